This design comes from an exercise in tuning for small area, a short achievable clock period and few clock cycles on the open sky130 flow, not from production work.
Function was checked by simulation only, so behaviour that the tests miss may differ from the original.
The runs stand in the order in which they began. Some may have run side by side, so a run need not build on the results above it, and the first need not be the original design.
Not every run is shown, and edits may drop behaviour that the tests do not exercise.
No activity file was given, so power comes from the tool's default toggle rates.

--- flow/run.sh ---
#!/bin/bash
# synth_recipe.tcl (not shown) runs the flow's synth.tcl, then flattens the netlist and writes it again
# the make line also repeats each setting of config.mk as NAME=value (left out here)
make -C /OpenROAD-flow-scripts/flow DESIGN_CONFIG=/design/flow/config.mk WORK_HOME=/design/flow/orfs CLKGATE_MAP_FILE= SYNTH_SCRIPT=/design/flow/synth_recipe.tcl finish
--- flow/config.mk ---
export PLATFORM = sky130hd
export DESIGN_NAME = bcd_codec
export DESIGN_NICKNAME = bcd_codec
export VERILOG_FILES = /design/flow/design.v
export SDC_FILE = /design/flow/constraint.sdc
export NUM_CORES = 4
export LEC_CHECK = 0
export CAP_MARGIN = 20
export CORE_MARGIN = 2
export CORE_UTILIZATION = 40
export PLACE_DENSITY = 0.6
export SLEW_MARGIN = 20
--- flow/constraint.sdc ---
create_clock -name core_clock -period 8.0 [get_ports {clk}]
set_input_delay 1.6000 -clock core_clock [delete_from_list [all_inputs] [get_ports {clk}]]
set_output_delay 1.6000 -clock core_clock [all_outputs]
set_load 0.01 [all_outputs]
--- flow/design.v ---
module bcd_codec (
    input  wire        clk,
    input  wire        rst,
    input  wire        start,
    input  wire        op,        
    input  wire [63:0] amt,
    input  wire [4:0]  scale,
    input  wire [47:0] bcd_in,
    output wire        ready,
    output reg         done,
    output reg         error,
    output reg  [47:0] result
);
    localparam [2:0] S_IDLE  = 3'd0,
                     S_PREP  = 3'd1,
                     S_DIV   = 3'd2,
                     S_ROUND = 3'd3,
                     S_DD    = 3'd4,
                     S_CHECK = 3'd5,
                     S_DEC   = 3'd6;
    localparam [70:0] M_MAX = 71'd999999999999;
    function [63:0] pow10;
        input [4:0] k;
        begin
            case (k)
                5'd1:  pow10 = 64'd10;
                5'd2:  pow10 = 64'd100;
                5'd3:  pow10 = 64'd1000;
                5'd4:  pow10 = 64'd10000;
                5'd5:  pow10 = 64'd100000;
                5'd6:  pow10 = 64'd1000000;
                5'd7:  pow10 = 64'd10000000;
                5'd8:  pow10 = 64'd100000000;
                5'd9:  pow10 = 64'd1000000000;
                5'd10: pow10 = 64'd10000000000;
                5'd11: pow10 = 64'd100000000000;
                5'd12: pow10 = 64'd1000000000000;
                5'd13: pow10 = 64'd10000000000000;
                5'd14: pow10 = 64'd100000000000000;
                5'd15: pow10 = 64'd1000000000000000;
                5'd16: pow10 = 64'd10000000000000000;
                5'd17: pow10 = 64'd100000000000000000;
                5'd18: pow10 = 64'd1000000000000000000;
                5'd19: pow10 = 64'd10000000000000000000;
                default: pow10 = 64'd1;
            endcase
        end
    endfunction
    reg  [2:0]  state;
    reg  [4:0]  scale_q;
    reg  [63:0] quo_q;      
    reg  [63:0] div_q;      
    reg  [64:0] rem_q;      
    reg  [6:0]  cnt;
    reg  [39:0] m_q;        
    reg  [47:0] bcd_q;      
    assign ready = (state == S_IDLE);
    wire [70:0] m_scaled = (scale_q == 5'd0) ? {7'd0, quo_q} * 71'd100 :
                           (scale_q == 5'd1) ? {7'd0, quo_q} * 71'd10  :
                                               {7'd0, quo_q};
    wire [64:0] rem_shift = {rem_q[63:0], quo_q[63]};
    wire        rem_ge    = rem_shift >= {1'b0, div_q};
    wire        round_up  = {rem_q[63:0], 1'b0} >= {1'b0, div_q};
    wire [70:0] m_rounded = {7'd0, quo_q} + {70'd0, round_up};
    reg  [47:0] bcd_adj;
    integer i;
    always @(*) begin
        for (i = 0; i < 12; i = i + 1)
            bcd_adj[4*i +: 4] = (bcd_q[4*i +: 4] >= 4'd5) ? bcd_q[4*i +: 4] + 4'd3
                                                           : bcd_q[4*i +: 4];
    end
    reg bad_digit;
    always @(*) begin
        bad_digit = 1'b0;
        for (i = 0; i < 12; i = i + 1)
            if (bcd_q[4*i +: 4] > 4'd9)
                bad_digit = 1'b1;
    end
    always @(posedge clk) begin
        if (rst) begin
            state <= S_IDLE;
            done  <= 1'b0;
        end else begin
            done <= 1'b0;
            case (state)
                S_IDLE: begin
                    if (start) begin
                        scale_q <= scale;
                        quo_q   <= amt;
                        bcd_q   <= bcd_in;
                        state   <= op ? S_CHECK : S_PREP;
                    end
                end
                S_PREP: begin
                    if (scale_q <= 5'd2) begin
                        if (m_scaled > M_MAX) begin
                            done  <= 1'b1;
                            error <= 1'b1;
                            state <= S_IDLE;
                        end else begin
                            m_q   <= m_scaled[39:0];
                            bcd_q <= 48'd0;
                            cnt   <= 7'd40;
                            state <= S_DD;
                        end
                    end else if (scale_q >= 5'd22) begin
                        m_q   <= 40'd0;
                        bcd_q <= 48'd0;
                        cnt   <= 7'd40;
                        state <= S_DD;
                    end else begin
                        div_q <= pow10(scale_q - 5'd2);
                        rem_q <= 65'd0;
                        cnt   <= 7'd64;
                        state <= S_DIV;
                    end
                end
                S_DIV: begin
                    if (rem_ge) begin
                        rem_q <= rem_shift - {1'b0, div_q};
                        quo_q <= {quo_q[62:0], 1'b1};
                    end else begin
                        rem_q <= rem_shift;
                        quo_q <= {quo_q[62:0], 1'b0};
                    end
                    cnt <= cnt - 7'd1;
                    if (cnt == 7'd1)
                        state <= S_ROUND;
                end
                S_ROUND: begin
                    if (m_rounded > M_MAX) begin
                        done  <= 1'b1;
                        error <= 1'b1;
                        state <= S_IDLE;
                    end else begin
                        m_q   <= m_rounded[39:0];
                        bcd_q <= 48'd0;
                        cnt   <= 7'd40;
                        state <= S_DD;
                    end
                end
                S_DD: begin
                    bcd_q <= {bcd_adj[46:0], m_q[39]};
                    m_q   <= {m_q[38:0], 1'b0};
                    cnt   <= cnt - 7'd1;
                    if (cnt == 7'd1) begin
                        done   <= 1'b1;
                        error  <= 1'b0;
                        result <= {bcd_adj[46:0], m_q[39]};
                        state  <= S_IDLE;
                    end
                end
                S_CHECK: begin
                    if (bad_digit) begin
                        done  <= 1'b1;
                        error <= 1'b1;
                        state <= S_IDLE;
                    end else begin
                        m_q   <= 40'd0;
                        cnt   <= 7'd12;
                        state <= S_DEC;
                    end
                end
                S_DEC: begin
                    m_q   <= m_q * 40'd10 + {36'd0, bcd_q[47:44]};
                    bcd_q <= {bcd_q[43:0], 4'd0};
                    cnt   <= cnt - 7'd1;
                    if (cnt == 7'd1) begin
                        done   <= 1'b1;
                        error  <= 1'b0;
                        result <= {8'd0, m_q * 40'd10 + {36'd0, bcd_q[47:44]}};
                        state  <= S_IDLE;
                    end
                end
                default: state <= S_IDLE;
            endcase
        end
    end
endmodule
==> impl_results.md, run 1 <==
* Status: timing/DRC/antenna clean
* Post-synth EDFFs at 331
* Die ar. at 102,500 um2
* Crit path DAT at 7.62 ns
* Worst slew pin tran at 1.083 ns
* Total Wirelength at 143.5 mm
* Core ar. at 98,710 um2
* Mapped Cells at 4,978
* Finish-stage setup viols at 0
* Synth top area cells: edfxtp_1 (25%), ha_1 (15%), nand2_1 (5.1%)
* Syn Area/Cell at 8.031 um2
* Register clock-pin slew on the reported worst setup and hold paths at 0.06 ns
* Critical path type: reg2reg
* Sequential share of the synthesized area at 0.2506
* Warnings, synthesis at 1
* FILL cells at 10,050
* Clock Path Buffers at 3
* Fin area at 44,630 um2
* Area leader, netlist: edfxtp_1
* Wirelength per Cell at 22.57 um
* Final Cycle Share at 0.9167
* # port buffers at 171
* Switching part of the total power at 0.4460
* Sw power at 4.065 mW
* Final design utilization at 0.4521
* Tot GR Track Use at 0.2732
* Worst hold slack at 0.5941 ns
* Maximum fanout along the worst path at 8
* First-pass GRT wire length at 219.1 mm
* Buf+Inv Stages, Crit Path at 3
* # clock sinks at 335
* Largest net degree at the start of global routing at 91
* Mapped cell area at 39,980 um2
* Final Worst Setup Slack at 0.6661 ns
* Vias in the first global route at 36,020
* Final net count at 5,709
* Placer Congestion at 0.9720
* Final Non-Filler Cells at 6,356
* Pins Over Slew Limit at 0
* DRT Pass-1 Iters at 6
* Delay-heaviest family, CP: simple AND/OR/NAND/NOR gates
* Share of the synthesized area in the top cell type at 0.2486
* Comb power frac at 0.512
* Ys async rst share at 0
* Worst EP required at 8.28 ns
* Area of the multi-input gates at 27,660 um2
* CP peak stage delay at 0.47 ns
* Flop pwr share at 0.251
* Via/cell ratio at 6.012
* Height of the die at 320.1 um
* Area Growth Syn to Fin at 11.64%
* Initial antenna violation count at 6
* Pleak at 18.40 nW
* P per Cell Area at 204.2 nW/um2
* I/O pin total at 172
* P_int at 5.049 mW
* Share of post-route cells with drive strength above 1 at 0.04084
* Hold Crit Class: reg2reg
* Endpoints failing hold at 0
* Clk root buf: clkbuf_16
* Syn Nets at 5,654
* Critical path capture point type: register
* CTS tree: done
* Final routed DRC violation total at 0
* Minimum clock period at 7.334 ns
* CTS buffer count at 46
* Rows at 115
* Clk Latency, worst-skew pair at 0.64 ns
* Reg area at 10,030 um2
* Clock power share at 0.237
* Worst setup SP type: register
* Placed cell count at 6,271
* Fmax at 136.4 MHz
* CP max stage cell: nor4_2
* Placed Area at 43,080 um2
* Max-slew headroom at 0.2754
* Total Neg Setup Slack at 0 ns
* GR Overflow Total at 0
* Hpwl dp at 112.9 mm
* Clk_skew at 0.02838 ns
* Final antenna-violating net count at 0
* Max cap viols at 0
* DRT iter0 DRCs at 3,860
* Dpl ws at 0.4917 ns
* Synth Flop Type: edfxtp_1
* H-tree level count at 2
* Cell variety after synth at 95
* Vias post-DR at 38,210
* #FFs+latches synth at 335
* Worst VDD drop at 180.6 uV
* Initial core utilization at 0.4050
* Power Total at 9.114 mW
* Unrepaired setup endpoints after global routing: no
* Die Width at 320.1 um
## routing by layer
| layer | vias up | global-route usage | part of all wire |
|---|---|---|---|
| li1 | 18270 | - | - |
| met1 | 18340 | 0.3855 | 0.45 |
| met2 | 1385 | 0.4361 | 0.45 |
| met3 | 225 | 0.03094 | 0.067 |
| met4 | 2 | 0.08618 | 0.033 |
| met5 | - | 0 | 0.000063 |
## layout by cell type (no fill, tap or decap), drive strengths merged, types with 33 or more instances in the layout
cell / Yosys / routed
buf: 19 / 66
o21ai: 426 / 426
fa: 63 / 63
o21a: 42 / 42
nand2: 545 / 545
clkbuf: 211 / 50
a21o: 117 / 117
a21oi: 405 / 405
edfxtp: 331 / 331
a31oi: 47 / 47
xnor2: 179 / 179
nor4: 38 / 38
nor3: 114 / 114
inv: 413 / 416
ha: 492 / 492
xor2: 94 / 94
nand4: 96 / 96
o21bai: 45 / 45
nand3: 126 / 126
clkdlybuf4s50: 0 / 171
nor2b: 56 / 56
a211oi: 60 / 60
o211ai: 59 / 59
mux2i: 78 / 78
and3: 33 / 33
nand2b: 48 / 48
nor2: 397 / 397
## power by group through the flow
stage	clock (mW)	combinational (mW)	sequential [mW]
global placement	0	4.53	2.32
finish	2.16	4.66	2.29
detailed placement	0	4.55	2.32
global route	2.27	5.15	2.30
CTS	2.21	4.58	2.29
floorplan	0	3.28	2.25
## layout make-up
| cell class | count | area share |
|---|---|---|
| inverter | 414 | 0.03482 |
| clock buffer | 50 | 0.02613 |
| antenna | 1 | 0.00005607 |
| tap | 1287 | 0.03608 |
| clock inverter | 33 | 0.008187 |
| timing repair buffer | 237 | 0.05030 |
| multi-input combinational | 3999 | 0.6197 |
| sequential | 335 | 0.2247 |
## timing repair
action,in CTS,in global routing
setup buffers,0,1
endpoints found under the setup margin,0,95
hold buffers,0,0
hold endpoints to repair,0,0
gates resized for setup,0,3
## tightest hold or removal path: cells and delay by family, from the launching register on
kind            cells  cell delay [ns]
flops               1             0.35
simple gates        1             0.07
compound gates      1             0.06
## sequential cells by signal, summed over array words and instances, names as in the netlist
signal and flops:
error 1, done 1, scale_q 5, quo_q 64, rem_q 64, result 48
cnt 7, m_q 40, bcd_q 48, state 3, div_q 54
## worst paths after layout
| check | endpoint | cells past startpoint | start | slack [ns] |
|---|---|---|---|---|
| worst max-delay path | cnt[3] | 27 | rem_q[55] | 0.67 |
| worst min-delay path | rem_q[29] | 2 | rem_q[28] | 0.59 |
| worst max register to register | cnt[3] | 27 | rem_q[55] | 0.67 |
| worst min register to register | rem_q[29] | 2 | rem_q[28] | 0.59 |
## cells by family (layout without fill, tap and decap cells)
logic type | count (synthesis) | in the layout | synth area share
multiplexers | 88 | 88 | 0.02235
buffers and inverters | 644 | 734 | 0.06072
AO/OA/AOI/OAI | 1479 | 1479 | 0.2319
adder cells (fa/ha/maj) | 556 | 556 | 0.1858
AND/OR/NAND/NOR | 1603 | 1603 | 0.1888
other | 0 | 1 | 0
flip-flops | 335 | 335 | 0.2506
XOR/XNOR | 273 | 273 | 0.05981
## synth_stat cells, drive strengths merged, types with 33 or more instances
master	instances
a211oi	60
a21o	117
a21oi	405
a31oi	47
and3	33
clkbuf	211
edfxtp	331
fa	63
ha	492
inv	413
mux2i	78
nand2	545
nand2b	48
nand3	126
nand4	96
nor2	397
nor2b	56
nor3	114
nor4	38
o211ai	59
o21a	42
o21ai	426
o21bai	45
xnor2	179
xor2	94
Testbench counts, summed over its fixed seeds: cycles 116,312.
==> inputs of run 2 (changes only) <==
==> flow/design.v (replaced) <==
module bcd_codec (
    input  wire        clk,
    input  wire        rst,
    input  wire        start,
    input  wire        op,        
    input  wire [63:0] amt,
    input  wire [4:0]  scale,
    input  wire [47:0] bcd_in,
    output wire        ready,
    output reg         done,
    output wire        error,
    output wire [47:0] result
);
    localparam [1:0] P_DD = 2'd0, P_SH = 2'd1, P_DEC = 2'd2;
    reg         busy;
    reg  [1:0]  phase;
    reg         op_q;
    reg  [3:0]  ptr;       
    reg  [4:0]  nsh;       
    reg  [2:0]  inj;       
    reg  [63:0] b_q;       
    reg  [79:0] acc;       
    reg         sticky;    
    reg         err_q;
    assign ready = ~busy;
    wire accept = start & ~busy;
    wire [63:0] src = op ? {16'd0, bcd_in} : amt;
    reg  [15:0] nz;
    reg  [11:0] bad;
    integer i;
    always @(*) begin
        for (i = 0; i < 16; i = i + 1) nz[i] = |src[4*i +: 4];
        for (i = 0; i < 12; i = i + 1) bad[i] = bcd_in[4*i+3] & (bcd_in[4*i+2] | bcd_in[4*i+1]);
    end
    reg [3:0] top;
    always @(*) begin
        top = 4'd0;
        for (i = 0; i < 16; i = i + 1) if (nz[i]) top = i[3:0];
    end
    wire quick = ~(|nz) | (op ? (|bad) : (scale >= 5'd22));
    wire [3:0] nib = b_q[4*ptr +: 4];
    function [3:0] mod5;
        input [3:0] d;
        begin
            mod5[3] = d[3] | (d[2] & (d[1] | d[0]));
            mod5[2] = (d[2] & ~d[1] & ~d[0]) | (d[3] & d[0]);
            mod5[1] = (~d[3] & ~d[2] & d[1]) | (d[2] & d[1] & d[0]) | (d[3] & ~d[0]);
            mod5[0] = (~d[3] & ~d[2] & d[0]) | (d[2] & d[1] & ~d[0]) | (d[3] & ~d[0]);
        end
    endfunction
    function [80:0] dd_step;    
        input [79:0] a;
        input        bit_in;
        input [2:0]  at;
        integer j;
        reg c;
        reg [3:0] m;
        begin
            c = 1'b0;
            for (j = 0; j < 20; j = j + 1) begin
                if (j < 5 && at == j) c = c | bit_in;
                m = mod5(a[4*j +: 4]);
                dd_step[4*j +: 4] = {m[2:0], c};
                c = m[3];
            end
            dd_step[80] = c;
        end
    endfunction
    reg [79:0] dd_acc;
    reg        dd_ovf;
    reg [80:0] t;
    integer k;
    always @(*) begin
        dd_acc = acc;
        dd_ovf = 1'b0;
        for (k = 3; k >= 0; k = k - 1) begin
            t = dd_step(dd_acc, nib[k], inj);
            dd_acc = t[79:0];
            dd_ovf = dd_ovf | t[80];
        end
    end
    wire [39:0] hacc = acc[47:8];
    wire [39:0] hor  = {hacc[36:0], 3'b0} + {hacc[38:0], 1'b0} + {36'd0, nib};
    wire last_dd = (ptr == 4'd0);
    always @(posedge clk) begin
        if (rst) begin
            busy <= 1'b0;
            done <= 1'b0;
        end else begin
            done <= 1'b0;
            if (accept) begin
                busy <= ~quick;
                done <= quick;
            end else if (busy) begin
                if ((phase == P_SH) ? (nsh == 5'd1 || nsh == 5'd4)
                                    : (last_dd && (phase == P_DEC || nsh == 5'd0))) begin
                    busy <= 1'b0;
                    done <= 1'b1;
                end
            end
        end
    end
    always @(posedge clk) begin
        if (accept) begin
            op_q   <= op;
            b_q    <= src;
            acc    <= 80'd0;
            sticky <= 1'b0;
            err_q  <= op & (|bad);
            phase  <= op ? P_DEC : P_DD;
            ptr    <= top;
            nsh    <= (scale >= 5'd5) ? scale - 5'd4 : 5'd0;
            inj    <= (scale <= 5'd4) ? 3'd4 - scale[2:0] : 3'd0;
        end else begin
            case (phase)
                P_DD: begin
                    acc    <= dd_acc;
                    sticky <= sticky | dd_ovf;
                    ptr    <= ptr - 4'd1;
                    if (last_dd) phase <= P_SH;
                end
                P_SH: begin
                    if (nsh >= 5'd4) begin
                        acc <= {16'd0, acc[79:16]};
                        nsh <= nsh - 5'd4;
                    end else begin
                        acc <= {4'd0, acc[79:4]};
                        nsh <= nsh - 5'd1;
                    end
                end
                default: begin
                    acc[47:8] <= hor;
                    ptr       <= ptr - 4'd1;
                end
            endcase
        end
    end
    wire        rnd = ~op_q & (acc[7] | (acc[6] & (acc[5] | acc[4])));
    reg  [47:0] inc;
    reg         all9;
    reg  [3:0]  d;
    always @(*) begin
        all9 = rnd;
        for (i = 0; i < 12; i = i + 1) begin
            d = acc[8+4*i +: 4];
            inc[4*i +: 4] = all9 ? ((d[3] & d[0]) ? 4'd0 : d + 4'd1) : d;
            all9 = all9 & d[3] & d[0];
        end
    end
    wire enc_ovf = sticky | (|acc[79:56]) | all9;
    assign result = inc;
    assign error  = op_q ? err_q : enc_ovf;
endmodule
--- a/flow/config.mk
+++ b/flow/config.mk
@@ -5,6 +5,7 @@
 export SDC_FILE = /design/flow/constraint.sdc
 export NUM_CORES = 4
 export LEC_CHECK = 0
+export ABC_AREA = 1
 export CAP_MARGIN = 20
 export CORE_MARGIN = 2
 export CORE_UTILIZATION = 40
==> impl_results.md, run 2 <==
* Most flops, register: acc
* First-pass GRT wire length at 94.71 mm (was 219.1 mm)
* Final antenna-violating net count at 0 (unchanged)
* Top flop regs: acc: 80 flops, b_q: 64 flops, nsh: 5 flops (was quo_q: 64 flops, rem_q: 64 flops, div_q: 54 flops)
* Final Non-Filler Cells at 3,712 (was 6,356)
* Vias in the first global route at 18,830 (was 36,020)
* Clk_skew at 0.01507 ns (was 0.02838 ns)
* Max reg flops at 80
* Setup bufs post-CTS at 0 (unchanged)
* Hold Crit Class: reg2reg (unchanged)
* Post-synth EDFFs at 80 (was 331)
* Mapped cell area at 17,890 um2 (was 39,980 um2)
* Critical path capture point type: primary output (was register)
* Critical path type: reg2out (was reg2reg)
* P per Cell Area at 364.0 nW/um2 (was 204.2 nW/um2)
* Share of post-route cells with drive strength above 1 at 0.02886 (was 0.04084)
* Clk Latency, worst-skew pair at 0.44 ns (was 0.64 ns)
* Unrepaired setup endpoints after global routing: no (unchanged)
* Finish-stage setup viols at 0 (unchanged)
* Maximum fanout along the worst path at 10 (was 8)
* Reg2reg end: acc[40] (was cnt[3])
* Syn Nets at 3,211 (was 5,654)
* Initial core utilization at 0.4046 (was 0.4050)
* CTS buffer count at 17 (was 46)
* M2 GR Usage at 0.4327 (was 0.4361)
* Final Worst Setup Slack at 2.546 ns (was 0.6661 ns)
* Routing usage on met1 at 0.3257 (was 0.3855)
* Most common cell after layout, fill and taps aside: nand2_1 (unchanged)
* Crit path DAT at 3.85 ns (was 7.62 ns)
* Worst EP required at 6.40 ns (was 8.28 ns)
* Worst slew pin tran at 0.9576 ns (was 1.083 ns)
* Final net count at 3,338 (was 5,709)
* Warnings, synthesis at 1 (unchanged)
* Post-CTS Hold Buffers at 0 (unchanged)
* Final Cycle Share at 0.6817 (was 0.9167)
* GR Overflow Total at 0 (unchanged)
* Initial antenna violation count at 2 (was 6)
* Reg-to-Reg Start: ptr[0] (was rem_q[55])
* Power Total at 7.559 mW (was 9.114 mW)
* Total Wirelength at 59.41 mm (was 143.5 mm)
* Area leader, netlist: nand2_1 (was edfxtp_1)
* # clock sinks at 163 (was 335)
* CTS tree: done (unchanged)
* Dpl ws at 2.831 ns (was 0.4917 ns)
* Hpwl dp at 47.31 mm (was 112.9 mm)
* Placed cell count at 3,678 (was 6,271)
* Synth Flop Type: dfxtp_1 (was edfxtp_1)
* R2R depth at 21 (was 27)
* Syn Area/Cell at 6.007 um2 (was 8.031 um2)
* Gr busiest metal: met2 (unchanged)
* Flop2flop setup slack at 2.65 ns (was 0.67 ns)
* Register clock-pin slew on the reported worst setup and hold paths at 0.07 ns (was 0.06 ns)
* Die ar. at 46,440 um2 (was 102,500 um2)
* Pleak at 10.02 nW (was 18.40 nW)
* Tot GR Track Use at 0.2494 (was 0.2732)
* I/O pin total at 172 (unchanged)
* Max cap viols at 0 (unchanged)
* Share of the synthesized area in the top cell type at 0.1592 (was 0.2486)
* Placer Congestion at 0.9188 (was 0.9720)
* DRT Pass-1 Iters at 5 (was 6)
* DRT iter0 DRCs at 1,810 (was 3,860)
* Ys async rst share at 0 (unchanged)
* Mapped Cells at 2,979 (was 4,978)
* Hold Path Depth at 2 (unchanged)
* Worst setup SP type: register (unchanged)
* # port buffers at 171 (unchanged)
* Total Neg Setup Slack at 0 ns (unchanged)
* Max-slew headroom at 0.3616 (was 0.2754)
* Met3 Use GR at 0.02833 (was 0.03094)
* Clock Path Buffers at 2 (was 3)
* Area Growth Syn to Fin at 16.05% (was 11.64%)
* Via/cell ratio at 5.414 (was 6.012)
* Rows at 77 (was 115)
* Endpoints failing hold at 0 (unchanged)
* Worst VDD drop at 153.5 uV (was 180.6 uV)
* Minimum clock period at 5.454 ns (was 7.334 ns)
* Die Width at 215.5 um (was 320.1 um)
* Pins Over Slew Limit at 0 (unchanged)
* Clk root buf: clkbuf_16 (unchanged)
* Gates resized, CTS repair at 0 (unchanged)
* CP Launch Point: acc[8] (was rem_q[55])
* Highest-count cells in the layout ignoring fill and taps: nand2_1 (759), inv_1 (465), nor2_1 (304) (was nand2_1 (543), ha_1 (492), inv_1 (413))
* #FFs+latches synth at 163 (was 335)
* Worst hold slack at 0.4852 ns (was 0.5941 ns)
* Crit path to: error (was cnt[3])
* Height of the die at 215.5 um (was 320.1 um)
* Post-synth top cells: nand2_1 (759), inv_1 (465), nor2_1 (306) (was nand2_1 (545), ha_1 (492), inv_1 (413))
* Sequential share of the synthesized area at 0.2271 (was 0.2506)
* Vias post-DR at 20,100 (was 38,210)
* Fmax at 183.4 MHz (was 136.4 MHz)
* H-tree level count at 4 (was 2)
* Cell with the most instances after synthesis: nand2_1 (unchanged)
* Final routed DRC violation total at 0 (unchanged)
* Synth top area cells: nand2_1 (16%), edfxtp_1 (13%), inv_1 (9.8%) (was edfxtp_1 (25%), ha_1 (15%), nand2_1 (5.1%))
* Largest net degree at the start of global routing at 76 (was 91)
* Wirelength per Cell at 16.00 um (was 22.57 um)
* Status: timing/DRC/antenna clean (unchanged)
* Core ar. at 44,220 um2 (was 98,710 um2)
* Cell variety after synth at 49 (was 95)
[run 2: cell count changes after synthesis, sizes merged, moves of 91 or more]
cell / previous run / this run
nor3: 114 / 23
ha: 492 / 109
nand2: 545 / 766
a21o: 117 / 6
clkbuf: 211 / 62
xnor2: 179 / 12
a21oi: 405 / 222
edfxtp: 331 / 80
o21ai: 426 / 301
[run 2: cell families after synthesis]
logic type,after synthesis,synth area share
XOR/XNOR,37,0.01811
AO/OA/AOI/OAI,719,0.2238
adder cells (fa/ha/maj),111,0.07846
flip-flops,163,0.2271
AND/OR/NAND/NOR,1380,0.3254
buffers and inverters,549,0.1159
multiplexers,20,0.01126
[run 2: worst max-delay path: stages (launching register included)]
cell and delay [ns]:
dfxtp_1 0.55, nand2_1 0.26, nor2_8 0.23, nand2_4 0.10
nor2_8 0.17, nand2_4 0.11, nor2_8 0.17, nand2_4 0.10
nor2_8 0.16, nand2_4 0.11, nor2_8 0.15, inv_2 0.08
nor2_8 0.15, inv_4 0.06, nor2_8 0.13, nand2_1 0.13
a31oi_1 0.17, clkdlybuf4s50_1 0.56
[run 2: final cells by class]
cell class	count	area (um2)
diodes	1	2.502
clock buffers	17	425.4
clock inverters	15	152.6
fillers	4511	23460
inverters	476	1792
multi-input cells	2267	11780
flip-flops and latches	163	4064
well taps	592	740.7
repair buffers	181	1809
[run 2: per-layer routing]
layer  routed length (um)  vias up
met1                27120     9248
met4                 1490        2
met3                 2852       81
met2                27930      611
li1                     -    10150
met5                   13        -
[run 2: worst min-delay path by stage]
stage | startpoint | end
5_1_grt | busy | busy
4_1_cts | sticky | sticky
2_1_floorplan | sticky | sticky
6_report | busy | busy
3_3_place_gp | sticky | sticky
3_5_place_dp | sticky | sticky
[run 2: metrics by stage]
step           utilization  cell area (um2)
3_5_place_dp        0.4561            20170
4_1_cts             0.4692            20750
6_report            0.4696            20760
3_3_place_gp        0.4555            20140
5_1_grt             0.4695            20760
2_1_floorplan            -            17890
[run 2: power breakdown]
group	leakage (nW)	switching (mW)	total [mW]	internal [mW]
clock	0.284	0.414	0.834	0.420
combinational	8.27	3.59	5.39	1.80
sequential	1.46	0.276	1.33	1.06
Testbench counts for the RTL of run 2, summed over its fixed seeds: cycles 21,706.
==> inputs of run 3 (changes only) <==
==> flow/design.v (replaced) <==
module bcd_codec (
    input  wire        clk,
    input  wire        rst,
    input  wire        start,
    input  wire        op,        
    input  wire [63:0] amt,
    input  wire [4:0]  scale,
    input  wire [47:0] bcd_in,
    output wire        ready,
    output reg         done,
    output wire        error,
    output wire [47:0] result
);
    localparam [1:0] P_DD = 2'd0, P_SH = 2'd1, P_DEC = 2'd2;
    reg         busy;
    reg         first;     
    reg  [1:0]  phase;
    reg         op_q;
    reg         zero_q;    
    reg         err_q;     
    reg  [2:0]  ptr;       
    reg  [4:0]  sc;        
    reg  [63:0] b_q;       
    reg  [80:0] acc;       
    reg         r_op, r_err;    
    wire sc_le4 = (sc[4:2] == 3'd0) | (sc == 5'd4);
    wire last = (phase == P_SH) ? (sc == 5'd5 || sc == 5'd8)
                                : (ptr == 3'd0 && (phase == P_DEC || sc_le4 || zero_q));
    assign ready = ~busy | last;
    wire accept = start & ready;
    reg  [47:0] pairs;     
    reg  [7:0]  nz;
    reg  [11:0] bad;
    integer i;
    always @(*) begin
        for (i = 0; i < 6; i = i + 1)
            pairs[8*i +: 8] = {bcd_in[8*i+4 +: 4], 3'b0} + {bcd_in[8*i+4 +: 4], 1'b0} + bcd_in[8*i +: 4];
        for (i = 0; i < 8; i = i + 1) nz[i] = op ? (i < 6 && |bcd_in[8*i +: 8]) : |amt[8*i +: 8];
        for (i = 0; i < 12; i = i + 1) bad[i] = bcd_in[4*i+3] & (bcd_in[4*i+2] | bcd_in[4*i+1]);
    end
    reg [2:0] top;
    always @(*) begin
        top = 3'd0;
        for (i = 0; i < 8; i = i + 1) if (nz[i]) top = i[2:0];
    end
    wire [7:0]  byte_sel = b_q[8*ptr +: 8];
    wire [7:0]  bits     = byte_sel & {8{~zero_q}};
    wire [80:0] acc_in   = first ? 81'd0 : acc;
    function [3:0] dcell;
        input [3:0] a;
        begin
            dcell[3] = (a[2] & a[1]) | (a[2] & a[0]);
            dcell[2] = (a[3] & a[0]) | (a[2] & ~a[1] & ~a[0]);
            dcell[1] = a[3] | (~a[2] & a[1]) | (a[2] & ~a[1] & ~a[0]) | (a[1] & a[0]);
            dcell[0] = a[3] | (~a[2] & a[0]) | (a[2] & ~a[0]);
        end
    endfunction
    reg [4:0] inj;
    always @(*) begin
        inj = 5'd0;
        case (sc)
            5'd0: inj[4] = 1'b1;
            5'd1: inj[3] = 1'b1;
            5'd2: inj[2] = 1'b1;
            5'd3: inj[1] = 1'b1;
            default: inj[0] = 1'b1;
        endcase
    end
    reg [79:0] dd_acc;
    reg        dd_ovf;
    reg        c;
    reg [3:0]  m;
    integer j, k;
    always @(*) begin
        dd_acc = acc_in[79:0];
        dd_ovf = acc_in[80];
        for (k = 7; k >= 0; k = k - 1) begin
            c = 1'b0;
            for (j = 0; j < 20; j = j + 1) begin
                if (j < 5) c = c | (bits[k] & inj[j]);
                m = dcell(dd_acc[4*j +: 4]);
                dd_acc[4*j +: 4] = {m[2:0], c};
                c = m[3];
            end
            dd_ovf = dd_ovf | c;
        end
    end
    wire [39:0] h  = acc_in[47:8];
    wire [39:0] o1 = {h[33:0], 6'b0}, o2 = {h[34:0], 5'b0};
    wire [39:0] o3 = {h[37:0], 2'b0}, o4 = {33'd0, byte_sel[6:0]};
    wire [39:0] s1 = o1 ^ o2 ^ o3;
    wire [39:0] c1 = {((o1[38:0] & o2[38:0]) | (o1[38:0] & o3[38:0]) | (o2[38:0] & o3[38:0])), 1'b0};
    wire [39:0] s2 = s1 ^ c1 ^ o4;
    wire [39:0] c2 = {((s1[38:0] & c1[38:0]) | (s1[38:0] & o4[38:0]) | (c1[38:0] & o4[38:0])), 1'b0};
    reg  [39:0] hg, hp, hor;
    integer s;
    always @(*) begin
        hg = s2 & c2;
        hp = s2 ^ c2;
        for (s = 1; s < 40; s = s * 2)
            for (i = 2*s-1; i < 40; i = i + 2*s) begin
                hg[i] = hg[i] | (hp[i] & hg[i-s]);
                hp[i] = hp[i] & hp[i-s];
            end
        for (s = 16; s >= 1; s = s / 2)
            for (i = 3*s-1; i < 40; i = i + 2*s) begin
                hg[i] = hg[i] | (hp[i] & hg[i-s]);
                hp[i] = hp[i] & hp[i-s];
            end
        hor = s2 ^ c2 ^ {hg[38:0], 1'b0};
    end
    always @(posedge clk) begin
        if (rst) begin
            busy <= 1'b0;
            done <= 1'b0;
        end else begin
            done <= busy & last;
            if (accept)
                busy <= 1'b1;
            else if (last)
                busy <= 1'b0;
        end
    end
    always @(posedge clk) begin
        if (busy & last) begin
            r_op  <= op_q;
            r_err <= err_q;
        end
        if (accept) begin
            first  <= 1'b1;
            op_q   <= op;
            zero_q <= ~op & (scale >= 5'd22);
            err_q  <= |bad;
            b_q    <= op ? {16'd0, pairs} : amt;
            phase  <= op ? P_DEC : P_DD;
            ptr    <= (op & (|bad)) ? 3'd0 : top;
            sc     <= scale;
        end else begin
            first <= 1'b0;
            case (phase)
                P_DD: begin
                    ptr <= ptr - 3'd1;
                    if (ptr == 3'd0) phase <= P_SH;
                end
                P_SH: sc <= (sc >= 5'd8) ? sc - 5'd4 : sc - 5'd1;
                default: ptr <= ptr - 3'd1;
            endcase
        end
        case (phase)
            P_DD: acc <= {dd_ovf, dd_acc};
            P_SH: acc <= (sc >= 5'd8) ? {acc[80], 16'd0, acc[79:16]} : {acc[80], 4'd0, acc[79:4]};
            default: acc <= {acc_in[80:48], hor, acc_in[7:0]};
        endcase
    end
    reg  [47:0] w;
    reg  [11:0] nine;
    always @(*) begin
        for (i = 0; i < 12; i = i + 1) begin
            w[4*i +: 4] = acc[8+4*i +: 4];
            if (~r_op & acc[8+4*i+3]) w[4*i+1 +: 2] = 2'b00;
            nine[i] = acc[8+4*i+3] & acc[8+4*i];
        end
    end
    wire        rnd = ~r_op & acc[6] & (acc[5] | acc[4]);
    reg  [47:0] inc;
    reg  [3:0]  d;
    always @(*) begin
        for (i = 0; i < 12; i = i + 1) begin
            d = w[4*i +: 4];
            if (rnd && (&(nine | ~((12'd1 << i) - 12'd1))))
                inc[4*i +: 4] = nine[i] ? 4'd0 : d + 4'd1;
            else
                inc[4*i +: 4] = d;
        end
    end
    wire enc_ovf = acc[80] | (|acc[79:56]) | (rnd & (&nine));
    assign result = inc;
    assign error  = r_op ? r_err : enc_ovf;
endmodule
==> impl_results.md, run 3 <==
* Unrepaired setup endpoints after global routing: no (unchanged)
* Pins Over Slew Limit at 0 (unchanged)
* Post-synth top cells: nand2_1 (1,019), inv_1 (568), nor2_1 (514) (was nand2_1 (759), inv_1 (465), nor2_1 (306))
* Most flops, register: acc (unchanged)
* Highest-count cells in the layout ignoring fill and taps: nand2_1 (1,018), inv_1 (566), nor2_1 (512) (was nand2_1 (759), inv_1 (465), nor2_1 (304))
* Post-synth EDFFs at 80 (unchanged)
* Critical path capture point type: register (was primary output)
* Syn Nets at 4,173 (was 3,211)
* Fin area at 25,880 um2 (was 20,760 um2)
* R2R depth at 31 (was 21)
* Setup bufs post-CTS at 0 (unchanged)
* Max reg flops at 81 (was 80)
* Warnings, synthesis at 3 (was 1)
* Height of the die at 243.8 um (was 215.5 um)
* Mapped cell area at 23,010 um2 (was 17,890 um2)
* Sequential share of the synthesized area at 0.1766 (was 0.2271)
* Status: timing/DRC/antenna clean (unchanged)
* Final net count at 4,288 (was 3,338)
* I/O pin total at 172 (unchanged)
* Placer Congestion at 0.9513 (was 0.9188)
* Top flop regs: acc: 81 flops, b_q: 64 flops, sc: 5 flops (was acc: 80 flops, b_q: 64 flops, nsh: 5 flops)
* Register clock-pin slew on the reported worst setup and hold paths at 0.08 ns (was 0.07 ns)
* Synth top area cells: nand2_1 (17%), edfxtp_1 (10%), inv_1 (9.3%) (was nand2_1 (16%), edfxtp_1 (13%), inv_1 (9.8%))
* First-pass GRT wire length at 118.9 mm (was 94.71 mm)
* Max-slew headroom at 0.2999 (was 0.3616)
* Tot GR Track Use at 0.2468 (was 0.2494)
* Syn Area/Cell at 5.954 um2 (was 6.007 um2)
* #FFs+latches synth at 163 (unchanged)
* Clk Latency, worst-skew pair at 0.46 ns (was 0.44 ns)
* Die ar. at 59,450 um2 (was 46,440 um2)
* Clk_skew at 0.01235 ns (was 0.01507 ns)
* Clock Path Buffers at 2 (unchanged)
* DRT iter0 DRCs at 1,898 (was 1,810)
* CTS buffer count at 17 (unchanged)
* Cell variety after synth at 72 (was 49)
* Cell with the most instances after synthesis: nand2_1 (unchanged)
* FILL cells at 6,094 (was 4,511)
* # port buffers at 171 (unchanged)
* Cell mode on critical path: nand2_1 (was nor2_8)
* Critical path type: reg2reg (was reg2out)
* Crit path DAT at 7.10 ns (was 3.85 ns)
* Mapped Cells at 3,864 (was 2,979)
* Reg area at 4065 um2 (was 4064 um2)
* Synth Flop Type: dfxtp_1 (unchanged)
* Clk root buf: clkbuf_16 (unchanged)
* Worst hold slack at 0.4326 ns (was 0.4852 ns)
* Worst slew pin tran at 1.050 ns (was 0.9576 ns)
* Maximum fanout along the worst path at 34 (was 10)
* DRT Pass-1 Iters at 6 (was 5)
* Final routed DRC violation total at 0 (unchanged)
* Hpwl dp at 59.61 mm (was 47.31 mm)
* Core ar. at 56,600 um2 (was 44,220 um2)
* Area of the multi-input gates at 16,270 um2 (was 11,780 um2)
* Initial antenna violation count at 4 (was 2)
* Largest net degree at the start of global routing at 92 (was 76)
* Endpoints failing hold at 0 (unchanged)
* # clock sinks at 163 (unchanged)
* Final Non-Filler Cells at 4,748 (was 3,712)
* Area leader, netlist: nand2_1 (unchanged)
* CP max stage cell: edfxtp_1 (was clkdlybuf4s50_1)
* Minimum clock period at 6.697 ns (was 5.454 ns)
* GR Overflow Total at 0 (unchanged)
* Antenna cells at 0 (was 1)
* Gates resized, CTS repair at 0 (unchanged)
* Worst EP required at 8.40 ns (was 6.40 ns)
* Share of the synthesized area in the top cell type at 0.1663 (was 0.1592)
* Initial core utilization at 0.4064 (was 0.4046)
* Rows at 87 (was 77)
* Placed cell count at 4,716 (was 3,678)
* Vias in the first global route at 22,790 (was 18,830)
* Area Growth Syn to Fin at 12.51% (was 16.05%)
* Total Wirelength at 73.77 mm (was 59.41 mm)
* Fmax at 149.3 MHz (was 183.4 MHz)
* Placed Area at 25,290 um2 (was 20,170 um2)
* Finish-stage setup viols at 0 (unchanged)
* Share of post-route cells with drive strength above 1 at 0.04785 (was 0.02886)
* Ys async rst share at 0 (unchanged)
* Wirelength per Cell at 15.54 um (was 16.00 um)
* Total Neg Setup Slack at 0 ns (unchanged)
* CTS tree: done (unchanged)
* Final Cycle Share at 0.8372 (was 0.6817)
* CP peak stage delay at 1.04 ns (was 0.56 ns)
* H-tree level count at 4 (unchanged)
* Vias post-DR at 24,880 (was 20,100)
* Die Width at 243.8 um (was 215.5 um)
* Via/cell ratio at 5.241 (was 5.414)
* Hold Path Depth at 0 (was 2)
* Final antenna-violating net count at 0 (unchanged)
* Worst setup SP type: register (unchanged)
* Post-CTS Hold Buffers at 0 (unchanged)
* Max cap viols at 0 (unchanged)
* Most common cell after layout, fill and taps aside: nand2_1 (unchanged)
* Hold Crit Class: reg2reg (unchanged)
==> run 3: changes by cell type after synthesis, moves of 22 or more <==
cell     previous run  this run
a31oi_1            55        26
fa_1                2        44
ha_1              109       144
inv_1             465       568
nand2_1           759      1019
nand3_1           201       280
nand3_2             0        40
nor2_1            306       514
nor2_2              1        23
o21ai_1             2        55
o22ai_1            43        10
or2_2              23         1
==> run 3: worst paths after layout <==
check                             from  endpoint  slack [ns]
worst min register to register    op_q      r_op        0.43
worst min-delay path              op_q      r_op        0.43
worst max register to register  ptr[0]   acc[47]        1.30
worst max-delay path            ptr[0]   acc[47]        1.30
==> run 3: cell type report <==
type / instances / area share
Inverter: 589 / 0.08570
Clock inverter: 15 / 0.006429
Tap cell: 756 / 0.03654
Multi-Input combinational cell: 3026 / 0.6287
Clock buffer: 17 / 0.01643
Timing Repair Buffer: 182 / 0.06912
Sequential cell: 163 / 0.1570
==> run 3: per-stage QoR <==
stage,utilization,setup slack [ns]
final,0.4573,1.303
after CTS,0.4573,1.320
after floorplan,-,2.942
after global routing,0.4573,0.5243
after detailed placement,0.4468,1.354
after global placement,0.4468,1.532
==> run 3: cell families (layout without fill, tap and decap cells) <==
| kind of cell | Yosys count | count (layout) | synth area share |
|---|---|---|---|
| AND/OR/NAND/NOR | 2006 | 2006 | 0.3731 |
| flip-flops | 163 | 163 | 0.1766 |
| buffers and inverters | 675 | 803 | 0.1169 |
| adder cells (fa/ha/maj) | 189 | 189 | 0.1170 |
| XOR/XNOR | 67 | 67 | 0.02551 |
| AO/OA/AOI/OAI | 762 | 762 | 0.1899 |
| multiplexers | 2 | 2 | 0.0008702 |
==> run 3: worst max-delay path, delay by kind of cell (launching register included) <==
| kind | cells | cell delay, ns |
|---|---|---|
| flip-flops | 1 | 1.04 |
| adder cells (fa/ha/maj) | 3 | 0.90 |
| AO/OA/AOI/OAI | 12 | 2.92 |
| buffers and inverters | 3 | 0.43 |
| XOR/XNOR | 2 | 0.36 |
| AND/OR/NAND/NOR | 11 | 0.98 |
==> run 3: metal layers <==
layer | GRT usage | wire [um] | share of wire | vias up
met5 | 0 | 38 | 0.00052 | -
met4 | 0.05900 | 1542 | 0.021 | 6
met3 | 0.02842 | 4607 | 0.062 | 81
met2 | 0.3864 | 31570 | 0.43 | 728
met1 | 0.3597 | 36010 | 0.49 | 11180
li1 | - | - | - | 12890
Testbench counts for the RTL of run 3, summed over its fixed seeds: cycles 11,024.
Power of run 3 is not shown: default switching activity piles up to over one toggle a cycle in this logic, so the estimate is an artifact.
==> inputs of run 4 (changes only) <==
--- a/flow/config.mk
+++ b/flow/config.mk
@@ -10,4 +10,5 @@
 export CORE_MARGIN = 2
 export CORE_UTILIZATION = 40
 export PLACE_DENSITY = 0.6
+export SETUP_SLACK_MARGIN = 3.5
 export SLEW_MARGIN = 20
==> impl_results.md, run 4 <==
* CTS tree: done (unchanged)
* H-tree level count at 4 (unchanged)
* Final net count at 4,378 (was 4,288)
* Met2 routed wirelength at 33.20 mm (was 31.57 mm)
* Antenna cells at 0 (unchanged)
* Endpoints failing hold at 0 (unchanged)
* Synth top area cells: nand2_1 (17%), edfxtp_1 (10%), inv_1 (9.3%) (unchanged)
* GR Overflow Total at 0 (unchanged)
* Reg2reg end: acc[47] (unchanged)
* # clock sinks at 163 (unchanged)
* Vias in the first global route at 23,470 (was 22,790)
* Initial core utilization at 0.4064 (unchanged)
* Critical path capture point type: register (unchanged)
* CTS buffer count at 17 (unchanged)
* Worst EP required at 8.41 ns (was 8.40 ns)
* Fmax at 195.3 MHz (was 149.3 MHz)
* Height of the die at 243.8 um (unchanged)
* Pins Over Slew Limit at 0 (unchanged)
* Via/cell ratio at 5.280 (was 5.241)
* Post-Route M1 WL at 36.52 mm (was 36.01 mm)
* Critical path type: reg2reg (unchanged)
* Most common cell after layout, fill and taps aside: nand2_1 (unchanged)
* Largest family of logic cells by synthesized area: simple AND/OR/NAND/NOR gates (unchanged)
* Total Neg Setup Slack at 0 ns (unchanged)
* Wirelength per Cell at 15.93 um (was 15.54 um)
* Fin area at 27,480 um2 (was 25,880 um2)
* #FFs+latches synth at 163 (unchanged)
* Placed Area at 25,350 um2 (was 25,290 um2)
* Sequential share of the synthesized area at 0.1766 (unchanged)
* Post-synthesis mux area share at 0.0008702 (unchanged)
* Maximum fanout along the worst path at 9 (was 34)
* Max cap viols at 0 (unchanged)
* R2R depth at 24 (was 31)
* Status: timing/DRC/antenna clean (unchanged)
* Adder-cell share of the synthesized area at 0.1170 (unchanged)
* Warnings, synthesis at 3 (unchanged)
* Reg-to-Reg Start: first (was ptr[0])
* Die Width at 243.8 um (unchanged)
* Max reg flops at 81 (unchanged)
* Area leader, netlist: nand2_1 (unchanged)
* Flop2flop setup slack at 2.88 ns (was 1.30 ns)
* Compound-Gate Fraction of Synth Area at 0.1899 (unchanged)
* Crit path DAT at 5.53 ns (was 7.10 ns)
* Delay-heaviest family, CP: compound AO/OA/AOI/OAI gates (unchanged)
* CP Cell Sequence: buf_4, buf_12, buf_4, nor2_1, inv_1, fa_1, inv_1, ha_1, ha_1, a21o_1, nand3_1, nand2_1, a221oi_1, o21ai_4, a31oi_4, o21ai_2, a31oi_2, fa_2, xor2_2, xor2_1, o21ai_1, a21oi_1, nor2_1, nand2_1
* Largest net degree at the start of global routing at 107 (was 92)
* Tot GR Track Use at 0.2542 (was 0.2468)
* CP peak stage delay at 0.53 ns (was 1.04 ns)
* Mapped cell area at 23,010 um2 (unchanged)
* Cell with the most instances after synthesis: nand2_1 (unchanged)
* Mapped Cells at 3,864 (unchanged)
* First-pass GRT wire length at 122.8 mm (was 118.9 mm)
* Hold Crit Class: reg2reg (unchanged)
* Finish-stage setup viols at 0 (unchanged)
* Minimum clock period at 5.119 ns (was 6.697 ns)
* Share of the synthesized area in the top cell type at 0.1663 (unchanged)
* Placer Congestion at 0.9627 (was 0.9513)
* Highest-count cells in the layout ignoring fill and taps: nand2_1 (1,001), inv_1 (551), nor2_1 (476) (was nand2_1 (1,018), inv_1 (566), nor2_1 (512))
* Worst slew pin tran at 1.044 ns (was 1.050 ns)
* Clk_skew at 0.01605 ns (was 0.01235 ns)
* WHS Endpoint: r_op (unchanged)
* Clk Latency, worst-skew pair at 0.47 ns (was 0.46 ns)
* Post-synth top cells: nand2_1 (1,019), inv_1 (568), nor2_1 (514) (unchanged)
* Syn Area/Cell at 5.954 um2 (unchanged)
* Met3 wire length at 5.696 mm (was 4.607 mm)
* # port buffers at 171 (unchanged)
* Post-CTS Hold Buffers at 0 (unchanged)
* Share of post-route cells with drive strength above 1 at 0.1078 (was 0.04785)
* Die ar. at 59,450 um2 (unchanged)
* Hold_sp: op_q (unchanged)
* Syn Nets at 4,173 (unchanged)
* Final design utilization at 0.4854 (was 0.4573)
* Initial antenna violation count at 4 (unchanged)
* Ys async rst share at 0 (unchanged)
* Clk root buf: clkbuf_16 (unchanged)
* Area Growth Syn to Fin at 19.44% (was 12.51%)
* Hold Path Depth at 0 (unchanged)
* Simple-Gate Fraction of Synth Area at 0.3731 (unchanged)
* Buf+Inv Stages, Crit Path at 5 (was 3)
* Final antenna-violating net count at 0 (unchanged)
* CP Depth at 24 (was 31)
* Post-synth EDFFs at 80 (unchanged)
* Register clock-pin slew on the reported worst setup and hold paths at 0.08 ns (about the same)
* Synth Flop Type: dfxtp_1 (unchanged)
* Final routed DRC violation total at 0 (unchanged)
* Vias post-DR at 25,550 (was 24,880)
* Post-synthesis xor/xnor area fraction at 0.02551 (unchanged)
* Worst setup SP type: register (unchanged)
* Hpwl dp at 60.26 mm (was 59.61 mm)
* Max layer used: met5 (unchanged)
* Final Cycle Share at 0.6399 (was 0.8372)
* Unrepaired setup endpoints after global routing: yes (was no)
* Rows at 87 (unchanged)
* Cell variety after synth at 72 (unchanged)
* Max-slew headroom at 0.3041 (was 0.2999)
* Top flop regs: acc: 81 flops, b_q: 64 flops, sc: 5 flops (unchanged)
* Clock Path Buffers at 2 (unchanged)
* CP max stage cell: fa_1 (was edfxtp_1)
* I/O pin total at 172 (unchanged)
* Total Wirelength at 77.08 mm (was 73.77 mm)
* DRT iter0 DRCs at 2,197 (was 1,898)
* DRT Pass-1 Iters at 5 (was 6)
* Core ar. at 56,600 um2 (unchanged)
* Most flops, register: acc (unchanged)
[run 4: cell counts after synthesis]
No cell type changed its count.
[run 4: cell type report]
cell class | count | area, um2
clock inverter | 15 | 201.4
multi-input combinational | 3026 | 16980
fill | 6012 | 29130
sequential | 163 | 4095
clock buffer | 17 | 425.4
timing repair inverter | 3 | 27.53
timing repair buffer | 269 | 2545
tap | 756 | 945.9
inverter | 589 | 2261
[run 4: logic make-up after synthesis]
group                    Yosys count
AND/OR/NAND/NOR                 2006
AO/OA/AOI/OAI                    762
buffers and inverters            675
adder cells (fa/ha/maj)          189
flip-flops                       163
XOR/XNOR                          67
multiplexers                       2
[run 4: worst max-delay path by stage]
stage | slack (ns) | end | start
6_report | 2.88 | acc[47] | first
5_1_grt | 2.62 | acc[47] | ptr[0]
4_1_cts | 2.84 | error | r_op
3_5_place_dp | 1.81 | acc[47] | ptr[0]
3_3_place_gp | 1.93 | acc[47] | ptr[0]
2_1_floorplan | 3.18 | acc[47] | ptr[0]
[run 4: per-stage QoR]
stage | worst slack (ns) | hold WS, ns | std cells
finish | 2.881 | 0.4223 | 4838
global placement | 1.926 | 0.4052 | 4715
global route | 2.616 | 0.4405 | 4838
detailed placement | 1.806 | 0.4062 | 4715
floorplan | 3.185 | 0.4003 | 3864
CTS | 2.841 | 0.4246 | 4800
[run 4: what timing repair did]
item                       in CTS  in global routing
cloned                          1                  3
setup buffers                  52                 35
resized for setup             129                162
setup endpoints to repair     101                 99
pin swaps                      53                 56
[run 4: layer usage]
metal  track usage  vias up
li1              -    13070
met1        0.3684    11550
met3       0.03602      102
met5             0        -
met2        0.3971      817
met4       0.05667        8
[run 4: worst reg2reg max path: cells and delay by family (launching register included)]
kind	cells	cell delay (ns)
compound gates	8	1.70
flops	1	0.41
xor+xnor	2	0.33
simple gates	5	0.51
fa+ha+maj	4	1.42
buf+inv	5	0.72
Power of run 4 is left out for the same reason.
==> inputs of run 5 (changes only) <==
==> flow/design.v (replaced) <==
module bcd_codec (
    input  wire        clk,
    input  wire        rst,
    input  wire        start,
    input  wire        op,        
    input  wire [63:0] amt,
    input  wire [4:0]  scale,
    input  wire [47:0] bcd_in,
    output wire        ready,
    output reg         done,
    output wire        error,
    output wire [47:0] result
);
    localparam [1:0] P_DD = 2'd0, P_CAP = 2'd1, P_DEC = 2'd2;
    reg         busy;
    reg         first;     
    reg  [1:0]  phase;
    reg         op_q;
    reg         err_q;     
    reg         zero_q;    
    reg  [2:0]  ptr;       
    reg  [4:0]  sc;        
    reg         found;     
    reg  [2:0]  newtop;    
    reg  [63:0] b_q;       
    reg  [9:0]  nv;        
    reg  [52:0] acc;       
    reg         r_op, r_err;    
    wire last = (ptr == 3'd0) & (phase != P_CAP);
    assign ready = ~busy | last;
    wire accept = start & ready;
    reg  [63:0] groups;    
    reg  [7:0]  nz;
    reg  [11:0] bad;
    integer i;
    always @(*) begin
        groups = 64'd0;
        for (i = 0; i < 4; i = i + 1)
            groups[16*i +: 10] = {bcd_in[12*i+8 +: 4], 6'b0} + {bcd_in[12*i+8 +: 4], 5'b0}
                               + {bcd_in[12*i+8 +: 4], 2'b0}
                               + {bcd_in[12*i+4 +: 4], 3'b0} + {bcd_in[12*i+4 +: 4], 1'b0}
                               + bcd_in[12*i +: 4] + 10'd1;
        for (i = 0; i < 8; i = i + 1)
            nz[i] = op ? (i < 4 && |bcd_in[12*i +: 12]) : |amt[8*i +: 8];
        for (i = 0; i < 12; i = i + 1)
            bad[i] = bcd_in[4*i+3] & (bcd_in[4*i+2] | bcd_in[4*i+1]);
    end
    reg [2:0] top;
    reg [9:0] top_v;       
    always @(*) begin
        top   = 3'd0;
        top_v = op ? groups[9:0] : 10'd0;
        for (i = 0; i < 8; i = i + 1)
            if (nz[i]) begin
                top   = i[2:0];
                top_v = op ? groups[16*(i%4) +: 10] : {2'd0, amt[8*i +: 8]};
            end
    end
    wire quick = op ? (|bad) : (scale >= 5'd22);
    wire [7:0]  bits   = nv[7:0] & {8{~zero_q}};
    wire [9:0]  grp    = nv;
    wire [52:0] acc_in = first ? 53'd0 : acc;
    function [3:0] dcell;
        input [3:0] a;
        begin
            dcell[3] = (a[2] & a[1]) | (a[2] & a[0]);
            dcell[2] = (a[3] & a[0]) | (a[2] & ~a[1] & ~a[0]);
            dcell[1] = a[3] | (~a[2] & a[1]) | (a[2] & ~a[1] & ~a[0]) | (a[1] & a[0]);
            dcell[0] = a[3] | (~a[2] & a[0]) | (a[2] & ~a[0]);
        end
    endfunction
    wire       cap_ph = (phase == P_CAP);
    wire [3:0] inj = {~cap_ph & (sc == 5'd0), ~cap_ph & (sc == 5'd1), ~cap_ph & (sc == 5'd2),
                      cap_ph | (sc[4:1] != 4'd0 && sc != 5'd2)};
    reg  [12:0] tap;
    always @(*) begin
        tap = 13'd0;
        for (i = 0; i < 13; i = i + 1) tap[i] = (sc == i + 1);
        if (sc > 5'd13) tap[12] = 1'b1;
    end
    reg [51:0] dd_acc;
    reg        dd_ovf;
    reg [7:0]  cap;
    reg        c;
    reg [3:0]  m;
    integer j, k;
    always @(*) begin
        dd_acc = acc_in[51:0];
        dd_ovf = acc_in[52];
        cap    = 8'd0;
        for (k = 7; k >= 0; k = k - 1) begin
            c = 1'b0;
            for (j = 0; j < 13; j = j + 1) begin
                if (j < 4) c = c | (bits[k] & inj[j]);
                m = dcell(dd_acc[4*j +: 4]);
                dd_acc[4*j +: 4] = {m[2:0], c};
                c = m[3];
                cap[k] = cap[k] | (c & tap[j]);
            end
            dd_ovf = dd_ovf | c;
        end
    end
    wire [39:0] h  = acc_in[43:4];
    wire [39:0] o1 = {h[29:0], 10'b0}, o2 = ~{h[34:0], 5'b0};
    wire [39:0] o3 = {h[36:0], 3'b0},  o4 = {30'd0, grp};
    wire [39:0] s1 = o1 ^ o2 ^ o3;
    wire [39:0] c1 = {((o1[38:0] & o2[38:0]) | (o1[38:0] & o3[38:0]) | (o2[38:0] & o3[38:0])), 1'b0};
    wire [39:0] s2 = s1 ^ c1 ^ o4;
    wire [39:0] c2 = {((s1[38:0] & c1[38:0]) | (s1[38:0] & o4[38:0]) | (c1[38:0] & o4[38:0])), 1'b0};
    reg  [39:0] hg, hp, hor;
    integer s;
    always @(*) begin
        hg = s2 & c2;
        hp = s2 ^ c2;
        for (s = 1; s < 40; s = s * 2)
            for (i = 2*s-1; i < 40; i = i + 2*s) begin
                hg[i] = hg[i] | (hp[i] & hg[i-s]);
                hp[i] = hp[i] & hp[i-s];
            end
        for (s = 16; s >= 1; s = s / 2)
            for (i = 3*s-1; i < 40; i = i + 2*s) begin
                hg[i] = hg[i] | (hp[i] & hg[i-s]);
                hp[i] = hp[i] & hp[i-s];
            end
        hor = s2 ^ c2 ^ {hg[38:0], 1'b0};
    end
    always @(posedge clk) begin
        if (rst) begin
            busy <= 1'b0;
            done <= 1'b0;
        end else begin
            done <= busy & last;
            if (accept)
                busy <= 1'b1;
            else if (last)
                busy <= 1'b0;
        end
    end
    wire [2:0] rd_ix = ptr - 3'd1;
    wire [4:0] sc_drop = (sc > 5'd13) ? 5'd13 : sc;    
    always @(posedge clk) begin
        if (busy & last) begin
            r_op  <= op_q;
            r_err <= err_q;
        end
        if (accept)
            nv <= top_v;
        else if (phase == P_CAP && ptr == 3'd0)
            nv <= found ? {2'd0, b_q[8*newtop +: 8]} : {2'd0, cap};
        else
            nv <= op_q ? b_q[16*rd_ix[1:0] +: 10] : {2'd0, b_q[8*rd_ix +: 8]};
        if (accept) begin
            first  <= 1'b1;
            op_q   <= op;
            err_q  <= |bad;
            zero_q <= ~op & (scale >= 5'd22);
            b_q    <= op ? groups : amt;
            phase  <= op ? P_DEC : (scale >= 5'd4 && scale < 5'd22) ? P_CAP : P_DD;
            ptr    <= quick ? 3'd0 : top;
            sc     <= (scale >= 5'd4) ? scale - 5'd3 : scale;
            found  <= 1'b0;
        end else begin
            first <= 1'b0;
            ptr   <= ptr - 3'd1;
            if (phase == P_CAP) begin
                b_q[8*ptr +: 8] <= cap;
                if (~found && cap != 8'd0) begin
                    found  <= 1'b1;
                    newtop <= ptr;
                end
                if (ptr == 3'd0) begin
                    first <= 1'b1;
                    found <= 1'b0;
                    ptr   <= found ? newtop : 3'd0;
                    sc    <= (sc == sc_drop) ? 5'd3 : sc - sc_drop;
                    if (sc == sc_drop) phase <= P_DD;
                end
            end
        end
        if (phase == P_DEC)
            acc <= {acc_in[52:44], hor, acc_in[3:0]};
        else
            acc <= {dd_ovf, dd_acc};
    end
    reg  [47:0] w;
    reg  [11:0] nine;
    always @(*) begin
        for (i = 0; i < 12; i = i + 1) begin
            w[4*i +: 4] = acc[4+4*i +: 4];
            if (~r_op & acc[4+4*i+3]) w[4*i+1 +: 2] = 2'b00;
            nine[i] = acc[4+4*i+3] & acc[4+4*i];
        end
    end
    wire        rnd = ~r_op & acc[2] & (acc[1] | acc[0]);
    reg  [47:0] inc;
    reg  [3:0]  d;
    always @(*) begin
        for (i = 0; i < 12; i = i + 1) begin
            d = w[4*i +: 4];
            if (rnd && (&(nine | ~((12'd1 << i) - 12'd1))))
                inc[4*i +: 4] = nine[i] ? 4'd0 : d + 4'd1;
            else
                inc[4*i +: 4] = d;
        end
    end
    wire enc_ovf = acc[52] | (rnd & (&nine));
    assign result = inc;
    assign error  = r_op ? r_err : enc_ovf;
endmodule
--- a/flow/config.mk
+++ b/flow/config.mk
@@ -10,5 +10,5 @@
 export CORE_MARGIN = 2
 export CORE_UTILIZATION = 40
 export PLACE_DENSITY = 0.6
-export SETUP_SLACK_MARGIN = 3.5
+export SETUP_SLACK_MARGIN = 4
 export SLEW_MARGIN = 20
==> impl_results.md, run 5 <==
* Wirelength per Cell at 20.38 um (was 15.93 um)
* Worst setup SP type: register (unchanged)
* Core ar. at 56,600 um2 (unchanged)
* Placer Congestion at 1.010 (was 0.9627)
* Endpoints failing hold at 0 (unchanged)
* Pins Over Slew Limit at 0 (unchanged)
* Hpwl dp at 70.42 mm (was 60.26 mm)
* Initial core utilization at 0.4062 (was 0.4064)
* Post-synth top cells: nand2_1 (812), inv_1 (525), nor2_1 (371) (was nand2_1 (1,019), inv_1 (568), nor2_1 (514))
* CP peak stage delay at 0.42 ns (was 0.53 ns)
* Rows at 87 (unchanged)
* Total Neg Setup Slack at 0 ns (unchanged)
* # clock sinks at 149 (was 163)
* Mapped Cells at 3,686 (was 3,864)
* Antenna cells at 0 (unchanged)
* Share of the synthesized area in the top cell type at 0.1325 (was 0.1663)
* Clk Latency, worst-skew pair at 0.50 ns (was 0.47 ns)
* #FFs+latches synth at 149 (was 163)
* Cell variety after synth at 65 (was 72)
* CP Launch Point: first (unchanged)
* Reg-to-Reg Start: first (unchanged)
* Finish-stage setup viols at 0 (unchanged)
* Total Wirelength at 99.92 mm (was 77.08 mm)
* Hold Path Depth at 0 (unchanged)
* DRT iter0 DRCs at 2,423 (was 2,197)
* Die Width at 243.8 um (about the same)
* Critical path type: reg2reg (unchanged)
* Mapped cell area at 22,990 um2 (was 23,010 um2)
* Hold_sp: err_q (was op_q)
* Final net count at 4,502 (was 4,378)
* Worst slew pin tran at 1.085 ns (was 1.044 ns)
* Synth Flop Type: edfxtp_1 (was dfxtp_1)
* Max cap viols at 0 (unchanged)
* I/O pin total at 172 (unchanged)
* Warnings, synthesis at 5 (was 3)
* Status: timing/DRC/antenna clean (unchanged)
* Vias in the first global route at 25,950 (was 23,470)
* Height of the die at 243.8 um (about the same)
* Clk_skew at 0.01829 ns (was 0.01605 ns)
* Top flop regs: b_q: 64 flops, acc: 53 flops, nv: 10 flops (was acc: 81 flops, b_q: 64 flops, sc: 5 flops)
* Area leader, netlist: nand2_1 (unchanged)
* Synth top area cells: nand2_1 (13%), edfxtp_1 (10%), ha_1 (9.4%) (was nand2_1 (17%), edfxtp_1 (10%), inv_1 (9.3%))
* # port buffers at 171 (unchanged)
* Minimum clock period at 5.006 ns (was 5.119 ns)
* Post-synth EDFFs at 79 (was 80)
* Via/cell ratio at 5.766 (was 5.280)
* Area Growth Syn to Fin at 44.06% (was 19.44%)
* H-tree level count at 4 (unchanged)
* Initial antenna violation count at 0 (was 4)
* Final Non-Filler Cells at 4,902 (was 4,838)
* CP max stage cell: dfxtp_4 (was fa_1)
* Ys async rst share at 0 (unchanged)
* Tot GR Track Use at 0.3107 (was 0.2542)
* DRT Pass-1 Iters at 6 (was 5)
* CTS tree: done (unchanged)
* Post-CTS Hold Buffers at 0 (unchanged)
* First-pass GRT wire length at 144.6 mm (was 122.8 mm)
* Clk root buf: clkbuf_16 (unchanged)
* Unrepaired setup endpoints after global routing: yes (unchanged)
* Vias post-DR at 28,260 (was 25,550)
* Final routed DRC violation total at 0 (unchanged)
* Placed cell count at 4,550 (was 4,715)
* Fmax at 199.7 MHz (was 195.3 MHz)
* Final antenna-violating net count at 0 (unchanged)
* Most flops, register: b_q (was acc)
* Clock Path Buffers at 2 (unchanged)
* Highest-count cells in the layout ignoring fill and taps: nand2_1 (614), inv_1 (472), nor2_1 (264) (was nand2_1 (1,001), inv_1 (551), nor2_1 (476))
* Hold Crit Class: reg2reg (unchanged)
* Max reg flops at 64 (was 81)
* Flop2flop setup slack at 2.99 ns (was 2.88 ns)
* Crit path DAT at 5.35 ns (was 5.53 ns)
* Final Cycle Share at 0.6258 (was 0.6399)
* Share of post-route cells with drive strength above 1 at 0.3266 (was 0.1078)
* Most common cell after layout, fill and taps aside: nand2_1 (unchanged)
* Register clock-pin slew on the reported worst setup and hold paths at 0.07 ns (was 0.08 ns)
* Worst EP required at 8.35 ns (was 8.41 ns)
* R2R depth at 36 (was 24)
* Die ar. at 59,420 um2 (was 59,450 um2)
* Critical path capture point type: register (unchanged)
* Syn Area/Cell at 6.238 um2 (was 5.954 um2)
* Syn Nets at 4,055 (was 4,173)
* GR Overflow Total at 0 (unchanged)
* Maximum fanout along the worst path at 5 (was 9)
* Sequential share of the synthesized area at 0.1641 (was 0.1766)
* CTS buffer count at 17 (unchanged)
* Cell with the most instances after synthesis: nand2_1 (unchanged)
* Largest net degree at the start of global routing at 53 (was 107)
* Max-slew headroom at 0.2764 (was 0.3041)
==> run 5: repair_timing <==
item / CTS / global route
gates cloned: 6 / 0
endpoints found under the setup margin: 177 / 156
setup buffers: 170 / 144
gates resized for setup: 742 / 696
pin swaps: 159 / 189
==> run 5: through the flow <==
step                      utilization  setup WS [ns]  cell area (um2)  hold slack, ns
final                          0.5852          2.994            33130          0.4136
after global routing           0.5852          2.765            33130          0.4396
after CTS                      0.5210          3.064            29490          0.4180
after detailed placement       0.4533          1.817            25660          0.4115
after global placement         0.4533          1.892            25660          0.4047
after floorplan                     -          3.231            23200          0.4003
==> run 5: worst paths after layout <==
path,to
setup / recovery,b_q[8]
hold / removal,r_err
setup reg to reg,b_q[8]
hold reg to reg,r_err
==> run 5: cells by family after synthesis <==
kind of cell	synth area share
AND/OR/NAND/NOR	0.3142
AO/OA/AOI/OAI	0.2247
buffers and inverters	0.1171
adder cells (fa/ha/maj)	0.1598
flip-flops	0.1641
XOR/XNOR	0.02019
==> run 5: layout make-up <==
type | count | area (um2)
multi-input combinational | 2837 | 20830
inverter | 616 | 2375
clock inverter | 12 | 103.9
clock buffer | 20 | 456.7
timing repair buffer | 511 | 4586
fill | 5324 | 23480
tap | 756 | 945.9
timing repair inverter | 1 | 11.26
sequential | 149 | 3824
==> run 5: critical path: cells and delay by family (launching register included) <==
| kind | cells | cell delay [ns] |
|---|---|---|
| AND/OR/NAND/NOR | 19 | 2.25 |
| buffers and inverters | 13 | 1.45 |
| AO/OA/AOI/OAI | 4 | 0.71 |
| flip-flops | 1 | 0.42 |
==> run 5: layer usage <==
metal	up-vias	GRT usage	wire (um)
met3	414	0.04560	7169
met4	0	0.1892	7412
met5	-	0	0
met2	1338	0.5257	47400
li1	13330	-	-
met1	13190	0.3713	37940
Testbench counts for the RTL of run 5, summed over its fixed seeds: cycles 9,923.
Power of run 5 is left out for the same reason.
==> inputs of run 6 (changes only) <==
--- a/flow/design.v
+++ b/flow/design.v
@@ -23,7 +23,6 @@
     reg         found;     
     reg  [2:0]  newtop;    
     reg  [63:0] b_q;       
-    reg  [9:0]  nv;        
     reg  [52:0] acc;       
     reg         r_op, r_err;    
     wire last = (ptr == 3'd0) & (phase != P_CAP);
@@ -46,19 +45,25 @@
             bad[i] = bcd_in[4*i+3] & (bcd_in[4*i+2] | bcd_in[4*i+1]);
     end
     reg [2:0] top;
-    reg [9:0] top_v;       
-    always @(*) begin
-        top   = 3'd0;
-        top_v = op ? groups[9:0] : 10'd0;
-        for (i = 0; i < 8; i = i + 1)
-            if (nz[i]) begin
-                top   = i[2:0];
-                top_v = op ? groups[16*(i%4) +: 10] : {2'd0, amt[8*i +: 8]};
-            end
+    always @(*) begin
+        top = 3'd0;
+        for (i = 0; i < 8; i = i + 1) if (nz[i]) top = i[2:0];
     end
     wire quick = op ? (|bad) : (scale >= 5'd22);
-    wire [7:0]  bits   = nv[7:0] & {8{~zero_q}};
-    wire [9:0]  grp    = nv;
+    reg  [7:0]  psel;
+    reg  [7:0]  bsel;
+    reg  [9:0]  grp;
+    always @(*) begin
+        bsel = 8'd0;
+        grp  = 10'd0;
+        for (i = 0; i < 8; i = i + 1) begin
+            psel[i] = (ptr == i);
+            bsel = bsel | (b_q[8*i +: 8] & {8{psel[i]}});
+        end
+        for (i = 0; i < 4; i = i + 1)
+            grp = grp | (b_q[16*i +: 10] & {10{ptr[1:0] == i}});
+    end
+    wire [7:0]  bits   = bsel & {8{~zero_q}};
     wire [52:0] acc_in = first ? 53'd0 : acc;
     function [3:0] dcell;
         input [3:0] a;
@@ -107,21 +112,22 @@
     wire [39:0] c1 = {((o1[38:0] & o2[38:0]) | (o1[38:0] & o3[38:0]) | (o2[38:0] & o3[38:0])), 1'b0};
     wire [39:0] s2 = s1 ^ c1 ^ o4;
     wire [39:0] c2 = {((s1[38:0] & c1[38:0]) | (s1[38:0] & o4[38:0]) | (c1[38:0] & o4[38:0])), 1'b0};
-    reg  [39:0] hg, hp, hor;
+    reg  [39:0] hg, hp, ng, np, hor;
     integer s;
     always @(*) begin
         hg = s2 & c2;
         hp = s2 ^ c2;
-        for (s = 1; s < 40; s = s * 2)
-            for (i = 2*s-1; i < 40; i = i + 2*s) begin
-                hg[i] = hg[i] | (hp[i] & hg[i-s]);
-                hp[i] = hp[i] & hp[i-s];
-            end
-        for (s = 16; s >= 1; s = s / 2)
-            for (i = 3*s-1; i < 40; i = i + 2*s) begin
-                hg[i] = hg[i] | (hp[i] & hg[i-s]);
-                hp[i] = hp[i] & hp[i-s];
-            end
+        for (s = 1; s < 40; s = s * 2) begin
+            ng = hg;
+            np = hp;
+            for (i = 0; i < 40; i = i + 1)
+                if ((i / s) % 2 == 1) begin
+                    ng[i] = hg[i] | (hp[i] & hg[(i/s)*s-1]);
+                    np[i] = hp[i] & hp[(i/s)*s-1];
+                end
+            hg = ng;
+            hp = np;
+        end
         hor = s2 ^ c2 ^ {hg[38:0], 1'b0};
     end
     always @(posedge clk) begin
@@ -136,19 +142,12 @@
                 busy <= 1'b0;
         end
     end
-    wire [2:0] rd_ix = ptr - 3'd1;
     wire [4:0] sc_drop = (sc > 5'd13) ? 5'd13 : sc;    
     always @(posedge clk) begin
         if (busy & last) begin
             r_op  <= op_q;
             r_err <= err_q;
         end
-        if (accept)
-            nv <= top_v;
-        else if (phase == P_CAP && ptr == 3'd0)
-            nv <= found ? {2'd0, b_q[8*newtop +: 8]} : {2'd0, cap};
-        else
-            nv <= op_q ? b_q[16*rd_ix[1:0] +: 10] : {2'd0, b_q[8*rd_ix +: 8]};
         if (accept) begin
             first  <= 1'b1;
             op_q   <= op;
@@ -163,7 +162,8 @@
             first <= 1'b0;
             ptr   <= ptr - 3'd1;
             if (phase == P_CAP) begin
-                b_q[8*ptr +: 8] <= cap;
+                for (i = 0; i < 8; i = i + 1)
+                    if (psel[i]) b_q[8*i +: 8] <= cap;
                 if (~found && cap != 8'd0) begin
                     found  <= 1'b1;
                     newtop <= ptr;
--- a/flow/config.mk
+++ b/flow/config.mk
@@ -10,5 +10,5 @@
 export CORE_MARGIN = 2
 export CORE_UTILIZATION = 40
 export PLACE_DENSITY = 0.6
-export SETUP_SLACK_MARGIN = 4
+export SETUP_SLACK_MARGIN = 3.5
 export SLEW_MARGIN = 20
==> impl_results.md, run 6 <==
* Status: timing/DRC/antenna clean (unchanged)
* Worst setup SP type: register (unchanged)
* Total Neg Setup Slack at 0 ns (unchanged)
* Post-synth EDFFs at 79 (unchanged)
* Final antenna-violating net count at 0 (unchanged)
* Final routed DRC violation total at 0 (unchanged)
* Vias in the first global route at 21,230 (was 25,950)
* Critical path type: reg2reg (unchanged)
* Met3 wire length at 4.302 mm (was 7.169 mm)
* Most common cell after layout, fill and taps aside: nand2_1 (unchanged)
* Placer Congestion at 0.9841 (was 1.010)
* Area leader, netlist: nand2_1 (unchanged)
* # clock sinks at 139 (was 149)
* Unrepaired setup endpoints after global routing: yes (unchanged)
* Clock Path Buffers at 2 (unchanged)
* CP max stage cell: dfxtp_4 (unchanged)
* Clk_skew at 0.01346 ns (was 0.01829 ns)
* Ys async rst share at 0 (unchanged)
* Syn Nets at 3,463 (was 4,055)
* Die Width at 228.6 um (was 243.8 um)
* Minimum clock period at 4.520 ns (was 5.006 ns)
* Rows at 82 (was 87)
* Final design utilization at 0.5421 (was 0.5852)
* Warnings, synthesis at 5 (unchanged)
* DRT Pass-1 Iters at 5 (was 6)
* DRT iter0 DRCs at 1,744 (was 2,423)
* #FFs+latches synth at 139 (was 149)
* Hpwl dp at 60.30 mm (was 70.42 mm)
* Finish-stage setup viols at 0 (unchanged)
* Cell with the most instances after synthesis: nand2_1 (unchanged)
* Critical path capture point type: register (unchanged)
* CTS tree: done (unchanged)
* I/O pin total at 172 (unchanged)
* Initial antenna violation count at 0 (unchanged)
* Antenna cells at 0 (unchanged)
* Wirelength per Cell at 19.34 um (was 20.38 um)
* H-tree level count at 4 (unchanged)
* Pins Over Slew Limit at 0 (unchanged)
* Mapped Cells at 3,101 (was 3,686)
* WHS Endpoint: r_err (unchanged)
* Fmax at 221.3 MHz (was 199.7 MHz)
* Final net count at 3,769 (was 4,502)
* Initial core utilization at 0.4038 (was 0.4062)
* R2R depth at 30 (was 36)
* Largest net degree at the start of global routing at 55 (was 53)
* Worst EP required at 8.20 ns (was 8.35 ns)
* Highest-count cells in the layout ignoring fill and taps: nand2_1 (592), inv_1 (457), nor2_1 (210) (was nand2_1 (614), inv_1 (472), nor2_1 (264))
* Clk Latency, worst-skew pair at 0.47 ns (was 0.50 ns)
* Max-slew headroom at 0.2354 (was 0.2764)
* Final Cycle Share at 0.5650 (was 0.6258)
* CP Launch Point: first (unchanged)
* Sequential share of the synthesized area at 0.1771 (was 0.1641)
* Vias post-DR at 22,820 (was 28,260)
* Max cap viols at 0 (unchanged)
* CTS buffer count at 17 (unchanged)
* Share of the synthesized area in the top cell type at 0.1319 (was 0.1325)
* CP peak stage delay at 0.37 ns (was 0.42 ns)
* Die ar. at 52,250 um2 (was 59,420 um2)
* Synth Flop Type: edfxtp_1 (unchanged)
* Top flop regs: b_q: 64 flops, acc: 53 flops, sc: 5 flops (was b_q: 64 flops, acc: 53 flops, nv: 10 flops)
* Maximum fanout along the worst path at 8 (was 5)
* Worst slew pin tran at 1.147 ns (was 1.085 ns)
* Post-synth top cells: nand2_1 (709), inv_1 (488), nor2_1 (293) (was nand2_1 (812), inv_1 (525), nor2_1 (371))
* # port buffers at 171 (unchanged)
* Register clock-pin slew on the reported worst setup and hold paths at 0.07 ns (about the same)
* Max layer used: met4 (unchanged)
* Met2 routed wirelength at 37.80 mm (was 47.40 mm)
* Mapped cell area at 20,180 um2 (was 22,990 um2)
* Share of post-route cells with drive strength above 1 at 0.2415 (was 0.3266)
* Clk root buf: clkbuf_16 (unchanged)
* Most flops, register: b_q (unchanged)
* Max reg flops at 64 (unchanged)
* Cell variety after synth at 66 (was 65)
* Total Wirelength at 79.16 mm (was 99.92 mm)
* Synth top area cells: nand2_1 (13%), edfxtp_1 (12%), ha_1 (11%) (was nand2_1 (13%), edfxtp_1 (10%), ha_1 (9.4%))
* Crit path DAT at 4.72 ns (was 5.35 ns)
* Syn Area/Cell at 6.506 um2 (was 6.238 um2)
* Hold Path Depth at 0 (unchanged)
* Reg-to-Reg Start: first (unchanged)
* Height of the die at 228.6 um (was 243.8 um)
* Cell mode on critical path: nand2_1
* Hold_sp: err_q (unchanged)
* Via/cell ratio at 5.577 (was 5.766)
* Core ar. at 49,970 um2 (was 56,600 um2)
* Hold Crit Class: reg2reg (unchanged)
* GR Overflow Total at 0 (unchanged)
* Delay-heaviest family, CP: simple AND/OR/NAND/NOR gates (unchanged)
* Flop2flop setup slack at 3.48 ns (was 2.99 ns)
* First-pass GRT wire length at 115.3 mm (was 144.6 mm)
* Area Growth Syn to Fin at 34.25% (was 44.06%)
* Buf+Inv Stages, Crit Path at 7 (was 13)
* Endpoints failing hold at 0 (unchanged)
* Reg2reg end: b_q[32] (was b_q[8])
* Tot GR Track Use at 0.2779 (was 0.3107)
* Post-Route M1 WL at 33.09 mm (was 37.94 mm)
[run 6: metrics by stage]
stage | hold slack [ns] | cells | worst slack (ns) | area [um2]
global route | 0.4288 | 4092 | 3.219 | 27090
global placement | 0.4028 | 3915 | 2.245 | 22610
CTS | 0.4187 | 3985 | 3.323 | 24200
detailed placement | 0.4108 | 3915 | 2.077 | 22610
floorplan | 0.4003 | 3101 | 3.513 | 20180
finish | 0.4176 | 4092 | 3.480 | 27090
[run 6: cells by family after synthesis]
logic type | after synthesis | share of synthesized area
AOI/OAI and AO/OA | 572 | 0.1736
xor gates and xnor gates | 52 | 0.02257
adders and majority gates | 241 | 0.1748
buffers and inverters | 574 | 0.1108
DFF | 139 | 0.1771
muxes | 2 | 0.0009923
and+or+nand+nor | 1521 | 0.3402
[run 6: worst max path at each step]
stage,end,cells past startpoint
2_1_floorplan,acc[41],29
4_1_cts,result[45],18
5_1_grt,b_q[32],30
3_3_place_gp,error,17
6_report,b_q[32],30
3_5_place_dp,error,17
[run 6: area by class of cell]
class | count | area, um2
sequential | 139 | 3615
timing repair inverter | 3 | 30.03
timing repair buffer | 325 | 3118
tap | 672 | 840.8
fill | 4815 | 22880
clock buffer | 20 | 446.7
clock inverter | 12 | 162.7
multi-input combinational | 2388 | 16820
inverter | 533 | 2051
[run 6: per-layer routing]
layer	global-route usage	vias up
met2	0.4806	831
met3	0.03256	179
li1	-	10990
met5	0	-
met1	0.3470	10820
met4	0.1230	0
[run 6: what timing repair did]
action | in CTS | in global routing
resized for setup | 207 | 504
setup endpoints to repair | 145 | 87
setup buffers | 37 | 101
gates cloned | 1 | 5
pin swaps | 26 | 126
hold buffers | 0 | 0
Testbench counts for the RTL of run 6, summed over its fixed seeds: cycles 9,923.
Power of run 6 is left out for the same reason.
==> inputs of run 7 (changes only) <==
--- a/flow/design.v
+++ b/flow/design.v
@@ -24,12 +24,14 @@
     reg  [2:0]  newtop;    
     reg  [63:0] b_q;       
     reg  [52:0] acc;       
+    reg  [23:0] init;      
     reg         r_op, r_err;    
     wire last = (ptr == 3'd0) & (phase != P_CAP);
     assign ready = ~busy | last;
     wire accept = start & ready;
     reg  [63:0] groups;    
-    reg  [7:0]  nz;
+    reg  [7:0]  nze;       
+    reg  [3:0]  nzd;       
     reg  [11:0] bad;
     integer i;
     always @(*) begin
@@ -38,18 +40,65 @@
             groups[16*i +: 10] = {bcd_in[12*i+8 +: 4], 6'b0} + {bcd_in[12*i+8 +: 4], 5'b0}
                                + {bcd_in[12*i+8 +: 4], 2'b0}
                                + {bcd_in[12*i+4 +: 4], 3'b0} + {bcd_in[12*i+4 +: 4], 1'b0}
-                               + bcd_in[12*i +: 4] + 10'd1;
-        for (i = 0; i < 8; i = i + 1)
-            nz[i] = op ? (i < 4 && |bcd_in[12*i +: 12]) : |amt[8*i +: 8];
+                               + bcd_in[12*i +: 4];
+        for (i = 0; i < 8; i = i + 1) nze[i] = |amt[8*i +: 8];
+        for (i = 0; i < 4; i = i + 1) nzd[i] = |bcd_in[12*i +: 12];
         for (i = 0; i < 12; i = i + 1)
             bad[i] = bcd_in[4*i+3] & (bcd_in[4*i+2] | bcd_in[4*i+1]);
     end
-    reg [2:0] top;
-    always @(*) begin
-        top = 3'd0;
-        for (i = 0; i < 8; i = i + 1) if (nz[i]) top = i[2:0];
+    reg [7:0] ohe;
+    reg [3:0] ohd;
+    reg [2:0] tope, topd;
+    reg [7:0] top_b;       
+    reg [9:0] top_g;       
+    always @(*) begin
+        tope  = 3'd0;
+        topd  = 3'd0;
+        top_b = 8'd0;
+        top_g = 10'd0;
+        for (i = 0; i < 8; i = i + 1) begin
+            ohe[i] = nze[i] & ~(|(nze >> (i + 1)));
+            if (ohe[i]) tope = i[2:0];
+            top_b = top_b | (amt[8*i +: 8] & {8{ohe[i]}});
+        end
+        for (i = 0; i < 4; i = i + 1) begin
+            ohd[i] = nzd[i] & ~(|(nzd >> (i + 1)));
+            if (ohd[i]) topd = i[2:0];
+            top_g = top_g | (groups[16*i +: 10] & {10{ohd[i]}});
+        end
     end
     wire quick = op ? (|bad) : (scale >= 5'd22);
+    reg [11:0] md;         
+    reg        mc;
+    reg [3:0]  mm;
+    integer    mj, mk;
+    always @(*) begin
+        md = 12'd0;
+        for (mk = 7; mk >= 0; mk = mk - 1) begin
+            mc = top_b[mk];
+            for (mj = 0; mj < 3; mj = mj + 1) begin
+                mm = dcell(md[4*mj +: 4]);
+                md[4*mj +: 4] = {mm[2:0], mc};
+                mc = mm[3];
+            end
+        end
+    end
+    wire early = op ? (|nzd[3:1]) & ~(|bad) : (|nze[7:1]) & (scale <= 5'd3);
+    reg [23:0] init_v;
+    always @(*) begin
+        init_v = 24'd0;
+        if (early) begin
+            if (op)
+                init_v[13:4] = top_g;
+            else
+                case (scale[1:0])
+                    2'd0: init_v[12 +: 12] = md;
+                    2'd1: init_v[8 +: 12]  = md;
+                    2'd2: init_v[4 +: 12]  = md;
+                    default: init_v[0 +: 12] = md;
+                endcase
+        end
+    end
     reg  [7:0]  psel;
     reg  [7:0]  bsel;
     reg  [9:0]  grp;
@@ -64,7 +113,7 @@
             grp = grp | (b_q[16*i +: 10] & {10{ptr[1:0] == i}});
     end
     wire [7:0]  bits   = bsel & {8{~zero_q}};
-    wire [52:0] acc_in = first ? 53'd0 : acc;
+    wire [52:0] acc_in = first ? {29'd0, init} : acc;
     function [3:0] dcell;
         input [3:0] a;
         begin
@@ -111,7 +160,7 @@
     wire [39:0] s1 = o1 ^ o2 ^ o3;
     wire [39:0] c1 = {((o1[38:0] & o2[38:0]) | (o1[38:0] & o3[38:0]) | (o2[38:0] & o3[38:0])), 1'b0};
     wire [39:0] s2 = s1 ^ c1 ^ o4;
-    wire [39:0] c2 = {((s1[38:0] & c1[38:0]) | (s1[38:0] & o4[38:0]) | (c1[38:0] & o4[38:0])), 1'b0};
+    wire [39:0] c2 = {((s1[38:0] & c1[38:0]) | (s1[38:0] & o4[38:0]) | (c1[38:0] & o4[38:0])), 1'b1};
     reg  [39:0] hg, hp, ng, np, hor;
     integer s;
     always @(*) begin
@@ -155,7 +204,8 @@
             zero_q <= ~op & (scale >= 5'd22);
             b_q    <= op ? groups : amt;
             phase  <= op ? P_DEC : (scale >= 5'd4 && scale < 5'd22) ? P_CAP : P_DD;
-            ptr    <= quick ? 3'd0 : top;
+            ptr    <= quick ? 3'd0 : (op ? topd : tope) - {2'd0, early};
+            init   <= init_v;
             sc     <= (scale >= 5'd4) ? scale - 5'd3 : scale;
             found  <= 1'b0;
         end else begin
--- a/flow/config.mk
+++ b/flow/config.mk
@@ -12,3 +12,4 @@
 export PLACE_DENSITY = 0.6
 export SETUP_SLACK_MARGIN = 3.5
 export SLEW_MARGIN = 20
+export TNS_END_PERCENT = 5
==> impl_results.md, run 7 <==
* Simple-Gate Fraction of Synth Area at 0.3613 (was 0.3402)
* Post-synthesis mux area share at 0.001331 (was 0.0009922)
* Mapped cell area at 22,560 um2 (was 20,180 um2)
* Top flop regs: b_q: 64 flops, acc: 53 flops, init: 22 flops (was b_q: 64 flops, acc: 53 flops, sc: 5 flops)
* Maximum fanout along the worst path at 5 (was 8)
* Worst slew pin tran at 1.081 ns (was 1.147 ns)
* First-pass GRT wire length at 133.4 mm (was 115.3 mm)
* Placer Congestion at 1.071 (was 0.9841)
* Register clock-pin slew on the reported worst setup and hold paths at 0.07 ns (about the same)
* CP peak stage delay at 0.27 ns (was 0.37 ns)
* CTS buffer count at 17 (unchanged)
* Finish-stage setup viols at 0 (unchanged)
* Max layer used: met5 (was met4)
* Syn Nets at 3,870 (was 3,463)
* #FFs+latches synth at 161 (was 139)
* Post-synthesis xor/xnor area fraction at 0.02368 (was 0.02257)
* Die Width at 241.5 um (was 228.6 um)
* Clk Latency, worst-skew pair at 0.50 ns (was 0.47 ns)
* Cell mode on critical path: nand2_1 (unchanged)
* Met3 wire length at 6.619 mm (was 4.302 mm)
* # port buffers at 171 (unchanged)
* Placed cell count at 4,405 (was 3,915)
* Critical path type: in2reg (was reg2reg)
* GR Overflow Total at 0 (unchanged)
* Post-Route M1 WL at 34.58 mm (was 33.09 mm)
* Vias in the first global route at 24,150 (was 21,230)
* Fmax at 206.4 MHz (was 221.3 MHz)
* Largest net degree at the start of global routing at 50 (was 55)
* Final net count at 4,275 (was 3,769)
* Pins Over Slew Limit at 0 (unchanged)
* Clk root buf: clkbuf_16 (unchanged)
* Max-slew headroom at 0.2742 (was 0.2354)
* Endpoints failing hold at 0 (unchanged)
* Adder-cell share of the synthesized area at 0.1537 (was 0.1748)
* Area Growth Syn to Fin at 38.76% (was 34.25%)
* Ys async rst share at 0 (unchanged)
* Buf+Inv Stages, Crit Path at 5 (was 7)
* Clock Path Buffers at 2 (unchanged)
* Cell with the most instances after synthesis: nand2_1 (unchanged)
* Post-synth top cells: nand2_1 (881), inv_1 (555), nor2_1 (386) (was nand2_1 (709), inv_1 (488), nor2_1 (293))
* Wirelength per Cell at 19.77 um (was 19.34 um)
* Initial antenna violation count at 4 (was 0)
* Largest family of logic cells by synthesized area: simple AND/OR/NAND/NOR gates (unchanged)
* Via/cell ratio at 5.637 (was 5.577)
* Reg2reg end: acc[42] (was b_q[32])
* Final Non-Filler Cells at 4,688 (was 4,092)
* H-tree level count at 4 (unchanged)
* Worst setup SP type: input port (was register)
* Hpwl dp at 70.12 mm (was 60.30 mm)
* Met2 routed wirelength at 44.19 mm (was 37.80 mm)
* Initial core utilization at 0.4025 (was 0.4038)
* Share of the synthesized area in the top cell type at 0.1466 (was 0.1319)
* CP max stage cell: dlygate4sd2_1 (was dfxtp_4)
* Die ar. at 58,320 um2 (was 52,250 um2)
* CTS tree: done (unchanged)
* Vias post-DR at 26,430 (was 22,820)
* DRT iter0 DRCs at 2,268 (was 1,744)
* Share of post-route cells with drive strength above 1 at 0.2865 (was 0.2415)
* Max cap viols at 0 (unchanged)
* Clk_skew at 0.01549 ns (was 0.01346 ns)
* Crit path DAT at 5.08 ns (was 4.72 ns)
* Minimum clock period at 4.846 ns (was 4.520 ns)
* Dpl ws at 2.088 ns (was 2.077 ns)
* Final routed DRC violation total at 0 (unchanged)
* Final Cycle Share at 0.6057 (was 0.5650)
* Unrepaired setup endpoints after global routing: yes (unchanged)
* # clock sinks at 161 (was 139)
* Synth Flop Type: edfxtp_1 (unchanged)
* Syn Area/Cell at 6.425 um2 (was 6.506 um2)
* Crit path to: init[10] (was b_q[32])
* Height of the die at 241.5 um (was 228.6 um)
* Flop2flop setup slack at 3.37 ns (was 3.48 ns)
* Most common cell after layout, fill and taps aside: nand2_1 (unchanged)
* Core ar. at 56,060 um2 (was 49,970 um2)
* Max reg flops at 64 (unchanged)
* FILL cells at 5,363 (was 4,815)
* CP Depth at 29 (was 30)
* Warnings, synthesis at 1 (was 5)
* Cell variety after synth at 69 (was 66)
* Hold Crit Class: reg2reg (unchanged)
* Mapped Cells at 3,512 (was 3,101)
* Post-synth EDFFs at 101 (was 79)
* Most flops, register: b_q (unchanged)
* Rows at 87 (was 82)
* Sequential share of the synthesized area at 0.1877 (was 0.1771)
* Compound-Gate Fraction of Synth Area at 0.1646 (was 0.1736)
* Final antenna-violating net count at 0 (unchanged)
* Worst hold slack at 0.4260 ns (was 0.4176 ns)
* Status: timing/DRC/antenna clean (unchanged)
* I/O pin total at 172 (unchanged)
* Reg-to-Reg Start: first (unchanged)
* Total Wirelength at 92.69 mm (was 79.16 mm)
* Final Worst Setup Slack at 3.154 ns (was 3.480 ns)
* Critical path capture point type: register (unchanged)
* CP Launch Point: amt[50] (was first)
* R2R depth at 33 (was 30)
* Total Neg Setup Slack at 0 ns (unchanged)
* DRT Pass-1 Iters at 6 (was 5)
* Synth top area cells: nand2_1 (15%), edfxtp_1 (13%), ha_1 (9.4%) (was nand2_1 (13%), edfxtp_1 (12%), ha_1 (11%))
* Delay-heaviest family, CP: simple AND/OR/NAND/NOR gates (unchanged)
* Hold Path Depth at 0 (unchanged)
* Area leader, netlist: nand2_1 (unchanged)
* Highest-count cells in the layout ignoring fill and taps: nand2_1 (641), inv_1 (482), nor2_1 (272) (was nand2_1 (592), inv_1 (457), nor2_1 (210))
* Worst EP required at 8.23 ns (was 8.20 ns)
* Tot GR Track Use at 0.2927 (was 0.2779)
## run 7: cell count changes after synthesis, sizes merged, moves of 21 or more
cell / delta
inv: +41
edfxtp: +22
nand2: +165
a21oi: -21
nor2: +86
nand3: +26
## run 7: worst min-delay path by stage
stage	startpoint	end	slack, ns
2_1_floorplan	err_q	r_err	0.40
3_3_place_gp	op_q	r_op	0.40
3_5_place_dp	op_q	r_op	0.41
4_1_cts	op_q	r_op	0.43
5_1_grt	err_q	r_err	0.44
6_report	op_q	r_op	0.43
## run 7: area by class of cell
class,count,area [um2],area share
Multi-Input combinational cell,2729,19390,0.6192
Sequential cell,161,4253,0.1358
Tap cell,756,945.9,0.03021
Timing Repair Buffer,434,3908,0.1248
Inverter,572,2202,0.07034
Clock inverter,15,155.1,0.004955
Antenna cell,2,5.005,0.0001599
Clock buffer,17,425.4,0.01359
Timing Repair inverter,2,27.53,0.0008792
## run 7: cell families (layout without fill, tap and decap cells)
logic type / count (synthesis) / in the layout
muxes: 3 / 3
DFF: 161 / 161
buffers and inverters: 622 / 1040
other: 0 / 2
xor gates and xnor gates: 61 / 61
AOI/OAI and AO/OA: 593 / 593
adders and majority gates: 237 / 237
and+or+nand+nor: 1835 / 1835
## run 7: repair_timing
| action | in CTS | in global routing |
|---|---|---|
| hold endpoints to repair | 0 | 0 |
| setup buffers | 88 | 157 |
| hold buffers | 0 | 0 |
| gates cloned | 2 | 2 |
| gates resized for setup | 265 | 788 |
| pin swaps | 65 | 236 |
| endpoints found under the setup margin | 135 | 129 |
## run 7: per-stage QoR
stage / instance area (um2) / util
6_report: 31310 / 0.5585
3_3_place_gp: 25080 / 0.4475
5_1_grt: 31310 / 0.5584
3_5_place_dp: 25080 / 0.4475
2_1_floorplan: 22570 / -
4_1_cts: 27230 / 0.4857
## run 7: layer usage
layer | GRT usage | vias to the layer above
met5 | 0 | -
met4 | 0.1809 | 4
met3 | 0.04273 | 352
met2 | 0.5121 | 1198
met1 | 0.3360 | 12300
li1 | - | 12570
Testbench counts for the RTL of run 7, summed over its fixed seeds: cycles 8,159.
Power of run 7 is left out for the same reason.
==> inputs of run 8 (changes only) <==
--- a/flow/design.v
+++ b/flow/design.v
@@ -83,7 +83,8 @@
             end
         end
     end
-    wire early = op ? (|nzd[3:1]) & ~(|bad) : (|nze[7:1]) & (scale <= 5'd3);
+    wire early = op ? (|nzd[3:1]) & ~(|bad)
+                    : (|nze[7:1]) & (scale <= 5'd3 || (scale >= 5'd6 && scale < 5'd22));
     reg [23:0] init_v;
     always @(*) begin
         init_v = 24'd0;
@@ -91,10 +92,10 @@
             if (op)
                 init_v[13:4] = top_g;
             else
-                case (scale[1:0])
-                    2'd0: init_v[12 +: 12] = md;
-                    2'd1: init_v[8 +: 12]  = md;
-                    2'd2: init_v[4 +: 12]  = md;
+                case (scale)
+                    5'd0: init_v[12 +: 12] = md;
+                    5'd1: init_v[8 +: 12]  = md;
+                    5'd2: init_v[4 +: 12]  = md;
                     default: init_v[0 +: 12] = md;
                 endcase
         end
@@ -221,6 +222,7 @@
                 if (ptr == 3'd0) begin
                     first <= 1'b1;
                     found <= 1'b0;
+                    init  <= 24'd0;
                     ptr   <= found ? newtop : 3'd0;
                     sc    <= (sc == sc_drop) ? 5'd3 : sc - sc_drop;
                     if (sc == sc_drop) phase <= P_DD;
--- a/flow/config.mk
+++ b/flow/config.mk
@@ -12,4 +12,3 @@
 export PLACE_DENSITY = 0.6
 export SETUP_SLACK_MARGIN = 3.5
 export SLEW_MARGIN = 20
-export TNS_END_PERCENT = 5
==> impl_results.md, run 8 <==
* Critical path capture point type: register (unchanged)
* WHS Endpoint: r_op (unchanged)
* Reg2reg end: b_q[16] (was acc[42])
* Mapped cell area at 22,420 um2 (was 22,560 um2)
* I/O pin total at 172 (unchanged)
* Finish-stage setup viols at 0 (unchanged)
* Minimum clock period at 4.565 ns (was 4.846 ns)
* Max reg flops at 64 (unchanged)
* Register clock-pin slew on the reported worst setup and hold paths at 0.07 ns (about the same)
* Rows at 86 (was 87)
* Synth top area cells: nand2_1 (14%), edfxtp_1 (14%), ha_1 (9.5%) (was nand2_1 (15%), edfxtp_1 (13%), ha_1 (9.4%))
* Post-synth EDFFs at 101 (unchanged)
* DRT iter0 DRCs at 1,932 (was 2,268)
* Largest net degree at the start of global routing at 51 (was 50)
* Mapped Cells at 3,495 (was 3,512)
* Share of post-route cells with drive strength above 1 at 0.2854 (was 0.2865)
* Vias in the first global route at 24,080 (was 24,150)
* Flop2flop setup slack at 3.54 ns (was 3.37 ns)
* Critical path type: in2reg (unchanged)
* Warnings, synthesis at 1 (unchanged)
* Pins Over Slew Limit at 0 (unchanged)
* Clk root buf: clkbuf_16 (unchanged)
* Die ar. at 57,970 um2 (was 58,320 um2)
* Endpoints failing hold at 0 (unchanged)
* Top flop regs: b_q: 64 flops, acc: 53 flops, init: 22 flops (unchanged)
* Worst EP required at 8.26 ns (was 8.23 ns)
* Tot GR Track Use at 0.3018 (was 0.2927)
* Cell mode on critical path: nand2_4 (was nand2_1)
* Final Worst Setup Slack at 3.435 ns (was 3.154 ns)
* Worst setup SP type: input port (unchanged)
* Hold Path Depth at 0 (unchanged)
* Hpwl dp at 68.16 mm (was 70.12 mm)
* # port buffers at 171 (unchanged)
* Status: timing/DRC/antenna clean (unchanged)
* CTS buffer count at 17 (unchanged)
* Final antenna-violating net count at 0 (unchanged)
* Reg-to-Reg Start: first (unchanged)
* Max cap viols at 0 (unchanged)
* Total Wirelength at 91.07 mm (was 92.69 mm)
* CP peak stage delay at 0.25 ns (was 0.27 ns)
* Clock Path Buffers at 2 (unchanged)
* Sequential share of the synthesized area at 0.1888 (was 0.1877)
* Area Growth Syn to Fin at 37.14% (was 38.76%)
* Crit path DAT at 4.83 ns (was 5.08 ns)
* Antenna cells at 0 (was 2)
* Die Width at 240.8 um (was 241.5 um)
* DRT Pass-1 Iters at 7 (was 6)
* First-pass GRT wire length at 133.1 mm (was 133.4 mm)
* Most flops, register: b_q (unchanged)
* Synth Flop Type: edfxtp_1 (unchanged)
* Placer Congestion at 1.001 (was 1.071)
* Clk_skew at 0.01782 ns (was 0.01549 ns)
* Vias post-DR at 26,050 (was 26,430)
* Ys async rst share at 0 (unchanged)
* Initial core utilization at 0.4054 (was 0.4025)
* Total Neg Setup Slack at 0 ns (unchanged)
* Fmax at 219.0 MHz (was 206.4 MHz)
* Worst slew pin tran at 1.100 ns (was 1.081 ns)
* Clk Latency, worst-skew pair at 0.51 ns (was 0.50 ns)
* Syn Nets at 3,853 (was 3,870)
* Dpl ws at 2.030 ns (was 2.088 ns)
* R2R depth at 32 (was 33)
* H-tree level count at 4 (unchanged)
* Final Cycle Share at 0.5707 (was 0.6057)
* Hold_sp: op_q (unchanged)
* # clock sinks at 161 (unchanged)
* Final net count at 4,291 (was 4,275)
* Most common cell after layout, fill and taps aside: nand2_1 (unchanged)
* Area leader, netlist: nand2_1 (unchanged)
* Share of the synthesized area in the top cell type at 0.1435 (was 0.1466)
* Maximum fanout along the worst path at 7 (was 5)
* #FFs+latches synth at 161 (unchanged)
* Initial antenna violation count at 1 (was 4)
* Hold Crit Class: reg2reg (unchanged)
* Core ar. at 55,310 um2 (was 56,060 um2)
* Syn Area/Cell at 6.416 um2 (was 6.425 um2)
* Final routed DRC violation total at 0 (unchanged)
* CP max stage cell: o211ai_1 (was dlygate4sd2_1)
* Post-synth top cells: nand2_1 (857), inv_1 (551), nor2_1 (368) (was nand2_1 (881), inv_1 (555), nor2_1 (386))
* Cell variety after synth at 65 (was 69)
* Highest-count cells in the layout ignoring fill and taps: nand2_1 (699), inv_1 (472), nor2_1 (268) (was nand2_1 (641), inv_1 (482), nor2_1 (272))
* GR Overflow Total at 0 (unchanged)
* Unrepaired setup endpoints after global routing: yes (unchanged)
* Via/cell ratio at 5.549 (was 5.637)
* Height of the die at 240.8 um (was 241.5 um)
* Max-slew headroom at 0.2598 (was 0.2742)
* CTS tree: done (unchanged)
* Wirelength per Cell at 19.40 um (was 19.77 um)
* Cell with the most instances after synthesis: nand2_1 (unchanged)
run 8: changes by cell type after synthesis, moves of 7 or more:
cell and delta:
inv_2 +25, nand2_1 -24, o21ai_1 +20, nor2_1 -18, nand3_1 +13, nand3_2 -12, o21ai_0 +7
run 8: repair_timing:
item / 4_1_cts / 5_1_grt
setup endpoints to repair: 159 / 121
setup buffers: 140 / 134
gates cloned: 4 / 0
pin swaps: 81 / 178
resized for setup: 393 / 647
hold buffers: 0 / 0
run 8: area by class of cell:
| type | instances | area [um2] |
|---|---|---|
| multi-input combinational | 2692 | 18610 |
| tap | 748 | 935.9 |
| clock inverter | 13 | 143.9 |
| inverter | 596 | 2310 |
| timing repair buffer | 462 | 4010 |
| sequential | 161 | 4255 |
| timing repair inverter | 3 | 35.03 |
| fill | 5384 | 24560 |
| clock buffer | 19 | 454.2 |
run 8: metal layers:
metal	global-route usage	wire length [um]	vias up
met2	0.5180	43580	1099
met3	0.04198	5681	288
met5	0	0	-
met4	0.1966	6757	0
li1	-	-	12570
met1	0.3528	35050	12080
run 8: cells by family after synthesis:
group / count (synthesis) / synth area share
AOI/OAI and AO/OA: 615 / 0.1698
xor gates and xnor gates: 59 / 0.02305
adders and majority gates: 237 / 0.1547
buffers and inverters: 642 / 0.1115
DFF: 161 / 0.1888
muxes: 2 / 0.0008928
and+or+nand+nor: 1779 / 0.3513
run 8: critical path: cells and delay by family:
| family | cells | cell delay (ns) |
|---|---|---|
| AO/OA/AOI/OAI | 2 | 0.37 |
| buffers and inverters | 6 | 0.51 |
| AND/OR/NAND/NOR | 21 | 2.32 |
run 8: worst max path at each step:
stage / cells past startpoint / slack [ns] / from / to
floorplan: 29 / 3.45 / amt[60] / init[10]
global placement: 17 / 2.15 / r_op / result[35]
detailed placement: 17 / 2.03 / r_op / result[35]
CTS: 18 / 3.38 / r_op / result[35]
global route: 29 / 3.23 / amt[61] / init[9]
finish: 29 / 3.43 / amt[61] / init[9]
run 8: through the flow:
| stage | hold WS, ns | area, um2 | util | cells |
|---|---|---|---|---|
| 3_5_place_dp | 0.4071 | 25050 | 0.4529 | 4384 |
| 3_3_place_gp | 0.4023 | 25050 | 0.4529 | 4384 |
| 2_1_floorplan | 0.4003 | 22530 | - | 3495 |
| 5_1_grt | 0.4515 | 30750 | 0.5560 | 4694 |
| 4_1_cts | 0.4249 | 27730 | 0.5014 | 4560 |
| 6_report | 0.4361 | 30750 | 0.5560 | 4694 |
Testbench counts for the RTL of run 8, summed over its fixed seeds: cycles 7,944.
Power of run 8 is left out for the same reason.
==> inputs of run 9 (changes only) <==
--- a/flow/config.mk
+++ b/flow/config.mk
@@ -10,5 +10,5 @@
 export CORE_MARGIN = 2
 export CORE_UTILIZATION = 40
 export PLACE_DENSITY = 0.6
-export SETUP_SLACK_MARGIN = 3.5
+export SETUP_SLACK_MARGIN = 3.0
 export SLEW_MARGIN = 20
==> impl_results.md, run 9 <==
* Status: timing/DRC/antenna clean (unchanged)
* Initial antenna violation count at 0 (was 1)
* Wirelength per Cell at 18.92 um (was 19.40 um)
* Syn Nets at 3,853 (unchanged)
* FILL cells at 5,797 (was 5,384)
* Die ar. at 57,970 um2 (unchanged)
* Max cap viols at 0 (unchanged)
* Most flops, register: b_q (unchanged)
* Fmax at 202.0 MHz (was 219.0 MHz)
* Vias in the first global route at 23,150 (was 24,080)
* Max reg flops at 64 (unchanged)
* Via/cell ratio at 5.498 (was 5.549)
* Critical path capture point type: register (unchanged)
* CTS tree: done (unchanged)
* Max-slew headroom at 0.2069 (was 0.2598)
* Placed cell count at 4,384 (unchanged)
* H-tree level count at 4 (unchanged)
* Synth Flop Type: edfxtp_1 (unchanged)
* Vias post-DR at 24,600 (was 26,050)
* Crit path DAT at 5.28 ns (was 4.83 ns)
* Post-synth top cells: nand2_1 (857), inv_1 (551), nor2_1 (368) (unchanged)
* CP peak stage delay at 0.43 ns (was 0.25 ns)
* Endpoints failing hold at 0 (unchanged)
* Clk_skew at 0.01460 ns (was 0.01782 ns)
* Final routed DRC violation total at 0 (unchanged)
* Finish-stage setup viols at 0 (unchanged)
* Worst EP required at 8.33 ns (was 8.26 ns)
* DRT iter0 DRCs at 2,023 (was 1,932)
* Total Wirelength at 84.65 mm (was 91.07 mm)
* # port buffers at 171 (unchanged)
* Most common cell after layout, fill and taps aside: nand2_1 (unchanged)
* #FFs+latches synth at 161 (unchanged)
* Final design utilization at 0.4883 (was 0.5560)
* CTS buffer count at 17 (unchanged)
* CP max stage cell: clkdlybuf4s50_1 (was o211ai_1)
* Total Neg Setup Slack at 0 ns (unchanged)
* Post-synthesis xor/xnor area fraction at 0.02305 (unchanged)
* First-pass GRT wire length at 127.5 mm (was 133.1 mm)
* Unrepaired setup endpoints after global routing: yes (unchanged)
* Clk root buf: clkbuf_16 (unchanged)
* Largest family of logic cells by synthesized area: simple AND/OR/NAND/NOR gates (unchanged)
* Register clock-pin slew on the reported worst setup and hold paths at 0.07 ns (about the same)
* Cell with the most instances after synthesis: nand2_1 (unchanged)
* Hpwl dp at 68.99 mm (was 68.16 mm)
* Largest net degree at the start of global routing at 51 (unchanged)
* Mapped cell area at 22,420 um2 (unchanged)
* Sequential share of the synthesized area at 0.1888 (unchanged)
* Share of the synthesized area in the top cell type at 0.1435 (unchanged)
* Tot GR Track Use at 0.2880 (was 0.3018)
* Top flop regs: b_q: 64 flops, acc: 53 flops, init: 22 flops (unchanged)
* # clock sinks at 161 (unchanged)
* Placer Congestion at 0.9976 (was 1.001)
* Final net count at 4,071 (was 4,291)
* DRT Pass-1 Iters at 5 (was 7)
* GR Overflow Total at 0 (unchanged)
* Cell variety after synth at 65 (unchanged)
* Minimum clock period at 4.950 ns (was 4.565 ns)
* Height of the die at 240.8 um (unchanged)
* Adder-cell share of the synthesized area at 0.1547 (unchanged)
* I/O pin total at 172 (unchanged)
* Rows at 86 (unchanged)
* Critical path type: in2reg (unchanged)
* Maximum fanout along the worst path at 7 (unchanged)
* Buf+Inv Stages, Crit Path at 6 (unchanged)
* Core ar. at 55,310 um2 (unchanged)
* Worst setup SP type: input port (unchanged)
* Final Cycle Share at 0.6188 (was 0.5707)
* Area Growth Syn to Fin at 20.43% (was 37.14%)
* Warnings, synthesis at 1 (unchanged)
* Final Non-Filler Cells at 4,474 (was 4,694)
* Worst slew pin tran at 1.179 ns (was 1.100 ns)
* Die Width at 240.8 um (unchanged)
* Highest-count cells in the layout ignoring fill and taps: nand2_1 (816), inv_1 (513), nor2_1 (322) (was nand2_1 (699), inv_1 (472), nor2_1 (268))
* Antenna cells at 0 (unchanged)
* Pins Over Slew Limit at 0 (unchanged)
* Hold Crit Class: reg2reg (unchanged)
* Final antenna-violating net count at 0 (unchanged)
* Syn Area/Cell at 6.416 um2 (unchanged)
* Initial core utilization at 0.4054 (unchanged)
* Mapped Cells at 3,495 (unchanged)
* Delay-heaviest family, CP: simple AND/OR/NAND/NOR gates (unchanged)
* Synth top area cells: nand2_1 (14%), edfxtp_1 (14%), ha_1 (9.5%) (unchanged)
* Simple-Gate Fraction of Synth Area at 0.3513 (unchanged)
* Ys async rst share at 0 (unchanged)
* Post-synth EDFFs at 101 (unchanged)
* Share of post-route cells with drive strength above 1 at 0.1302 (was 0.2854)
* Compound-Gate Fraction of Synth Area at 0.1698 (unchanged)
* Post-synthesis mux area share at 0.0008928 (unchanged)
* Clock Path Buffers at 2 (unchanged)
* Clk Latency, worst-skew pair at 0.49 ns (was 0.51 ns)
* Area leader, netlist: nand2_1 (unchanged)
run 9: cell counts after synthesis:
Identical to the previous run, type by type.
run 9: metrics by stage:
stage | cell area (um2) | worst slack (ns) | hold slack [ns]
after global routing | 27000 | 2.868 | 0.4467
after detailed placement | 24940 | 1.886 | 0.4081
after floorplan | 22420 | 3.113 | 0.4003
after CTS | 25850 | 2.978 | 0.4311
after global placement | 24940 | 1.964 | 0.4064
final | 27000 | 3.050 | 0.4325
run 9: path summary, 6_finish.rpt:
| check | end | start | slack [ns] | cells after the start |
|---|---|---|---|---|
| setup / recovery | init[11] | amt[59] | 3.05 | 28 |
| hold reg to reg | r_err | err_q | 0.43 | 0 |
| hold / removal | r_err | err_q | 0.43 | 0 |
| setup reg to reg | b_q[48] | first | 3.27 | 31 |
run 9: logic make-up (layout without fill, tap and decap cells):
| family | count (synthesis) | after routing |
|---|---|---|
| xor+xnor | 59 | 59 |
| fa+ha+maj | 237 | 237 |
| compound gates | 615 | 615 |
| mux | 2 | 2 |
| simple gates | 1779 | 1779 |
| flops | 161 | 161 |
| buf+inv | 642 | 873 |
run 9: cell type report:
type / count / area (um2) / share of cell area
well taps: 748 / 935.9 / 0.03466
flip-flops and latches: 161 / 4244 / 0.1572
clock buffers: 20 / 446.7 / 0.01654
multi-input cells: 2692 / 16610 / 0.6152
clock inverters: 12 / 122.6 / 0.004541
inverters: 596 / 2257 / 0.08358
repair buffers: 245 / 2385 / 0.08831
run 9: metal layers:
metal,vias up,part of all wire,global-route usage,wire length (um)
met2,914,0.49,0.5147,41150
li1,12110,-,-,-
met5,-,0,0,0
met4,0,0.058,0.1536,4883
met3,201,0.053,0.03180,4466
met1,11370,0.40,0.3382,34160
run 9: timing repair:
action | 4_1_cts | 5_1_grt
pin swaps | 15 | 46
endpoints found under the setup margin | 103 | 90
hold buffers | 0 | 0
setup buffers | 17 | 41
gates resized for setup | 72 | 252
Power of run 9 is left out for the same reason.
==> inputs of run 10 (changes only) <==
--- a/flow/config.mk
+++ b/flow/config.mk
@@ -10,5 +10,5 @@
 export CORE_MARGIN = 2
 export CORE_UTILIZATION = 40
 export PLACE_DENSITY = 0.6
-export SETUP_SLACK_MARGIN = 3.0
+export SETUP_SLACK_MARGIN = 2.5
 export SLEW_MARGIN = 20
==> impl_results.md, run 10 <==
* DRT iter0 DRCs at 1,814 (was 2,023)
* Largest net degree at the start of global routing at 51 (unchanged)
* Die ar. at 57,970 um2 (unchanged)
* Via/cell ratio at 5.450 (was 5.498)
* Final Worst Setup Slack at 2.746 ns (was 3.050 ns)
* Buf+Inv Stages, Crit Path at 4 (was 6)
* Cell mode on critical path: nor2_1
* Clk Latency, worst-skew pair at 0.49 ns (about the same)
* Fmax at 190.3 MHz (was 202.0 MHz)
* CP max stage cell: o21ai_0 (was clkdlybuf4s50_1)
* Synth top area cells: nand2_1 (14%), edfxtp_1 (14%), ha_1 (9.5%) (unchanged)
* Core ar. at 55,310 um2 (unchanged)
* Worst EP required at 8.33 ns (about the same)
* Initial core utilization at 0.4054 (unchanged)
* Vias in the first global route at 22,960 (was 23,150)
* I/O pin total at 172 (unchanged)
* Ys async rst share at 0 (unchanged)
* Cell with the most instances after synthesis: nand2_1 (unchanged)
* # clock sinks at 161 (unchanged)
* Hpwl dp at 68.99 mm (unchanged)
* Syn Nets at 3,853 (unchanged)
* Cell variety after synth at 65 (unchanged)
* Worst slew pin tran at 1.112 ns (was 1.179 ns)
* CP peak stage delay at 0.84 ns (was 0.43 ns)
* Delay-heaviest family, CP: compound AO/OA/AOI/OAI gates (was simple AND/OR/NAND/NOR gates)
* Pins Over Slew Limit at 0 (unchanged)
* Minimum clock period at 5.254 ns (was 4.950 ns)
* Finish-stage setup viols at 0 (unchanged)
* Mapped cell area at 22,420 um2 (unchanged)
* Dpl ws at 1.886 ns (unchanged)
* Post-synth EDFFs at 101 (unchanged)
* Endpoints failing hold at 0 (unchanged)
* FILL cells at 5,863 (was 5,797)
* Total Wirelength at 82.94 mm (was 84.65 mm)
* Area leader, netlist: nand2_1 (unchanged)
* Placer Congestion at 0.9976 (unchanged)
* Register clock-pin slew on the reported worst setup and hold paths at 0.07 ns (about the same)
* Rows at 86 (unchanged)
* Most common cell after layout, fill and taps aside: nand2_1 (unchanged)
* Worst setup SP type: input port (unchanged)
* Die Width at 240.8 um (unchanged)
* CTS buffer count at 17 (unchanged)
* Status: timing/DRC/antenna clean (unchanged)
* Clock Path Buffers at 2 (unchanged)
* Reg-to-Reg Start: first (unchanged)
* GR Overflow Total at 0 (unchanged)
* Synth Flop Type: edfxtp_1 (unchanged)
* Reg area at 4239 um2 (was 4244 um2)
* R2R depth at 23 (was 31)
* Crit path to: init[21] (was init[11])
* First-pass GRT wire length at 126.4 mm (was 127.5 mm)
* Share of post-route cells with drive strength above 1 at 0.07634 (was 0.1302)
* Critical path type: in2reg (unchanged)
* Unrepaired setup endpoints after global routing: yes (unchanged)
* # port buffers at 171 (unchanged)
* Reg2reg end: b_q[17] (was b_q[48])
* Final net count at 4,026 (was 4,071)
* Post-CTS Hold Buffers at 0 (unchanged)
* Sequential share of the synthesized area at 0.1888 (unchanged)
* CTS tree: done (unchanged)
* DRT Pass-1 Iters at 6 (was 5)
* Final routed DRC violation total at 0 (unchanged)
* Initial antenna violation count at 0 (unchanged)
* CP Cell Sequence: clkdlybuf4s50_1, inv_1, ha_1, o22ai_1, nor2_1, o21ai_0, nor2_1, o2111ai_1, o21ai_0, o21a_1, nand2_1, nor2_1, inv_1, nor2_1, inv_1, a21oi_1
* Hold Crit Class: reg2reg (unchanged)
* Highest-count cells in the layout ignoring fill and taps: nand2_1 (849), inv_1 (551), nor2_1 (354) (was nand2_1 (816), inv_1 (513), nor2_1 (322))
* Syn Area/Cell at 6.416 um2 (unchanged)
* Most flops, register: b_q (unchanged)
* Top flop regs: b_q: 64 flops, acc: 53 flops, init: 22 flops (unchanged)
* H-tree level count at 4 (unchanged)
* Crit path DAT at 5.59 ns (was 5.28 ns)
* #FFs+latches synth at 161 (unchanged)
* Flop2flop setup slack at 3.02 ns (was 3.27 ns)
* CP Depth at 16 (was 28)
* Wirelength per Cell at 18.73 um (was 18.92 um)
* Total Neg Setup Slack at 0 ns (unchanged)
* Mapped Cells at 3,495 (unchanged)
* Placed Area at 24,940 um2 (unchanged)
* Final antenna-violating net count at 0 (unchanged)
* Final Cycle Share at 0.6568 (was 0.6188)
* Max-slew headroom at 0.2517 (was 0.2069)
* Fin area at 25,810 um2 (was 27,000 um2)
* Maximum fanout along the worst path at 8 (was 7)
* Tot GR Track Use at 0.2854 (was 0.2880)
* Height of the die at 240.8 um (unchanged)
* Area of the multi-input gates at 15,860 um2 (was 16,610 um2)
* Vias post-DR at 24,140 (was 24,600)
* Post-synth top cells: nand2_1 (857), inv_1 (551), nor2_1 (368) (unchanged)
* CP Launch Point: bcd_in[21] (was amt[59])
* Clk root buf: clkbuf_16 (unchanged)
* Max reg flops at 64 (unchanged)
* Warnings, synthesis at 1 (unchanged)
* Max cap viols at 0 (unchanged)
* Clk_skew at 0.01507 ns (was 0.01460 ns)
* Critical path capture point type: register (unchanged)
* Area Growth Syn to Fin at 15.09% (was 20.43%)
* Antenna cells at 0 (unchanged)
* Share of the synthesized area in the top cell type at 0.1435 (unchanged)
-- run 10: logic make-up (layout without fill, tap and decap cells) --
group	after synthesis	count (layout)	share of synthesized area
simple gates	1779	1779	0.3513
buf+inv	642	828	0.1115
compound gates	615	615	0.1698
fa+ha+maj	237	237	0.1547
flops	161	161	0.1888
xor+xnor	59	59	0.02305
mux	2	2	0.0008928
-- run 10: cell type report --
cell class / count / area share
clock buffer: 20 / 0.01731
sequential: 161 / 0.1643
clock inverter: 12 / 0.004751
timing repair buffer: 200 / 0.07588
tap: 748 / 0.03626
inverter: 596 / 0.08698
multi-input combinational: 2692 / 0.6146
-- run 10: repair_timing --
action	CTS	global route
setup buffers	4	9
resized for setup	13	42
pin swaps	2	6
setup endpoints to repair	38	61
-- run 10: metrics by stage --
| stage | utilization | hold slack, ns | std cells |
|---|---|---|---|
| detailed placement | 0.4510 | 0.4081 | 4384 |
| global placement | 0.4510 | 0.4064 | 4384 |
| global route | 0.4666 | 0.4467 | 4429 |
| finish | 0.4666 | 0.4325 | 4429 |
| floorplan | - | 0.4003 | 3495 |
| CTS | 0.4627 | 0.4311 | 4420 |
-- run 10: routing by layer --
layer	global-route usage	up-vias	routed length, um
li1	-	12010	-
met1	0.3372	11130	33790
met2	0.5106	831	40610
met3	0.02985	163	4243
met4	0.1480	0	4296
met5	0	-	0
-- run 10: how the worst min path moves through the flow --
stage	cells after the start	from	slack [ns]	endpoint
floorplan	0	err_q	0.40	r_err
global placement	0	op_q	0.41	r_op
detailed placement	0	err_q	0.41	r_err
CTS	0	err_q	0.43	r_err
global route	0	op_q	0.45	r_op
finish	0	err_q	0.43	r_err
Power of run 10 is left out for the same reason.
==> inputs of run 11 (changes only) <==
--- a/flow/config.mk
+++ b/flow/config.mk
@@ -6,9 +6,9 @@
 export NUM_CORES = 4
 export LEC_CHECK = 0
 export ABC_AREA = 1
-export CAP_MARGIN = 20
+export CAP_MARGIN = 0
 export CORE_MARGIN = 2
 export CORE_UTILIZATION = 40
 export PLACE_DENSITY = 0.6
-export SETUP_SLACK_MARGIN = 2.5
-export SLEW_MARGIN = 20
+export SETUP_SLACK_MARGIN = 3.0
+export SLEW_MARGIN = 0
==> impl_results.md, run 11 <==
* FILL cells at 5,797 (was 5,863)
* Area Growth Syn to Fin at 20.43% (was 15.09%)
* Wirelength per Cell at 18.92 um (was 18.73 um)
* Maximum fanout along the worst path at 7 (was 8)
* CP peak stage delay at 0.43 ns (was 0.84 ns)
* Area of the multi-input gates at 16,610 um2 (was 15,860 um2)
* Post-synth top cells: nand2_1 (857), inv_1 (551), nor2_1 (368) (unchanged)
* Mapped cell area at 22,420 um2 (unchanged)
* Final Worst Setup Slack at 3.050 ns (was 2.746 ns)
* #FFs+latches synth at 161 (unchanged)
* Pins Over Slew Limit at 0 (unchanged)
* I/O pin total at 172 (unchanged)
* GR Overflow Total at 0 (unchanged)
* Vias in the first global route at 23,150 (was 22,960)
* Placer Congestion at 0.9976 (unchanged)
* Status: timing/DRC/antenna clean (unchanged)
* Placed Area at 24,940 um2 (unchanged)
* Post-synth EDFFs at 101 (unchanged)
* Buf+Inv Stages, Crit Path at 6 (was 4)
* # port buffers at 171 (unchanged)
* Worst EP required at 8.33 ns (about the same)
* Fin area at 27,000 um2 (was 25,810 um2)
* Final Cycle Share at 0.6188 (was 0.6568)
* Dpl ws at 1.886 ns (unchanged)
* Worst setup SP type: input port (unchanged)
* Clk root buf: clkbuf_16 (unchanged)
* Total Wirelength at 84.65 mm (was 82.94 mm)
* Register clock-pin slew on the reported worst setup and hold paths at 0.07 ns (about the same)
* Area leader, netlist: nand2_1 (unchanged)
* Final routed DRC violation total at 0 (unchanged)
* Finish-stage setup viols at 0 (unchanged)
* CP Depth at 28 (was 16)
* Critical path capture point type: register (unchanged)
* Clock Path Buffers at 2 (unchanged)
* Share of post-route cells with drive strength above 1 at 0.1302 (was 0.07634)
* Via/cell ratio at 5.498 (was 5.450)
* Endpoints failing hold at 0 (unchanged)
* Crit path DAT at 5.28 ns (was 5.59 ns)
* Top flop regs: b_q: 64 flops, acc: 53 flops, init: 22 flops (unchanged)
* Synth Flop Type: edfxtp_1 (unchanged)
* Post-CTS Hold Buffers at 0 (unchanged)
* DRT iter0 DRCs at 2,023 (was 1,814)
* Rows at 86 (unchanged)
* Hold Path Depth at 0 (unchanged)
* Hold Crit Class: reg2reg (unchanged)
* Final net count at 4,071 (was 4,026)
* Syn Nets at 3,853 (unchanged)
* First-pass GRT wire length at 127.5 mm (was 126.4 mm)
* Highest-count cells in the layout ignoring fill and taps: nand2_1 (816), inv_1 (513), nor2_1 (322) (was nand2_1 (849), inv_1 (551), nor2_1 (354))
* Largest net degree at the start of global routing at 51 (unchanged)
* CP max stage cell: clkdlybuf4s50_1 (was o21ai_0)
* Total Neg Setup Slack at 0 ns (unchanged)
* Core ar. at 55,310 um2 (unchanged)
* Clk_skew at 0.01460 ns (was 0.01507 ns)
* Share of the synthesized area in the top cell type at 0.1435 (unchanged)
* Clk Latency, worst-skew pair at 0.49 ns (about the same)
* Hpwl dp at 68.99 mm (unchanged)
* Worst hold slack at 0.4325 ns (about the same)
* Ys async rst share at 0 (unchanged)
* Antenna cells at 0 (unchanged)
* Minimum clock period at 4.950 ns (was 5.254 ns)
* Critical path type: in2reg (unchanged)
* Max reg flops at 64 (unchanged)
* CTS buffer count at 17 (unchanged)
* Mapped Cells at 3,495 (unchanged)
* Max-slew headroom at 0.2069 (was 0.2517)
* CTS tree: done (unchanged)
* Initial antenna violation count at 0 (unchanged)
* Delay-heaviest family, CP: simple AND/OR/NAND/NOR gates (was compound AO/OA/AOI/OAI gates)
* Die Width at 240.8 um (unchanged)
* Reg area at 4244 um2 (was 4239 um2)
* Syn Area/Cell at 6.416 um2 (unchanged)
* Die ar. at 57,970 um2 (unchanged)
* # clock sinks at 161 (unchanged)
* Most flops, register: b_q (unchanged)
* Unrepaired setup endpoints after global routing: yes (unchanged)
* Cell variety after synth at 65 (unchanged)
* H-tree level count at 4 (unchanged)
* Cell with the most instances after synthesis: nand2_1 (unchanged)
* Vias post-DR at 24,600 (was 24,140)
* Worst slew pin tran at 1.179 ns (was 1.112 ns)
* Sequential share of the synthesized area at 0.1888 (unchanged)
* Fmax at 202.0 MHz (was 190.3 MHz)
* Most common cell after layout, fill and taps aside: nand2_1 (unchanged)
* R2R depth at 31 (was 23)
* DRT Pass-1 Iters at 5 (was 6)
* Final antenna-violating net count at 0 (unchanged)
* Height of the die at 240.8 um (unchanged)
* Initial core utilization at 0.4054 (unchanged)
* Synth top area cells: nand2_1 (14%), edfxtp_1 (14%), ha_1 (9.5%) (unchanged)
* Tot GR Track Use at 0.2880 (was 0.2854)
* Warnings, synthesis at 1 (unchanged)
* Max cap viols at 0 (unchanged)
run 11: routing by layer:
| layer | wire length (um) | global-route usage | up-vias | share of wire |
|---|---|---|---|---|
| li1 | - | - | 12110 | - |
| met1 | 34160 | 0.3382 | 11370 | 0.40 |
| met2 | 41150 | 0.5147 | 914 | 0.49 |
| met3 | 4466 | 0.03180 | 201 | 0.053 |
| met4 | 4883 | 0.1536 | 0 | 0.058 |
| met5 | 0 | 0 | - | 0 |
run 11: final timing paths:
path              startpoint       end  slack (ns)
hold / removal         err_q     r_err        0.43
setup reg to reg       first   b_q[48]        3.27
hold reg to reg        err_q     r_err        0.43
setup / recovery     amt[59]  init[11]        3.05
run 11: layout make-up:
class                           count  share of cell area
Tap cell                          748             0.03466
Timing Repair Buffer              245             0.08831
Sequential cell                   161              0.1572
Clock buffer                       20             0.01654
Clock inverter                     12            0.004541
Multi-Input combinational cell   2692              0.6152
Inverter                          596             0.08358
run 11: kinds of logic (layout without fill, tap and decap cells):
kind of cell,Yosys count,in the layout,share of synthesized area
AND/OR/NAND/NOR,1779,1779,0.3513
buffers and inverters,642,873,0.1115
AO/OA/AOI/OAI,615,615,0.1698
adder cells (fa/ha/maj),237,237,0.1547
flip-flops,161,161,0.1888
XOR/XNOR,59,59,0.02305
multiplexers,2,2,0.0008928
run 11: timing repair:
item / CTS / global route
resized for setup: 72 / 252
endpoints found under the setup margin: 103 / 90
setup buffers: 17 / 41
pin swaps: 15 / 46
run 11: per-stage QoR:
stage,util,cells
6_report,0.4883,4474
5_1_grt,0.4883,4474
4_1_cts,0.4675,4433
3_5_place_dp,0.4510,4384
3_3_place_gp,0.4510,4384
2_1_floorplan,-,3495
Power of run 11 is left out for the same reason.
==> inputs of run 12 (changes only) <==
--- a/flow/design.v
+++ b/flow/design.v
@@ -198,6 +198,7 @@
             r_op  <= op_q;
             r_err <= err_q;
         end
+        init <= accept ? init_v : 24'd0;
         if (accept) begin
             first  <= 1'b1;
             op_q   <= op;
@@ -206,7 +207,6 @@
             b_q    <= op ? groups : amt;
             phase  <= op ? P_DEC : (scale >= 5'd4 && scale < 5'd22) ? P_CAP : P_DD;
             ptr    <= quick ? 3'd0 : (op ? topd : tope) - {2'd0, early};
-            init   <= init_v;
             sc     <= (scale >= 5'd4) ? scale - 5'd3 : scale;
             found  <= 1'b0;
         end else begin
@@ -222,7 +222,6 @@
                 if (ptr == 3'd0) begin
                     first <= 1'b1;
                     found <= 1'b0;
-                    init  <= 24'd0;
                     ptr   <= found ? newtop : 3'd0;
                     sc    <= (sc == sc_drop) ? 5'd3 : sc - sc_drop;
                     if (sc == sc_drop) phase <= P_DD;
@@ -243,7 +242,7 @@
             nine[i] = acc[4+4*i+3] & acc[4+4*i];
         end
     end
-    wire        rnd = ~r_op & acc[2] & (acc[1] | acc[0]);
+    wire        rnd = acc[2] & (acc[1] | acc[0]);
     reg  [47:0] inc;
     reg  [3:0]  d;
     always @(*) begin
--- a/flow/config.mk
+++ b/flow/config.mk
@@ -6,9 +6,9 @@
 export NUM_CORES = 4
 export LEC_CHECK = 0
 export ABC_AREA = 1
-export CAP_MARGIN = 0
+export CAP_MARGIN = 20
 export CORE_MARGIN = 2
 export CORE_UTILIZATION = 40
 export PLACE_DENSITY = 0.6
 export SETUP_SLACK_MARGIN = 3.0
-export SLEW_MARGIN = 0
+export SLEW_MARGIN = 20
==> impl_results.md, run 12 <==
* Area Growth Syn to Fin at 20.98% (was 20.43%)
* Top flop regs: b_q: 64 flops, acc: 53 flops, init: 22 flops (unchanged)
* Initial antenna violation count at 0 (unchanged)
* Most flops, register: b_q (unchanged)
* # port buffers at 171 (unchanged)
* Die ar. at 57,490 um2 (was 57,970 um2)
* Total Wirelength at 84.06 mm (was 84.65 mm)
* Area leader, netlist: nand2_1 (unchanged)
* Wirelength per Cell at 18.85 um (was 18.92 um)
* Pins Over Slew Limit at 0 (unchanged)
* Syn Area/Cell at 6.406 um2 (was 6.416 um2)
* Unrepaired setup endpoints after global routing: yes (unchanged)
* # clock sinks at 161 (unchanged)
* Rows at 86 (unchanged)
* Minimum clock period at 4.984 ns (was 4.950 ns)
* Post-synth top cells: nand2_1 (858), inv_1 (523), nor2_1 (342) (was nand2_1 (857), inv_1 (551), nor2_1 (368))
* Endpoints failing hold at 0 (unchanged)
* Mapped Cells at 3,471 (was 3,495)
* Fmax at 200.7 MHz (was 202.0 MHz)
* Max cap viols at 0 (unchanged)
* Max reg flops at 64 (unchanged)
* Placer Congestion at 1.002 (was 0.9976)
* Final routed DRC violation total at 0 (unchanged)
* Critical path capture point type: register (unchanged)
* FILL cells at 5,708 (was 5,797)
* Synth Flop Type: dfxtp_1 (was edfxtp_1)
* Hold Crit Class: reg2reg (unchanged)
* DRT Pass-1 Iters at 6 (was 5)
* Tot GR Track Use at 0.2874 (was 0.2880)
* Final net count at 4,055 (was 4,071)
* Total Neg Setup Slack at 0 ns (unchanged)
* Most common cell after layout, fill and taps aside: nand2_1 (unchanged)
* Hpwl dp at 68.79 mm (was 68.99 mm)
* Finish-stage setup viols at 0 (unchanged)
* Mapped cell area at 22,230 um2 (was 22,420 um2)
* DRT iter0 DRCs at 1,992 (was 2,023)
* Post-synth EDFFs at 79 (was 101)
* Maximum fanout along the worst path at 4 (was 7)
* Clk root buf: clkbuf_16 (unchanged)
* Share of post-route cells with drive strength above 1 at 0.1423 (was 0.1302)
* Via/cell ratio at 5.488 (was 5.498)
* CTS buffer count at 17 (unchanged)
* Sequential share of the synthesized area at 0.1805 (was 0.1888)
* Core ar. at 54,990 um2 (was 55,310 um2)
* Cell variety after synth at 67 (was 65)
* Post-CTS Hold Buffers at 0 (unchanged)
* H-tree level count at 4 (unchanged)
* I/O pin total at 172 (unchanged)
* Worst EP required at 8.36 ns (was 8.33 ns)
* Max-slew headroom at 0.2504 (was 0.2069)
* Warnings, synthesis at 1 (unchanged)
* Largest net degree at the start of global routing at 53 (was 51)
* #FFs+latches synth at 161 (unchanged)
* Vias post-DR at 24,470 (was 24,600)
* Synth top area cells: nand2_1 (14%), edfxtp_1 (11%), ha_1 (9.5%) (was nand2_1 (14%), edfxtp_1 (14%), ha_1 (9.5%))
* Final Cycle Share at 0.6230 (was 0.6188)
* CTS tree: done (unchanged)
* Antenna cells at 0 (unchanged)
* Cell with the most instances after synthesis: nand2_1 (unchanged)
* Worst setup SP type: input port (unchanged)
* Final antenna-violating net count at 0 (unchanged)
* Syn Nets at 3,828 (was 3,853)
* Critical path type: in2reg (unchanged)
* Clk_skew at 0.01942 ns (was 0.01460 ns)
* Status: timing/DRC/antenna clean (unchanged)
* Initial core utilization at 0.4044 (was 0.4054)
* R2R depth at 29 (was 31)
* Hold Path Depth at 0 (unchanged)
* First-pass GRT wire length at 126.1 mm (was 127.5 mm)
* Vias in the first global route at 22,830 (was 23,150)
* Share of the synthesized area in the top cell type at 0.1449 (was 0.1435)
* Height of the die at 239.8 um (was 240.8 um)
* Clock Path Buffers at 2 (unchanged)
* Clk Latency, worst-skew pair at 0.50 ns (was 0.49 ns)
* Ys async rst share at 0 (unchanged)
* Register clock-pin slew on the reported worst setup and hold paths at 0.09 ns (was 0.07 ns)
* Crit path DAT at 5.34 ns (was 5.28 ns)
* Highest-count cells in the layout ignoring fill and taps: nand2_1 (812), inv_1 (494), nor2_1 (311) (was nand2_1 (816), inv_1 (513), nor2_1 (322))
* GR Overflow Total at 0 (unchanged)
* Die Width at 239.8 um (was 240.8 um)
* Worst slew pin tran at 1.117 ns (was 1.179 ns)
==> run 12: cell count changes after synthesis, moves of 6 or more <==
| cell | delta |
|---|---|
| a21oi_1 | +14 |
| nor2_2 | +17 |
| inv_2 | +12 |
| nand3_2 | +11 |
| nand4_1 | -6 |
| nor2_1 | -26 |
| inv_1 | -28 |
| edfxtp_1 | -22 |
| nand3_1 | -24 |
| o21ai_0 | -6 |
| dfxtp_1 | +22 |
==> run 12: path summary, 6_finish.rpt <==
path / slack (ns) / startpoint / end
setup / recovery: 3.02 / bcd_in[15] / init[11]
setup reg to reg: 3.27 / first / b_q[40]
hold / removal: 0.43 / op_q / r_op
hold reg to reg: 0.43 / op_q / r_op
==> run 12: timing repair <==
item	in CTS	in global routing
gates cloned	0	2
hold endpoints to repair	0	0
setup buffers	24	47
pin swaps	22	56
endpoints found under the setup margin	103	80
resized for setup	116	185
==> run 12: worst max-delay path, cell delays in order <==
cell and delay [ns]:
clkdlybuf4s50_1 0.53, fa_1 0.59, fa_1 0.42, ha_1 0.23, fa_1 0.46, nand3_1 0.08
and2_1 0.17, xor2_1 0.52, o22ai_1 0.19, o31ai_1 0.42, a21oi_2 0.11
==> run 12: layer usage <==
layer  global-route usage  up-vias  routed length, um
li1                     -    12060                  -
met1               0.3345    11240              33410
met2               0.5137      961              40970
met3              0.03538      209               4927
met4               0.1515        0               4755
met5                    0        -                  0
==> run 12: area by class of cell <==
| class | count | area [um2] | share of cell area |
|---|---|---|---|
| clock inverters | 15 | 206.4 | 0.007675 |
| flip-flops and latches | 161 | 4038 | 0.1501 |
| multi-input cells | 2684 | 16700 | 0.6210 |
| clock buffers | 17 | 425.4 | 0.01582 |
| repair buffers | 255 | 2401 | 0.08926 |
| well taps | 748 | 935.9 | 0.03479 |
| inverters | 579 | 2187 | 0.08131 |
==> run 12: cells by family after synthesis <==
group	synth area share
AOI/OAI and AO/OA	0.1735
xor gates and xnor gates	0.02324
DFF	0.1805
muxes	0.001351
buffers and inverters	0.1104
and+or+nand+nor	0.3555
adders and majority gates	0.1554
==> run 12: through the flow <==
stage / cells / hold WS [ns] / utilization / cell area (um2) / worst slack (ns)
after global routing: 4459 / 0.4297 / 0.4892 / 26900 / 2.850
final: 4459 / 0.4331 / 0.4892 / 26900 / 3.016
after CTS: 4410 / 0.4273 / 0.4695 / 25810 / 2.808
after floorplan: 3471 / 0.4003 / - / 22230 / 3.080
after global placement: 4354 / 0.4039 / 0.4492 / 24700 / 1.803
after detailed placement: 4354 / 0.4063 / 0.4492 / 24700 / 1.596
Testbench counts for the RTL of run 12, summed over its fixed seeds: cycles 7,944.
Power of run 12 is left out for the same reason.
==> inputs of run 13 (changes only) <==
--- a/flow/design.v
+++ b/flow/design.v
@@ -24,7 +24,7 @@
     reg  [2:0]  newtop;    
     reg  [63:0] b_q;       
     reg  [52:0] acc;       
-    reg  [23:0] init;      
+    reg  [11:0] init;      
     reg         r_op, r_err;    
     wire last = (ptr == 3'd0) & (phase != P_CAP);
     assign ready = ~busy | last;
@@ -85,21 +85,7 @@
     end
     wire early = op ? (|nzd[3:1]) & ~(|bad)
                     : (|nze[7:1]) & (scale <= 5'd3 || (scale >= 5'd6 && scale < 5'd22));
-    reg [23:0] init_v;
-    always @(*) begin
-        init_v = 24'd0;
-        if (early) begin
-            if (op)
-                init_v[13:4] = top_g;
-            else
-                case (scale)
-                    5'd0: init_v[12 +: 12] = md;
-                    5'd1: init_v[8 +: 12]  = md;
-                    5'd2: init_v[4 +: 12]  = md;
-                    default: init_v[0 +: 12] = md;
-                endcase
-        end
-    end
+    wire [11:0] init_v = ~early ? 12'd0 : op ? {2'd0, top_g} : md;
     reg  [7:0]  psel;
     reg  [7:0]  bsel;
     reg  [9:0]  grp;
@@ -114,7 +100,11 @@
             grp = grp | (b_q[16*i +: 10] & {10{ptr[1:0] == i}});
     end
     wire [7:0]  bits   = bsel & {8{~zero_q}};
-    wire [52:0] acc_in = first ? {29'd0, init} : acc;
+    wire [3:0]  at = {~op_q & (sc == 5'd0), ~op_q & (sc == 5'd1),
+                      op_q | (sc == 5'd2), ~op_q & (sc[4:1] != 4'd0) & (sc != 5'd2)};
+    wire [23:0] init_at = ({12'd0, init} & {24{at[0]}}) | ({8'd0, init, 4'd0} & {24{at[1]}})
+                        | ({4'd0, init, 8'd0} & {24{at[2]}}) | ({init, 12'd0} & {24{at[3]}});
+    wire [52:0] acc_in = first ? {29'd0, init_at} : acc;
     function [3:0] dcell;
         input [3:0] a;
         begin
@@ -155,7 +145,7 @@
             dd_ovf = dd_ovf | c;
         end
     end
-    wire [39:0] h  = acc_in[43:4];
+    wire [39:0] h  = first ? {30'd0, init[9:0]} : acc[43:4];
     wire [39:0] o1 = {h[29:0], 10'b0}, o2 = ~{h[34:0], 5'b0};
     wire [39:0] o3 = {h[36:0], 3'b0},  o4 = {30'd0, grp};
     wire [39:0] s1 = o1 ^ o2 ^ o3;
@@ -198,7 +188,7 @@
             r_op  <= op_q;
             r_err <= err_q;
         end
-        init <= accept ? init_v : 24'd0;
+        init <= accept ? init_v : 12'd0;
         if (accept) begin
             first  <= 1'b1;
             op_q   <= op;
@@ -229,7 +219,7 @@
             end
         end
         if (phase == P_DEC)
-            acc <= {acc_in[52:44], hor, acc_in[3:0]};
+            acc <= {9'd0, hor, 4'd0};
         else
             acc <= {dd_ovf, dd_acc};
     end
==> impl_results.md, run 13 <==
* Status: timing/DRC/antenna clean (unchanged)
* Register clock-pin slew on the reported worst setup and hold paths at 0.07 ns (was 0.09 ns)
* Post-synth top cells: nand2_1 (802), inv_1 (511), nor2_1 (356) (was nand2_1 (858), inv_1 (523), nor2_1 (342))
* Syn Area/Cell at 6.470 um2 (was 6.406 um2)
* Pins Over Slew Limit at 0 (unchanged)
* Ys async rst share at 0 (unchanged)
* Hpwl dp at 68.98 mm (was 68.79 mm)
* Vias post-DR at 24,660 (was 24,470)
* Die ar. at 57,140 um2 (was 57,490 um2)
* First-pass GRT wire length at 128.5 mm (was 126.1 mm)
* Worst EP required at 8.23 ns (was 8.36 ns)
* Synth Flop Type: edfxtp_1 (was dfxtp_1)
* Worst slew pin tran at 0.9212 ns (was 1.117 ns)
* Final routed DRC violation total at 0 (unchanged)
* Top flop regs: b_q: 64 flops, acc: 53 flops, init: 10 flops (was b_q: 64 flops, acc: 53 flops, init: 22 flops)
* #FFs+latches synth at 149 (was 161)
* Sequential share of the synthesized area at 0.1708 (was 0.1805)
* CP max stage cell: edfxtp_1 (was fa_1)
* Most flops, register: b_q (unchanged)
* Area Growth Syn to Fin at 25.38% (was 20.98%)
* Core ar. at 54,880 um2 (was 54,990 um2)
* Antenna cells at 0 (unchanged)
* Tot GR Track Use at 0.2923 (was 0.2874)
* Worst setup SP type: register (was input port)
* Max-slew headroom at 0.3802 (was 0.2504)
* Final net count at 4,068 (was 4,055)
* Max cap viols at 0 (unchanged)
* GR Overflow Total at 0 (unchanged)
* Largest net degree at the start of global routing at 49 (was 53)
* Clk_skew at 0.01711 ns (was 0.01942 ns)
* Highest-count cells in the layout ignoring fill and taps: nand2_1 (745), inv_1 (481), nor2_1 (303) (was nand2_1 (812), inv_1 (494), nor2_1 (311))
* Initial antenna violation count at 0 (unchanged)
* Cell variety after synth at 71 (was 67)
* # clock sinks at 149 (was 161)
* CP Launch Point: sc[2] (was bcd_in[15])
* DRT iter0 DRCs at 1,965 (was 1,992)
* Hold_sp: err_q (was op_q)
* Final antenna-violating net count at 0 (unchanged)
* Area of the multi-input gates at 17,320 um2 (was 16,700 um2)
* Crit path DAT at 5.12 ns (was 5.34 ns)
* Unrepaired setup endpoints after global routing: yes (unchanged)
* Post-synth EDFFs at 79 (unchanged)
* Mapped cell area at 22,100 um2 (was 22,230 um2)
* Die Width at 239.1 um (was 239.8 um)
* Syn Nets at 3,766 (was 3,828)
* Via/cell ratio at 5.560 (was 5.488)
* Share of post-route cells with drive strength above 1 at 0.1954 (was 0.1423)
* CTS tree: done (unchanged)
* Worst hold slack at 0.4269 ns (was 0.4331 ns)
* Warnings, synthesis at 1 (unchanged)
* CP peak stage delay at 0.48 ns (was 0.59 ns)
* CTS buffer count at 17 (unchanged)
* Clk root buf: clkbuf_16 (unchanged)
* H-tree level count at 4 (unchanged)
* Clk Latency, worst-skew pair at 0.47 ns (was 0.50 ns)
* Minimum clock period at 4.895 ns (was 4.984 ns)
* Height of the die at 239.1 um (was 239.8 um)
* Cell mode on critical path: nand2_2 (was fa_1)
* Post-CTS Hold Buffers at 0 (unchanged)
* Final Cycle Share at 0.6119 (was 0.6230)
* # port buffers at 171 (unchanged)
* Wirelength per Cell at 19.43 um (was 18.85 um)
* Vias in the first global route at 23,050 (was 22,830)
* DRT Pass-1 Iters at 6 (unchanged)
* Most common cell after layout, fill and taps aside: nand2_1 (unchanged)
* Hold Crit Class: reg2reg (unchanged)
* FILL cells at 5,544 (was 5,708)
* Initial core utilization at 0.4027 (was 0.4044)
* Endpoints failing hold at 0 (unchanged)
* Critical path type: reg2reg (was in2reg)
* Cell with the most instances after synthesis: nand2_1 (unchanged)
* Critical path capture point type: register (unchanged)
* Reg area at 3791 um2 (was 4038 um2)
* Rows at 86 (unchanged)
* Placer Congestion at 0.9965 (was 1.002)
* Fmax at 204.3 MHz (was 200.7 MHz)
* I/O pin total at 172 (unchanged)
* Total Wirelength at 86.17 mm (was 84.06 mm)
* Max reg flops at 64 (unchanged)
* Maximum fanout along the worst path at 6 (was 4)
* Synth top area cells: nand2_1 (14%), edfxtp_1 (11%), ha_1 (9.2%) (was nand2_1 (14%), edfxtp_1 (11%), ha_1 (9.5%))
* Total Neg Setup Slack at 0 ns (unchanged)
* Area leader, netlist: nand2_1 (unchanged)
* Finish-stage setup viols at 0 (unchanged)
* Clock Path Buffers at 2 (unchanged)
* Mapped Cells at 3,416 (was 3,471)
* Reg-to-Reg Start: sc[2] (was first)
* Share of the synthesized area in the top cell type at 0.1362 (was 0.1449)
==> run 13: changes by cell type after synthesis, sizes merged, moves of 9 or more <==
| cell | delta |
|---|---|
| a21oi | -15 |
| a221oi | +9 |
| a22oi | -12 |
| dfxtp | -12 |
| inv | -12 |
| nand4 | -35 |
| nor2 | +20 |
| nor3 | +18 |
==> run 13: final timing paths <==
kind                    end  slack [ns]  cells past startpoint
hold / removal        r_err        0.43                      0
hold reg to reg       r_err        0.43                      0
setup reg to reg  newtop[1]        3.10                     31
setup / recovery  newtop[1]        3.10                     31
==> run 13: layer usage <==
metal	share of wire	wire [um]	global-route usage
met1	0.40	34380	0.3516
met2	0.48	41230	0.5120
met3	0.064	5548	0.03764
met4	0.058	5016	0.1453
met5	0	0	0
==> run 13: logic make-up after synthesis <==
kind of cell             count (synthesis)  share of synthesized area
AND/OR/NAND/NOR                       1768                     0.3740
buffers and inverters                  610                     0.1068
AO/OA/AOI/OAI                          599                     0.1717
adder cells (fa/ha/maj)                229                     0.1524
flip-flops                             149                     0.1708
XOR/XNOR                                59                    0.02338
multiplexers                             2                  0.0009059
==> run 13: stage by stage <==
stage | worst slack, ns | util | instances | cell area, um2
floorplan | 3.046 | - | 3416 | 22100
global placement | 1.674 | 0.4486 | 4269 | 24620
detailed placement | 1.602 | 0.4486 | 4269 | 24620
CTS | 2.888 | 0.4727 | 4347 | 25940
global route | 2.875 | 0.5049 | 4435 | 27710
finish | 3.105 | 0.5049 | 4435 | 27710
==> run 13: area by class of cell <==
cell class              count  area share
clock buffers              19     0.01562
clock inverters            13    0.004425
inverters                 569     0.07798
multi-input cells        2658      0.6250
flip-flops and latches    149      0.1368
well taps                 704     0.03179
repair buffers            323      0.1084
==> run 13: repair_timing <==
item / in CTS / in global routing
endpoints found under the setup margin: 109 / 76
endpoints found under the hold margin: 0 / 0
gates resized for setup: 139 / 279
pin swaps: 30 / 117
gates cloned: 0 / 2
setup buffers: 46 / 86
==> run 13: critical path: cells and delay by family (launching register included) <==
family	cells	cell delay, ns
and+or+nand+nor	24	3.22
buffers and inverters	5	0.63
DFF	1	0.48
AOI/OAI and AO/OA	2	0.29
Testbench counts for the RTL of run 13, summed over its fixed seeds: cycles 7,944.
Power of run 13 is left out for the same reason.
==> inputs of run 14 (changes only) <==
==> flow/design.v: back to that of run 12 <==
--- a/flow/config.mk
+++ b/flow/config.mk
@@ -10,5 +10,5 @@
 export CORE_MARGIN = 2
 export CORE_UTILIZATION = 40
 export PLACE_DENSITY = 0.6
-export SETUP_SLACK_MARGIN = 3.0
+export SETUP_SLACK_MARGIN = 3.2
 export SLEW_MARGIN = 20
==> impl_results.md, run 14 <==
* Status: timing/DRC/antenna clean (unchanged)
* Warnings, synthesis at 1 (unchanged)
* Unrepaired setup endpoints after global routing: yes (unchanged)
* Syn Area/Cell at 6.406 um2 (was 6.470 um2)
* Via/cell ratio at 5.477 (was 5.560)
* First-pass GRT wire length at 127.2 mm (was 128.5 mm)
* Hold Crit Class: reg2reg (unchanged)
* Tot GR Track Use at 0.2895 (was 0.2923)
* CTS buffer count at 17 (unchanged)
* Vias in the first global route at 23,160 (was 23,050)
* Die Width at 239.8 um (was 239.1 um)
* CTS tree: done (unchanged)
* Worst EP required at 8.37 ns (was 8.23 ns)
* Initial core utilization at 0.4044 (was 0.4027)
* Maximum fanout along the worst path at 4 (was 6)
* Final routed DRC violation total at 0 (unchanged)
* Finish-stage setup viols at 0 (unchanged)
* DRT iter0 DRCs at 1,994 (was 1,965)
* Top flop regs: b_q: 64 flops, acc: 53 flops, init: 22 flops (was b_q: 64 flops, acc: 53 flops, init: 10 flops)
* Fmax at 204.2 MHz (was 204.3 MHz)
* Most common cell after layout, fill and taps aside: nand2_1 (unchanged)
* Final antenna-violating net count at 0 (unchanged)
* Final net count at 4,098 (was 4,068)
* Flop2flop setup slack at 3.38 ns (was 3.10 ns)
* # clock sinks at 161 (was 149)
* Share of post-route cells with drive strength above 1 at 0.1737 (was 0.1954)
* Post-synth EDFFs at 79 (unchanged)
* Worst slew pin tran at 1.042 ns (was 0.9212 ns)
* Total Neg Setup Slack at 0 ns (unchanged)
* #FFs+latches synth at 161 (was 149)
* Placer Congestion at 0.9877 (was 0.9965)
* Most flops, register: b_q (unchanged)
* Total Wirelength at 84.68 mm (was 86.17 mm)
* Pins Over Slew Limit at 0 (unchanged)
* Max cap viols at 0 (unchanged)
* H-tree level count at 4 (unchanged)
* Core ar. at 54,990 um2 (was 54,880 um2)
* Ys async rst share at 0 (unchanged)
* Syn Nets at 3,828 (was 3,766)
* Synth top area cells: nand2_1 (14%), edfxtp_1 (11%), ha_1 (9.5%) (was nand2_1 (14%), edfxtp_1 (11%), ha_1 (9.2%))
* Area Growth Syn to Fin at 25.00% (was 25.38%)
* # port buffers at 171 (unchanged)
* Critical path type: in2reg (was reg2reg)
* Post-CTS Hold Buffers at 0 (unchanged)
* Height of the die at 239.8 um (was 239.1 um)
* Crit path DAT at 5.27 ns (was 5.12 ns)
* Final Cycle Share at 0.6122 (was 0.6119)
* Minimum clock period at 4.898 ns (was 4.895 ns)
* Post-synth top cells: nand2_1 (858), inv_1 (523), nor2_1 (342) (was nand2_1 (802), inv_1 (511), nor2_1 (356))
* Max reg flops at 64 (unchanged)
* Area leader, netlist: nand2_1 (unchanged)
* Clock Path Buffers at 2 (unchanged)
* Cell variety after synth at 67 (was 71)
* Register clock-pin slew on the reported worst setup and hold paths at 0.08 ns (was 0.07 ns)
* Largest net degree at the start of global routing at 51 (was 49)
* Mapped cell area at 22,230 um2 (was 22,100 um2)
* Worst setup SP type: input port (was register)
* I/O pin total at 172 (unchanged)
* Clk_skew at 0.01262 ns (was 0.01711 ns)
* Clk Latency, worst-skew pair at 0.50 ns (was 0.47 ns)
* Endpoints failing hold at 0 (unchanged)
* Vias post-DR at 24,660 (about the same)
* Hpwl dp at 68.30 mm (was 68.98 mm)
* Cell with the most instances after synthesis: nand2_1 (unchanged)
* Share of the synthesized area in the top cell type at 0.1449 (was 0.1362)
* Wirelength per Cell at 18.81 um (was 19.43 um)
* GR Overflow Total at 0 (unchanged)
* Antenna cells at 0 (unchanged)
* DRT Pass-1 Iters at 6 (unchanged)
* Initial antenna violation count at 0 (unchanged)
* Synth Flop Type: dfxtp_1 (was edfxtp_1)
* Critical path capture point type: register (unchanged)
* Highest-count cells in the layout ignoring fill and taps: nand2_1 (802), inv_1 (474), nor2_1 (301) (was nand2_1 (745), inv_1 (481), nor2_1 (303))
* Die ar. at 57,490 um2 (was 57,140 um2)
* Rows at 86 (unchanged)
* Clk root buf: clkbuf_16 (unchanged)
* Sequential share of the synthesized area at 0.1805 (was 0.1708)
* Max-slew headroom at 0.3005 (was 0.3802)
* Mapped Cells at 3,471 (was 3,416)
run 14: cell families (layout without fill, tap and decap cells):
| family | Yosys count | after routing | share of synthesized area |
|---|---|---|---|
| buffers and inverters | 626 | 909 | 0.1104 |
| muxes | 3 | 3 | 0.001351 |
| and+or+nand+nor | 1765 | 1765 | 0.3555 |
| xor gates and xnor gates | 59 | 59 | 0.02324 |
| AOI/OAI and AO/OA | 621 | 621 | 0.1735 |
| adders and majority gates | 236 | 236 | 0.1554 |
| DFF | 161 | 161 | 0.1805 |
run 14: metrics by stage:
stage               instances  setup slack, ns  cell area [um2]    util  hold slack, ns
floorplan                3471            3.203            22250       -          0.4003
global placement         4353            1.857            24700  0.4492          0.4010
detailed placement       4353            1.606            24700  0.4492          0.4066
CTS                      4428            2.845            26120  0.4750          0.4257
global route             4502            3.022            27790  0.5055          0.4436
finish                   4502            3.102            27790  0.5055          0.4246
run 14: area by class of cell:
type	instances	area [um2]
clock buffer	18	439.2
inverter	579	2217
multi-input combinational	2684	17140
clock inverter	14	145.1
fill	5583	27190
tap	748	935.9
sequential	161	4046
timing repair buffer	298	2873
run 14: timing repair:
| item | 4_1_cts | 5_1_grt |
|---|---|---|
| gates resized for setup | 182 | 304 |
| setup endpoints to repair | 114 | 123 |
| gates cloned | 2 | 2 |
| pin swaps | 36 | 88 |
| setup buffers | 41 | 72 |
| hold endpoints to repair | 0 | 0 |
run 14: worst max-delay path, cell delays in order:
cell and delay, ns:
clkdlybuf4s50_1 0.56, fa_1 0.46, fa_1 0.44, ha_1 0.23
fa_1 0.50, a31oi_2 0.19, xor2_1 0.59, nor2_1 0.13
o31ai_1 0.49, a21oi_2 0.09
run 14: worst paths after layout:
path,cells after the start,to,startpoint
setup reg to reg,27,b_q[48],first
setup / recovery,10,init[11],bcd_in[30]
hold / removal,0,r_err,err_q
hold reg to reg,0,r_err,err_q
run 14: routing by layer:
metal / wire [um] / GRT usage
met1: 33160 / 0.3338
met2: 41080 / 0.5065
met4: 5499 / 0.1775
met5: 0 / 0
met3: 4931 / 0.03988
Testbench counts for the RTL of run 14, summed over its fixed seeds: cycles 7,944.
Power of run 14 is left out for the same reason.
==> inputs of run 15 (changes only) <==
--- a/flow/config.mk
+++ b/flow/config.mk
@@ -8,7 +8,7 @@
 export ABC_AREA = 1
 export CAP_MARGIN = 20
 export CORE_MARGIN = 2
-export CORE_UTILIZATION = 40
-export PLACE_DENSITY = 0.6
-export SETUP_SLACK_MARGIN = 3.2
+export CORE_UTILIZATION = 50
+export PLACE_DENSITY = 0.65
+export SETUP_SLACK_MARGIN = 3.0
 export SLEW_MARGIN = 20
==> impl_results.md, run 15 <==
* Hpwl dp at 72.51 mm (was 68.30 mm)
* Minimum clock period at 5.018 ns (was 4.898 ns)
* Height of the die at 214.9 um (was 239.8 um)
* Max reg flops at 64 (unchanged)
* Placer Congestion at 1.007 (was 0.9877)
* Highest-count cells in the layout ignoring fill and taps: nand2_1 (815), inv_1 (492), nor2_1 (308) (was nand2_1 (802), inv_1 (474), nor2_1 (301))
* Hold_sp: err_q (unchanged)
* DRT Pass-1 Iters at 6 (unchanged)
* Adder-cell share of the synthesized area at 0.1554 (unchanged)
* Share of the synthesized area in the top cell type at 0.1449 (unchanged)
* DRT iter0 DRCs at 2,139 (was 1,994)
* Post-synthesis xor/xnor area fraction at 0.02324 (unchanged)
* Hold Crit Class: reg2reg (unchanged)
* Total Wirelength at 88.77 mm (was 84.68 mm)
* Critical path capture point type: register (unchanged)
* CP Launch Point: amt[45] (was bcd_in[30])
* Syn Area/Cell at 6.406 um2 (unchanged)
* Maximum fanout along the worst path at 5 (was 4)
* Fmax at 199.3 MHz (was 204.2 MHz)
* Vias in the first global route at 24,590 (was 23,160)
* Core ar. at 44,030 um2 (was 54,990 um2)
* #FFs+latches synth at 161 (unchanged)
* Mapped Cells at 3,471 (unchanged)
* Worst slew pin tran at 1.082 ns (was 1.042 ns)
* Finish-stage setup viols at 0 (unchanged)
* Simple-Gate Fraction of Synth Area at 0.3555 (unchanged)
* Register clock-pin slew on the reported worst setup and hold paths at 0.08 ns (about the same)
* Final net count at 4,056 (was 4,098)
* Final routed DRC violation total at 0 (unchanged)
* Post-CTS Hold Buffers at 0 (unchanged)
* Top flop regs: b_q: 64 flops, acc: 53 flops, init: 22 flops (unchanged)
* Tot GR Track Use at 0.3753 (was 0.2895)
* Wirelength per Cell at 20.61 um (was 18.81 um)
* # port buffers at 171 (unchanged)
* Vias post-DR at 25,350 (was 24,660)
* Most common cell after layout, fill and taps aside: nand2_1 (unchanged)
* Clock Path Buffers at 2 (unchanged)
* Post-synth EDFFs at 79 (unchanged)
* FILL cells at 4,204 (was 5,583)
* Post-synthesis mux area share at 0.001351 (unchanged)
* Worst EP required at 8.43 ns (was 8.37 ns)
* Final design utilization at 0.6058 (was 0.5055)
* Rows at 77 (was 86)
* Area leader, netlist: nand2_1 (unchanged)
* Total Neg Setup Slack at 0 ns (unchanged)
* Via/cell ratio at 5.885 (was 5.477)
* Reg-to-Reg Start: ptr[1] (was first)
* Share of post-route cells with drive strength above 1 at 0.1428 (was 0.1737)
* Max cap viols at 0 (unchanged)
* Endpoints failing hold at 0 (unchanged)
* CTS buffer count at 17 (unchanged)
* Clk_skew at 0.02446 ns (was 0.01262 ns)
* GR Overflow Total at 0 (unchanged)
* Pins Over Slew Limit at 0 (unchanged)
* Status: timing/DRC/antenna clean (unchanged)
* Ys async rst share at 0 (unchanged)
* Synth top area cells: nand2_1 (14%), edfxtp_1 (11%), ha_1 (9.5%) (unchanged)
* Syn Nets at 3,828 (unchanged)
* Clk root buf: clkbuf_16 (unchanged)
* Crit path DAT at 5.45 ns (was 5.27 ns)
* Critical path type: in2reg (unchanged)
* Initial core utilization at 0.5050 (was 0.4044)
* CP max stage cell: clkdlybuf4s50_1 (was xor2_1)
* Die ar. at 46,170 um2 (was 57,490 um2)
* First-pass GRT wire length at 133.5 mm (was 127.2 mm)
* Die Width at 214.9 um (was 239.8 um)
* Most flops, register: b_q (unchanged)
* I/O pin total at 172 (unchanged)
* # clock sinks at 161 (unchanged)
* Largest net degree at the start of global routing at 51 (unchanged)
* Final Cycle Share at 0.6273 (was 0.6122)
* Area Growth Syn to Fin at 19.97% (was 25.00%)
* Sequential share of the synthesized area at 0.1805 (unchanged)
* Cell mode on critical path: nand2_2 (was fa_1)
* Final antenna-violating net count at 0 (unchanged)
* Synth Flop Type: dfxtp_1 (unchanged)
* Mapped cell area at 22,230 um2 (unchanged)
* CTS tree: done (unchanged)
* Post-synth top cells: nand2_1 (858), inv_1 (523), nor2_1 (342) (unchanged)
* Cell variety after synth at 67 (unchanged)
* Compound-Gate Fraction of Synth Area at 0.1735 (unchanged)
* Clk Latency, worst-skew pair at 0.52 ns (was 0.50 ns)
* H-tree level count at 4 (unchanged)
* Max-slew headroom at 0.2736 (was 0.3005)
* Largest family of logic cells by synthesized area: simple AND/OR/NAND/NOR gates (unchanged)
* CP peak stage delay at 0.42 ns (was 0.59 ns)
* Unrepaired setup endpoints after global routing: yes (unchanged)
* Warnings, synthesis at 1 (unchanged)
* Flop2flop setup slack at 3.04 ns (was 3.38 ns)
* Cell with the most instances after synthesis: nand2_1 (unchanged)
* Initial antenna violation count at 5 (was 0)
* Worst setup SP type: input port (unchanged)
==> run 15: cell counts after synthesis <==
Identical to the previous run, type by type.
==> run 15: final cells by class <==
cell class | count | area [um2] | area share
flip-flops and latches | 161 | 4049 | 0.1518
inverters | 579 | 2191 | 0.08214
well taps | 592 | 740.7 | 0.02777
clock buffers | 17 | 425.4 | 0.01595
clock inverters | 15 | 188.9 | 0.007083
repair buffers | 255 | 2396 | 0.08983
diodes | 3 | 7.507 | 0.0002815
multi-input cells | 2684 | 16670 | 0.6250
repair inverters | 1 | 5.005 | 0.0001876
==> run 15: metal layers <==
metal	GRT usage	part of all wire	vias up
met5	0	0.00015	-
met1	0.4017	0.37	11750
li1	-	-	12060
met3	0.05619	0.063	351
met4	0.3019	0.085	2
met2	0.6595	0.48	1187
==> run 15: path summary, 6_finish.rpt <==
kind / end / cells after the start
hold / removal: r_err / 0
setup reg to reg: b_q[48] / 30
hold reg to reg: r_err / 0
setup / recovery: init[11] / 33
==> run 15: logic make-up after synthesis <==
group	count (synthesis)
DFF	161
muxes	3
buffers and inverters	626
AOI/OAI and AO/OA	621
xor gates and xnor gates	59
and+or+nand+nor	1765
adders and majority gates	236
==> run 15: metrics by stage <==
stage	hold WS [ns]	setup slack, ns	instance area [um2]	std cells
global route	0.4308	2.796	26670	4307
finish	0.4242	2.982	26670	4307
floorplan	0.4003	3.080	22230	3471
detailed placement	0.4045	1.695	24550	4205
CTS	0.4237	2.845	25720	4266
global placement	0.4031	1.960	24550	4205
==> run 15: repair_timing <==
| action | CTS | global route |
|---|---|---|
| pin swaps | 20 | 60 |
| endpoints found under the setup margin | 90 | 112 |
| cloned | 0 | 1 |
| resized for setup | 131 | 180 |
| setup buffers | 29 | 36 |
==> run 15: worst max-delay path, delay by kind of cell <==
family	cells	cell delay (ns)
and+or+nand+nor	23	2.61
buffers and inverters	6	0.85
AOI/OAI and AO/OA	4	0.37
Power of run 15 is left out for the same reason.
==> inputs of run 16 (changes only) <==
==> flow/flow/run.sh (new file) <==
#!/bin/bash
# The standard layout (standard.sh: ORFS synthesis through finish),
# with the ports buffered by plain buffers (sky130_fd_sc_hd__buf_1) instead
# of the delay buffers ORFS's buffer_ports picks by default. Every port still
# gets its buffer; nothing else changes.
set -euo pipefail
export BUFFER_PORTS_ARGS="-buffer_cell sky130_fd_sc_hd__buf_1"
bash standard.sh > standard.log 2>&1
==> flow/standard.sh (new file) <==
#!/bin/bash
# synth_recipe.tcl (not shown) runs the flow's synth.tcl, then flattens the netlist and writes it again
# the make line also repeats each setting of config.mk as NAME=value (left out here)
make -C /OpenROAD-flow-scripts/flow DESIGN_CONFIG=/design/flow/config.mk WORK_HOME=/design/flow/orfs CLKGATE_MAP_FILE= SYNTH_SCRIPT=/design/flow/synth_recipe.tcl "${@:-finish}"
--- a/flow/config.mk
+++ b/flow/config.mk
@@ -8,7 +8,7 @@
 export ABC_AREA = 1
 export CAP_MARGIN = 20
 export CORE_MARGIN = 2
-export CORE_UTILIZATION = 50
-export PLACE_DENSITY = 0.65
+export CORE_UTILIZATION = 40
+export PLACE_DENSITY = 0.6
 export SETUP_SLACK_MARGIN = 3.0
 export SLEW_MARGIN = 20
removed: flow/run.sh
==> impl_results.md, run 16 <==
* Register clock-pin slew on the reported worst setup and hold paths at 0.08 ns (about the same)
* Core ar. at 54,990 um2 (was 44,030 um2)
* Post-synth top cells: nand2_1 (858), inv_1 (523), nor2_1 (342) (unchanged)
* Initial antenna violation count at 3 (was 5)
* Clk Latency, worst-skew pair at 0.48 ns (was 0.52 ns)
* Synth top area cells: nand2_1 (14%), edfxtp_1 (11%), ha_1 (9.5%) (unchanged)
* Status: timing/DRC/antenna clean (unchanged)
* Placer Congestion at 0.9679 (was 1.007)
* Die ar. at 57,490 um2 (was 46,170 um2)
* Wirelength per Cell at 18.69 um (was 20.61 um)
* Rows at 86 (was 77)
* Clk root buf: clkbuf_16 (unchanged)
* Cell mode on critical path: nand4_1 (was nand2_2)
* CP peak stage delay at 0.56 ns (was 0.42 ns)
* #FFs+latches synth at 161 (unchanged)
* Maximum fanout along the worst path at 7 (was 5)
* CTS tree: done (unchanged)
* Max reg flops at 64 (unchanged)
* Total Neg Setup Slack at 0 ns (unchanged)
* Finish-stage setup viols at 0 (unchanged)
* DRT iter0 DRCs at 2,082 (was 2,139)
* FILL cells at 5,844 (was 4,204)
* Height of the die at 239.8 um (was 214.9 um)
* Hpwl dp at 68.15 mm (was 72.51 mm)
* Tot GR Track Use at 0.2842 (was 0.3753)
* Sequential share of the synthesized area at 0.1805 (unchanged)
* Reg area at 4038 um2 (was 4049 um2)
* Crit path DAT at 3.34 ns (was 5.45 ns)
* Worst slew pin tran at 1.117 ns (was 1.082 ns)
* Post-synth EDFFs at 79 (unchanged)
* Mapped cell area at 22,230 um2 (unchanged)
* Minimum clock period at 4.944 ns (was 5.018 ns)
* Final antenna-violating net count at 0 (unchanged)
* I/O pin total at 172 (unchanged)
* Max-slew headroom at 0.2505 (was 0.2736)
* Area Growth Syn to Fin at 13.81% (was 19.97%)
* Die Width at 239.8 um (was 214.9 um)
* Area leader, netlist: nand2_1 (unchanged)
* Ys async rst share at 0 (unchanged)
* Total Wirelength at 82.99 mm (was 88.77 mm)
* Vias in the first global route at 22,970 (was 24,590)
* Worst setup SP type: register (was input port)
* CP max stage cell: nor4_4 (was clkdlybuf4s50_1)
* Final routed DRC violation total at 0 (unchanged)
* Endpoints failing hold at 0 (unchanged)
* Share of the synthesized area in the top cell type at 0.1449 (unchanged)
* Top flop regs: b_q: 64 flops, acc: 53 flops, init: 22 flops (unchanged)
* # clock sinks at 161 (unchanged)
* Hold Crit Class: reg2reg (unchanged)
* Unrepaired setup endpoints after global routing: yes (unchanged)
* Fmax at 202.3 MHz (was 199.3 MHz)
* DRT Pass-1 Iters at 7 (was 6)
* Most common cell after layout, fill and taps aside: nand2_1 (unchanged)
* Warnings, synthesis at 1 (unchanged)
* Worst hold slack at 0.4229 ns (was 0.4242 ns)
* CTS buffer count at 17 (unchanged)
* Max cap viols at 0 (unchanged)
* Cell with the most instances after synthesis: nand2_1 (unchanged)
* Clock Path Buffers at 2 (unchanged)
* GR Overflow Total at 0 (unchanged)
* CP Cell Sequence: nand2_1, nor2_2, nand4_1, nor4_4, nand4_1, nor2_1, a21oi_1, nor3_1, buf_1
* Highest-count cells in the layout ignoring fill and taps: nand2_1 (835), inv_1 (505), nor2_1 (313) (was nand2_1 (815), inv_1 (492), nor2_1 (308))
* Cell variety after synth at 67 (unchanged)
* Pins Over Slew Limit at 0 (unchanged)
* Final net count at 4,033 (was 4,056)
* Worst EP required at 6.40 ns (was 8.43 ns)
* Synth Flop Type: dfxtp_1 (unchanged)
* Critical path type: reg2out (was in2reg)
* Syn Area/Cell at 6.406 um2 (unchanged)
* Area of the multi-input gates at 16,390 um2 (was 16,670 um2)
* Clk_skew at 0.02667 ns (was 0.02446 ns)
* Share of post-route cells with drive strength above 1 at 0.1190 (was 0.1428)
* # port buffers at 171 (unchanged)
* First-pass GRT wire length at 126.2 mm (was 133.5 mm)
* Mapped Cells at 3,471 (unchanged)
* Via/cell ratio at 5.483 (was 5.885)
* Initial core utilization at 0.4044 (was 0.5050)
* Final Cycle Share at 0.6180 (was 0.6273)
* Vias post-DR at 24,340 (was 25,350)
* Largest net degree at the start of global routing at 54 (was 51)
* Syn Nets at 3,828 (unchanged)
* Most flops, register: b_q (unchanged)
* Critical path capture point type: primary output (was register)
* H-tree level count at 4 (unchanged)
* Flop2flop setup slack at 3.25 ns (was 3.04 ns)
run 16: cell families (layout without fill, tap and decap cells):
group	count (synthesis)	after routing	share of synthesized area
flip-flops	161	161	0.1805
AND/OR/NAND/NOR	1765	1765	0.3555
AO/OA/AOI/OAI	621	621	0.1735
adder cells (fa/ha/maj)	236	236	0.1554
other	0	2	0
multiplexers	3	3	0.001351
buffers and inverters	626	844	0.1104
XOR/XNOR	59	59	0.02324
run 16: worst paths after layout:
path | start | end | depth (start not counted)
worst min register to register | op_q | r_op | 0
worst max register to register | first | acc[41] | 27
worst min-delay path | op_q | r_op | 0
worst max-delay path | acc[20] | result[46] | 9
run 16: timing repair:
action / in CTS / in global routing
gates cloned: 0 / 2
pin swaps: 13 / 24
hold buffers: 0 / 0
resized for setup: 65 / 122
setup buffers: 23 / 23
setup endpoints to repair: 81 / 79
run 16: per-stage QoR:
stage                     area, um2  instances  setup slack (ns)    util
final                         25300       4439             3.056  0.4602
after global routing          25300       4437             2.921  0.4601
after CTS                     24630       4412             2.909  0.4479
after detailed placement      23650       4357             1.827  0.4301
after global placement        23650       4357             1.998  0.4301
after floorplan               22230       3471             3.080       -
run 16: layout make-up:
cell class                 instances  share of cell area
clock buffer                      19             0.01711
tap                              748             0.03699
timing repair buffer             233             0.04648
antenna                            2           0.0001978
inverter                         579             0.08614
clock inverter                    13            0.005686
multi-input combinational       2684              0.6478
sequential                       161              0.1596
run 16: critical path: cells and delay by family, from the launching register on:
family                 cells  cell delay [ns]
AO/OA/AOI/OAI              1             0.09
buffers and inverters      1             0.20
flip-flops                 1             0.52
AND/OR/NAND/NOR            7             2.07
run 16: per-layer routing:
layer  up-vias  part of all wire  global-route usage
met4         0             0.056              0.1492
li1      12000                 -                   -
met5         -                 0                   0
met3       202             0.060             0.03803
met2       956              0.48              0.4996
met1     11180              0.41              0.3358
Power of run 16 is left out for the same reason.
==> inputs of run 17 (changes only) <==
--- a/flow/config.mk
+++ b/flow/config.mk
@@ -10,5 +10,5 @@
 export CORE_MARGIN = 2
 export CORE_UTILIZATION = 40
 export PLACE_DENSITY = 0.6
-export SETUP_SLACK_MARGIN = 3.0
+export SETUP_SLACK_MARGIN = 3.2
 export SLEW_MARGIN = 20
==> impl_results.md, run 17 <==
* Status: timing/DRC/antenna clean (unchanged)
* Most flops, register: b_q (unchanged)
* Max reg flops at 64 (unchanged)
* Hpwl dp at 67.89 mm (was 68.15 mm)
* Fmax at 207.0 MHz (was 202.3 MHz)
* First-pass GRT wire length at 127.0 mm (was 126.2 mm)
* Height of the die at 239.8 um (unchanged)
* Initial antenna violation count at 0 (was 3)
* CTS buffer count at 17 (unchanged)
* Warnings, synthesis at 1 (unchanged)
* Rows at 86 (unchanged)
* Final net count at 4,056 (was 4,033)
* Die ar. at 57,490 um2 (unchanged)
* Area Growth Syn to Fin at 17.10% (was 13.81%)
* Endpoints failing hold at 0 (unchanged)
* Initial core utilization at 0.4044 (unchanged)
* Most common cell after layout, fill and taps aside: nand2_1 (unchanged)
* Mapped Cells at 3,471 (unchanged)
* I/O pin total at 172 (unchanged)
* Crit path DAT at 3.23 ns (was 3.34 ns)
* Mapped cell area at 22,230 um2 (unchanged)
* Minimum clock period at 4.831 ns (was 4.944 ns)
* Via/cell ratio at 5.491 (was 5.483)
* Met3 wire length at 4.535 mm (was 5.007 mm)
* Die Width at 239.8 um (unchanged)
* Final Cycle Share at 0.6039 (was 0.6180)
* Largest net degree at the start of global routing at 51 (was 54)
* Tot GR Track Use at 0.2886 (was 0.2842)
* Post-Route M1 WL at 33.99 mm (was 33.69 mm)
* Clk root buf: clkbuf_16 (unchanged)
* Vias in the first global route at 22,950 (was 22,970)
* Maximum fanout along the worst path at 3 (was 7)
* Max-slew headroom at 0.2553 (was 0.2505)
* Final Worst Setup Slack at 3.169 ns (was 3.056 ns)
* Register clock-pin slew on the reported worst setup and hold paths at 0.08 ns (about the same)
* Critical path type: reg2out (unchanged)
* Final antenna-violating net count at 0 (unchanged)
* Syn Area/Cell at 6.406 um2 (unchanged)
* Area leader, netlist: nand2_1 (unchanged)
* Post-synth EDFFs at 79 (unchanged)
* Post-synth top cells: nand2_1 (858), inv_1 (523), nor2_1 (342) (unchanged)
* Top flop regs: b_q: 64 flops, acc: 53 flops, init: 22 flops (unchanged)
* #FFs+latches synth at 161 (unchanged)
* Cell variety after synth at 67 (unchanged)
* Final routed DRC violation total at 0 (unchanged)
* Core ar. at 54,990 um2 (unchanged)
* # clock sinks at 161 (unchanged)
* Share of the synthesized area in the top cell type at 0.1449 (unchanged)
* Final design utilization at 0.4735 (was 0.4602)
* Share of post-route cells with drive strength above 1 at 0.1463 (was 0.1190)
* Pins Over Slew Limit at 0 (unchanged)
* Critical path capture point type: primary output (unchanged)
* Cell with the most instances after synthesis: nand2_1 (unchanged)
* Hold Crit Class: reg2reg (unchanged)
* Placer Congestion at 0.9846 (was 0.9679)
* Clock Path Buffers at 2 (unchanged)
* Dpl ws at 1.736 ns (was 1.827 ns)
* CTS tree: done (unchanged)
* Finish-stage setup viols at 0 (unchanged)
* Worst setup SP type: register (unchanged)
* Sequential share of the synthesized area at 0.1805 (unchanged)
* Antenna cells at 0 (was 2)
* Max cap viols at 0 (unchanged)
* Post-CTS Hold Buffers at 0 (unchanged)
* Syn Nets at 3,828 (unchanged)
* Placed Area at 23,650 um2 (about the same)
* DRT Pass-1 Iters at 6 (was 7)
* H-tree level count at 4 (unchanged)
* Total Neg Setup Slack at 0 ns (unchanged)
* Max layer used: met4 (unchanged)
* Highest-count cells in the layout ignoring fill and taps: nand2_1 (819), inv_1 (495), nor2_1 (302) (was nand2_1 (835), inv_1 (505), nor2_1 (313))
* Vias post-DR at 24,490 (was 24,340)
* Unrepaired setup endpoints after global routing: yes (unchanged)
* Met2 routed wirelength at 39.39 mm (was 39.64 mm)
* FILL cells at 5,770 (was 5,844)
* Synth Flop Type: dfxtp_1 (unchanged)
* # port buffers at 171 (unchanged)
* Total Wirelength at 83.52 mm (was 82.99 mm)
* Synth top area cells: nand2_1 (14%), edfxtp_1 (11%), ha_1 (9.5%) (unchanged)
* Ys async rst share at 0 (unchanged)
* Clk_skew at 0.01688 ns (was 0.02667 ns)
* Fin area at 26,040 um2 (was 25,300 um2)
* DRT iter0 DRCs at 1,806 (was 2,082)
* Worst slew pin tran at 1.110 ns (was 1.117 ns)
* Clk Latency, worst-skew pair at 0.50 ns (was 0.48 ns)
* Wirelength per Cell at 18.73 um (was 18.69 um)
* GR Overflow Total at 0 (unchanged)
* Worst EP required at 6.40 ns (about the same)
-- run 17: cell counts after synthesis --
Identical to the previous run, type by type.
-- run 17: layout make-up --
cell class / count / area, um2 / share of cell area
clock inverter: 14 / 162.7 / 0.006248
tap: 748 / 935.9 / 0.03595
inverter: 579 / 2212 / 0.08497
timing repair buffer: 256 / 1398 / 0.05368
clock buffer: 18 / 439.2 / 0.01687
multi-input combinational: 2684 / 16850 / 0.6473
sequential: 161 / 4036 / 0.1550
-- run 17: per-stage QoR --
step / hold slack, ns / cells
final: 0.4268 / 4460
after global routing: 0.4536 / 4460
after global placement: 0.4011 / 4355
after detailed placement: 0.4102 / 4355
after CTS: 0.4282 / 4425
after floorplan: 0.4003 / 3471
-- run 17: critical path, stage by stage, from the launching register on --
cell     delay, ns
dfxtp_1       0.32
inv_1         0.09
a21oi_4       0.19
inv_4         0.06
nor2_4        0.09
inv_2         0.07
nor2_4        0.12
nand2_4       0.08
nor4_4        0.20
inv_1         0.12
nor2_4        0.12
inv_4         0.06
nor3_4        0.19
inv_2         0.08
nor2_4        0.11
nand2_2       0.08
nor2_4        0.11
buf_4         0.13
buf_6         0.10
mux2i_4       0.23
nor2_4        0.06
buf_6         0.11
-- run 17: per-layer routing --
metal  track usage  up-vias
li1              -    12050
met1        0.3415    11320
met2        0.4928      904
met3       0.03688      219
met4        0.1850        0
met5             0        -
-- run 17: final timing paths --
check / startpoint / to / slack [ns] / cells past startpoint
worst max register to register: first / b_q[40] / 3.42 / 32
worst min-delay path: op_q / r_op / 0.43 / 0
worst min register to register: op_q / r_op / 0.43 / 0
worst max-delay path: acc[2] / result[45] / 3.17 / 21
-- run 17: logic make-up (layout without fill, tap and decap cells) --
family,Yosys count,in the layout,share of synthesized area
mux,3,3,0.001351
simple gates,1765,1765,0.3555
xor+xnor,59,59,0.02324
fa+ha+maj,236,236,0.1554
compound gates,621,621,0.1735
flops,161,161,0.1805
buf+inv,626,867,0.1104
-- run 17: repair_timing --
item,CTS,global route
setup buffers,36,33
endpoints found under the setup margin,107,92
hold endpoints to repair,0,0
gates cloned,2,1
pin swaps,17,44
gates resized for setup,100,213
Power of run 17 is left out for the same reason.
==> inputs of run 18 (changes only) <==
--- a/flow/config.mk
+++ b/flow/config.mk
@@ -9,6 +9,7 @@
 export CAP_MARGIN = 20
 export CORE_MARGIN = 2
 export CORE_UTILIZATION = 40
+export CTS_BUF_LIST = sky130_fd_sc_hd__clkbuf_4 sky130_fd_sc_hd__clkbuf_8
 export PLACE_DENSITY = 0.6
-export SETUP_SLACK_MARGIN = 3.2
+export SETUP_SLACK_MARGIN = 3.0
 export SLEW_MARGIN = 20
==> impl_results.md, run 18 <==
* Critical path capture point type: primary output (unchanged)
* WHS Endpoint: r_op (unchanged)
* Maximum fanout along the worst path at 7 (was 3)
* Hold Crit Class: reg2reg (unchanged)
* Area leader, netlist: nand2_1 (unchanged)
* Top flop regs: b_q: 64 flops, acc: 53 flops, init: 22 flops (unchanged)
* Clk Latency, worst-skew pair at 0.54 ns (was 0.50 ns)
* Vias in the first global route at 22,970 (was 22,950)
* Worst slew pin tran at 1.096 ns (was 1.110 ns)
* Finish-stage setup viols at 0 (unchanged)
* Initial core utilization at 0.4044 (unchanged)
* Crit path DAT at 3.30 ns (was 3.23 ns)
* Placer Congestion at 0.9679 (was 0.9846)
* Endpoints failing hold at 0 (unchanged)
* Core ar. at 54,990 um2 (unchanged)
* Highest-count cells in the layout ignoring fill and taps: nand2_1 (838), inv_1 (504), nor2_1 (316) (was nand2_1 (819), inv_1 (495), nor2_1 (302))
* Warnings, synthesis at 1 (unchanged)
* Cell variety after synth at 67 (unchanged)
* Share of post-route cells with drive strength above 1 at 0.1146 (was 0.1463)
* Hold Path Depth at 0 (unchanged)
* CTS buffer count at 17 (unchanged)
* Die Width at 239.8 um (unchanged)
* Clk root buf: clkbuf_8 (was clkbuf_16)
* Most common cell after layout, fill and taps aside: nand2_1 (unchanged)
* Via/cell ratio at 5.482 (was 5.491)
* Post-synth top cells: nand2_1 (858), inv_1 (523), nor2_1 (342) (unchanged)
* Vias post-DR at 24,250 (was 24,490)
* Final net count at 4,018 (was 4,056)
* Hpwl dp at 68.15 mm (was 67.89 mm)
* Final routed DRC violation total at 0 (unchanged)
* Synth Flop Type: dfxtp_1 (unchanged)
* Fmax at 203.9 MHz (was 207.0 MHz)
* Total Wirelength at 82.27 mm (was 83.52 mm)
* GR Overflow Total at 0 (unchanged)
* R2R depth at 32 (unchanged)
* Wirelength per Cell at 18.60 um (was 18.73 um)
* Post-synth EDFFs at 79 (unchanged)
* Critical path type: reg2out (unchanged)
* Rows at 86 (unchanged)
* Pins Over Slew Limit at 0 (unchanged)
* I/O pin total at 172 (unchanged)
* Syn Area/Cell at 6.406 um2 (unchanged)
* Max cap viols at 0 (unchanged)
* Reg-to-Reg Start: acc[4] (was first)
* Worst EP required at 6.40 ns (about the same)
* DRT iter0 DRCs at 2,218 (was 1,806)
* Worst setup SP type: register (unchanged)
* Register clock-pin slew on the reported worst setup and hold paths at 0.11 ns (was 0.08 ns)
* Most flops, register: b_q (unchanged)
* #FFs+latches synth at 161 (unchanged)
* Largest net degree at the start of global routing at 54 (was 51)
* Mapped cell area at 22,230 um2 (unchanged)
* Clk_skew at 0.02938 ns (was 0.01688 ns)
* Syn Nets at 3,828 (unchanged)
* Ys async rst share at 0 (unchanged)
* Final antenna-violating net count at 0 (unchanged)
* Die ar. at 57,490 um2 (unchanged)
* Flop2flop setup slack at 3.29 ns (was 3.42 ns)
* First-pass GRT wire length at 126.2 mm (was 127.0 mm)
* DRT Pass-1 Iters at 6 (unchanged)
* H-tree level count at 4 (unchanged)
* Cell with the most instances after synthesis: nand2_1 (unchanged)
* Share of the synthesized area in the top cell type at 0.1449 (unchanged)
* # port buffers at 171 (unchanged)
* Tot GR Track Use at 0.2845 (was 0.2886)
* Reg2reg end: acc[41] (was b_q[40])
* Max reg flops at 64 (unchanged)
* # clock sinks at 161 (unchanged)
* Area Growth Syn to Fin at 12.18% (was 17.10%)
* Height of the die at 239.8 um (unchanged)
* Final Cycle Share at 0.6130 (was 0.6039)
* Clock Path Buffers at 2 (unchanged)
* Hold_sp: op_q (unchanged)
* Unrepaired setup endpoints after global routing: yes (unchanged)
* Max-slew headroom at 0.2641 (was 0.2553)
* Mapped Cells at 3,471 (unchanged)
* Sequential share of the synthesized area at 0.1805 (unchanged)
* Initial antenna violation count at 1 (was 0)
* Status: timing/DRC/antenna clean (unchanged)
* Total Neg Setup Slack at 0 ns (unchanged)
* Synth top area cells: nand2_1 (14%), edfxtp_1 (11%), ha_1 (9.5%) (unchanged)
* CTS tree: done (unchanged)
* Minimum clock period at 4.904 ns (was 4.831 ns)
* Post-CTS Hold Buffers at 0 (unchanged)
==> run 18: cell types whose count changed in the layout (fill, tap and decap cells not counted), sizes merged <==
cell      previous run  this run
buf                253       215
clkbuf              21        22
clkinv              11         7
clkinvlp             0         3
diode                0         1
==> run 18: cell type report <==
| cell class | count | area, um2 |
|---|---|---|
| clock buffers | 19 | 249.0 |
| flip-flops and latches | 161 | 4030 |
| repair buffers | 218 | 1062 |
| diodes | 1 | 2.502 |
| inverters | 579 | 2178 |
| well taps | 748 | 935.9 |
| clock inverters | 13 | 143.9 |
| fillers | 5872 | 30040 |
| multi-input cells | 2684 | 16340 |
==> run 18: per-layer routing <==
layer / track usage / part of all wire / up-vias
met1: 0.3371 / 0.40 / 11100
met5: 0 / 0 / -
met3: 0.03861 / 0.065 / 208
met2: 0.4971 / 0.47 / 986
met4: 0.1527 / 0.060 / 0
li1: - / - / 11960
==> run 18: worst max path at each step <==
stage,startpoint,slack (ns),end,cells after the start
finish,acc[20],3.10,result[46],9
global route,amt[52],2.95,init[11],30
CTS,acc[7],2.83,error,21
detailed placement,acc[2],1.83,error,21
global placement,acc[2],2.00,error,21
floorplan,first,3.08,acc[43],32
==> run 18: cells by family after synthesis <==
kind of cell	count (synthesis)	share of synthesized area
flip-flops	161	0.1805
multiplexers	3	0.001351
AO/OA/AOI/OAI	621	0.1735
buffers and inverters	626	0.1104
XOR/XNOR	59	0.02324
adder cells (fa/ha/maj)	236	0.1554
AND/OR/NAND/NOR	1765	0.3555
==> run 18: through the flow <==
stage          hold slack, ns  area [um2]  setup WS [ns]  std cells  utilization
5_1_grt                0.4499       24940          2.945       4422       0.4536
4_1_cts                0.4343       24410          2.831       4409       0.4439
6_report               0.4324       24940          3.096       4423       0.4536
3_5_place_dp           0.4084       23650          1.827       4357       0.4301
3_3_place_gp           0.4019       23650          1.998       4357       0.4301
2_1_floorplan          0.4003       22230          3.080       3471            -
==> run 18: repair_timing <==
item / CTS / global route
cloned: 0 / 2
resized for setup: 60 / 115
endpoints found under the hold margin: 0 / 0
pin swaps: 13 / 19
setup endpoints to repair: 81 / 84
setup buffers: 20 / 11
==> run 18: critical path, cell delays in order, from the launching register on <==
cell     delay, ns
dfxtp_2       0.44
nand2_1       0.22
nor2_2        0.28
nand4_1       0.31
nor4_4        0.57
nand4_1       0.24
nor2_1        0.24
a21oi_1       0.09
nor3_1        0.19
buf_1         0.20
Power of run 18 is left out for the same reason.
==> inputs of run 19 (changes only) <==
--- a/flow/config.mk
+++ b/flow/config.mk
@@ -11,5 +11,5 @@
 export CORE_UTILIZATION = 40
 export CTS_BUF_LIST = sky130_fd_sc_hd__clkbuf_4 sky130_fd_sc_hd__clkbuf_8
 export PLACE_DENSITY = 0.6
-export SETUP_SLACK_MARGIN = 3.0
+export SETUP_SLACK_MARGIN = 2.8
 export SLEW_MARGIN = 20
==> impl_results.md, run 19 <==
* Status: timing/DRC/antenna clean (unchanged)
* Max reg flops at 64 (unchanged)
* Minimum clock period at 4.984 ns (was 4.904 ns)
* Most common cell after layout, fill and taps aside: nand2_1 (unchanged)
* Cell mode on critical path: nand4_1 (unchanged)
* Ys async rst share at 0 (unchanged)
* I/O pin total at 172 (unchanged)
* Post-synth top cells: nand2_1 (858), inv_1 (523), nor2_1 (342) (unchanged)
* Share of the synthesized area in the top cell type at 0.1449 (unchanged)
* #FFs+latches synth at 161 (unchanged)
* Tot GR Track Use at 0.2837 (was 0.2845)
* Unrepaired setup endpoints after global routing: yes (unchanged)
* Warnings, synthesis at 1 (unchanged)
* Fmax at 200.6 MHz (was 203.9 MHz)
* CP peak stage delay at 0.53 ns (was 0.57 ns)
* Final net count at 4,010 (was 4,018)
* Delay-heaviest family, CP: simple AND/OR/NAND/NOR gates (unchanged)
* Maximum fanout along the worst path at 7 (unchanged)
* Hold Path Depth at 0 (unchanged)
* Core ar. at 54,990 um2 (unchanged)
* Final Worst Setup Slack at 3.016 ns (was 3.096 ns)
* Final antenna-violating net count at 0 (unchanged)
* Area Growth Syn to Fin at 10.55% (was 12.18%)
* Total Wirelength at 81.07 mm (was 82.27 mm)
* Max-slew headroom at 0.2672 (was 0.2641)
* Cell variety after synth at 67 (unchanged)
* Finish-stage setup viols at 0 (unchanged)
* Crit path DAT at 3.38 ns (was 3.30 ns)
* Post-CTS Hold Buffers at 0 (unchanged)
* Pins Over Slew Limit at 0 (unchanged)
* Die Width at 239.8 um (unchanged)
* Hpwl dp at 68.15 mm (unchanged)
* Final Non-Filler Cells at 4,414 (was 4,423)
* Max cap viols at 0 (unchanged)
* Initial antenna violation count at 0 (was 1)
* Worst EP required at 6.40 ns (about the same)
* Endpoints failing hold at 0 (unchanged)
* DRT iter0 DRCs at 2,008 (was 2,218)
* CP Depth at 9 (unchanged)
* Dpl ws at 1.827 ns (unchanged)
* DRT Pass-1 Iters at 10 (was 6)
* Sequential share of the synthesized area at 0.1805 (unchanged)
* Via/cell ratio at 5.447 (was 5.482)
* Clock Path Buffers at 2 (unchanged)
* Rows at 86 (unchanged)
* Placer Congestion at 0.9679 (unchanged)
* Height of the die at 239.8 um (unchanged)
* R2R depth at 28 (was 32)
* CTS buffer count at 17 (unchanged)
* Worst setup SP type: register (unchanged)
* Die ar. at 57,490 um2 (unchanged)
* Vias post-DR at 24,040 (was 24,250)
* # clock sinks at 161 (unchanged)
* Syn Area/Cell at 6.406 um2 (unchanged)
* Critical path type: reg2out (unchanged)
* Synth Flop Type: dfxtp_1 (unchanged)
* Largest net degree at the start of global routing at 54 (unchanged)
* Wirelength per Cell at 18.37 um (was 18.60 um)
* Mapped cell area at 22,230 um2 (unchanged)
* CP max stage cell: nor4_4 (unchanged)
* # port buffers at 171 (unchanged)
* Highest-count cells in the layout ignoring fill and taps: nand2_1 (848), inv_1 (513), nor2_1 (331) (was nand2_1 (838), inv_1 (504), nor2_1 (316))
* Mapped Cells at 3,471 (unchanged)
* Most flops, register: b_q (unchanged)
* Critical path capture point type: primary output (unchanged)
* Vias in the first global route at 22,880 (was 22,970)
* Clk_skew at 0.02787 ns (was 0.02938 ns)
* Register clock-pin slew on the reported worst setup and hold paths at 0.11 ns (about the same)
* Hold Crit Class: reg2reg (unchanged)
* CTS tree: done (unchanged)
* Area leader, netlist: nand2_1 (unchanged)
* GR Overflow Total at 0 (unchanged)
* Initial core utilization at 0.4044 (unchanged)
* Clk Latency, worst-skew pair at 0.54 ns (about the same)
* Final routed DRC violation total at 0 (unchanged)
* CP Cell Sequence: nand2_1, nor2_2, nand4_1, nor4_4, nand4_1, nor2_1, a21oi_1, nor3_1, buf_1 (unchanged)
* Clk root buf: clkbuf_8 (unchanged)
* Placed cell count at 4,357 (unchanged)
* Top flop regs: b_q: 64 flops, acc: 53 flops, init: 22 flops (unchanged)
* Buf+Inv Stages, Crit Path at 1 (unchanged)
* Syn Nets at 3,828 (unchanged)
* Synth top area cells: nand2_1 (14%), edfxtp_1 (11%), ha_1 (9.5%) (unchanged)
* Final Cycle Share at 0.6231 (was 0.6130)
* Total Neg Setup Slack at 0 ns (unchanged)
* First-pass GRT wire length at 125.9 mm (was 126.2 mm)
* H-tree level count at 4 (unchanged)
* Cell with the most instances after synthesis: nand2_1 (unchanged)
* Antenna cells at 0 (was 1)
* Share of post-route cells with drive strength above 1 at 0.09765 (was 0.1146)
* Worst slew pin tran at 1.092 ns (was 1.096 ns)
* Post-synth EDFFs at 79 (unchanged)
* Final design utilization at 0.4470 (was 0.4536)
[run 19: path summary, 6_finish.rpt]
path | end | slack (ns) | startpoint
max | result[46] | 3.02 | acc[20]
min | r_op | 0.43 | op_q
max reg2reg | newtop[1] | 3.13 | first
min reg2reg | r_op | 0.43 | op_q
[run 19: cell families (layout without fill, tap and decap cells)]
logic type      after synthesis  after routing  share of synthesized area
fa+ha+maj                   236            236                     0.1554
buf+inv                     626            821                     0.1104
flops                       161            161                     0.1805
mux                           3              3                   0.001351
xor+xnor                     59             59                    0.02324
compound gates              621            621                     0.1735
simple gates               1765           1765                     0.3555
[run 19: worst register-to-register path: cells and delay by family, from the launching register on]
| family | cells | cell delay, ns |
|---|---|---|
| buffers and inverters | 6 | 0.81 |
| flip-flops | 1 | 0.39 |
| AND/OR/NAND/NOR | 20 | 2.76 |
| AO/OA/AOI/OAI | 2 | 0.63 |
[run 19: layer usage]
metal  vias up  GRT usage  routed length (um)
met5         -          0                   0
met4         0     0.1504                4563
met3       183    0.03826                5061
met2       909     0.4965               38670
met1     11010     0.3364               32780
li1      11940          -                   -
[run 19: area by class of cell]
class,count,area (um2)
Sequential cell,161,4024
Multi-Input combinational cell,2684,16090
Fill cell,5912,30410
Inverter,579,2173
Clock buffer,19,249.0
Tap cell,748,935.9
Timing Repair Buffer,210,965.9
Clock inverter,13,143.9
[run 19: through the flow]
step           hold WS (ns)  cell area, um2
4_1_cts              0.4343           24320
6_report             0.4321           24580
3_3_place_gp         0.4019           23650
3_5_place_dp         0.4084           23650
2_1_floorplan        0.4003           22230
5_1_grt              0.4498           24580
[run 19: timing repair]
action	4_1_cts	5_1_grt
setup buffers	15	10
pin swaps	12	14
setup endpoints to repair	63	67
endpoints found under the hold margin	0	0
resized for setup	46	49
Power of run 19 is left out for the same reason.
==> inputs of run 20 (changes only) <==
--- a/flow/config.mk
+++ b/flow/config.mk
@@ -11,5 +11,5 @@
 export CORE_UTILIZATION = 40
 export CTS_BUF_LIST = sky130_fd_sc_hd__clkbuf_4 sky130_fd_sc_hd__clkbuf_8
 export PLACE_DENSITY = 0.6
-export SETUP_SLACK_MARGIN = 2.8
+export SETUP_SLACK_MARGIN = 3.2
 export SLEW_MARGIN = 20
==> impl_results.md, run 20 <==
* Final routed DRC violation total at 0 (unchanged)
* # port buffers at 171 (unchanged)
* Placer Congestion at 0.9846 (was 0.9679)
* Vias in the first global route at 23,000 (was 22,880)
* Height of the die at 239.8 um (unchanged)
* CP Cell Sequence: inv_2, a21oi_4, inv_4, nor2_4, inv_2, nor2_4, nand2_4, nor4_4, inv_1, nor2_4, inv_4, nor3_4, inv_2, buf_6, buf_6, buf_6, buf_6, buf_6, buf_6, nand2_4, nor2_2, buf_2 (was nand2_1, nor2_2, nand4_1, nor4_4, nand4_1, nor2_1, a21oi_1, nor3_1, buf_1)
* Most flops, register: b_q (unchanged)
* Cell with the most instances after synthesis: nand2_1 (unchanged)
* Mapped cell area at 22,230 um2 (unchanged)
* Max reg flops at 64 (unchanged)
* Max cap viols at 0 (unchanged)
* Critical path capture point type: primary output (unchanged)
* Placed Area at 23,650 um2 (about the same)
* Hpwl dp at 67.89 mm (was 68.15 mm)
* Maximum fanout along the worst path at 2 (was 7)
* Met3 Use GR at 0.03561 (was 0.03826)
* Rows at 86 (unchanged)
* Clk Latency, worst-skew pair at 0.58 ns (was 0.54 ns)
* Routing usage on met1 at 0.3398 (was 0.3364)
* Worst setup SP type: register (unchanged)
* Post-CTS Hold Buffers at 0 (unchanged)
* CP max stage cell: dfxtp_2 (was nor4_4)
* Area Growth Syn to Fin at 16.47% (was 10.55%)
* Status: timing/DRC/antenna clean (unchanged)
* Endpoints failing hold at 0 (unchanged)
* Synth top area cells: nand2_1 (14%), edfxtp_1 (11%), ha_1 (9.5%) (unchanged)
* Cell mode on critical path: buf_6 (was nand4_1)
* CP Launch Point: acc[1] (was acc[20])
* Worst EP required at 6.40 ns (about the same)
* #FFs+latches synth at 161 (unchanged)
* Area leader, netlist: nand2_1 (unchanged)
* First-pass GRT wire length at 126.9 mm (was 125.9 mm)
* Register clock-pin slew on the reported worst setup and hold paths at 0.11 ns (about the same)
* DRT Pass-1 Iters at 7 (was 10)
* Initial core utilization at 0.4044 (unchanged)
* CTS tree: done (unchanged)
* GR Overflow Total at 0 (unchanged)
* Vias post-DR at 24,540 (was 24,040)
* CP peak stage delay at 0.33 ns (was 0.53 ns)
* Wirelength per Cell at 18.76 um (was 18.37 um)
* Hold_sp: op_q (unchanged)
* WHS Endpoint: r_op (unchanged)
* Critical path type: reg2out (unchanged)
* Largest net degree at the start of global routing at 51 (was 54)
* Hold Path Depth at 0 (unchanged)
* Most common cell after layout, fill and taps aside: nand2_1 (unchanged)
* R2R depth at 30 (was 28)
* M2 GR Usage at 0.4949 (was 0.4965)
* Hold Crit Class: reg2reg (unchanged)
* Worst slew pin tran at 1.054 ns (was 1.092 ns)
* Clk root buf: clkbuf_8 (unchanged)
* Fin area at 25,890 um2 (was 24,580 um2)
* Post-synth EDFFs at 79 (unchanged)
* Synth Flop Type: dfxtp_1 (unchanged)
* Via/cell ratio at 5.487 (was 5.447)
* Syn Nets at 3,828 (unchanged)
* Final Non-Filler Cells at 4,472 (was 4,414)
* Flop2flop setup slack at 3.38 ns (was 3.13 ns)
* Minimum clock period at 4.871 ns (was 4.984 ns)
* Placed cell count at 4,355 (was 4,357)
* Final antenna-violating net count at 0 (unchanged)
* H-tree level count at 4 (unchanged)
* Unrepaired setup endpoints after global routing: yes (unchanged)
* Cell variety after synth at 67 (unchanged)
* Ys async rst share at 0 (unchanged)
* Syn Area/Cell at 6.406 um2 (unchanged)
* Top flop regs: b_q: 64 flops, acc: 53 flops, init: 22 flops (unchanged)
* Fmax at 205.3 MHz (was 200.6 MHz)
* Pins Over Slew Limit at 0 (unchanged)
* Warnings, synthesis at 1 (unchanged)
* Tot GR Track Use at 0.2882 (was 0.2837)
* Share of the synthesized area in the top cell type at 0.1449 (unchanged)
* Clock Path Buffers at 2 (unchanged)
* Finish-stage setup viols at 0 (unchanged)
* Mapped Cells at 3,471 (unchanged)
* FILL cells at 5,833 (was 5,912)
* Crit path DAT at 3.27 ns (was 3.38 ns)
* Share of post-route cells with drive strength above 1 at 0.1515 (was 0.09765)
* Post-synth top cells: nand2_1 (858), inv_1 (523), nor2_1 (342) (unchanged)
* Core ar. at 54,990 um2 (unchanged)
* Total Neg Setup Slack at 0 ns (unchanged)
* Clk_skew at 0.01987 ns (was 0.02787 ns)
* Total Wirelength at 83.90 mm (was 81.07 mm)
* Final net count at 4,068 (was 4,010)
* Reg-to-Reg Start: first (unchanged)
* Gr busiest metal: met2 (unchanged)
* Antenna cells at 0 (unchanged)
* # clock sinks at 161 (unchanged)
* CTS buffer count at 17 (unchanged)
* Die ar. at 57,490 um2 (unchanged)
* I/O pin total at 172 (unchanged)
* Sequential share of the synthesized area at 0.1805 (unchanged)
* Final Cycle Share at 0.6088 (was 0.6231)
* DRT iter0 DRCs at 1,982 (was 2,008)
* Die Width at 239.8 um (unchanged)
* Highest-count cells in the layout ignoring fill and taps: nand2_1 (816), inv_1 (492), nor2_1 (300) (was nand2_1 (848), inv_1 (513), nor2_1 (331))
* Max-slew headroom at 0.2924 (was 0.2672)
* Reg2reg end: b_q[48] (was newtop[1])
* Initial antenna violation count at 0 (unchanged)
-- run 20: logic make-up after synthesis --
| logic type | Yosys count | share of synthesized area |
|---|---|---|
| buffers and inverters | 626 | 0.1104 |
| AND/OR/NAND/NOR | 1765 | 0.3555 |
| XOR/XNOR | 59 | 0.02324 |
| multiplexers | 3 | 0.001351 |
| adder cells (fa/ha/maj) | 236 | 0.1554 |
| AO/OA/AOI/OAI | 621 | 0.1735 |
| flip-flops | 161 | 0.1805 |
-- run 20: timing repair --
action / 4_1_cts / 5_1_grt
gates resized for setup: 91 / 223
pin swaps: 21 / 59
cloned: 2 / 1
endpoints found under the setup margin: 102 / 89
setup buffers: 35 / 46
-- run 20: how the worst max path moves through the flow --
stage	to	slack (ns)
final	result[34]	3.13
after CTS	error	2.77
after global placement	error	1.94
after detailed placement	error	1.74
after floorplan	acc[43]	3.20
after global routing	error	2.95
-- run 20: layer usage --
metal,part of all wire,up-vias
li1,-,12060
met1,0.40,11340
met2,0.48,924
met3,0.057,212
met4,0.063,0
met5,0,-
-- run 20: worst max-delay path, delay by kind of cell, from the launching register on --
family	cells	cell delay (ns)
DFF	1	0.33
and+or+nand+nor	8	0.96
buffers and inverters	13	1.18
AOI/OAI and AO/OA	1	0.20
-- run 20: metrics by stage --
| stage | worst slack, ns | util | hold WS, ns |
|---|---|---|---|
| 2_1_floorplan | 3.203 | - | 0.4003 |
| 3_3_place_gp | 1.943 | 0.4301 | 0.4011 |
| 3_5_place_dp | 1.736 | 0.4301 | 0.4102 |
| 4_1_cts | 2.774 | 0.4490 | 0.4359 |
| 5_1_grt | 2.950 | 0.4709 | 0.4607 |
| 6_report | 3.129 | 0.4709 | 0.4336 |
-- run 20: area by class of cell --
cell class / count / area, um2 / area share
Timing Repair Buffer: 268 / 1489 / 0.05750
Tap cell: 748 / 935.9 / 0.03614
Clock inverter: 14 / 162.7 / 0.006281
Clock buffer: 18 / 247.7 / 0.009567
Inverter: 579 / 2207 / 0.08523
Sequential cell: 161 / 4035 / 0.1558
Multi-Input combinational cell: 2684 / 16820 / 0.6495
Power of run 20 is left out for the same reason.
==> inputs of run 21 (changes only) <==
--- a/flow/config.mk
+++ b/flow/config.mk
@@ -11,5 +11,6 @@
 export CORE_UTILIZATION = 40
 export CTS_BUF_LIST = sky130_fd_sc_hd__clkbuf_4 sky130_fd_sc_hd__clkbuf_8
 export PLACE_DENSITY = 0.6
-export SETUP_SLACK_MARGIN = 3.2
+export SETUP_SLACK_MARGIN = 3.0
 export SLEW_MARGIN = 20
+export TNS_END_PERCENT = 10
==> impl_results.md, run 21 <==
* CTS tree: done (unchanged)
* Tot GR Track Use at 0.2838 (was 0.2882)
* Endpoints failing hold at 0 (unchanged)
* Max-slew headroom at 0.2569 (was 0.2924)
* Fmax at 199.8 MHz (was 205.3 MHz)
* Sequential share of the synthesized area at 0.1805 (unchanged)
* Post-synth EDFFs at 79 (unchanged)
* Final Non-Filler Cells at 4,426 (was 4,472)
* Critical path capture point type: primary output (unchanged)
* GR Overflow Total at 0 (unchanged)
* Top flop regs: b_q: 64 flops, acc: 53 flops, init: 22 flops (unchanged)
* Syn Nets at 3,828 (unchanged)
* DRT iter0 DRCs at 2,248 (was 1,982)
* Total Wirelength at 82.34 mm (was 83.90 mm)
* Placer Congestion at 0.9679 (was 0.9846)
* Clock Path Buffers at 2 (unchanged)
* Reg2reg end: acc[41] (was b_q[48])
* Rows at 86 (unchanged)
* Hold Crit Class: reg2reg (unchanged)
* Register clock-pin slew on the reported worst setup and hold paths at 0.10 ns (was 0.11 ns)
* Vias post-DR at 24,280 (was 24,540)
* Met3 Use GR at 0.03826 (was 0.03561)
* #FFs+latches synth at 161 (unchanged)
* Die Width at 239.8 um (unchanged)
* Post-synth top cells: nand2_1 (858), inv_1 (523), nor2_1 (342) (unchanged)
* Mapped cell area at 22,230 um2 (unchanged)
* First-pass GRT wire length at 126.0 mm (was 126.9 mm)
* Most common cell after layout, fill and taps aside: nand2_1 (unchanged)
* Worst setup SP type: register (unchanged)
* Max cap viols at 0 (unchanged)
* Share of post-route cells with drive strength above 1 at 0.1148 (was 0.1515)
* Worst slew pin tran at 1.107 ns (was 1.054 ns)
* CP Cell Sequence: nand2_1, nor2_2, nand4_1, nor4_4, nand4_1, nor2_1, a21oi_1, nor3_1, buf_1 (was inv_2, a21oi_4, inv_4, nor2_4, inv_2, nor2_4, nand2_4, nor4_4, inv_1, nor2_4, inv_4, nor3_4, inv_2, buf_6, buf_6, buf_6, buf_6, buf_6, buf_6, nand2_4, nor2_2, buf_2)
* Reg-to-Reg Start: acc[4] (was first)
* Clk Latency, worst-skew pair at 0.54 ns (was 0.58 ns)
* Cell with the most instances after synthesis: nand2_1 (unchanged)
* Status: timing/DRC/antenna clean (unchanged)
* Ys async rst share at 0 (unchanged)
* Most flops, register: b_q (unchanged)
* Clk_skew at 0.02662 ns (was 0.01987 ns)
* Cell mode on critical path: nand4_1 (was buf_6)
* Total Neg Setup Slack at 0 ns (unchanged)
* Synth Flop Type: dfxtp_1 (unchanged)
* Syn Area/Cell at 6.406 um2 (unchanged)
* Max reg flops at 64 (unchanged)
* Die ar. at 57,490 um2 (unchanged)
* Area leader, netlist: nand2_1 (unchanged)
* Critical path type: reg2out (unchanged)
* Pins Over Slew Limit at 0 (unchanged)
* Synth top area cells: nand2_1 (14%), edfxtp_1 (11%), ha_1 (9.5%) (unchanged)
* Routing usage on met1 at 0.3364 (was 0.3398)
* Flop2flop setup slack at 3.23 ns (was 3.38 ns)
* Placed cell count at 4,357 (was 4,355)
* Placed Area at 23,650 um2 (about the same)
* H-tree level count at 4 (unchanged)
* Largest net degree at the start of global routing at 54 (was 51)
* Final Cycle Share at 0.6257 (was 0.6088)
* Area Growth Syn to Fin at 12.19% (was 16.47%)
* Mapped Cells at 3,471 (unchanged)
* Height of the die at 239.8 um (unchanged)
* Final net count at 4,021 (was 4,068)
* Wirelength per Cell at 18.60 um (was 18.76 um)
* Vias in the first global route at 22,910 (was 23,000)
* Hold Path Depth at 0 (unchanged)
* CP peak stage delay at 0.57 ns (was 0.33 ns)
* DRT Pass-1 Iters at 6 (was 7)
* I/O pin total at 172 (unchanged)
* CP Launch Point: acc[20] (was acc[1])
* Initial core utilization at 0.4044 (unchanged)
* CTS buffer count at 17 (unchanged)
* Core ar. at 54,990 um2 (unchanged)
* Fin area at 24,950 um2 (was 25,890 um2)
* Finish-stage setup viols at 0 (unchanged)
* Maximum fanout along the worst path at 7 (was 2)
* Warnings, synthesis at 1 (unchanged)
* Final antenna-violating net count at 0 (unchanged)
* Unrepaired setup endpoints after global routing: yes (unchanged)
* Via/cell ratio at 5.485 (was 5.487)
* Dpl ws at 1.827 ns (was 1.736 ns)
* # port buffers at 171 (unchanged)
* Hpwl dp at 68.15 mm (was 67.89 mm)
* Final Worst Setup Slack at 2.994 ns (was 3.129 ns)
* CP max stage cell: nor4_4 (was dfxtp_2)
* Minimum clock period at 5.006 ns (was 4.871 ns)
* Highest-count cells in the layout ignoring fill and taps: nand2_1 (836), inv_1 (505), nor2_1 (317) (was nand2_1 (816), inv_1 (492), nor2_1 (300))
* # clock sinks at 161 (unchanged)
* Final routed DRC violation total at 0 (unchanged)
* Crit path DAT at 3.41 ns (was 3.27 ns)
* Clk root buf: clkbuf_8 (unchanged)
* Gr busiest metal: met2 (unchanged)
* M2 GR Usage at 0.4970 (was 0.4949)
* Cell variety after synth at 67 (unchanged)
* Share of the synthesized area in the top cell type at 0.1449 (unchanged)
* R2R depth at 32 (was 30)
* Initial antenna violation count at 1 (was 0)
* Worst EP required at 6.40 ns (about the same)
* Crit path to: result[46] (was result[34])
## run 21: changes by cell type in the layout (fill, tap and decap cells not counted), sizes merged
cell	previous run	this run
clkbuf	19	21
buf	267	219
inv	580	581
clkinvlp	2	3
diode	0	1
clkinv	10	7
## run 21: final cells by class
cell class,instances,area [um2]
antenna,1,2.502
clock buffer,19,249.0
clock inverter,13,143.9
fill,5877,30040
inverter,579,2178
multi-input combinational,2684,16330
sequential,161,4026
tap,748,935.9
timing repair buffer,221,1084
## run 21: per-layer routing
layer | up-vias | wire length, um | share of wire
li1 | 11970 | - | -
met1 | 11160 | 33320 | 0.40
met2 | 950 | 38970 | 0.47
met3 | 203 | 5112 | 0.062
met4 | 0 | 4930 | 0.060
met5 | - | 0 | 0
## run 21: how the worst min path moves through the flow
stage,from,endpoint,slack (ns)
floorplan,err_q,r_err,0.40
finish,op_q,r_op,0.43
CTS,op_q,r_op,0.43
global placement,err_q,r_err,0.40
detailed placement,op_q,r_op,0.41
global route,err_q,r_err,0.45
## run 21: kinds of logic after synthesis
family | Yosys count | share of synthesized area
buffers and inverters | 626 | 0.1104
and+or+nand+nor | 1765 | 0.3555
muxes | 3 | 0.001351
adders and majority gates | 236 | 0.1554
AOI/OAI and AO/OA | 621 | 0.1735
xor gates and xnor gates | 59 | 0.02324
DFF | 161 | 0.1805
## run 21: timing repair
item | in CTS | in global routing
hold buffers | 0 | 0
endpoints found under the setup margin | 81 | 93
setup buffers | 19 | 15
pin swaps | 12 | 24
gates cloned | 0 | 2
resized for setup | 50 | 117
## run 21: stage by stage
stage / util / hold slack (ns)
finish: 0.4537 / 0.4319
global route: 0.4536 / 0.4499
CTS: 0.4430 / 0.4343
detailed placement: 0.4301 / 0.4084
global placement: 0.4301 / 0.4019
floorplan: - / 0.4003
## run 21: critical path, delay by kind of cell (launching register included)
family                 cells  cell delay [ns]
AND/OR/NAND/NOR            7             2.05
flip-flops                 1             0.53
buffers and inverters      1             0.20
AO/OA/AOI/OAI              1             0.09
Power of run 21 is left out for the same reason.
==> inputs of run 22 (changes only) <==
--- a/flow/config.mk
+++ b/flow/config.mk
@@ -13,4 +13,4 @@
 export PLACE_DENSITY = 0.6
 export SETUP_SLACK_MARGIN = 3.0
 export SLEW_MARGIN = 20
-export TNS_END_PERCENT = 10
+export TNS_END_PERCENT = 40
==> impl_results.md, run 22 <==
* Ys async rst share at 0 (unchanged)
* #FFs+latches synth at 161 (unchanged)
* Area leader, netlist: nand2_1 (unchanged)
* Minimum clock period at 4.899 ns (was 5.006 ns)
* Cell with the most instances after synthesis: nand2_1 (unchanged)
* Clk root buf: clkbuf_8 (unchanged)
* Wirelength per Cell at 18.60 um (about the same)
* Final Non-Filler Cells at 4,423 (was 4,426)
* Final routed DRC violation total at 0 (unchanged)
* Height of the die at 239.8 um (unchanged)
* Final net count at 4,018 (was 4,021)
* Finish-stage setup viols at 0 (unchanged)
* CP peak stage delay at 0.57 ns (about the same)
* Warnings, synthesis at 1 (unchanged)
* Buf+Inv Stages, Crit Path at 1 (unchanged)
* Final antenna-violating net count at 0 (unchanged)
* Most common cell after layout, fill and taps aside: nand2_1 (unchanged)
* Top flop regs: b_q: 64 flops, acc: 53 flops, init: 22 flops (unchanged)
* GR Overflow Total at 0 (unchanged)
* Synth Flop Type: dfxtp_1 (unchanged)
* Final design utilization at 0.4536 (was 0.4537)
* Max cap viols at 0 (unchanged)
* CTS tree: done (unchanged)
* I/O pin total at 172 (unchanged)
* CTS buffer count at 17 (unchanged)
* First-pass GRT wire length at 126.2 mm (was 126.0 mm)
* H-tree level count at 4 (unchanged)
* Endpoints failing hold at 0 (unchanged)
* Share of the synthesized area in the top cell type at 0.1449 (unchanged)
* Hold Crit Class: reg2reg (unchanged)
* CP max stage cell: nor4_4 (unchanged)
* Crit path DAT at 3.30 ns (was 3.41 ns)
* CP Cell Sequence: nand2_1, nor2_2, nand4_1, nor4_4, nand4_1, nor2_1, a21oi_1, nor3_1, buf_1 (unchanged)
* Area Growth Syn to Fin at 12.18% (was 12.19%)
* Worst EP required at 6.40 ns (about the same)
* Status: timing/DRC/antenna clean (unchanged)
* Largest net degree at the start of global routing at 54 (unchanged)
* Placer Congestion at 0.9679 (unchanged)
* Die Width at 239.8 um (unchanged)
* Register clock-pin slew on the reported worst setup and hold paths at 0.11 ns (was 0.10 ns)
* Post-synth EDFFs at 79 (unchanged)
* Core ar. at 54,990 um2 (unchanged)
* Final Cycle Share at 0.6124 (was 0.6257)
* Vias in the first global route at 22,970 (was 22,910)
* Initial antenna violation count at 1 (unchanged)
* Dpl ws at 1.827 ns (unchanged)
* Initial core utilization at 0.4044 (unchanged)
* Vias post-DR at 24,240 (was 24,280)
* Unrepaired setup endpoints after global routing: yes (unchanged)
* Total Neg Setup Slack at 0 ns (unchanged)
* Rows at 86 (unchanged)
* Maximum fanout along the worst path at 7 (unchanged)
* Total Wirelength at 82.28 mm (was 82.34 mm)
* Max-slew headroom at 0.2641 (was 0.2569)
* Cell mode on critical path: nand4_1 (unchanged)
* Fmax at 204.1 MHz (was 199.8 MHz)
* Die ar. at 57,490 um2 (unchanged)
* Pins Over Slew Limit at 0 (unchanged)
* Mapped Cells at 3,471 (unchanged)
* Critical path type: reg2out (unchanged)
* Placed cell count at 4,357 (unchanged)
* Clk_skew at 0.02947 ns (was 0.02662 ns)
* DRT Pass-1 Iters at 6 (unchanged)
* Via/cell ratio at 5.481 (was 5.485)
* Syn Area/Cell at 6.406 um2 (unchanged)
* Delay-heaviest family, CP: simple AND/OR/NAND/NOR gates (unchanged)
* Post-synth top cells: nand2_1 (858), inv_1 (523), nor2_1 (342) (unchanged)
* Worst setup SP type: register (unchanged)
* Cell variety after synth at 67 (unchanged)
* Sequential share of the synthesized area at 0.1805 (unchanged)
* Highest-count cells in the layout ignoring fill and taps: nand2_1 (838), inv_1 (504), nor2_1 (316) (was nand2_1 (836), inv_1 (505), nor2_1 (317))
* Tot GR Track Use at 0.2845 (was 0.2838)
* Final Worst Setup Slack at 3.101 ns (was 2.994 ns)
* Clock Path Buffers at 2 (unchanged)
* DRT iter0 DRCs at 2,218 (was 2,248)
* # clock sinks at 161 (unchanged)
* Clk Latency, worst-skew pair at 0.54 ns (about the same)
* Hpwl dp at 68.15 mm (unchanged)
* Critical path capture point type: primary output (unchanged)
* Max reg flops at 64 (unchanged)
* Synth top area cells: nand2_1 (14%), edfxtp_1 (11%), ha_1 (9.5%) (unchanged)
* Share of post-route cells with drive strength above 1 at 0.1146 (was 0.1148)
* # port buffers at 171 (unchanged)
* Most flops, register: b_q (unchanged)
* Mapped cell area at 22,230 um2 (unchanged)
* Syn Nets at 3,828 (unchanged)
* Worst slew pin tran at 1.096 ns (was 1.107 ns)
[run 22: area by class of cell]
cell class | count | area [um2]
diodes | 1 | 2.502
clock buffers | 19 | 249.0
clock inverters | 13 | 143.9
fillers | 5872 | 30040
inverters | 579 | 2178
multi-input cells | 2684 | 16340
flip-flops and latches | 161 | 4030
well taps | 748 | 935.9
repair buffers | 218 | 1062
[run 22: path summary, 6_finish.rpt]
kind,start,end,slack (ns),cells after the start
worst max-delay path,acc[20],result[46],3.10,9
worst min-delay path,op_q,r_op,0.43,0
worst max register to register,acc[4],acc[41],3.28,32
worst min register to register,op_q,r_op,0.43,0
[run 22: routing by layer]
layer	track usage	vias to the layer above	wire length [um]
li1	-	11960	-
met1	0.3371	11100	33070
met2	0.4971	982	39010
met3	0.03861	206	5297
met4	0.1527	0	4900
met5	0	-	0
[run 22: kinds of logic after synthesis]
kind of cell | after synthesis | synth area share
flip-flops | 161 | 0.1805
AO/OA/AOI/OAI | 621 | 0.1735
buffers and inverters | 626 | 0.1104
XOR/XNOR | 59 | 0.02324
AND/OR/NAND/NOR | 1765 | 0.3555
multiplexers | 3 | 0.001351
adder cells (fa/ha/maj) | 236 | 0.1554
[run 22: worst reg2reg max path, delay by kind of cell (launching register included)]
kind,cells,cell delay [ns]
AND/OR/NAND/NOR,14,1.19
AO/OA/AOI/OAI,10,1.61
flip-flops,1,0.36
buffers and inverters,5,0.41
adder cells (fa/ha/maj),3,1.07
[run 22: repair_timing]
action	CTS	global route
gates resized for setup	60	114
pin swaps	13	19
hold buffers	0	0
setup endpoints to repair	81	84
setup buffers	20	11
cloned	0	2
[run 22: metrics by stage]
stage / area, um2 / hold slack (ns)
finish: 24940 / 0.4324
global route: 24940 / 0.4499
CTS: 24410 / 0.4343
detailed placement: 23650 / 0.4084
global placement: 23650 / 0.4019
floorplan: 22230 / 0.4003
Power of run 22 is left out for the same reason.

[what the ideal ports hide]
The results above use ideal ports. As a check the final layouts listed here were re-extracted and re-timed, cells and wires unchanged.
Step 1 assumes that a clkbuf_16 drives the clock port and a buf_2 every other input.
Step 2 moves the port delays by t, midway between the first and last clock arrival at a register: inputs arrive t later, outputs are due t later. That takes back most of the time a late clock gives input paths.
a / b / c = no drivers / after step 1 / after step 2; a / b = the first two.
| run | t (ns) | setup WS [ns] | slew at the worst register clock pin (ns) | worst slew at a driven data input, ns | cell pins on the clock port's net |
|---|---|---|---|---|---|
| run 1 | 0.685 | 0.666 / 0.666 / 0.666 | 0.07 / 0.07 | 0.05 | 1 |
| run 2 | 0.490 | 2.546 / 2.491 / 2.652 | 0.08 / 0.08 | 0.07 | 1 |
| run 3 | 0.509 | 1.303 / 1.268 / 1.303 | 0.08 / 0.08 | 0.10 | 1 |
| run 4 | 0.512 | 2.881 / 2.881 / 2.881 | 0.09 / 0.09 | 0.10 | 1 |
| run 5 | 0.547 | 2.994 / 2.994 / 2.916 | 0.08 / 0.08 | 0.07 | 1 |
| run 6 | 0.522 | 3.480 / 3.446 / 3.102 | 0.07 / 0.07 | 0.05 | 1 |
| run 7 | 0.557 | 3.154 / 3.193 / 2.636 | 0.08 / 0.08 | 0.09 | 1 |
| run 8 | 0.566 | 3.435 / 3.460 / 2.894 | 0.08 / 0.08 | 0.08 | 1 |
| run 9 | 0.546 | 3.050 / 3.082 / 2.541 | 0.07 / 0.07 | 0.06 | 1 |
| run 10 | 0.548 | 2.746 / 2.706 / 2.230 | 0.07 / 0.07 | 0.05 | 1 |
| run 11 | 0.546 | 3.050 / 3.082 / 2.541 | 0.07 / 0.07 | 0.06 | 1 |
| run 12 | 0.550 | 3.016 / 2.971 / 2.502 | 0.09 / 0.09 | 0.07 | 1 |
| run 13 | 0.512 | 3.105 / 3.105 / 2.680 | 0.07 / 0.07 | 0.05 | 1 |
| run 14 | 0.549 | 3.102 / 3.131 / 2.582 | 0.08 / 0.08 | 0.07 | 1 |
| run 15 | 0.565 | 2.982 / 2.990 / 2.425 | 0.10 / 0.10 | 0.11 | 1 |
| run 16 | 0.520 | 3.056 / 2.998 / 2.725 | 0.08 / 0.08 | 0.07 | 1 |
| run 17 | 0.553 | 3.169 / 3.111 / 2.719 | 0.08 / 0.08 | 0.07 | 1 |
| run 18 | 0.581 | 3.096 / 3.043 / 2.685 | 0.12 / 0.12 | 0.07 | 1 |
| run 19 | 0.577 | 3.016 / 2.960 / 2.605 | 0.12 / 0.12 | 0.07 | 1 |
| run 20 | 0.627 | 3.129 / 3.075 / 2.751 | 0.11 / 0.11 | 0.07 | 1 |
| run 21 | 0.583 | 2.994 / 2.939 / 2.731 | 0.11 / 0.11 | 0.07 | 1 |
| run 22 | 0.581 | 3.101 / 3.048 / 2.685 | 0.12 / 0.12 | 0.07 | 1 |
After both steps setup and hold are still met in every run listed. For run 15, which loses most, drivers alone change the setup slack by +0.008 ns; drivers and shift together by -0.557 ns.
